This design comes from an exercise in tuning for small area on the open sky130 flow, not from production work.
Function was checked by simulation only, so behaviour that the tests miss may differ from the original.
Runs are listed by start time; runs that overlapped did not see each other's results, and the first one shown may already differ from the original design.
Not every run is shown, and edits may drop behaviour that the tests do not exercise.
No driver is modelled on the clock port, so clocking that relies on it looks cheaper here than on a real chip.
Power is estimated from default activity; no workload was simulated.

==> design.v <==
module pt6964_engine #(
    parameter NCS         = 4,       
    parameter T_HIGH      = 50,      
    parameter T_LOW       = 50,      
    parameter T_WAIT      = 100,     
    parameter ADDR_OPCODE = 8'hC0    
) (
    input  wire             clk,
    input  wire             rst,         
    input  wire [15:0]      req,
    input  wire             req_valid,
    output wire             req_ready,
    output wire             rsp_valid,
    output reg  [1:0]       rsp_status,
    output reg  [15:0]      rsp_data,
    output reg  [NCS-1:0]   cs_n,
    output reg              sclk,
    output reg              mosi,
    input  wire             miso,
    input  wire [2:0]       obs_sel,
    output reg  [15:0]      obs_data
);
    localparam [1:0] ST_OK       = 2'd0;
    localparam [1:0] ST_RANGE    = 2'd1;
    localparam [1:0] ST_SEQUENCE = 2'd2;
    localparam [1:0] ST_ILLEGAL  = 2'd3;
    localparam [3:0] OP_BUS_IDLE  = 4'h1;
    localparam [3:0] OP_SELECT    = 4'h2;
    localparam [3:0] OP_ACTION    = 4'h3;
    localparam [3:0] OP_MODE      = 4'h4;
    localparam [3:0] OP_ADDR      = 4'h5;
    localparam [3:0] OP_POWER     = 4'h6;
    localparam [3:0] OP_RAW       = 4'h7;
    localparam [3:0] OP_SEND      = 4'h8;
    localparam [3:0] OP_RUN_OPEN  = 4'h9;
    localparam [3:0] OP_RUN_DATA  = 4'hA;
    localparam [3:0] OP_RUN_CLOSE = 4'hB;
    localparam [3:0] OP_KEY_READ  = 4'hC;
    localparam [4:0] S_IDLE      = 5'd0;    
    localparam [4:0] S_CS_LOW    = 5'd1;    
    localparam [4:0] S_BIT_MOSI  = 5'd2;    
    localparam [4:0] S_BIT_HIGH  = 5'd3;    
    localparam [4:0] S_BIT_HOLDH = 5'd4;    
    localparam [4:0] S_BIT_LOW   = 5'd5;    
    localparam [4:0] S_BIT_HOLDL = 5'd6;    
    localparam [4:0] S_CS_HIGH   = 5'd7;    
    localparam [4:0] S_CL_CS     = 5'd8;    
    localparam [4:0] S_CL_MOSI   = 5'd9;    
    localparam [4:0] S_CL_CLK    = 5'd10;   
    localparam [4:0] S_BI_CS     = 5'd11;   
    localparam [4:0] S_BI_CLK    = 5'd12;   
    localparam [4:0] S_BI_MOSI   = 5'd13;   
    localparam [4:0] S_KR_WAIT   = 5'd14;   
    localparam [4:0] S_KR_HIGH   = 5'd15;   
    localparam [4:0] S_KR_HOLDH  = 5'd16;   
    localparam [4:0] S_KR_LOW    = 5'd17;   
    localparam [4:0] S_KR_HOLDL  = 5'd18;   
    localparam [4:0] S_RESP      = 5'd19;   
    localparam [1:0] AFTER_CS_HIGH = 2'd0;  
    localparam [1:0] AFTER_DONE    = 2'd1;  
    localparam [1:0] AFTER_KEYS    = 2'd2;  
    reg [7:0]  target;
    reg        phase_run;
    reg [1:0]  status;
    reg [7:0]  cmd_byte;
    reg        cmd_valid;
    reg [15:0] keys;
    reg        keys_valid;
    reg [4:0]  state;
    reg [3:0]  cur_op;         
    reg [1:0]  cur_status;     
    reg [7:0]  cur_byte;       
    reg [7:0]  tx_byte;        
    reg        tx_msb_first;
    reg [1:0]  tx_after;
    reg [3:0]  bit_cnt;        
    reg [7:0]  delay_cnt;
    reg [15:0] key_shift;
    assign req_ready = (state == S_IDLE);
    assign rsp_valid = (state == S_RESP);
    wire accept = req_valid && req_ready;
    wire [3:0] op    = req[15:12];
    wire       s_bit = req[11];
    wire [7:0] v     = req[7:0];
    reg [1:0] dec_status;
    reg [7:0] dec_byte;       
    reg       dec_builder;    
    always @(*) begin
        dec_status  = ST_OK;
        dec_byte    = 8'h00;
        dec_builder = 1'b0;
        case (op)
            OP_BUS_IDLE: begin
                if (req[11:0] != 12'd0) dec_status = ST_ILLEGAL;
            end
            OP_SELECT: begin
                if (req[11:8] != 4'd0)  dec_status = ST_ILLEGAL;
                else if (phase_run)     dec_status = ST_SEQUENCE;
                else if (v >= NCS)      dec_status = ST_RANGE;
            end
            OP_ACTION: begin
                dec_builder = 1'b1;
                dec_byte    = 8'b0100_0000 | {4'b0000, req[10], ~req[9], ~req[8], 1'b0};
                if (req[7:0] != 8'd0)       dec_status = ST_ILLEGAL;
                else if (phase_run && s_bit) dec_status = ST_SEQUENCE;
            end
            OP_MODE: begin
                dec_builder = 1'b1;
                dec_byte    = v;
                if (req[10:8] != 3'd0)       dec_status = ST_ILLEGAL;
                else if (phase_run && s_bit) dec_status = ST_SEQUENCE;
                else if (v > 8'd3)           dec_status = ST_RANGE;
            end
            OP_ADDR: begin
                dec_builder = 1'b1;
                dec_byte    = ADDR_OPCODE | v;
                if (req[10:8] != 3'd0)       dec_status = ST_ILLEGAL;
                else if (phase_run && s_bit) dec_status = ST_SEQUENCE;
                else if (v > 8'd13)          dec_status = ST_RANGE;
            end
            OP_POWER: begin
                dec_builder = 1'b1;
                dec_byte    = (req[8] ? 8'b1000_1000 : 8'b1000_0000) | v;
                if (req[10:9] != 2'd0)       dec_status = ST_ILLEGAL;
                else if (phase_run && s_bit) dec_status = ST_SEQUENCE;
                else if (v > 8'd7)           dec_status = ST_RANGE;
            end
            OP_RAW: begin
                dec_builder = 1'b1;
                dec_byte    = {req[9:8], 6'b000000} | v;
                if (req[10])                 dec_status = ST_ILLEGAL;
                else if (phase_run && s_bit) dec_status = ST_SEQUENCE;
                else if (v > 8'd63)          dec_status = ST_RANGE;
            end
            OP_SEND: begin
                if (req[11:8] != 4'd0)  dec_status = ST_ILLEGAL;
                else if (phase_run)     dec_status = ST_SEQUENCE;
            end
            OP_RUN_OPEN: begin
                if (req[11:8] != 4'd0)  dec_status = ST_ILLEGAL;
                else if (phase_run)     dec_status = ST_SEQUENCE;
                else if (v > 8'd13)     dec_status = ST_RANGE;
            end
            OP_RUN_DATA: begin
                if (req[11:8] != 4'd0)  dec_status = ST_ILLEGAL;
                else if (!phase_run)    dec_status = ST_SEQUENCE;
            end
            OP_RUN_CLOSE: begin
                if (req[11:0] != 12'd0) dec_status = ST_ILLEGAL;
                else if (!phase_run)    dec_status = ST_SEQUENCE;
            end
            OP_KEY_READ: begin
                if (req[11:0] != 12'd0) dec_status = ST_ILLEGAL;
                else if (phase_run)     dec_status = ST_SEQUENCE;
            end
            default: dec_status = ST_ILLEGAL;
        endcase
    end
    wire go_resp;
    assign go_resp =
        (accept && (dec_status != ST_OK ||
                    op == OP_SELECT ||
                    (dec_builder && !s_bit))) ||
        (state == S_BIT_HOLDL && delay_cnt == 8'd0 && bit_cnt == 4'd7 &&
         tx_after == AFTER_DONE) ||
        (state == S_CS_HIGH) ||
        (state == S_CL_CLK) ||
        (state == S_BI_MOSI);
    wire [3:0] fin_op     = accept ? op : cur_op;
    wire [1:0] fin_status = accept ? dec_status : cur_status;
    wire [7:0] fin_byte   = accept ? dec_byte : cur_byte;
    wire       fin_build  = accept ? dec_builder :
                            (cur_op >= OP_ACTION && cur_op <= OP_RAW);
    integer i;
    always @(posedge clk) begin
        if (rst) begin
            state        <= S_IDLE;
            cs_n         <= {NCS{1'b1}};
            sclk         <= 1'b0;
            mosi         <= 1'b0;
            target       <= 8'd0;
            phase_run    <= 1'b0;
            status       <= ST_OK;
            cmd_byte     <= 8'd0;
            cmd_valid    <= 1'b0;
            keys         <= 16'd0;
            keys_valid   <= 1'b0;
            rsp_status   <= ST_OK;
            rsp_data     <= 16'd0;
            cur_op       <= 4'd0;
            cur_status   <= ST_OK;
            cur_byte     <= 8'd0;
            tx_byte      <= 8'd0;
            tx_msb_first <= 1'b0;
            tx_after     <= AFTER_DONE;
            bit_cnt      <= 4'd0;
            delay_cnt    <= 8'd0;
            key_shift    <= 16'd0;
        end else begin
            if (go_resp) begin
                status     <= fin_status;
                rsp_status <= fin_status;
                rsp_data   <= 16'd0;
                if (fin_status == ST_OK) begin
                    if (fin_build) begin
                        cmd_byte  <= fin_byte;
                        cmd_valid <= 1'b1;
                        rsp_data  <= {8'd0, fin_byte};
                    end
                    case (fin_op)
                        OP_SELECT:    target    <= req[7:0];
                        OP_RUN_OPEN:  phase_run <= 1'b1;
                        OP_RUN_CLOSE: phase_run <= 1'b0;
                        OP_BUS_IDLE:  phase_run <= 1'b0;
                        OP_KEY_READ: begin
                            keys       <= key_shift;
                            keys_valid <= 1'b1;
                            rsp_data   <= key_shift;
                        end
                        default: ;
                    endcase
                end
            end
            case (state)
                S_IDLE: begin
                    if (accept) begin
                        cur_op     <= op;
                        cur_status <= dec_status;
                        cur_byte   <= dec_byte;
                        bit_cnt    <= 4'd0;
                        if (go_resp) begin
                            state <= S_RESP;
                        end else begin
                            case (op)
                                OP_BUS_IDLE: begin
                                    state <= S_BI_CS;
                                end
                                OP_SEND: begin
                                    tx_byte      <= v;
                                    tx_msb_first <= 1'b0;
                                    tx_after     <= AFTER_CS_HIGH;
                                    state        <= S_CS_LOW;
                                end
                                OP_RUN_OPEN: begin
                                    tx_byte      <= ADDR_OPCODE | v;
                                    tx_msb_first <= 1'b0;
                                    tx_after     <= AFTER_DONE;
                                    state        <= S_CS_LOW;
                                end
                                OP_RUN_DATA: begin
                                    tx_byte      <= v;
                                    tx_msb_first <= 1'b1;
                                    tx_after     <= AFTER_DONE;
                                    state        <= S_BIT_MOSI;
                                end
                                OP_RUN_CLOSE: begin
                                    state <= S_CL_CS;
                                end
                                OP_KEY_READ: begin
                                    tx_byte      <= 8'h42;
                                    tx_msb_first <= 1'b0;
                                    tx_after     <= AFTER_KEYS;
                                    state        <= S_CS_LOW;
                                end
                                default: begin
                                    tx_byte      <= dec_byte;
                                    tx_msb_first <= 1'b0;
                                    tx_after     <= AFTER_CS_HIGH;
                                    state        <= S_CS_LOW;
                                end
                            endcase
                        end
                    end
                end
                S_CS_LOW: begin
                    for (i = 0; i < NCS; i = i + 1)
                        if (target == i) cs_n[i] <= 1'b0;
                    bit_cnt <= 4'd0;
                    state   <= S_BIT_MOSI;
                end
                S_BIT_MOSI: begin
                    mosi  <= tx_msb_first ? tx_byte[7 - bit_cnt[2:0]] : tx_byte[bit_cnt[2:0]];
                    state <= S_BIT_HIGH;
                end
                S_BIT_HIGH: begin
                    sclk      <= 1'b1;
                    delay_cnt <= T_HIGH - 1;
                    state     <= S_BIT_HOLDH;
                end
                S_BIT_HOLDH: begin
                    if (delay_cnt == 8'd0) state <= S_BIT_LOW;
                    else delay_cnt <= delay_cnt - 8'd1;
                end
                S_BIT_LOW: begin
                    sclk      <= 1'b0;
                    delay_cnt <= T_LOW - 1;
                    state     <= S_BIT_HOLDL;
                end
                S_BIT_HOLDL: begin
                    if (delay_cnt == 8'd0) begin
                        if (bit_cnt != 4'd7) begin
                            bit_cnt <= bit_cnt + 4'd1;
                            state   <= S_BIT_MOSI;
                        end else begin
                            case (tx_after)
                                AFTER_CS_HIGH: state <= S_CS_HIGH;
                                AFTER_KEYS: begin
                                    delay_cnt <= T_WAIT - 1;
                                    state     <= S_KR_WAIT;
                                end
                                default: state <= S_RESP;
                            endcase
                        end
                    end else begin
                        delay_cnt <= delay_cnt - 8'd1;
                    end
                end
                S_CS_HIGH: begin
                    for (i = 0; i < NCS; i = i + 1)
                        if (target == i) cs_n[i] <= 1'b1;
                    state <= S_RESP;
                end
                S_CL_CS: begin
                    for (i = 0; i < NCS; i = i + 1)
                        if (target == i) cs_n[i] <= 1'b1;
                    state <= S_CL_MOSI;
                end
                S_CL_MOSI: begin
                    mosi  <= 1'b0;
                    state <= S_CL_CLK;
                end
                S_CL_CLK: begin
                    sclk  <= 1'b0;
                    state <= S_RESP;
                end
                S_BI_CS: begin
                    cs_n[bit_cnt] <= 1'b1;
                    if (bit_cnt == NCS - 1) state <= S_BI_CLK;
                    else bit_cnt <= bit_cnt + 4'd1;
                end
                S_BI_CLK: begin
                    sclk  <= 1'b0;
                    state <= S_BI_MOSI;
                end
                S_BI_MOSI: begin
                    mosi  <= 1'b0;
                    state <= S_RESP;
                end
                S_KR_WAIT: begin
                    if (delay_cnt == 8'd0) begin
                        bit_cnt <= 4'd0;
                        state   <= S_KR_HIGH;
                    end else begin
                        delay_cnt <= delay_cnt - 8'd1;
                    end
                end
                S_KR_HIGH: begin
                    sclk      <= 1'b1;
                    delay_cnt <= T_HIGH - 1;
                    state     <= S_KR_HOLDH;
                end
                S_KR_HOLDH: begin
                    if (delay_cnt == 8'd0) state <= S_KR_LOW;
                    else delay_cnt <= delay_cnt - 8'd1;
                end
                S_KR_LOW: begin
                    key_shift <= {miso, key_shift[15:1]};
                    sclk      <= 1'b0;
                    delay_cnt <= T_LOW - 1;
                    state     <= S_KR_HOLDL;
                end
                S_KR_HOLDL: begin
                    if (delay_cnt == 8'd0) begin
                        if (bit_cnt != 4'd15) begin
                            bit_cnt <= bit_cnt + 4'd1;
                            state   <= S_KR_HIGH;
                        end else begin
                            state <= S_CS_HIGH;
                        end
                    end else begin
                        delay_cnt <= delay_cnt - 8'd1;
                    end
                end
                S_RESP: begin
                    state <= S_IDLE;
                end
                default: state <= S_IDLE;
            endcase
        end
    end
    always @(*) begin
        case (obs_sel)
            3'd0:    obs_data = {8'd0, 3'd0, keys_valid, cmd_valid, phase_run, status};
            3'd1:    obs_data = {8'd0, cmd_byte};
            3'd2:    obs_data = keys;
            3'd3:    obs_data = {8'd0, target};
            3'd4:    obs_data = {{(14 - NCS){1'b0}}, cs_n, mosi, sclk};
            default: obs_data = 16'd0;
        endcase
    end
endmodule
==> run.sh <==
#!/bin/bash
# synth_recipe.tcl (not shown) runs the flow's synth.tcl, then flattens the netlist and writes it again
# the make line also repeats each setting of config.mk as NAME=value (left out here)
make -C /OpenROAD-flow-scripts/flow DESIGN_CONFIG=/design/flow/config.mk WORK_HOME=/design/flow/orfs CLKGATE_MAP_FILE= SYNTH_SCRIPT=/design/flow/synth_recipe.tcl finish
==> config.mk <==
export PLATFORM = sky130hd
export DESIGN_NAME = pt6964_engine
export DESIGN_NICKNAME = pt6964_engine
export VERILOG_FILES = /design/flow/design.v
export SDC_FILE = /design/flow/constraint.sdc
export NUM_CORES = 4
export LEC_CHECK = 0
export CAP_MARGIN = 20
export CORE_MARGIN = 2
export CORE_UTILIZATION = 40
export SLEW_MARGIN = 20
==> constraint.sdc <==
create_clock -name core_clock -period 10.0 [get_ports {clk}]
set_input_delay 2.0000 -clock core_clock [delete_from_list [all_inputs] [get_ports {clk}]]
set_output_delay 2.0000 -clock core_clock [all_outputs]
set_load 0.01 [all_outputs]
==> flow_summary.json, run 1 <==
{
  "async_flop_share_pct": 0,
  "clkTransAtPathRegs_ns": 0.06,
  "start_util_pct": 40.3,
  "dieArea_sq_um": 17600,
  "end_kind": "primary output",
  "dp.cells": 1085,
  "drt_iter0_drc": 494,
  "synth_edf_count": 0,
  "antenna_left": 0,
  "hold_class": "flip-flop to flip-flop",
  "synth_top_area_cell": "dfxtp_1",
  "syn_nets": 879,
  "setup_violations": 0,
  "whs_path_depth": 2,
  "drv_cap": 0,
  "final-instance-count-excl-fill": 1116,
  "syn_area_sq_um": 6620,
  "power_mw": 1.81,
  "wirelength_um": 20500,
  "clk-insertion-delay-late_ns": 0.42,
  "postCtsSetupBuffers": 0,
  "period_share_pct": 62.8,
  "antenna_cells": 0,
  "cp_max_fo": 14,
  "wl_per_cell_um": 18.3,
  "final_hold_viol_count": 0,
  "syn_inst": 853,
  "clockRootBuffer": "clkbuf_16",
  "cts_max_level": 4,
  "r2r_cells": 9,
  "syn_area_per_cell_sq_um": 7.76,
  "setup-tns-final_ns": 0,
  "drive_above_1_share_pct": 8.82,
  "grt_pass1_vias": 6084,
  "vias": 6580,
  "ctsHoldBuffers": 0,
  "p_leak_nw": 2.71,
  "fmax_mhz": 159,
  "power_density_nw_per_um2": 227,
  "worst_clock_skew_ns": 0.00666,
  "die_y_um": 133,
  "worstPathRequired_ns": 8.00,
  "critPathSlowestCell": "clkdlybuf4s50_1",
  "period_needed_ns": 6.28,
  "antenna_found_initial": 0,
  "dpl.hpwl_um": 14200,
  "crit_chain": "clkdlybuf4s50_1, nor2b_1, nor2b_1, and2_1, clkdlybuf4s50_1",
  "globalplace.congestion": 0.904,
  "std_cell_rows": 47,
  "worst_ir_drop_vdd_v": 0.000156,
  "crit_arrival_ns": 4.28,
  "grt_max_degree": 76,
  "path_delay_family": "buffers and inverters",
  "synth_common_cells": "117 x dfxtp_1, 112 x a21oi_1, 81 x nand2_1",
  "relSlewSlack_pct": 33.8,
  "synth_seq_cells": 117,
  "worst-path-stages": 5,
  "cts_tree": "done",
  "ys_seq_area_share_pct": 35.4,
  "cts_buffers": 17,
  "crit_type": "input pin to primary output",
  "clock_sinks": 117,
  "worst-r2r-setup-slack_ns": 6.14,
  "ctsResizeCount": 0,
  "syn_to_final_growth_pct": 20.4,
  "ys.flop_type": "dfxtp_1",
  "grt_pass1_wl_um": 32900,
  "drv_slew": 0,
  "yosys.cell_count.top_type": "dfxtp_1",
  "rsz0062_at_grt": "false",
  "synth_cell_types": 70,
  "cp_num_buf_inv": 2,
  "worst_slew_pin_slew_ns": 0.985,
  "status": "timing/DRC/antenna clean",
  "post-route-drc-count": 0,
  "overflow": 0,
  "coreArea_sq_um": 16400,
  "synth_area_leaders": "dfxtp_1 35%, a21oi_1 8.5%, o21ai_0 5.0%",
  "firstDrtPassIters": 7,
  "io_buffers": 64,
  "final_net_count": 910,
  "cpPeakStageDelay_ns": 0.87,
  "synth_top_area_share_pct": 35.4,
  "via_per_inst": 5.90,
  "start_kind": "input pin",
  "num_io_pins": 65,
  "yosys_warnings": 1,
  "grt_usage_pct": 23.3,
  "cts_buffer_depth": 2,
  "die_x_um": 133
}
## layer usage
| metal | track usage, % | vias to the layer above | share of wire, % |
|---|---|---|---|
| met3 | 4.44 | 40 | 5.5 |
| li1 | - | 3203 | - |
| met1 | 31.4 | 3122 | 45 |
| met2 | 37.1 | 215 | 47 |
| met4 | 8.66 | 0 | 2.4 |
| met5 | 0 | - | 0 |
## registers in the layout, summed over array words and instances, names as in the netlist, 2 cells and up
name,flops
bit_cnt,4
key_shift,16
cmd_byte,8
tx_byte,8
cur_op,4
tx_after,2
rsp_data,16
state,5
keys,16
delay_cnt,8
cur_byte,8
rsp_status,2
target,8
cur_status,2
cs_n,4
## tightest hold or removal path, delay by kind of cell, from the launching register on
kind,cells,cell delay (ns)
AOI/OAI and AO/OA,1,0.05
buffers and inverters,1,0.05
DFF,1,0.32
## power breakdown
group	internal, mW	switching (mW)
combinational	0.232	0.415
sequential	0.516	0.0448
clock	0.375	0.230
## per-stage QoR
step	util [%]	setup WS (ns)	area, sq um	hold slack [ns]
2_1_floorplan	-	5.03	6620	0.425
3_3_place_gp	45.0	3.75	7390	0.446
3_5_place_dp	45.0	3.70	7390	0.445
4_1_cts	48.6	3.68	7970	0.461
5_1_grt	48.6	3.50	7970	0.484
6_report	48.6	3.72	7970	0.464
## layout make-up
type | count | area [sq um]
Clock buffer | 18 | 439
Clock inverter | 13 | 148
Fill cell | 1605 | 8430
Inverter | 21 | 78.8
Multi-Input combinational cell | 650 | 3960
Sequential cell | 117 | 2340
Tap cell | 220 | 275
Timing Repair Buffer | 77 | 736
## kinds of logic (layout without fill, tap and decap cells)
family,Yosys count,after routing,synth area share [%]
XOR/XNOR,10,10,1.32
flip-flops,117,117,35.4
buffers and inverters,86,129,4.97
AO/OA/AOI/OAI,276,276,25.8
multiplexers,30,30,6.09
AND/OR/NAND/NOR,331,331,25.8
adder cells (fa/ha/maj),3,3,0.567
## placed cells by master, fill, tap and decap left out, types with 16 or more instances in the layout
cell	n
nor2b_1	21
nand3_1	34
a21oi_1	112
o21ai_0	66
clkdlybuf4s50_1	63
nor2_1	72
nand2_1	81
nor3_1	21
nand4_1	19
dfxtp_1	117
and2_1	16
inv_1	20
clkbuf_16	17
## final timing paths
kind / start / endpoint
setup / recovery: obs_sel[1] / obs_data[11]
hold / removal: cmd_valid$_SDFFE_PP0P_ / cmd_valid$_SDFFE_PP0P_
setup reg to reg: delay_cnt[0]$_SDFFE_PP0P_ / rsp_data[4]$_SDFFE_PP0N_
hold reg to reg: cmd_valid$_SDFFE_PP0P_ / cmd_valid$_SDFFE_PP0P_
==> inputs of run 2 (changes only) <==
==> design.v (replaced) <==
module pt6964_engine (
    input  wire        clk,
    input  wire        rst,
    input  wire [15:0] req,
    input  wire        req_valid,
    output wire        req_ready,
    output wire        rsp_valid,
    output wire [1:0]  rsp_status,
    output wire [15:0] rsp_data,
    output wire [3:0]  cs_n,
    output reg         sclk,
    output reg         mosi,
    input  wire        miso,
    input  wire [2:0]  obs_sel,
    output reg  [15:0] obs_data
);
    localparam [2:0] S_IDLE  = 3'd0;
    localparam [2:0] S_RESP  = 3'd1;
    localparam [2:0] S_CSLO  = 3'd2;    
    localparam [2:0] S_TX    = 3'd3;    
    localparam [2:0] S_WAIT  = 3'd4;    
    localparam [2:0] S_READ  = 3'd5;    
    localparam [2:0] S_CSHI  = 3'd6;    
    localparam [2:0] S_SHORT = 3'd7;    
    localparam [2:0] K_NONE  = 3'd0;    
    localparam [2:0] K_BLD   = 3'd1;    
    localparam [2:0] K_KEY   = 3'd2;    
    localparam [2:0] K_RUN   = 3'd3;    
    localparam [2:0] K_CLOSE = 3'd4;    
    localparam [2:0] K_BIDLE = 3'd5;    
    localparam [6:0] P0   = 7'b0010100;   
    localparam [6:0] P1   = 7'b0101000;   
    localparam [6:0] P2   = 7'b1010001;
    localparam [6:0] P3   = 7'b0100011;   
    localparam [6:0] P5   = 7'b0001111;
    localparam [6:0] P52  = 7'b0100110;   
    localparam [6:0] P102 = 7'b1011111;   
    reg  [1:0]  target;
    reg         phase_run;
    reg  [1:0]  status;
    reg  [7:0]  cmd_byte;
    reg         cmd_valid;
    reg  [15:0] keys;
    reg         keys_valid;
    reg         cs_act;
    reg  [2:0]  st;
    reg  [2:0]  kind;
    reg  [6:0]  s;
    reg  [16:0] sr;
    assign req_ready = (st == S_IDLE);
    assign rsp_valid = (st == S_RESP);
    assign rsp_status = status;
    assign rsp_data = (kind == K_BLD) ? {8'd0, cmd_byte} :
                      (kind == K_KEY) ? keys : 16'd0;
    assign cs_n = ~({3'd0, cs_act} << target);
    wire [3:0] op = req[15:12];
    wire       sb = req[11];
    wire [7:0] v  = req[7:0];
    reg  [1:0] dst;
    reg  [7:0] dbyte;
    reg  [2:0] dkind;
    reg  [2:0] dnext;    
    always @(*) begin
        dst = 2'd0;
        dbyte = v;
        dkind = K_NONE;
        dnext = S_RESP;
        case (op)
            4'h1: begin
                if (req[11:0] != 0) dst = 2'd3;
                dkind = K_BIDLE; dnext = S_SHORT;
            end
            4'h2: begin
                if (req[11:8] != 0) dst = 2'd3;
                else if (phase_run) dst = 2'd2;
                else if (v[7:2] != 0) dst = 2'd1;
            end
            4'h3: begin
                dbyte = {4'b0100, req[10], ~req[9], ~req[8], 1'b0};
                dkind = K_BLD; dnext = sb ? S_CSLO : S_RESP;
                if (v != 0) dst = 2'd3;
                else if (phase_run && sb) dst = 2'd2;
            end
            4'h4: begin
                dkind = K_BLD; dnext = sb ? S_CSLO : S_RESP;
                if (req[10:8] != 0) dst = 2'd3;
                else if (phase_run && sb) dst = 2'd2;
                else if (v[7:2] != 0) dst = 2'd1;
            end
            4'h5: begin
                dbyte = 8'hC0 | v;
                dkind = K_BLD; dnext = sb ? S_CSLO : S_RESP;
                if (req[10:8] != 0) dst = 2'd3;
                else if (phase_run && sb) dst = 2'd2;
                else if (v > 13) dst = 2'd1;
            end
            4'h6: begin
                dbyte = {4'b1000, req[8], v[2:0]};
                dkind = K_BLD; dnext = sb ? S_CSLO : S_RESP;
                if (req[10:9] != 0) dst = 2'd3;
                else if (phase_run && sb) dst = 2'd2;
                else if (v[7:3] != 0) dst = 2'd1;
            end
            4'h7: begin
                dbyte = {req[9:8], v[5:0]};
                dkind = K_BLD; dnext = sb ? S_CSLO : S_RESP;
                if (req[10]) dst = 2'd3;
                else if (phase_run && sb) dst = 2'd2;
                else if (v[7:6] != 0) dst = 2'd1;
            end
            4'h8: begin
                dnext = S_CSLO;
                if (req[11:8] != 0) dst = 2'd3;
                else if (phase_run) dst = 2'd2;
            end
            4'h9: begin
                dbyte = 8'hC0 | v;
                dkind = K_RUN; dnext = S_CSLO;
                if (req[11:8] != 0) dst = 2'd3;
                else if (phase_run) dst = 2'd2;
                else if (v > 13) dst = 2'd1;
            end
            4'hA: begin
                dbyte = {v[0], v[1], v[2], v[3], v[4], v[5], v[6], v[7]};
                dkind = K_RUN; dnext = S_TX;
                if (req[11:8] != 0) dst = 2'd3;
                else if (!phase_run) dst = 2'd2;
            end
            4'hB: begin
                dkind = K_CLOSE; dnext = S_SHORT;
                if (req[11:0] != 0) dst = 2'd3;
                else if (!phase_run) dst = 2'd2;
            end
            4'hC: begin
                dbyte = 8'h42;
                dkind = K_KEY; dnext = S_CSLO;
                if (req[11:0] != 0) dst = 2'd3;
                else if (phase_run) dst = 2'd2;
            end
            default: dst = 2'd3;
        endcase
    end
    wire lfsr_fb = s[6] ^ s[5];
    wire at0   = (s == P0);
    wire at1   = (s == P1);
    wire at2   = (s == P2);
    wire at5   = (s == P5);
    wire at52  = (s == P52);
    wire at102 = (s == P102);
    wire in_tx   = (st == S_TX);
    wire in_read = (st == S_READ);
    wire bits    = in_tx || in_read;
    wire done    = in_read ? sr[0] : sr[8];    
    always @(posedge clk) begin
        case (st)
            S_TX, S_WAIT, S_READ: begin
                if (at102) s <= (st == S_TX) ? ((kind == K_KEY && done) ? P3 : P0) : P1;
                else s <= {s[5:0], lfsr_fb};
            end
            S_SHORT: s <= {s[5:0], lfsr_fb};
            default: s <= P0;
        endcase
        if (st == S_IDLE) sr <= {1'b1, 8'd0, dbyte};
        else if (st == S_WAIT && at102) sr <= {1'b1, 16'd0};
        else if (bits && at52) sr <= {in_tx ? sr[0] : miso, sr[16:1]};
        if (st == S_IDLE) kind <= (dst == 2'd0) ? dkind : K_NONE;
        if (rst) begin
            st <= S_IDLE;
            target <= 2'd0;
            phase_run <= 1'b0;
            status <= 2'd0;
            cmd_byte <= 8'd0;
            cmd_valid <= 1'b0;
            keys <= 16'd0;
            keys_valid <= 1'b0;
            cs_act <= 1'b0;
            sclk <= 1'b0;
            mosi <= 1'b0;
        end else begin
            case (st)
                S_IDLE: begin
                    if (req_valid) begin
                        if (dst != 2'd0) begin
                            st <= S_RESP;
                            status <= dst;
                        end else begin
                            st <= dnext;
                            if (dnext == S_RESP) begin
                                status <= 2'd0;
                                if (dkind == K_BLD) begin
                                    cmd_byte <= dbyte;
                                    cmd_valid <= 1'b1;
                                end
                                if (op == 4'h2) target <= v[1:0];
                            end
                        end
                    end
                end
                S_RESP: st <= S_IDLE;
                S_CSLO: begin
                    cs_act <= 1'b1;
                    st <= S_TX;
                end
                S_CSHI: begin
                    cs_act <= 1'b0;
                    st <= S_RESP;
                    status <= 2'd0;
                    if (kind == K_BLD) begin
                        cmd_byte <= sr[16:9];
                        cmd_valid <= 1'b1;
                    end
                    if (kind == K_KEY) begin
                        keys <= sr[16:1];
                        keys_valid <= 1'b1;
                    end
                end
                S_SHORT: begin
                    if (kind == K_CLOSE) begin
                        if (at0) cs_act <= 1'b0;
                        if (at1) mosi <= 1'b0;
                        if (at2) begin
                            st <= S_RESP;
                            status <= 2'd0;
                            phase_run <= 1'b0;
                        end
                    end else begin
                        if ({s[0], s[5]} == target) cs_act <= 1'b0;
                        if (at5) begin
                            mosi <= 1'b0;
                            st <= S_RESP;
                            status <= 2'd0;
                            phase_run <= 1'b0;
                        end
                    end
                end
                S_WAIT: begin
                    if (at102) st <= S_READ;
                end
                default: begin  
                    if (at0 && in_tx) mosi <= sr[0];
                    if (at1) sclk <= 1'b1;
                    if (at52) sclk <= 1'b0;
                    if (at102 && done) begin
                        if (in_read) st <= S_CSHI;
                        else if (kind == K_KEY) st <= S_WAIT;
                        else if (kind == K_RUN) begin
                            st <= S_RESP;
                            status <= 2'd0;
                            phase_run <= 1'b1;
                        end else st <= S_CSHI;
                    end
                end
            endcase
        end
    end
    always @(*) begin
        case (obs_sel)
            3'd0:    obs_data = {11'd0, keys_valid, cmd_valid, phase_run, status};
            3'd1:    obs_data = {8'd0, cmd_byte};
            3'd2:    obs_data = keys;
            3'd3:    obs_data = {14'd0, target};
            3'd4:    obs_data = {10'd0, cs_n, mosi, sclk};
            default: obs_data = 16'd0;
        endcase
    end
endmodule
==> flow/run.sh (new file) <==
#!/bin/bash
# Layout flow: the standard ORFS flow (standard.sh) with
#  - synthesis mapping the combinational logic with an area-oriented ABC
#    script (flow/abc_min.script); registers are mapped as in standard synthesis
#  - sky130_fd_sc_hd__buf_1 as the port buffer on every input and output
#  - CTS with small clock buffers and no dummy loads
set -euo pipefail
W=$(pwd)
export FLOW_WORK=$W
sed "s|SYNTH_SCRIPT=[^ ]*|SYNTH_SCRIPT=$W/flow/synth_wrap.tcl|" standard.sh > std_custom.sh
export BUFFER_PORTS_ARGS="-buffer_cell sky130_fd_sc_hd__buf_1"
export CTS_ARGS="${CTS_ARGS_OVERRIDE:--sink_clustering_enable -repair_clock_nets -dont_use_dummy_load -sink_clustering_size 6 -buf_list sky130_fd_sc_hd__clkbuf_4}"
bash std_custom.sh > flow_make.log 2>&1
==> flow/abc_min.script (new file) <==
strash
&get -n
&deepsyn -T 40
&put
dch -f
map -a
topo
==> flow/synth_wrap.tcl (new file) <==
proc abc {args} {
  set out {}
  set skip 0
  foreach a $args {
    if {$skip} { set skip 0; continue }
    if {$a eq "-script"} {
      lappend out -script $::env(FLOW_WORK)/flow/abc_min.script
      set skip 1
      continue
    }
    lappend out $a
  }
  yosys abc {*}$out
}
source $::env(FLOW_WORK)/synth_recipe.tcl
==> standard.sh (new file) <==
#!/bin/bash
# synth_recipe.tcl (not shown) runs the flow's synth.tcl, then flattens the netlist and writes it again
# the make line also repeats each setting of config.mk as NAME=value (left out here)
make -C /OpenROAD-flow-scripts/flow DESIGN_CONFIG=/design/flow/config.mk WORK_HOME=/design/flow/orfs CLKGATE_MAP_FILE= SYNTH_SCRIPT=/design/flow/synth_recipe.tcl "${@:-finish}"
--- a/config.mk
+++ b/config.mk
@@ -5,7 +5,8 @@
 export SDC_FILE = /design/flow/constraint.sdc
 export NUM_CORES = 4
 export LEC_CHECK = 0
+export ABC_AREA = 1
 export CAP_MARGIN = 20
 export CORE_MARGIN = 2
-export CORE_UTILIZATION = 40
+export CORE_UTILIZATION = 60
 export SLEW_MARGIN = 20
removed: run.sh
==> flow_summary.json, run 2 <==
{
  "status": "timing/DRC/antenna clean",
  "syn_to_final_growth_pct": 12.2,
  "num_io_pins": 65,
  "via_per_inst": 6.02,
  "synth_cell_types": 27,
  "yosys.cell_count.top_type": "clkinv_1",
  "timing.final.ws_setup_ns": 4.40,
  "setup_violations": 0,
  "synth_common_cells": "108 x clkinv_1, 74 x nor2_1, 53 x dfxtp_1",
  "globalplace.congestion": 0.941,
  "end_kind": "primary output",
  "overflow": 0,
  "synth_edf_count": 11,
  "hold_class": "flip-flop to flip-flop",
  "p_leak_nw": 1.19,
  "power_uw": 727,
  "clockRootBuffer": "clkbuf_4",
  "dpl.hpwl_um": 7680,
  "grt_usage_pct": 34.0,
  "r2r_cells": 15,
  "synth_area_leaders": "dfxtp_1 32%, clkinv_1 12%, edfxtp_1 9.9%",
  "final_net_count": 569,
  "crit_start": "obs_sel[1]",
  "vias": 3708,
  "synth_seq_cells": 64,
  "start_util_pct": 61.1,
  "synth_top_area_cell": "dfxtp_1",
  "r2r-end": "st[0]$_SDFFE_PP0P_",
  "regMostFlops": "sr",
  "crit_chain": "buf_1, clkinv_1, nor3_1, clkinv_1, o22ai_1, buf_1",
  "post-route-drc-count": 0,
  "antenna_found_initial": 0,
  "final_hold_viol_count": 0,
  "critPathSlowestCell": "nor3_1",
  "die_x_um": 78.4,
  "cts_buffers": 9,
  "hold_slack_ns": 0.468,
  "clock_sinks": 64,
  "drv_cap": 0,
  "period_needed_ns": 5.60,
  "grt_max_degree": 18,
  "reg.largest.list": "sr x17, keys x16, cmd_byte x8",
  "largest_reg_flops": 17,
  "std_cell_rows": 27,
  "period_share_pct": 56.0,
  "clkTransAtPathRegs_ns": 0.07,
  "grt_pass1_wl_um": 16100,
  "cpPeakStageDelay_ns": 0.41,
  "cts_buffer_depth": 2,
  "clk-insertion-delay-late_ns": 0.42,
  "wirelength_um": 9890,
  "cts_max_level": 3,
  "drive_above_1_share_pct": 2.39,
  "ctsHoldBuffers": 0,
  "drt_iter0_drc": 382,
  "worst-r2r-setup-slack_ns": 6.82,
  "crit_arrival_ns": 3.60,
  "syn_inst": 470,
  "antenna_cells": 0,
  "fin_area_sq_um": 3730,
  "yosys_warnings": 1,
  "final_common_cell": "clkinv_1",
  "syn_area_sq_um": 3320,
  "cp_max_fo": 10,
  "wl_per_cell_um": 16.1,
  "coreArea_sq_um": 5440,
  "firstDrtPassIters": 5,
  "worst_clock_skew_ns": 0.0412,
  "ys.flop_type": "dfxtp_1",
  "worstPathRequired_ns": 8.00,
  "antenna_left": 0,
  "worst_ir_drop_vdd_v": 0.000149,
  "async_flop_share_pct": 0,
  "num-fill-cells": 517,
  "postCtsSetupBuffers": 0,
  "fmax_mhz": 178,
  "dieArea_sq_um": 6150,
  "syn_nets": 493,
  "ys_seq_area_share_pct": 41.9,
  "reg2reg_from": "st[1]$_SDFFE_PP0P_",
  "relSlewSlack_pct": 41.2,
  "dp_slack_ns": 4.42,
  "cts_tree": "done",
  "placed_area_sq_um": 3660,
  "crit_type": "input pin to primary output",
  "final_cell_mix": "108 x clkinv_1, 74 x nor2_1, 64 x buf_1",
  "syn_area_per_cell_sq_um": 7.07,
  "synth_top_area_share_pct": 31.9,
  "worst_slew_pin_slew_ns": 0.860,
  "setup-tns-final_ns": 0,
  "io_buffers": 64,
  "ctsResizeCount": 0,
  "start_kind": "input pin",
  "power_density_nw_per_um2": 195,
  "rsz0062_at_grt": "false",
  "endpoint": "obs_data[6]",
  "die_y_um": 78.4,
  "grt_pass1_vias": 3289,
  "drv_slew": 0
}
[run 2: worst min path at each step]
stage | start | to | slack [ns] | cells after the start
final | keys_valid$_SDFFE_PP0P_ | keys_valid$_SDFFE_PP0P_ | 0.47 | 2
after CTS | keys_valid$_SDFFE_PP0P_ | keys_valid$_SDFFE_PP0P_ | 0.47 | 2
after detailed placement | keys_valid$_SDFFE_PP0P_ | keys_valid$_SDFFE_PP0P_ | 0.46 | 2
after global routing | keys_valid$_SDFFE_PP0P_ | keys_valid$_SDFFE_PP0P_ | 0.48 | 2
after global placement | keys_valid$_SDFFE_PP0P_ | keys_valid$_SDFFE_PP0P_ | 0.44 | 2
after floorplan | keys_valid$_SDFFE_PP0P_ | keys_valid$_SDFFE_PP0P_ | 0.43 | 2
[run 2: final cells by class]
type	count	area (sq um)	share of cell area, %
multi-input cells	298	1530	40.9
flip-flops and latches	64	1390	37.3
inverters	108	405	10.9
repair buffers	65	248	6.65
well taps	72	90.1	2.42
clock buffers	9	67.6	1.81
[run 2: cell families (layout without fill, tap and decap cells)]
| family | after synthesis | in the layout | share of synthesized area, % |
|---|---|---|---|
| flip-flops | 64 | 64 | 41.9 |
| XOR/XNOR | 2 | 2 | 0.527 |
| AND/OR/NAND/NOR | 169 | 169 | 21.3 |
| buffers and inverters | 108 | 182 | 12.2 |
| AO/OA/AOI/OAI | 127 | 127 | 24.1 |
[run 2: critical path: cells and delay by family]
family	cells	cell delay (ns)
AO/OA/AOI/OAI	1	0.26
AND/OR/NAND/NOR	1	0.41
buffers and inverters	4	0.93
[run 2: routing by layer]
metal / up-vias / track usage (%) / part of all wire [%]
met2: 195 / 52.0 / 45
met5: - / 0 / 0
met4: 0 / 12.1 / 2.3
met3: 31 / 5.40 / 7.9
met1: 1715 / 48.8 / 45
li1: 1767 / - / -
[run 2: through the flow]
step           cells  utilization (%)
2_1_floorplan    470                -
3_3_place_gp     607             67.3
3_5_place_dp     607             67.3
4_1_cts          616             68.5
5_1_grt          616             68.5
6_report         616             68.5
[run 2: power breakdown]
| part | total [mW] | switching, mW | internal [mW] |
|---|---|---|---|
| sequential | 0.342 | 0.0280 | 0.314 |
| clock | 0.127 | 0.0848 | 0.0418 |
| combinational | 0.258 | 0.186 | 0.0722 |
==> inputs of run 3 (changes only) <==
--- a/flow/run.sh
+++ b/flow/run.sh
@@ -9,5 +9,5 @@
 export FLOW_WORK=$W
 sed "s|SYNTH_SCRIPT=[^ ]*|SYNTH_SCRIPT=$W/flow/synth_wrap.tcl|" standard.sh > std_custom.sh
 export BUFFER_PORTS_ARGS="-buffer_cell sky130_fd_sc_hd__buf_1"
-export CTS_ARGS="${CTS_ARGS_OVERRIDE:--sink_clustering_enable -repair_clock_nets -dont_use_dummy_load -sink_clustering_size 6 -buf_list sky130_fd_sc_hd__clkbuf_4}"
+export CTS_ARGS="${CTS_ARGS_OVERRIDE:--sink_clustering_enable -repair_clock_nets -dont_use_dummy_load -buf_list sky130_fd_sc_hd__clkbuf_8}"
 bash std_custom.sh > flow_make.log 2>&1
==> flow_summary.json, run 3 <==
{
  "period_needed_ns": 5.40,
  "relSlewSlack_pct": 47.3,
  "syn_nets": 487,
  "wirelength_um": 9410,
  "largest_reg_flops": 17,
  "synth_seq_cells": 64,
  "grt_usage_pct": 32.0,
  "hold_slack_ns": 0.457,
  "final_net_count": 564,
  "use_met3_pct": 5.98,
  "hold_class": "flip-flop to flip-flop",
  "std_cell_rows": 27,
  "clk-insertion-delay-late_ns": 0.34,
  "clkTransAtPathRegs_ns": 0.05,
  "grt_most_used_layer": "met2",
  "yosys_warnings": 1,
  "io_buffers": 64,
  "firstDrtPassIters": 5,
  "worst_slew_pin_slew_ns": 0.788,
  "cp_max_fo": 6,
  "postCtsSetupBuffers": 0,
  "final_hold_viol_count": 0,
  "period_share_pct": 54.0,
  "antenna_found_initial": 0,
  "clockRootBuffer": "clkbuf_8",
  "num_io_pins": 65,
  "path_delay_family": "buffers and inverters",
  "worstPathRequired_ns": 8.00,
  "drive_above_1_share_pct": 2.97,
  "worst_clock_skew_ns": 0.0191,
  "regMostFlops": "sr",
  "rsz0062_at_grt": "false",
  "final_cell_mix": "97 x clkinv_1, 74 x nor2_1, 64 x buf_1",
  "antenna_cells": 0,
  "coreArea_sq_um": 5410,
  "die_y_um": 78.2,
  "overflow": 0,
  "ctsHoldBuffers": 0,
  "syn_area_sq_um": 3300,
  "crit_arrival_ns": 3.40,
  "cts_buffer_depth": 2,
  "reg.largest.list": "sr x17, keys x16, cmd_byte x8",
  "status": "timing/DRC/antenna clean",
  "antenna_left": 0,
  "yosys.cell_count.top_type": "clkinv_1",
  "drv_cap": 0,
  "dieArea_sq_um": 6120,
  "synth_edf_count": 11,
  "final-instance-count-excl-fill": 611,
  "via_per_inst": 5.85,
  "p_leak_nw": 1.23,
  "ys_seq_area_share_pct": 42.1,
  "post-route-drc-count": 0,
  "grt_pass1_wl_um": 15200,
  "synth_top_area_cell": "dfxtp_1",
  "end_kind": "primary output",
  "syn_area_per_cell_sq_um": 7.12,
  "syn_to_final_growth_pct": 14.4,
  "setup_violations": 0,
  "cpPeakStageDelay_ns": 0.45,
  "async_flop_share_pct": 0,
  "setup-tns-final_ns": 0,
  "ys.flop_type": "dfxtp_1",
  "start_kind": "input pin",
  "crit_type": "input pin to primary output",
  "synth_common_cells": "97 x clkinv_1, 74 x nor2_1, 53 x dfxtp_1",
  "ctsResizeCount": 0,
  "dpl.hpwl_um": 7240,
  "grt_max_degree": 18,
  "globalRouteMet2Util_pct": 50.1,
  "power_density_nw_per_um2": 199,
  "dp.cells": 602,
  "drt_iter0_drc": 247,
  "worst_ir_drop_vdd_v": 0.000158,
  "cts_tree": "done",
  "start_util_pct": 61.1,
  "grt_util_met1_pct": 43.9,
  "syn_inst": 464,
  "wl_per_cell_um": 15.4,
  "drv_slew": 0,
  "die_x_um": 78.2,
  "cts_buffers": 9,
  "final_common_cell": "clkinv_1",
  "globalplace.congestion": 0.922,
  "clock_sinks": 64,
  "synth_cell_types": 33,
  "critPathSlowestCell": "nor3_1",
  "vias": 3572,
  "synth_top_area_share_pct": 32.1,
  "synth_area_leaders": "dfxtp_1 32%, clkinv_1 11%, edfxtp_1 10%",
  "crit_chain": "buf_1, clkinv_1, nor3_1, clkinv_1, o221ai_1, buf_1",
  "fmax_mhz": 185,
  "grt_pass1_vias": 3159,
  "cp_num_buf_inv": 4,
  "cts_max_level": 3
}
run 3: area by class of cell:
type,count,area (sq um)
clock buffer,9,124
fill,476,1630
inverter,97,364
multi-input combinational,303,1550
sequential,64,1390
tap,72,90.1
timing repair buffer,66,255
run 3: kinds of logic (layout without fill, tap and decap cells):
kind of cell | Yosys count | after routing | share of synthesized area [%]
simple gates | 178 | 178 | 22.8
flops | 64 | 64 | 42.1
xor+xnor | 2 | 2 | 0.530
buf+inv | 97 | 172 | 11.0
compound gates | 123 | 123 | 23.6
run 3: worst paths after layout:
path,from,endpoint,slack (ns),cells past startpoint
worst max-delay path,obs_sel[0],obs_data[5],4.60,6
worst min-delay path,keys_valid$_SDFFE_PP0P_,keys_valid$_SDFFE_PP0P_,0.46,2
worst max register to register,s[1]$_DFF_P_,status[0]$_SDFFE_PP0P_,6.79,20
worst min register to register,keys_valid$_SDFFE_PP0P_,keys_valid$_SDFFE_PP0P_,0.46,2
run 3: power breakdown:
part	total (mW)	switching [mW]	internal (mW)
registers	0.342	0.0281	0.314
clock network	0.163	0.0831	0.0800
logic	0.245	0.176	0.0695
run 3: per-stage QoR:
stage	util, %	worst slack, ns	total power [mW]	instance area, sq um
detailed placement	67.5	4.60	0.583	3650
CTS	69.8	4.62	0.743	3770
finish	69.9	4.60	0.750	3780
global route	69.9	4.43	0.792	3780
global placement	67.5	4.64	0.579	3650
floorplan	-	5.20	0.498	3300
run 3: worst register-to-register path, cell delays in order (launching register included):
cell      delay [ns]
dfxtp_1         0.37
clkinv_1        0.10
nor2_1          0.16
nand2_1         0.06
nor3_1          0.14
clkinv_1        0.10
nor3_1          0.43
nand2_1         0.15
a21oi_1         0.17
clkinv_1        0.10
nor2_1          0.15
nand3_1         0.14
clkinv_1        0.08
and2_2          0.15
clkinv_1        0.06
nor2_1          0.12
clkinv_1        0.10
nor2_1          0.18
clkinv_1        0.12
nand3_1         0.08
o21ai_0         0.11
run 3: per-layer routing:
metal  up-vias  wire length (um)
li1       1764                 -
met1      1632              4300
met2       152              4260
met3        24               607
met4         0               238
met5         -                 0
==> inputs of run 4 (changes only) <==
==> design.v (replaced) <==
module pt6964_engine (
    input  wire        clk,
    input  wire        rst,
    input  wire [15:0] req,
    input  wire        req_valid,
    output wire        req_ready,
    output wire        rsp_valid,
    output wire [1:0]  rsp_status,
    output wire [15:0] rsp_data,
    output wire [3:0]  cs_n,
    output reg         sclk,
    output reg         mosi,
    input  wire        miso,
    input  wire [2:0]  obs_sel,
    output reg  [15:0] obs_data
);
    localparam [2:0] S_IDLE  = 3'd0;
    localparam [2:0] S_RESP  = 3'd1;
    localparam [2:0] S_BIDLE = 3'd2;    
    localparam [2:0] S_TX    = 3'd3;    
    localparam [2:0] S_WAIT  = 3'd4;    
    localparam [2:0] S_READ  = 3'd5;    
    localparam [2:0] S_CSHI  = 3'd6;    
    localparam [2:0] S_CLOSE = 3'd7;    
    localparam [1:0] K_NONE  = 2'd0;    
    localparam [1:0] K_BLD   = 2'd1;    
    localparam [1:0] K_KEY   = 2'd2;    
    localparam [1:0] K_RUN   = 2'd3;    
    localparam [6:0] Q0   = 7'b0010100;
    localparam [6:0] Q1   = 7'b0101000;   
    localparam [6:0] Q2   = 7'b1010001;   
    localparam [6:0] Q4   = 7'b1000111;   
    localparam [6:0] Q5   = 7'b0001111;
    localparam [6:0] Q53  = 7'b1001101;   
    localparam [6:0] Q103 = 7'b0111111;   
    reg  [1:0]  target;
    reg         phase_run;
    reg  [1:0]  status;
    reg  [7:0]  cmd_byte;
    reg         cmd_valid;
    reg  [15:0] keys;
    reg         keys_valid;
    reg         cs_act;
    reg  [2:0]  st;
    reg  [1:0]  kind;
    reg  [6:0]  s;
    reg  [16:0] sr;
    assign req_ready = (st == S_IDLE);
    assign rsp_valid = (st == S_RESP);
    assign rsp_status = status;
    assign rsp_data = (kind == K_BLD) ? {8'd0, cmd_byte} :
                      (kind == K_KEY) ? keys : 16'd0;
    assign cs_n = ~({3'd0, cs_act} << target);
    wire [3:0] op = req[15:12];
    wire [7:0] v  = req[7:0];
    wire       sb = req[11];
    wire o1 = op == 4'h1, o2 = op == 4'h2, o3 = op == 4'h3, o4 = op == 4'h4;
    wire o5 = op == 4'h5, o6 = op == 4'h6, o7 = op == 4'h7, o8 = op == 4'h8;
    wire o9 = op == 4'h9, oa = op == 4'hA, ob = op == 4'hB, oc = op == 4'hC;
    wire bld = o3 | o4 | o5 | o6 | o7;
    wire hi_nz = req[11:8] != 0;
    wire v_nz = v != 0;
    wire ill = (op == 0) | (op >= 13)
             | ((o1 | ob | oc) & (hi_nz | v_nz))
             | ((o2 | o8 | o9 | oa) & hi_nz)
             | (o3 & v_nz)
             | ((o4 | o5) & (req[10:8] != 0))
             | (o6 & (req[10:9] != 0))
             | (o7 & req[10]);
    wire seq = phase_run ? (o2 | o8 | o9 | oc | (bld & sb)) : (oa | ob);
    wire rng = ((o2 | o4) & (v[7:2] != 0)) | ((o5 | o9) & (v > 13)) |
               (o6 & (v[7:3] != 0)) | (o7 & (v[7:6] != 0));
    wire [1:0] dst = {ill | seq, ill | (~seq & rng)};
    wire ok = ~(ill | seq | rng);
    wire [7:0] vv = oa ? {v[0], v[1], v[2], v[3], v[4], v[5], v[6], v[7]} : v;
    wire [7:0] mask = {o5 | o9 | o6 | (o7 & req[9]),
                       o3 | o5 | o9 | oc | (o7 & req[8]),
                       2'b00,
                       (o3 & req[10]) | (o6 & req[8]),
                       o3 & ~req[9],
                       (o3 & ~req[8]) | oc,
                       1'b0};
    wire [7:0] dbyte = vv | mask;
    wire [1:0] dkind = bld ? K_BLD : oc ? K_KEY : (o9 | oa) ? K_RUN : K_NONE;
    wire       d_noev = o2 | (bld & ~sb);         
    wire lfsr_fb = s[6] ^ s[5];
    wire [6:0] s_inc = {s[5:0], lfsr_fb};
    wire at0   = (s == Q0);
    wire at1   = (s == Q1);
    wire at2   = (s == Q2);
    wire at5   = (s == Q5);
    wire at53  = (s == Q53);
    wire at103 = (s == Q103);
    wire in_tx   = (st == S_TX);
    wire in_read = (st == S_READ);
    wire bits    = in_tx || in_read;
    wire done    = in_read ? sr[0] : sr[8];    
    always @(posedge clk) begin
        case (st)
            S_IDLE: s <= oa ? Q1 : Q0;
            S_TX:   s <= at103 ? ((kind == K_KEY && done) ? Q4 : Q1) : s_inc;
            S_WAIT, S_READ: s <= at103 ? Q2 : s_inc;
            default: s <= s_inc;
        endcase
        if (st == S_IDLE || (st == S_WAIT && at103)) sr <= {1'b1, 8'd0, dbyte & {8{st == S_IDLE}}};
        else if (bits && at53) sr <= {in_tx ? sr[0] : miso, sr[16:1]};
        if (st == S_IDLE) kind <= ok ? dkind : K_NONE;
        if (rst) begin
            st <= S_IDLE;
            target <= 2'd0;
            phase_run <= 1'b0;
            status <= 2'd0;
            cmd_byte <= 8'd0;
            cmd_valid <= 1'b0;
            keys <= 16'd0;
            keys_valid <= 1'b0;
            cs_act <= 1'b0;
            sclk <= 1'b0;
            mosi <= 1'b0;
        end else begin
            case (st)
                S_IDLE: begin
                    if (req_valid) begin
                        if (!ok || d_noev) begin
                            st <= S_RESP;
                            status <= dst;
                            if (ok && bld) begin
                                cmd_byte <= dbyte;
                                cmd_valid <= 1'b1;
                            end
                            if (ok && o2) target <= v[1:0];
                        end else if (o1) st <= S_BIDLE;
                        else if (ob) st <= S_CLOSE;
                        else st <= S_TX;
                    end
                end
                S_RESP: st <= S_IDLE;
                S_CSHI: begin
                    cs_act <= 1'b0;
                    st <= S_RESP;
                    status <= 2'd0;
                    if (kind == K_BLD) begin
                        cmd_byte <= sr[16:9];
                        cmd_valid <= 1'b1;
                    end
                    if (kind == K_KEY) begin
                        keys <= sr[16:1];
                        keys_valid <= 1'b1;
                    end
                end
                S_CLOSE: begin
                    if (at0) cs_act <= 1'b0;
                    if (at1) mosi <= 1'b0;
                    if (at2) begin
                        st <= S_RESP;
                        status <= 2'd0;
                        phase_run <= 1'b0;
                    end
                end
                S_BIDLE: begin
                    if ({s[0], s[5]} == target) cs_act <= 1'b0;
                    if (at5) begin
                        mosi <= 1'b0;
                        st <= S_RESP;
                        status <= 2'd0;
                        phase_run <= 1'b0;
                    end
                end
                S_WAIT: begin
                    if (at103) st <= S_READ;
                end
                default: begin  
                    if (at0) cs_act <= 1'b1;
                    if (at1 && in_tx) mosi <= sr[0];
                    if (at2) sclk <= 1'b1;
                    if (at53) sclk <= 1'b0;
                    if (at103 && done) begin
                        if (in_read) st <= S_CSHI;
                        else if (kind == K_KEY) st <= S_WAIT;
                        else if (kind == K_RUN) begin
                            st <= S_RESP;
                            status <= 2'd0;
                            phase_run <= 1'b1;
                        end else st <= S_CSHI;
                    end
                end
            endcase
        end
    end
    wire os0 = obs_sel == 3'd0, os1 = obs_sel == 3'd1, os2 = obs_sel == 3'd2;
    wire os3 = obs_sel == 3'd3, os4 = obs_sel == 3'd4;
    always @(*) begin
        obs_data = ({16{os0}} & {11'd0, keys_valid, cmd_valid, phase_run, status})
                 | ({16{os1}} & {8'd0, cmd_byte})
                 | ({16{os2}} & keys)
                 | ({16{os3}} & {14'd0, target})
                 | ({16{os4}} & {10'd0, cs_n, mosi, sclk});
    end
endmodule
==> flow_summary.json, run 4 <==
{
  "synth_common_cells": "99 x clkinv_1, 69 x nor2_1, 53 x dfxtp_1",
  "ctsResizeCount": 0,
  "grt_max_degree": 19,
  "post-route-drc-count": 0,
  "synth_cell_types": 24,
  "end_kind": "primary output",
  "cts_buffer_depth": 2,
  "syn_inst": 441,
  "final_common_cell": "clkinv_1",
  "dpl.hpwl_um": 7200,
  "regMostFlops": "sr",
  "clkTransAtPathRegs_ns": 0.06,
  "antenna_cells": 0,
  "syn_area_sq_um": 3180,
  "rsz0062_at_grt": "false",
  "synth_top_area_share_pct": 33.3,
  "globalplace.congestion": 0.920,
  "cts_tree": "done",
  "drv_cap": 0,
  "synth_adder_area_share_pct": 0,
  "syn_area_per_cell_sq_um": 7.22,
  "async_flop_share_pct": 0,
  "crit_arrival_ns": 3.77,
  "io_buffers": 64,
  "holdPathEnd": "keys[15]$_SDFFE_PP0P_",
  "hold_slack_ns": 0.482,
  "start_util_pct": 62.3,
  "worst_slew_pin_slew_ns": 0.729,
  "reg2reg_from": "st[0]$_SDFFE_PP0P_",
  "cp_max_fo": 12,
  "r2r-end": "status[1]$_SDFFE_PP0P_",
  "via_per_inst": 6.05,
  "hp-start": "keys[15]$_SDFFE_PP0P_",
  "whs_path_depth": 2,
  "yosys.cell_count.top_type": "clkinv_1",
  "syn_nets": 464,
  "dieArea_sq_um": 5900,
  "postCtsSetupBuffers": 0,
  "start_kind": "input pin",
  "antenna_found_initial": 0,
  "reg.largest.list": "sr x17, keys x16, cmd_byte x8",
  "setup_violations": 0,
  "drv_slew": 0,
  "grt_usage_pct": 33.3,
  "die_y_um": 76.8,
  "final_net_count": 541,
  "synth-xor-area-share_pct": 0.825,
  "p_leak_nw": 1.17,
  "clock_sinks": 63,
  "status": "timing/DRC/antenna clean",
  "period_needed_ns": 5.77,
  "num_io_pins": 65,
  "grt_pass1_wl_um": 15300,
  "final_cell_mix": "99 x clkinv_1, 69 x nor2_1, 64 x buf_1",
  "fmax_mhz": 173,
  "ys.flop_type": "dfxtp_1",
  "power_density_nw_per_um2": 190,
  "synth_comb_area_leader": "compound AO/OA/AOI/OAI gates",
  "syn_to_final_growth_pct": 14.7,
  "largest_reg_flops": 17,
  "drt_iter0_drc": 448,
  "hold_class": "flip-flop to flip-flop",
  "cts_max_level": 3,
  "ctsHoldBuffers": 0,
  "antenna_left": 0,
  "final-instance-count-excl-fill": 586,
  "synthSimpleGateAreaFrac_pct": 19.8,
  "vias": 3545,
  "cts_buffers": 9,
  "worstPathRequired_ns": 8.00,
  "setup-tns-final_ns": 0,
  "coreArea_sq_um": 5110,
  "grt_pass1_vias": 3218,
  "synth_area_leaders": "dfxtp_1 33%, clkinv_1 12%, edfxtp_1 9.4%",
  "yosys_warnings": 1,
  "worst_ir_drop_vdd_v": 0.000137,
  "worst-r2r-setup-slack_ns": 7.27,
  "synth_edf_count": 10,
  "final_hold_viol_count": 0,
  "r2r_cells": 12,
  "clockRootBuffer": "clkbuf_8",
  "ys_seq_area_share_pct": 42.8,
  "synth_seq_cells": 63,
  "drive_above_1_share_pct": 2.33,
  "relSlewSlack_pct": 51.3,
  "clk-insertion-delay-late_ns": 0.36,
  "die_x_um": 76.8,
  "final_core_util_pct": 71.5,
  "crit_type": "input pin to primary output",
  "wirelength_um": 9340,
  "synth_mux_area_share_pct": 0,
  "synth_top_area_cell": "dfxtp_1",
  "overflow": 0,
  "std_cell_rows": 26,
  "synth_compound_area_share_pct": 24.9,
  "worst_clock_skew_ns": 0.0219,
  "dp.cells": 577,
  "firstDrtPassIters": 6,
  "wl_per_cell_um": 15.9,
  "period_share_pct": 57.7
}
-- run 4: logic make-up after synthesis --
| logic type | after synthesis |
|---|---|
| simple gates | 150 |
| xor+xnor | 3 |
| buf+inv | 99 |
| flops | 63 |
| compound gates | 126 |
-- run 4: critical path: stages --
cell	delay [ns]
buf_1	0.27
clkinv_1	0.21
nor3_1	0.36
clkinv_1	0.44
o211ai_1	0.31
buf_1	0.18
-- run 4: worst max-delay path by stage --
stage | start | endpoint | cells past startpoint
floorplan | obs_sel[1] | obs_data[5] | 4
global placement | obs_sel[1] | obs_data[5] | 6
detailed placement | obs_sel[1] | obs_data[5] | 6
CTS | obs_sel[1] | obs_data[5] | 6
global route | obs_sel[1] | obs_data[4] | 6
finish | obs_sel[1] | obs_data[4] | 6
-- run 4: cell type report --
| cell class | instances | area [sq um] |
|---|---|---|
| tap | 70 | 87.6 |
| timing repair buffer | 66 | 255 |
| fill | 450 | 1460 |
| multi-input combinational | 279 | 1450 |
| inverter | 99 | 372 |
| clock buffer | 9 | 124 |
| sequential | 63 | 1360 |
-- run 4: through the flow --
| step | total power [mW] | worst slack [ns] | instance area (sq um) |
|---|---|---|---|
| after global routing | 0.729 | 4.05 | 3650 |
| after floorplan | 0.461 | 5.05 | 3180 |
| final | 0.692 | 4.23 | 3650 |
| after global placement | 0.519 | 4.47 | 3530 |
| after detailed placement | 0.525 | 4.33 | 3530 |
| after CTS | 0.687 | 4.34 | 3650 |
-- run 4: where the power goes --
group / leakage (nW) / switching, mW / internal (mW)
clock: 0.0647 / 0.0879 / 0.0799
sequential: 0.530 / 0.0283 / 0.304
combinational: 0.571 / 0.135 / 0.0573
total: 1.17 / 0.251 / 0.441
-- run 4: layer usage --
layer | wire, um | share of wire (%) | GRT usage [%] | vias to the layer above
met5 | 0 | 0 | 0 | -
met4 | 165 | 1.8 | 11.3 | 0
met3 | 997 | 11 | 7.41 | 21
met2 | 4320 | 46 | 53.5 | 204
met1 | 3870 | 41 | 44.4 | 1621
li1 | - | - | - | 1699
==> inputs of run 5 (changes only) <==
==> flow/abc_s1.script (new file) <==
strash
&get -n
&deepsyn -T 25 -S 1
&put
&get -n
&nf -p -R 1000
&put
==> flow/abc_s2.script (new file) <==
strash
&get -n
&deepsyn -T 25 -S 2
&put
&get -n
&nf -p -R 1000
&put
==> flow/abc_s3.script (new file) <==
strash
&get -n
&deepsyn -T 25 -S 3
&put
&get -n
&nf -p -R 1000
&put
==> flow/abc_s4.script (new file) <==
strash
&get -n
&deepsyn -T 25 -S 4
&put
&get -n
&nf -p -R 1000
&put
==> flow/synth_wrap.tcl (replaced) <==
proc abc {args} {
  set rest {}
  set lib ""
  set skip 0
  set prev ""
  foreach a $args {
    if {$skip} { set skip 0; continue }
    if {$a eq "-script"} { set skip 1; continue }
    if {$prev eq "-liberty" && $lib eq ""} { set lib $a }
    lappend rest $a
    set prev $a
  }
  design -save abc_pre
  set best_area 1e18
  set best_script ""
  foreach sc [lsort [glob $::env(FLOW_WORK)/flow/abc_s*.script]] {
    design -load abc_pre
    yosys abc -script $sc {*}$rest
    set rpt [tee -q -s result.string stat -liberty $lib]
    if {[regexp {Chip area for module[^:]*:\s*([0-9.]+)} $rpt -> area]} {
      puts "abc script $sc: area $area"
      if {$area < $best_area} {
        set best_area $area
        set best_script $sc
        design -save abc_best
      }
    }
  }
  puts "abc: kept $best_script (area $best_area)"
  design -load abc_best
}
source $::env(FLOW_WORK)/synth_recipe.tcl
removed: flow/abc_min.script
==> flow_summary.json, run 5 <==
{
  "path_delay_family": "simple AND/OR/NAND/NOR gates",
  "reg2reg_from": "st[2]$_SDFFE_PP0P_",
  "crit_chain": "buf_1, nor2b_1, nor2b_1, a222oi_1, nand2_1, buf_1",
  "clk-insertion-delay-late_ns": 0.34,
  "std_cell_rows": 26,
  "async_flop_share_pct": 0,
  "setup-tns-final_ns": 0,
  "p_leak_nw": 1.28,
  "drv_slew": 0,
  "multiInputGateArea_sq_um": 1700,
  "overflow": 0,
  "clkTransAtPathRegs_ns": 0.05,
  "cts_buffer_depth": 2,
  "final-instance-count-excl-fill": 485,
  "worst-r2r-setup-slack_ns": 6.53,
  "cp_max_fo": 15,
  "syn_nets": 365,
  "synth_top_area_cell": "dfxtp_1",
  "ctsResizeCount": 0,
  "antenna_found_initial": 0,
  "worstPathRequired_ns": 8.00,
  "r2r_cells": 7,
  "synth_seq_cells": 63,
  "die_x_um": 76.1,
  "drive_above_1_share_pct": 2.89,
  "via_per_inst": 6.46,
  "start_util_pct": 61.4,
  "synth_area_leaders": "dfxtp_1 34%, a22o_1 11%, edfxtp_1 9.6%",
  "largest_reg_flops": 17,
  "period_needed_ns": 5.72,
  "fmax_mhz": 175,
  "ys.flop_type": "dfxtp_1",
  "worst_ir_drop_vdd_v": 0.000141,
  "cpPeakStageDelay_ns": 0.79,
  "crit_type": "input pin to primary output",
  "period_share_pct": 57.2,
  "cp_num_buf_inv": 2,
  "rsz0062_at_grt": "false",
  "crit_start": "obs_sel[1]",
  "reg.largest.list": "sr x17, keys x16, cmd_byte x8",
  "r2r-end": "sr[16]$_SDFFE_PN1P_",
  "cts_buffers": 9,
  "regMostFlops": "sr",
  "dpl.hpwl_um": 6530,
  "synth_top_area_share_pct": 34.0,
  "relSlewSlack_pct": 35.9,
  "wirelength_um": 8730,
  "setup_violations": 0,
  "final_net_count": 440,
  "power_density_nw_per_um2": 220,
  "globalplace.congestion": 0.914,
  "syn_to_final_growth_pct": 14.7,
  "io_buffers": 64,
  "worst_clock_skew_ns": 0.0249,
  "ctsHoldBuffers": 0,
  "die_y_um": 76.1,
  "drt_iter0_drc": 370,
  "synth_common_cells": "53 x dfxtp_1, 38 x a22o_1, 30 x nor2_1",
  "yosys_warnings": 1,
  "firstDrtPassIters": 7,
  "final_cell_mix": "64 x buf_1, 53 x dfxtp_1, 38 x a22o_1",
  "antenna_cells": 0,
  "post-route-drc-count": 0,
  "endpoint": "obs_data[1]",
  "wl_per_cell_um": 18.0,
  "cts_max_level": 3,
  "register_area_sq_um": 1360,
  "syn_area_sq_um": 3120,
  "final_common_cell": "buf_1",
  "critPathSlowestCell": "nor2b_1",
  "postCtsSetupBuffers": 0,
  "clock_sinks": 63,
  "grt_pass1_wl_um": 14400,
  "grt_max_degree": 19,
  "dp.cells": 476,
  "status": "timing/DRC/antenna clean",
  "dieArea_sq_um": 5790,
  "synth_edf_count": 10,
  "grt_pass1_vias": 2804,
  "syn_area_per_cell_sq_um": 9.11,
  "cts_tree": "done",
  "grt_usage_pct": 31.4,
  "start_kind": "input pin",
  "coreArea_sq_um": 5070,
  "synth_cell_types": 48,
  "vias": 3131,
  "drv_cap": 0,
  "clockRootBuffer": "clkbuf_8",
  "syn_inst": 342,
  "worst_slew_pin_slew_ns": 0.959,
  "antenna_left": 0,
  "ys_seq_area_share_pct": 43.7,
  "num_io_pins": 65,
  "final_hold_viol_count": 0,
  "yosys.cell_count.top_type": "dfxtp_1",
  "end_kind": "primary output",
  "crit_arrival_ns": 3.72,
  "hold_class": "flip-flop to flip-flop",
  "num-fill-cells": 446,
  "worst-path-stages": 6
}
[run 5: routing by layer]
metal	vias up	GRT usage [%]	routed length (um)	share of wire (%)
met2	174	45.5	3770	43
li1	1478	-	-	-
met5	-	0	0	0
met4	0	11.8	143	1.6
met1	1465	47.2	4080	47
met3	14	5.09	737	8.4
[run 5: kinds of logic (layout without fill, tap and decap cells)]
group / Yosys count / count (layout) / synth area share [%]
compound gates: 124 / 124 / 30.6
buf+inv: 18 / 91 / 2.17
mux: 1 / 1 / 0.321
simple gates: 135 / 135 / 23.0
flops: 63 / 63 / 43.7
xor+xnor: 1 / 1 / 0.281
[run 5: worst min-delay path by stage]
| stage | start | end | slack (ns) | depth (start not counted) |
|---|---|---|---|---|
| 3_3_place_gp | keys_valid$_SDFFE_PP0P_ | keys_valid$_SDFFE_PP0P_ | 0.46 | 2 |
| 5_1_grt | keys_valid$_SDFFE_PP0P_ | keys_valid$_SDFFE_PP0P_ | 0.50 | 2 |
| 2_1_floorplan | cmd_valid$_SDFFE_PP0P_ | cmd_valid$_SDFFE_PP0P_ | 0.44 | 2 |
| 4_1_cts | keys_valid$_SDFFE_PP0P_ | keys_valid$_SDFFE_PP0P_ | 0.47 | 2 |
| 3_5_place_dp | keys_valid$_SDFFE_PP0P_ | keys_valid$_SDFFE_PP0P_ | 0.46 | 2 |
| 6_report | keys_valid$_SDFFE_PP0P_ | keys_valid$_SDFFE_PP0P_ | 0.47 | 2 |
[run 5: per-stage QoR]
stage / utilization (%) / instance area, sq um / hold slack, ns / setup WS (ns) / power [mW]
5_1_grt: 70.5 / 3580 / 0.497 / 4.06 / 0.835
3_5_place_dp: 67.9 / 3440 / 0.461 / 4.30 / 0.622
4_1_cts: 70.3 / 3570 / 0.473 / 4.31 / 0.782
3_3_place_gp: 67.9 / 3440 / 0.458 / 4.41 / 0.614
2_1_floorplan: - / 3120 / 0.440 / 4.99 / 0.531
6_report: 70.5 / 3580 / 0.472 / 4.28 / 0.788
[run 5: where the power goes]
part           switching, mW  internal [mW]
combinational          0.160         0.0883
clock                 0.0835         0.0799
sequential            0.0600          0.316
total                  0.303          0.485
[run 5: tightest hold or removal path: stages (launching register included)]
cell and delay, ns:
dfxtp_1 0.32, nor2_1 0.05, nor2_1 0.07
[run 5: cell type report]
cell class,instances,area share (%)
multi-input cells,261,47.4
flip-flops and latches,63,38.1
repair buffers,64,6.72
clock buffers,9,3.46
well taps,70,2.45
inverters,18,1.89
==> inputs of run 6 (changes only) <==
--- a/flow/run.sh
+++ b/flow/run.sh
@@ -9,5 +9,5 @@
 export FLOW_WORK=$W
 sed "s|SYNTH_SCRIPT=[^ ]*|SYNTH_SCRIPT=$W/flow/synth_wrap.tcl|" standard.sh > std_custom.sh
 export BUFFER_PORTS_ARGS="-buffer_cell sky130_fd_sc_hd__buf_1"
-export CTS_ARGS="${CTS_ARGS_OVERRIDE:--sink_clustering_enable -repair_clock_nets -dont_use_dummy_load -buf_list sky130_fd_sc_hd__clkbuf_8}"
+export CTS_ARGS="-sink_clustering_enable -repair_clock_nets -dont_use_dummy_load -sink_clustering_size 5 -buf_list sky130_fd_sc_hd__clkbuf_4"
 bash std_custom.sh > flow_make.log 2>&1
==> flow_summary.json, run 6 <==
{
  "start_util_pct": 61.9,
  "cts_buffers": 9,
  "cp_num_buf_inv": 2,
  "regMostFlops": "sr",
  "timing.final.ws_setup_ns": 4.52,
  "setup-tns-final_ns": 0,
  "fin_area_sq_um": 3580,
  "power_density_nw_per_um2": 209,
  "power_uw": 749,
  "final_common_cell": "buf_1",
  "rsz0062_at_grt": "false",
  "ctsResizeCount": 0,
  "die_x_um": 76.4,
  "crit_chain": "buf_1, nor3b_1, a222oi_1, nand2_1, buf_1",
  "yosys.cell_count.top_type": "dfxtp_1",
  "postCtsSetupBuffers": 0,
  "wl_per_cell_um": 17.8,
  "syn_nets": 378,
  "worstPathRequired_ns": 8.00,
  "dpl.hpwl_um": 6530,
  "coreArea_sq_um": 5070,
  "synth_cell_types": 43,
  "grt_usage_pct": 32.1,
  "cp_max_fo": 8,
  "crit_type": "input pin to primary output",
  "clkTransAtPathRegs_ns": 0.07,
  "cts_buffer_depth": 2,
  "synth_area_leaders": "dfxtp_1 34%, edfxtp_1 9.6%, a22o_1 9.2%",
  "via_per_inst": 6.41,
  "final_core_util_pct": 70.6,
  "drv_slew": 0,
  "final_hold_viol_count": 0,
  "placed_area_sq_um": 3510,
  "p_leak_nw": 1.30,
  "ctsHoldBuffers": 0,
  "relSlewSlack_pct": 31.3,
  "cts_max_level": 3,
  "antenna_found_initial": 0,
  "overflow": 0,
  "clock_sinks": 63,
  "path_delay_family": "simple AND/OR/NAND/NOR gates",
  "syn_area_per_cell_sq_um": 8.85,
  "largest_reg_flops": 17,
  "synth_top_area_cell": "dfxtp_1",
  "dieArea_sq_um": 5830,
  "globalplace.congestion": 0.966,
  "start_kind": "input pin",
  "firstDrtPassIters": 5,
  "ys_seq_area_share_pct": 43.3,
  "final_cell_mix": "64 x buf_1, 53 x dfxtp_1, 35 x nand2_1",
  "dp_slack_ns": 4.53,
  "std_cell_rows": 26,
  "cpMostUsedCell": "buf_1",
  "worst_slew_pin_slew_ns": 1.03,
  "worst_ir_drop_vdd_v": 0.000118,
  "antenna_cells": 0,
  "grt_pass1_wl_um": 14800,
  "hold_class": "flip-flop to flip-flop",
  "antenna_left": 0,
  "clk-insertion-delay-late_ns": 0.43,
  "status": "timing/DRC/antenna clean",
  "syn_area_sq_um": 3140,
  "final_net_count": 457,
  "post-route-drc-count": 0,
  "worst_clock_skew_ns": 0.0412,
  "syn_inst": 355,
  "synth_top_area_share_pct": 33.8,
  "cpPeakStageDelay_ns": 0.84,
  "vias": 3220,
  "die_y_um": 76.4,
  "crit_arrival_ns": 3.48,
  "drv_cap": 0,
  "fmax_mhz": 182,
  "clockRootBuffer": "clkbuf_4",
  "setup_violations": 0,
  "period_share_pct": 54.8,
  "cts_tree": "done",
  "ys.flop_type": "dfxtp_1",
  "grt_pass1_vias": 2883,
  "end_kind": "primary output",
  "period_needed_ns": 5.48,
  "reg.largest.list": "sr x17, keys x16, cmd_byte x8",
  "syn_to_final_growth_pct": 14.0,
  "async_flop_share_pct": 0,
  "io_buffers": 64,
  "num_io_pins": 65,
  "critPathSlowestCell": "nor3b_1",
  "yosys_warnings": 1,
  "synth_edf_count": 10,
  "grt_max_degree": 18,
  "synth_seq_cells": 63,
  "synth_common_cells": "53 x dfxtp_1, 35 x nand2_1, 33 x a22o_1",
  "drive_above_1_share_pct": 3.70,
  "wirelength_um": 8930,
  "drt_iter0_drc": 323
}
run 6: cell count changes in the layout (fill, tap and decap cells not counted), moves of 4 or more:
cell,delta
a211oi_1,-4
a21o_1,-5
a22o_1,-5
a22oi_1,+6
a31oi_1,+4
buf_4,+4
clkbuf_4,+9
clkbuf_8,-9
nand2_1,+11
nand2b_1,+5
nor3_1,+7
o21ai_0,+4
run 6: cell families (layout without fill, tap and decap cells):
logic type      count (synthesis)  in the layout  synth area share [%]
compound gates                116            116                  27.7
xor+xnor                        3              3                 0.836
buf+inv                        17             94                  2.03
flops                          63             63                  43.3
mux                             2              2                 0.637
simple gates                  154            154                  25.4
run 6: path summary, 6_finish.rpt:
path                                          endpoint              startpoint  cells after the start  slack (ns)
worst max register to register         sr[0]$_DFFE_PP_      st[1]$_SDFFE_PP0P_                      5        6.95
worst min register to register  cmd_valid$_SDFFE_PP0P_  cmd_valid$_SDFFE_PP0P_                      2        0.49
worst max-delay path                       obs_data[1]              obs_sel[0]                      5        4.52
worst min-delay path            cmd_valid$_SDFFE_PP0P_  cmd_valid$_SDFFE_PP0P_                      2        0.49
run 6: power breakdown:
group / switching [mW] / internal, mW
clock network: 0.0820 / 0.0417
registers: 0.0547 / 0.317
logic: 0.166 / 0.0884
total: 0.303 / 0.447
run 6: layer usage:
metal,wire length (um),global-route usage (%)
met1,3790,43.9
met2,4100,50.0
met3,880,7.35
met4,156,11.5
met5,0,0
run 6: area by class of cell:
type	count	area, sq um
clock buffer	9	67.6
sequential	63	1360
tap	70	87.6
fill	453	1490
multi-input combinational	275	1730
timing repair buffer	68	270
inverter	17	63.8
run 6: worst register-to-register path, stage by stage (launching register included):
cell	delay (ns)
dfxtp_1	0.66
or2_0	0.24
and3_1	0.28
nor4b_2	0.86
a21oi_1	0.33
clkinv_1	0.33
run 6: stage by stage:
step                hold slack (ns)  std cells
floorplan                     0.415        355
global placement              0.456        493
detailed placement            0.469        493
CTS                           0.482        502
global route                  0.493        502
finish                        0.489        502
==> inputs of run 7 (changes only) <==
--- a/flow/run.sh
+++ b/flow/run.sh
@@ -9,5 +9,5 @@
 export FLOW_WORK=$W
 sed "s|SYNTH_SCRIPT=[^ ]*|SYNTH_SCRIPT=$W/flow/synth_wrap.tcl|" standard.sh > std_custom.sh
 export BUFFER_PORTS_ARGS="-buffer_cell sky130_fd_sc_hd__buf_1"
-export CTS_ARGS="-sink_clustering_enable -repair_clock_nets -dont_use_dummy_load -sink_clustering_size 5 -buf_list sky130_fd_sc_hd__clkbuf_4"
+export CTS_ARGS="-sink_clustering_enable -repair_clock_nets -dont_use_dummy_load -sink_clustering_size 6 -sink_clustering_max_diameter 40 -buf_list {sky130_fd_sc_hd__clkbuf_4 sky130_fd_sc_hd__clkbuf_8}"
 bash std_custom.sh > flow_make.log 2>&1
==> flow_summary.json, run 7 <==
{
  "status": "timing/DRC/antenna clean",
  "clock_sinks": 63,
  "reg.largest.list": "sr x17, keys x16, cmd_byte x8",
  "grt_usage_pct": 32.4,
  "dpl.hpwl_um": 6530,
  "die_y_um": 76.4,
  "placed_area_sq_um": 3510,
  "syn_to_final_growth_pct": 16.1,
  "final-instance-count-excl-fill": 502,
  "synth_edf_count": 10,
  "final_cell_mix": "64 x buf_1, 53 x dfxtp_1, 35 x nand2_1",
  "power_density_nw_per_um2": 219,
  "via_per_inst": 6.39,
  "synth_area_leaders": "dfxtp_1 34%, edfxtp_1 9.6%, a22o_1 9.2%",
  "setup_violations": 0,
  "wirelength_um": 8990,
  "register_area_sq_um": 1360,
  "final_common_cell": "buf_1",
  "regMostFlops": "sr",
  "globalplace.congestion": 0.966,
  "syn_area_per_cell_sq_um": 8.85,
  "grt_pass1_vias": 2898,
  "syn_inst": 355,
  "p_leak_nw": 1.33,
  "synth-xor-area-share_pct": 0.836,
  "num-fill-cells": 440,
  "grt_max_degree": 18,
  "postCtsSetupBuffers": 0,
  "ctsHoldBuffers": 0,
  "start_util_pct": 61.9,
  "drv_slew": 0,
  "rsz0062_at_grt": "false",
  "largest_reg_flops": 17,
  "ys.flop_type": "dfxtp_1",
  "antenna_left": 0,
  "drive_above_1_share_pct": 3.70,
  "start_kind": "input pin",
  "cts_tree": "done",
  "yosys_warnings": 1,
  "final_core_util_pct": 71.9,
  "syn_nets": 378,
  "clk-insertion-delay-late_ns": 0.35,
  "drt_iter0_drc": 432,
  "power_uw": 798,
  "worst_ir_drop_vdd_v": 0.000144,
  "antenna_cells": 0,
  "dp_slack_ns": 4.53,
  "cpPeakStageDelay_ns": 0.85,
  "cp_max_fo": 8,
  "hold_slack_ns": 0.486,
  "synth_top_area_cell": "dfxtp_1",
  "synth_top_area_share_pct": 33.8,
  "coreArea_sq_um": 5070,
  "worst_slew_pin_slew_ns": 1.02,
  "ys_seq_area_share_pct": 43.3,
  "cts_max_level": 3,
  "synth_mux_area_share_pct": 0.637,
  "wl_per_cell_um": 17.9,
  "synthSimpleGateAreaFrac_pct": 25.4,
  "yosys.cell_count.top_type": "dfxtp_1",
  "dieArea_sq_um": 5830,
  "final_net_count": 457,
  "crit_type": "input pin to primary output",
  "hold_class": "flip-flop to flip-flop",
  "ctsResizeCount": 0,
  "dp.cells": 493,
  "std_cell_rows": 26,
  "fmax_mhz": 183,
  "fin_area_sq_um": 3650,
  "firstDrtPassIters": 5,
  "drv_cap": 0,
  "period_share_pct": 54.6,
  "overflow": 0,
  "worst_clock_skew_ns": 0.0239,
  "setup-tns-final_ns": 0,
  "final_hold_viol_count": 0,
  "synth_cell_types": 43,
  "clockRootBuffer": "clkbuf_8",
  "cts_buffer_depth": 2,
  "end_kind": "primary output",
  "num_io_pins": 65,
  "clkTransAtPathRegs_ns": 0.05,
  "cpMostUsedCell": "buf_1",
  "async_flop_share_pct": 0,
  "period_needed_ns": 5.46,
  "synth_comb_area_leader": "compound AO/OA/AOI/OAI gates",
  "die_x_um": 76.4,
  "io_buffers": 64,
  "synth_seq_cells": 63,
  "relSlewSlack_pct": 32.1,
  "vias": 3208,
  "synth_compound_area_share_pct": 27.7,
  "crit_chain": "buf_1, nor3b_1, a222oi_1, nand2_1, buf_1",
  "crit_arrival_ns": 3.46,
  "grt_pass1_wl_um": 14900,
  "timing.final.ws_setup_ns": 4.54,
  "critPathSlowestCell": "nor3b_1",
  "synth_common_cells": "53 x dfxtp_1, 35 x nand2_1, 33 x a22o_1",
  "synth_adder_area_share_pct": 0,
  "antenna_found_initial": 0,
  "cts_buffers": 9,
  "multiInputGateArea_sq_um": 1740,
  "post-route-drc-count": 0,
  "worstPathRequired_ns": 8.00,
  "syn_area_sq_um": 3140
}
[run 7: cell types whose count changed in the layout (fill, tap and decap cells not counted)]
cell,before,now
clkbuf_4,9,0
clkbuf_8,0,9
nor4b_2,1,0
nor4b_4,0,1
[run 7: routing by layer]
metal  vias up  wire (um)  track usage, %
met3        19        799            8.53
met5         -          0               0
met4         0        167            10.9
li1       1521          -               -
met1      1484       3840            43.6
met2       184       4180            50.6
[run 7: path summary, 6_finish.rpt]
| check | startpoint | slack, ns | cells past startpoint | endpoint |
|---|---|---|---|---|
| min reg2reg | cmd_valid$_SDFFE_PP0P_ | 0.49 | 2 | cmd_valid$_SDFFE_PP0P_ |
| max reg2reg | st[1]$_SDFFE_PP0P_ | 7.04 | 5 | sr[0]$_DFFE_PP_ |
| max | obs_sel[0] | 4.54 | 5 | obs_data[1] |
| min | cmd_valid$_SDFFE_PP0P_ | 0.49 | 2 | cmd_valid$_SDFFE_PP0P_ |
[run 7: layout make-up]
type | instances | area share, %
Clock buffer | 9 | 3.40
Inverter | 17 | 1.75
Sequential cell | 63 | 37.3
Multi-Input combinational cell | 275 | 47.7
Timing Repair Buffer | 68 | 7.41
Tap cell | 70 | 2.40
[run 7: cells by family (layout without fill, tap and decap cells)]
| family | Yosys count | count (layout) |
|---|---|---|
| mux | 2 | 2 |
| buf+inv | 17 | 94 |
| flops | 63 | 63 |
| compound gates | 116 | 116 |
| xor+xnor | 3 | 3 |
| simple gates | 154 | 154 |
[run 7: where the power goes]
group	leakage (nW)	internal, mW	switching (mW)
combinational	0.737	0.0888	0.168
sequential	0.531	0.317	0.0563
clock	0.0647	0.0800	0.0878
[run 7: critical path: cells and delay by family]
| family | cells | cell delay (ns) |
|---|---|---|
| AOI/OAI and AO/OA | 1 | 0.16 |
| buffers and inverters | 2 | 0.31 |
| and+or+nand+nor | 2 | 0.99 |
==> inputs of run 8 (changes only) <==
--- a/flow/run.sh
+++ b/flow/run.sh
@@ -9,5 +9,5 @@
 export FLOW_WORK=$W
 sed "s|SYNTH_SCRIPT=[^ ]*|SYNTH_SCRIPT=$W/flow/synth_wrap.tcl|" standard.sh > std_custom.sh
 export BUFFER_PORTS_ARGS="-buffer_cell sky130_fd_sc_hd__buf_1"
-export CTS_ARGS="-sink_clustering_enable -repair_clock_nets -dont_use_dummy_load -sink_clustering_size 6 -sink_clustering_max_diameter 40 -buf_list {sky130_fd_sc_hd__clkbuf_4 sky130_fd_sc_hd__clkbuf_8}"
+export CTS_ARGS="-sink_clustering_enable -repair_clock_nets -dont_use_dummy_load -sink_clustering_size 5 -sink_clustering_max_diameter 15 -buf_list sky130_fd_sc_hd__clkbuf_4"
 bash std_custom.sh > flow_make.log 2>&1
==> flow_summary.json, run 8 <==
{
  "cell_internal_pwr_uw": 447,
  "final_common_cell": "buf_1",
  "synth_common_cells": "53 x dfxtp_1, 35 x nand2_1, 33 x a22o_1",
  "worstPathRequired_ns": 8.00,
  "dp.cells": 493,
  "syn_area_per_cell_sq_um": 8.85,
  "clk-insertion-delay-late_ns": 0.43,
  "grt_max_degree": 18,
  "start_util_pct": 61.9,
  "yosys_warnings": 1,
  "ys.flop_type": "dfxtp_1",
  "yosys.cell_count.top_type": "dfxtp_1",
  "wirelength_um": 8930,
  "overflow": 0,
  "cts_buffers": 9,
  "reg.largest.list": "sr x17, keys x16, cmd_byte x8",
  "syn_nets": 378,
  "end_kind": "primary output",
  "setup-tns-final_ns": 0,
  "syn_area_sq_um": 3140,
  "r2r_cells": 5,
  "crit_arrival_ns": 3.48,
  "synth_compound_area_share_pct": 27.7,
  "synth_seq_cells": 63,
  "r2r-end": "sr[0]$_DFFE_PP_",
  "vias": 3220,
  "synth_comb_area_leader": "compound AO/OA/AOI/OAI gates",
  "relSlewSlack_pct": 31.3,
  "cts_max_level": 3,
  "num-fill-cells": 453,
  "clock_sinks": 63,
  "drive_above_1_share_pct": 3.70,
  "synth_adder_area_share_pct": 0,
  "cts_tree": "done",
  "power_frac_seq_pct": 49.5,
  "coreArea_sq_um": 5070,
  "grt_pass1_vias": 2883,
  "endpoint": "obs_data[1]",
  "synth_mux_area_share_pct": 0.637,
  "rsz0062_at_grt": "false",
  "regMostFlops": "sr",
  "antenna_cells": 0,
  "via_per_inst": 6.41,
  "firstDrtPassIters": 5,
  "dp_slack_ns": 4.53,
  "synthSimpleGateAreaFrac_pct": 25.4,
  "hold_class": "flip-flop to flip-flop",
  "worst_clock_skew_ns": 0.0412,
  "drv_slew": 0,
  "p_sw_uw": 303,
  "postCtsSetupBuffers": 0,
  "cp_max_fo": 8,
  "worst_ir_drop_vdd_v": 0.000118,
  "die_y_um": 76.4,
  "timing.final.ws_setup_ns": 4.52,
  "final_hold_viol_count": 0,
  "synth_top_area_cell": "dfxtp_1",
  "p_leak_nw": 1.30,
  "synth_top_area_share_pct": 33.8,
  "worst_slew_pin_slew_ns": 1.03,
  "pwr-share-comb_pct": 34.0,
  "clockRootBuffer": "clkbuf_4",
  "sw_frac_of_total_pct": 40.4,
  "synth_area_leaders": "dfxtp_1 34%, edfxtp_1 9.6%, a22o_1 9.2%",
  "setup_violations": 0,
  "die_x_um": 76.4,
  "io_buffers": 64,
  "synth-xor-area-share_pct": 0.836,
  "post-route-drc-count": 0,
  "p_clk_share_pct": 16.5,
  "std_cell_rows": 26,
  "synth_edf_count": 10,
  "drt_iter0_drc": 323,
  "grt_usage_pct": 32.1,
  "ctsResizeCount": 0,
  "crit_start": "obs_sel[0]",
  "final-instance-count-excl-fill": 502,
  "wl_per_cell_um": 17.8,
  "power_density_nw_per_um2": 209,
  "grt_pass1_wl_um": 14800,
  "start_kind": "input pin",
  "hold_slack_ns": 0.489,
  "syn_to_final_growth_pct": 14.0,
  "status": "timing/DRC/antenna clean",
  "cts_buffer_depth": 2,
  "worst-r2r-setup-slack_ns": 6.95,
  "final_cell_mix": "64 x buf_1, 53 x dfxtp_1, 35 x nand2_1",
  "dpl.hpwl_um": 6530,
  "fmax_mhz": 182,
  "ctsHoldBuffers": 0,
  "period_needed_ns": 5.48,
  "ys_seq_area_share_pct": 43.3,
  "async_flop_share_pct": 0,
  "final_net_count": 457,
  "syn_inst": 355,
  "num_io_pins": 65,
  "antenna_found_initial": 0,
  "largest_reg_flops": 17,
  "dieArea_sq_um": 5830,
  "period_share_pct": 54.8,
  "reg2reg_from": "st[1]$_SDFFE_PP0P_",
  "synth_cell_types": 43,
  "crit_type": "input pin to primary output",
  "drv_cap": 0,
  "clkTransAtPathRegs_ns": 0.07,
  "antenna_left": 0,
  "globalplace.congestion": 0.966
}
## run 8: cell counts after synthesis
Identical to the previous run, type by type.
## run 8: kinds of logic (layout without fill, tap and decap cells)
kind of cell              after synthesis  count (layout)
AOI/OAI and AO/OA                     116             116
DFF                                    63              63
buffers and inverters                  17              94
and+or+nand+nor                       154             154
xor gates and xnor gates                3               3
muxes                                   2               2
## run 8: per-stage QoR
step	total power [mW]	instance area (sq um)	util, %
2_1_floorplan	0.536	3140	-
3_3_place_gp	0.622	3510	69.2
3_5_place_dp	0.624	3510	69.2
4_1_cts	0.747	3580	70.5
5_1_grt	0.801	3580	70.6
6_report	0.749	3580	70.6
## run 8: area by class of cell
type | count | area, sq um | share of cell area, %
clock buffers | 9 | 67.6 | 1.89
multi-input cells | 275 | 1730 | 48.3
repair buffers | 68 | 270 | 7.54
flip-flops and latches | 63 | 1360 | 38.0
well taps | 70 | 87.6 | 2.44
inverters | 17 | 63.8 | 1.78
## run 8: per-layer routing
metal	up-vias	part of all wire, %	routed length (um)	global-route usage [%]
met3	15	9.9	880	7.35
li1	1528	-	-	-
met2	193	46	4100	50.0
met5	-	0	0	0
met1	1484	42	3790	43.9
met4	0	1.7	156	11.5
## run 8: how the worst min path moves through the flow
| stage | start | to | slack (ns) | depth (start not counted) |
|---|---|---|---|---|
| after floorplan | cmd_valid$_SDFFE_PP0P_ | cmd_valid$_SDFFE_PP0P_ | 0.41 | 2 |
| after global placement | cmd_valid$_SDFFE_PP0P_ | cmd_valid$_SDFFE_PP0P_ | 0.46 | 2 |
| after detailed placement | cmd_valid$_SDFFE_PP0P_ | cmd_valid$_SDFFE_PP0P_ | 0.47 | 2 |
| after CTS | s[3]$_DFF_P_ | s[4]$_DFF_P_ | 0.48 | 2 |
| after global routing | cmd_valid$_SDFFE_PP0P_ | cmd_valid$_SDFFE_PP0P_ | 0.49 | 2 |
| final | cmd_valid$_SDFFE_PP0P_ | cmd_valid$_SDFFE_PP0P_ | 0.49 | 2 |
## run 8: power by group through the flow
stage	Clock (mW)	Combinational, mW	Sequential, mW
CTS	0.126	0.251	0.370
global route	0.137	0.285	0.379
finish	0.124	0.254	0.371
detailed placement	0	0.249	0.375
global placement	0	0.246	0.376
floorplan	0	0.178	0.357
## run 8: critical path: stages
cell and delay [ns]:
buf_1 0.15, nor3b_1 0.84, a222oi_1 0.16, nand2_1 0.16, buf_1 0.17
==> inputs of run 9 (changes only) <==
--- a/flow/run.sh
+++ b/flow/run.sh
@@ -9,5 +9,5 @@
 export FLOW_WORK=$W
 sed "s|SYNTH_SCRIPT=[^ ]*|SYNTH_SCRIPT=$W/flow/synth_wrap.tcl|" standard.sh > std_custom.sh
 export BUFFER_PORTS_ARGS="-buffer_cell sky130_fd_sc_hd__buf_1"
-export CTS_ARGS="-sink_clustering_enable -repair_clock_nets -dont_use_dummy_load -sink_clustering_size 5 -sink_clustering_max_diameter 15 -buf_list sky130_fd_sc_hd__clkbuf_4"
+export CTS_ARGS="-repair_clock_nets -dont_use_dummy_load -buf_list sky130_fd_sc_hd__clkbuf_4"
 bash std_custom.sh > flow_make.log 2>&1
==> flow_summary.json, run 9 <==
{
  "status": "timing/DRC/antenna clean",
  "syn_inst": 355,
  "cpPeakStageDelay_ns": 0.84,
  "syn_area_sq_um": 3140,
  "sw_frac_of_total_pct": 40.4,
  "regMostFlops": "sr",
  "yosys.cell_count.top_type": "dfxtp_1",
  "synth_comb_area_leader": "compound AO/OA/AOI/OAI gates",
  "end_kind": "primary output",
  "largest_reg_flops": 17,
  "postCtsSetupBuffers": 0,
  "start_kind": "input pin",
  "synth_adder_area_share_pct": 0,
  "clockRootBuffer": "clkbuf_4",
  "crit_chain": "buf_1, nor3b_1, a222oi_1, nand2_1, buf_1",
  "start_util_pct": 61.9,
  "cts_max_level": 3,
  "die_y_um": 76.4,
  "power_density_nw_per_um2": 209,
  "fmax_mhz": 182,
  "worst_clock_skew_ns": 0.0412,
  "wirelength_um": 8930,
  "ctsHoldBuffers": 0,
  "drv_cap": 0,
  "critPathSlowestCell": "nor3b_1",
  "final_hold_viol_count": 0,
  "num_io_pins": 65,
  "worst_slew_pin_slew_ns": 1.03,
  "cts_buffer_depth": 2,
  "antenna_cells": 0,
  "ys_seq_area_share_pct": 43.3,
  "ctsResizeCount": 0,
  "cts_tree": "done",
  "async_flop_share_pct": 0,
  "ys.flop_type": "dfxtp_1",
  "io_buffers": 64,
  "antenna_found_initial": 0,
  "via_per_inst": 6.41,
  "worst_ir_drop_vdd_v": 0.000118,
  "syn_area_per_cell_sq_um": 8.85,
  "globalplace.congestion": 0.966,
  "grt_max_degree": 18,
  "grt_pass1_wl_um": 14800,
  "cp_max_fo": 8,
  "p_leak_nw": 1.30,
  "worstPathRequired_ns": 8.00,
  "drive_above_1_share_pct": 3.70,
  "synth_common_cells": "53 x dfxtp_1, 35 x nand2_1, 33 x a22o_1",
  "final_net_count": 457,
  "relSlewSlack_pct": 31.3,
  "period_share_pct": 54.8,
  "synth-xor-area-share_pct": 0.836,
  "clk-insertion-delay-late_ns": 0.43,
  "synth_mux_area_share_pct": 0.637,
  "num-fill-cells": 453,
  "period_needed_ns": 5.48,
  "post-route-drc-count": 0,
  "whs_path_depth": 2,
  "top_layer": "met4",
  "fin_area_sq_um": 3580,
  "clkTransAtPathRegs_ns": 0.07,
  "die_x_um": 76.4,
  "hold_class": "flip-flop to flip-flop",
  "synthSimpleGateAreaFrac_pct": 25.4,
  "vias": 3220,
  "dp.cells": 493,
  "clock_sinks": 63,
  "reg.largest.list": "sr x17, keys x16, cmd_byte x8",
  "setup-tns-final_ns": 0,
  "p_clk_share_pct": 16.5,
  "synth_compound_area_share_pct": 27.7,
  "power_uw": 749,
  "final_cell_mix": "64 x buf_1, 53 x dfxtp_1, 35 x nand2_1",
  "rsz0062_at_grt": "false",
  "synth_top_area_share_pct": 33.8,
  "synth_edf_count": 10,
  "syn_nets": 378,
  "dpl.hpwl_um": 6530,
  "synth_cell_types": 43,
  "std_cell_rows": 26,
  "overflow": 0,
  "firstDrtPassIters": 5,
  "drv_slew": 0,
  "cts_buffers": 9,
  "cell_internal_pwr_uw": 447,
  "p_sw_uw": 303,
  "synth_area_leaders": "dfxtp_1 34%, edfxtp_1 9.6%, a22o_1 9.2%",
  "routed-wl-met2_um": 4100,
  "cpMostUsedCell": "buf_1",
  "r2r_cells": 5,
  "syn_to_final_growth_pct": 14.0,
  "final_common_cell": "buf_1",
  "grt_usage_pct": 32.1,
  "final-instance-count-excl-fill": 502,
  "dieArea_sq_um": 5830,
  "route.met3.wl_um": 880,
  "crit_type": "input pin to primary output",
  "power_frac_seq_pct": 49.5,
  "synth_seq_cells": 63,
  "antenna_left": 0,
  "yosys_warnings": 1,
  "routedLengthMet1_um": 3790,
  "pwr-share-comb_pct": 34.0,
  "placed_area_sq_um": 3510,
  "coreArea_sq_um": 5070,
  "drt_iter0_drc": 323,
  "setup_violations": 0,
  "synth_top_area_cell": "dfxtp_1",
  "wl_per_cell_um": 17.8,
  "grt_pass1_vias": 2883,
  "crit_arrival_ns": 3.48
}
==> run 9: cell counts after synthesis <==
Identical to the previous run, type by type.
==> run 9: critical path, delay by kind of cell <==
kind                   cells  cell delay [ns]
and+or+nand+nor            2             1.00
buffers and inverters      2             0.32
AOI/OAI and AO/OA          1             0.16
==> run 9: per-layer routing <==
layer	global-route usage [%]	up-vias
li1	-	1528
met1	43.9	1484
met2	50.0	193
met3	7.35	15
met4	11.5	0
met5	0	-
==> run 9: cell type report <==
class | count | area [sq um] | share of cell area (%)
flip-flops and latches | 63 | 1360 | 38.0
inverters | 17 | 63.8 | 1.78
clock buffers | 9 | 67.6 | 1.89
repair buffers | 68 | 270 | 7.54
multi-input cells | 275 | 1730 | 48.3
well taps | 70 | 87.6 | 2.44
==> run 9: through the flow <==
| step | setup slack (ns) | utilization [%] | hold slack [ns] |
|---|---|---|---|
| finish | 4.52 | 70.6 | 0.489 |
| global route | 4.27 | 70.6 | 0.493 |
| CTS | 4.54 | 70.5 | 0.482 |
| detailed placement | 4.53 | 69.2 | 0.469 |
| global placement | 4.60 | 69.2 | 0.456 |
| floorplan | 4.76 | - | 0.415 |
==> run 9: path summary, 6_finish.rpt <==
check                    startpoint                      to  slack (ns)
max                      obs_sel[0]             obs_data[1]        4.52
min          cmd_valid$_SDFFE_PP0P_  cmd_valid$_SDFFE_PP0P_        0.49
max reg2reg      st[1]$_SDFFE_PP0P_         sr[0]$_DFFE_PP_        6.95
min reg2reg  cmd_valid$_SDFFE_PP0P_  cmd_valid$_SDFFE_PP0P_        0.49
==> run 9: power groups by stage <==
stage | clock network (mW) | registers, mW | logic, mW
after floorplan | 0 | 0.357 | 0.178
after global placement | 0 | 0.376 | 0.246
after detailed placement | 0 | 0.375 | 0.249
after CTS | 0.126 | 0.370 | 0.251
after global routing | 0.137 | 0.379 | 0.285
final | 0.124 | 0.371 | 0.254
==> run 9: cell families after synthesis <==
group / after synthesis
flip-flops: 63
multiplexers: 2
XOR/XNOR: 3
buffers and inverters: 17
AO/OA/AOI/OAI: 116
AND/OR/NAND/NOR: 154
==> inputs of run 10 (changes only) <==
--- a/flow/run.sh
+++ b/flow/run.sh
@@ -9,5 +9,5 @@
 export FLOW_WORK=$W
 sed "s|SYNTH_SCRIPT=[^ ]*|SYNTH_SCRIPT=$W/flow/synth_wrap.tcl|" standard.sh > std_custom.sh
 export BUFFER_PORTS_ARGS="-buffer_cell sky130_fd_sc_hd__buf_1"
-export CTS_ARGS="-repair_clock_nets -dont_use_dummy_load -buf_list sky130_fd_sc_hd__clkbuf_4"
+export CTS_ARGS="-sink_clustering_enable -repair_clock_nets -dont_use_dummy_load -sink_clustering_size 5 -buf_list sky130_fd_sc_hd__clkbuf_4"
 bash std_custom.sh > flow_make.log 2>&1
--- a/config.mk
+++ b/config.mk
@@ -8,5 +8,6 @@
 export ABC_AREA = 1
 export CAP_MARGIN = 20
 export CORE_MARGIN = 2
-export CORE_UTILIZATION = 60
+export CORE_UTILIZATION = 75
+export PLACE_DENSITY = 0.8
 export SLEW_MARGIN = 20
==> flow_summary.json, run 10 <==
{
  "clock_sinks": 63,
  "synth_common_cells": "53 x dfxtp_1, 35 x nand2_1, 33 x a22o_1",
  "crit_arrival_ns": 3.61,
  "path_delay_family": "simple AND/OR/NAND/NOR gates",
  "syn_area_per_cell_sq_um": 8.85,
  "vias": 3390,
  "dieArea_sq_um": 4720,
  "p_clk_share_pct": 16.0,
  "synth-xor-area-share_pct": 0.836,
  "cpPeakStageDelay_ns": 0.70,
  "crit_chain": "buf_1, nor3b_1, buf_4, a222oi_1, nand3_1, buf_1",
  "die_x_um": 68.7,
  "worst_slew_pin_slew_ns": 1.01,
  "synth_seq_cells": 63,
  "cpMostUsedCell": "buf_1",
  "setup_violations": 0,
  "hp-start": "cmd_valid$_SDFFE_PP0P_",
  "cts_tree": "done",
  "rsz0062_at_grt": "false",
  "globalplace.congestion": 0.949,
  "syn_area_sq_um": 3140,
  "relSlewSlack_pct": 32.0,
  "ctsResizeCount": 0,
  "final_cell_mix": "64 x buf_1, 53 x dfxtp_1, 35 x nand2_1",
  "ctsHoldBuffers": 0,
  "antenna_found_initial": 0,
  "drv_cap": 0,
  "period_share_pct": 56.1,
  "pwr-share-comb_pct": 34.2,
  "power_density_nw_per_um2": 213,
  "dpl.hpwl_um": 6690,
  "synth_adder_area_share_pct": 0,
  "syn_nets": 378,
  "status": "timing/DRC/antenna clean",
  "crit_type": "input pin to primary output",
  "ys_seq_area_share_pct": 43.3,
  "coreArea_sq_um": 4030,
  "cp_num_buf_inv": 3,
  "hold_class": "flip-flop to flip-flop",
  "postCtsSetupBuffers": 0,
  "reg2reg_from": "st[1]$_SDFFE_PP0P_",
  "worst_ir_drop_vdd_v": 0.000159,
  "reg.largest.list": "sr x17, keys x16, cmd_byte x8",
  "cell_internal_pwr_uw": 445,
  "via_per_inst": 7.06,
  "clkTransAtPathRegs_ns": 0.08,
  "num_io_pins": 65,
  "yosys.cell_count.top_type": "dfxtp_1",
  "firstDrtPassIters": 9,
  "worst_clock_skew_ns": 0.0270,
  "antenna_cells": 0,
  "period_needed_ns": 5.61,
  "hold_slack_ns": 0.481,
  "cts_buffers": 9,
  "clockRootBuffer": "clkbuf_4",
  "power_frac_seq_pct": 49.8,
  "synth_compound_area_share_pct": 27.7,
  "grt_pass1_wl_um": 13800,
  "synth_comb_area_leader": "compound AO/OA/AOI/OAI gates",
  "worstPathRequired_ns": 8.00,
  "syn_to_final_growth_pct": 13.0,
  "end_kind": "primary output",
  "ys.flop_type": "dfxtp_1",
  "regMostFlops": "sr",
  "final_net_count": 455,
  "synthSimpleGateAreaFrac_pct": 25.4,
  "sw_frac_of_total_pct": 41.1,
  "critPathSlowestCell": "nor3b_1",
  "drive_above_1_share_pct": 3.72,
  "p_leak_nw": 1.29,
  "die_y_um": 68.7,
  "final_common_cell": "buf_1",
  "std_cell_rows": 23,
  "async_flop_share_pct": 0,
  "grt_usage_pct": 40.6,
  "overflow": 0,
  "largest_reg_flops": 17,
  "io_buffers": 64,
  "yosys_warnings": 1,
  "wl_per_cell_um": 19.3,
  "grt_pass1_vias": 2922,
  "start_kind": "input pin",
  "fmax_mhz": 178,
  "synth_top_area_cell": "dfxtp_1",
  "antenna_left": 0,
  "post-route-drc-count": 0,
  "synth_mux_area_share_pct": 0.637,
  "p_sw_uw": 310,
  "drt_iter0_drc": 472,
  "cp_max_fo": 9,
  "wirelength_um": 9250,
  "syn_inst": 355,
  "clk-insertion-delay-late_ns": 0.42,
  "final_hold_viol_count": 0,
  "cts_max_level": 3,
  "synth_cell_types": 43,
  "start_util_pct": 78.0,
  "synth_top_area_share_pct": 33.8,
  "synth_edf_count": 10,
  "setup-tns-final_ns": 0,
  "drv_slew": 0,
  "grt_max_degree": 18,
  "cts_buffer_depth": 2,
  "crit_start": "obs_sel[1]",
  "synth_area_leaders": "dfxtp_1 34%, edfxtp_1 9.6%, a22o_1 9.2%"
}
-- run 10: cell types whose count changed in the layout (fill, tap and decap cells not counted) --
cell,before,now
nor3_1,15,14
nor2b_2,0,1
buf_4,4,2
nor2b_1,9,8
nor3_2,0,1
-- run 10: power by group through the flow --
| stage | Combinational (mW) | Sequential, mW | Clock [mW] |
|---|---|---|---|
| floorplan | 0.178 | 0.357 | 0 |
| global placement | 0.237 | 0.373 | 0 |
| detailed placement | 0.246 | 0.377 | 0 |
| CTS | 0.248 | 0.371 | 0.119 |
| global route | 0.281 | 0.381 | 0.131 |
| finish | 0.258 | 0.376 | 0.121 |
-- run 10: area by class of cell --
| type | count | area [sq um] |
|---|---|---|
| multi-input combinational | 275 | 1740 |
| sequential | 63 | 1360 |
| fill | 232 | 479 |
| timing repair buffer | 66 | 255 |
| clock buffer | 9 | 67.6 |
| inverter | 17 | 63.8 |
| tap | 50 | 62.6 |
-- run 10: tightest hold or removal path, delay by kind of cell (launching register included) --
| family | cells | cell delay [ns] |
|---|---|---|
| flip-flops | 1 | 0.33 |
| AO/OA/AOI/OAI | 1 | 0.05 |
| buffers and inverters | 1 | 0.05 |
-- run 10: metrics by stage --
step           util, %  std cells  power, mW  setup slack, ns  instance area (sq um)
3_5_place_dp      86.2        471      0.623             4.41                   3470
2_1_floorplan        -        355      0.536             4.76                   3140
5_1_grt           88.1        480      0.792             4.17                   3550
6_report          88.1        480      0.755             4.39                   3550
4_1_cts           87.9        480      0.738             4.40                   3540
3_3_place_gp      86.2        471      0.610             4.53                   3470
-- run 10: cells by family (layout without fill, tap and decap cells) --
family / count (synthesis) / after routing
DFF: 63 / 63
muxes: 2 / 2
and+or+nand+nor: 154 / 154
xor gates and xnor gates: 3 / 3
buffers and inverters: 17 / 92
AOI/OAI and AO/OA: 116 / 116
-- run 10: layer usage --
metal	share of wire (%)	track usage, %	wire length, um
met1	37	50.3	3460
met5	0	0	0
met4	5.4	24.3	501
met2	46	62.4	4220
met3	11	12.0	1060
-- run 10: path summary, 6_finish.rpt --
path	end	slack (ns)	cells past startpoint
setup / recovery	obs_data[0]	4.39	6
hold / removal	cmd_valid$_SDFFE_PP0P_	0.48	2
setup reg to reg	sr[1]$_DFFE_PP_	6.87	5
hold reg to reg	cmd_valid$_SDFFE_PP0P_	0.48	2
==> inputs of run 11 (changes only) <==
--- a/flow/run.sh
+++ b/flow/run.sh
@@ -9,5 +9,5 @@
 export FLOW_WORK=$W
 sed "s|SYNTH_SCRIPT=[^ ]*|SYNTH_SCRIPT=$W/flow/synth_wrap.tcl|" standard.sh > std_custom.sh
 export BUFFER_PORTS_ARGS="-buffer_cell sky130_fd_sc_hd__buf_1"
-export CTS_ARGS="-sink_clustering_enable -repair_clock_nets -dont_use_dummy_load -sink_clustering_size 5 -buf_list sky130_fd_sc_hd__clkbuf_4"
+export CTS_ARGS="-sink_clustering_enable -repair_clock_nets -dont_use_dummy_load -buf_list sky130_fd_sc_hd__clkbuf_8"
 bash std_custom.sh > flow_make.log 2>&1
==> flow/abc_s1a.script (new file) <==
strash
&get -n
&deepsyn -J 200 -T 600 -S 1
&put
&get -n
&nf -p -R 1000
&put
==> flow/abc_s1b.script (new file) <==
strash
&get -n
&deepsyn -J 200 -T 600 -S 1
&put
dch -f
map -a
topo
==> flow/abc_s2a.script (new file) <==
strash
&get -n
&deepsyn -J 200 -T 600 -S 2
&put
&get -n
&nf -p -R 1000
&put
==> flow/abc_s2b.script (new file) <==
strash
&get -n
&deepsyn -J 200 -T 600 -S 2
&put
dch -f
map -a
topo
==> flow/abc_s3a.script (new file) <==
strash
&get -n
&deepsyn -J 200 -T 600 -S 3
&put
&get -n
&nf -p -R 1000
&put
==> flow/abc_s3b.script (new file) <==
strash
&get -n
&deepsyn -J 200 -T 600 -S 3
&put
dch -f
map -a
topo
==> flow/abc_s4a.script (new file) <==
strash
&get -n
&deepsyn -J 200 -T 600 -S 4
&put
&get -n
&nf -p -R 1000
&put
==> flow/abc_s4b.script (new file) <==
strash
&get -n
&deepsyn -J 200 -T 600 -S 4
&put
dch -f
map -a
topo
--- a/config.mk
+++ b/config.mk
@@ -8,6 +8,5 @@
 export ABC_AREA = 1
 export CAP_MARGIN = 20
 export CORE_MARGIN = 2
-export CORE_UTILIZATION = 75
-export PLACE_DENSITY = 0.8
+export CORE_UTILIZATION = 60
 export SLEW_MARGIN = 20
removed: flow/abc_s1.script
removed: flow/abc_s2.script
removed: flow/abc_s3.script
removed: flow/abc_s4.script
==> flow_summary.json, run 11 <==
{
  "status": "timing/DRC/antenna clean",
  "firstDrtPassIters": 8,
  "worstPathRequired_ns": 8.00,
  "syn_area_per_cell_sq_um": 9.17,
  "synth_seq_cells": 63,
  "power_uw": 579,
  "ctsHoldBuffers": 0,
  "cts_tree": "done",
  "num_io_pins": 65,
  "syn_nets": 360,
  "setup_violations": 0,
  "largest_reg_flops": 17,
  "drv_cap": 0,
  "end_kind": "primary output",
  "start_kind": "input pin",
  "final-instance-count-excl-fill": 482,
  "wl_per_cell_um": 19.2,
  "hold_class": "flip-flop to flip-flop",
  "yosys_warnings": 1,
  "worst_slew_pin_slew_ns": 0.942,
  "std_cell_rows": 26,
  "antenna_found_initial": 0,
  "clk-insertion-delay-late_ns": 0.34,
  "post-route-drc-count": 0,
  "cp_max_fo": 15,
  "synth_common_cells": "53 x dfxtp_1, 37 x a22o_1, 31 x nor2_1",
  "die_x_um": 75.8,
  "period_share_pct": 56.8,
  "syn_to_final_growth_pct": 15.5,
  "io_buffers": 64,
  "dieArea_sq_um": 5740,
  "crit_arrival_ns": 3.68,
  "via_per_inst": 6.68,
  "vias": 3222,
  "r2r_cells": 6,
  "dpl.hpwl_um": 6640,
  "synth_top_area_share_pct": 34.3,
  "p_leak_nw": 1.22,
  "clock_sinks": 63,
  "crit_type": "input pin to primary output",
  "synth_cell_types": 42,
  "syn_inst": 337,
  "drv_slew": 0,
  "whs_path_depth": 2,
  "drive_above_1_share_pct": 3.40,
  "relSlewSlack_pct": 37.0,
  "drt_iter0_drc": 388,
  "setup-tns-final_ns": 0,
  "dp.cells": 473,
  "syn_area_sq_um": 3090,
  "async_flop_share_pct": 0,
  "clockRootBuffer": "clkbuf_8",
  "clkTransAtPathRegs_ns": 0.07,
  "reg.largest.list": "sr x17, keys x16, cmd_byte x8",
  "grt_max_degree": 19,
  "regMostFlops": "sr",
  "die_y_um": 75.8,
  "final_cell_mix": "64 x buf_1, 53 x dfxtp_1, 37 x a22o_1",
  "cts_buffer_depth": 2,
  "cts_buffers": 9,
  "postCtsSetupBuffers": 0,
  "start_util_pct": 61.3,
  "final_hold_viol_count": 0,
  "antenna_left": 0,
  "fmax_mhz": 176,
  "cts_max_level": 3,
  "worst_ir_drop_vdd_v": 0.000101,
  "wirelength_um": 9230,
  "power_density_nw_per_um2": 162,
  "globalplace.congestion": 0.909,
  "period_needed_ns": 5.68,
  "worst_clock_skew_ns": 0.0215,
  "rsz0062_at_grt": "false",
  "yosys.cell_count.top_type": "dfxtp_1",
  "antenna_cells": 0,
  "final_net_count": 437,
  "overflow": 0,
  "ys_seq_area_share_pct": 44.0,
  "synth_top_area_cell": "dfxtp_1",
  "grt_pass1_vias": 2763,
  "ys.flop_type": "dfxtp_1",
  "grt_usage_pct": 33.3,
  "coreArea_sq_um": 5040,
  "ctsResizeCount": 0,
  "grt_pass1_wl_um": 13900,
  "synth_edf_count": 10,
  "final_common_cell": "buf_1",
  "synth_area_leaders": "dfxtp_1 34%, a22o_1 10%, edfxtp_1 9.7%"
}
run 11: area by class of cell:
| class | instances | area [sq um] |
|---|---|---|
| clock buffers | 9 | 124 |
| flip-flops and latches | 63 | 1360 |
| multi-input cells | 250 | 1650 |
| fillers | 415 | 1470 |
| repair buffers | 66 | 255 |
| well taps | 70 | 87.6 |
| inverters | 24 | 90.1 |
run 11: metrics by stage:
stage                     utilization [%]  setup slack [ns]  hold slack (ns)  instance area, sq um
after global placement               68.2              4.37            0.447                  3440
after floorplan                         -              5.00            0.414                  3090
after detailed placement             68.3              4.32            0.455                  3440
final                                70.8              4.32            0.462                  3570
after global routing                 70.8              4.14            0.495                  3570
after CTS                            70.7              4.31            0.464                  3570
run 11: worst paths after layout:
path / startpoint / to / slack [ns]
max: obs_sel[1] / obs_data[0] / 4.32
min: cmd_valid$_SDFFE_PP0P_ / cmd_valid$_SDFFE_PP0P_ / 0.46
max reg2reg: st[2]$_SDFFE_PP0P_ / sr[1]$_DFFE_PP_ / 7.07
min reg2reg: cmd_valid$_SDFFE_PP0P_ / cmd_valid$_SDFFE_PP0P_ / 0.46
run 11: layer usage:
metal,vias up,share of wire [%],track usage (%)
met3,16,10,9.52
met2,216,46,51.1
li1,1471,-,-
met5,-,0,0
met4,0,1.4,9.75
met1,1519,42,45.7
run 11: worst max-delay path: stages:
cell and delay, ns:
buf_1 0.16, nor2b_1 0.22, nor2b_1 0.77, a222oi_1 0.26, nand2_1 0.12, buf_1 0.15
run 11: cells by family after synthesis:
family,count (synthesis),synth area share [%]
AOI/OAI and AO/OA,118,29.8
and+or+nand+nor,129,22.4
DFF,63,44.0
buffers and inverters,24,2.91
xor gates and xnor gates,3,0.850
run 11: report_power, final:
group	internal, mW	switching [mW]	leakage (nW)
sequential	0.284	0.0220	0.530
clock	0.0799	0.0837	0.0647
combinational	0.0365	0.0728	0.622
total	0.400	0.178	1.22
==> inputs of run 12 (changes only) <==
--- a/flow/run.sh
+++ b/flow/run.sh
@@ -9,5 +9,6 @@
 export FLOW_WORK=$W
 sed "s|SYNTH_SCRIPT=[^ ]*|SYNTH_SCRIPT=$W/flow/synth_wrap.tcl|" standard.sh > std_custom.sh
 export BUFFER_PORTS_ARGS="-buffer_cell sky130_fd_sc_hd__buf_1"
-export CTS_ARGS="-sink_clustering_enable -repair_clock_nets -dont_use_dummy_load -buf_list sky130_fd_sc_hd__clkbuf_8"
+export CTS_ARGS="-sink_clustering_enable -repair_clock_nets -dont_use_dummy_load -buf_list sky130_fd_sc_hd__clkbuf_4"
+export POST_CTS_TCL=$W/flow/post_cts.tcl
 bash std_custom.sh > flow_make.log 2>&1
==> flow/post_cts.tcl (new file) <==
# After CTS: a clock buffer that drives more than 8 clock sinks is resized
# from clkbuf_4 to clkbuf_8, to keep the flip-flop clock-pin slew low.
set block [ord::get_db_block]
foreach inst [$block getInsts] {
  if {[[$inst getMaster] getName] ne "sky130_fd_sc_hd__clkbuf_4"} { continue }
  set oterm [$inst findITerm X]
  if {$oterm eq "NULL"} { continue }
  set net [$oterm getNet]
  if {$net eq "NULL"} { continue }
  set fanout [expr {[llength [$net getITerms]] - 1}]
  if {$fanout > 8} {
    puts "post_cts: [$inst getName] drives $fanout pins, resized to clkbuf_8"
    replace_cell [get_cells [$inst getName]] sky130_fd_sc_hd__clkbuf_8
  }
}
estimate_parasitics -placement
==> flow_summary.json, run 12 <==
{
  "antenna_found_initial": 0,
  "reg.largest.list": "sr x17, keys x16, cmd_byte x8",
  "worst_clock_skew_ns": 0.0204,
  "endpoint": "obs_data[0]",
  "relSlewSlack_pct": 37.6,
  "clk-insertion-delay-late_ns": 0.40,
  "grt_pass1_vias": 2698,
  "p_clk_share_pct": 23.6,
  "synth_seq_cells": 63,
  "firstDrtPassIters": 8,
  "syn_area_sq_um": 3090,
  "drv_cap": 0,
  "cpPeakStageDelay_ns": 0.77,
  "dieArea_sq_um": 5740,
  "synth_cell_types": 42,
  "worst_slew_pin_slew_ns": 0.934,
  "crit_start": "obs_sel[1]",
  "ys.flop_type": "dfxtp_1",
  "ys_seq_area_share_pct": 44.0,
  "timing.final.ws_setup_ns": 4.32,
  "drive_above_1_share_pct": 3.40,
  "start_kind": "input pin",
  "r2r_cells": 6,
  "hold_class": "flip-flop to flip-flop",
  "overflow": 0,
  "worst_ir_drop_vdd_v": 0.0000946,
  "pwr-share-comb_pct": 20.1,
  "end_kind": "primary output",
  "dpl.hpwl_um": 6640,
  "syn_inst": 337,
  "wl_per_cell_um": 18.8,
  "drt_iter0_drc": 399,
  "yosys_warnings": 1,
  "grt_pass1_wl_um": 13700,
  "drv_slew": 0,
  "rsz0062_at_grt": "false",
  "period_needed_ns": 5.68,
  "std_cell_rows": 26,
  "crit_arrival_ns": 3.68,
  "path_delay_family": "simple AND/OR/NAND/NOR gates",
  "crit_type": "input pin to primary output",
  "die_y_um": 75.8,
  "cell_internal_pwr_uw": 370,
  "p_sw_uw": 172,
  "final_common_cell": "buf_1",
  "yosys.cell_count.top_type": "dfxtp_1",
  "final_net_count": 437,
  "dp_slack_ns": 4.32,
  "period_share_pct": 56.8,
  "final_core_util_pct": 70.0,
  "regMostFlops": "sr",
  "async_flop_share_pct": 0,
  "crit_chain": "buf_1, nor2b_1, nor2b_1, a222oi_1, nand2_1, buf_1",
  "cp_max_fo": 15,
  "antenna_left": 0,
  "worst-r2r-setup-slack_ns": 7.06,
  "fmax_mhz": 176,
  "globalplace.congestion": 0.909,
  "p_leak_nw": 1.20,
  "largest_reg_flops": 17,
  "grt_max_degree": 19,
  "worstPathRequired_ns": 8.00,
  "power_density_nw_per_um2": 154,
  "status": "timing/DRC/antenna clean",
  "coreArea_sq_um": 5040,
  "r2r-end": "sr[6]$_DFFE_PP_",
  "final_cell_mix": "64 x buf_1, 53 x dfxtp_1, 37 x a22o_1",
  "reg2reg_from": "st[2]$_SDFFE_PP0P_",
  "cts_tree": "done",
  "setup-tns-final_ns": 0,
  "io_buffers": 64,
  "antenna_cells": 0,
  "setup_violations": 0,
  "post-route-drc-count": 0,
  "power_uw": 542,
  "synth_top_area_share_pct": 34.3,
  "critPathSlowestCell": "nor2b_1",
  "cp_num_buf_inv": 2,
  "syn_nets": 360,
  "worst-path-stages": 6,
  "num_io_pins": 65,
  "final_hold_viol_count": 0,
  "synth_area_leaders": "dfxtp_1 34%, a22o_1 10%, edfxtp_1 9.7%",
  "syn_to_final_growth_pct": 14.1,
  "vias": 3210,
  "start_util_pct": 61.3,
  "synth_top_area_cell": "dfxtp_1",
  "synth_edf_count": 10,
  "via_per_inst": 6.66,
  "power_frac_seq_pct": 56.3,
  "synth_common_cells": "53 x dfxtp_1, 37 x a22o_1, 31 x nor2_1",
  "die_x_um": 75.8,
  "sw_frac_of_total_pct": 31.7,
  "grt_usage_pct": 32.5,
  "clock_sinks": 63,
  "wirelength_um": 9050,
  "clkTransAtPathRegs_ns": 0.07,
  "syn_area_per_cell_sq_um": 9.17
}
[run 12: cell count changes in the layout (fill, tap and decap cells not counted)]
cell | previous run | this run
clkbuf_4 | 0 | 7
clkbuf_8 | 9 | 2
[run 12: worst min-delay path by stage]
stage / from / to / cells after the start
2_1_floorplan: cmd_valid$_SDFFE_PP0P_ / cmd_valid$_SDFFE_PP0P_ / 2
3_3_place_gp: cmd_valid$_SDFFE_PP0P_ / cmd_valid$_SDFFE_PP0P_ / 2
3_5_place_dp: cmd_valid$_SDFFE_PP0P_ / cmd_valid$_SDFFE_PP0P_ / 2
5_1_grt: cmd_valid$_SDFFE_PP0P_ / cmd_valid$_SDFFE_PP0P_ / 2
6_report: cmd_valid$_SDFFE_PP0P_ / cmd_valid$_SDFFE_PP0P_ / 2
[run 12: logic make-up after synthesis]
| logic type | count (synthesis) | synth area share [%] |
|---|---|---|
| compound gates | 118 | 29.8 |
| xor+xnor | 3 | 0.850 |
| buf+inv | 24 | 2.91 |
| flops | 63 | 44.0 |
| simple gates | 129 | 22.4 |
[run 12: per-layer routing]
metal  GRT usage, %  vias up  share of wire [%]  routed length, um
li1               -     1475                  -                  -
met1           45.8     1529                 43               3910
met2           51.1      187                 46               4120
met3           6.88       19                9.8                888
met4           8.38        0                1.4                128
met5              0        -                  0                  0
[run 12: cell type report]
class	instances	area [sq um]
clock buffer	9	80.1
timing repair buffer	66	255
multi-input combinational	250	1650
inverter	24	90.1
tap	70	87.6
sequential	63	1360
fill	421	1510
[run 12: per-stage QoR]
stage / hold WS (ns) / std cells / area (sq um)
after global placement: 0.447 / 473 / 3440
final: 0.463 / 482 / 3530
after floorplan: 0.414 / 337 / 3090
after global routing: 0.495 / 482 / 3530
after detailed placement: 0.455 / 473 / 3440
[run 12: power groups by stage]
| stage | Combinational [mW] | Sequential (mW) | Clock [mW] |
|---|---|---|---|
| after floorplan | 0.0697 | 0.304 | 0 |
| after global routing | 0.120 | 0.307 | 0.139 |
| after detailed placement | 0.106 | 0.310 | 0 |
| after global placement | 0.104 | 0.310 | 0 |
| final | 0.109 | 0.305 | 0.128 |
[run 12: worst min-delay path: stages (launching register included)]
cell	delay, ns
dfxtp_1	0.32
clkinv_1	0.04
a21oi_1	0.05
==> inputs of run 13 (changes only) <==
--- a/config.mk
+++ b/config.mk
@@ -8,5 +8,6 @@
 export ABC_AREA = 1
 export CAP_MARGIN = 20
 export CORE_MARGIN = 2
-export CORE_UTILIZATION = 60
+export CORE_UTILIZATION = 75
+export PLACE_DENSITY = 0.8
 export SLEW_MARGIN = 20
removed: flow/abc_s1a.script
removed: flow/abc_s1b.script
removed: flow/abc_s2a.script
removed: flow/abc_s2b.script
removed: flow/abc_s3b.script
removed: flow/abc_s4a.script
removed: flow/abc_s4b.script
==> flow_summary.json, run 13 <==
{
  "hold_class": "flip-flop to flip-flop",
  "ys.flop_type": "dfxtp_1",
  "p_clk_share_pct": 24.6,
  "start_util_pct": 77.9,
  "start_kind": "input pin",
  "drv_slew": 0,
  "status": "timing/DRC/antenna clean",
  "dieArea_sq_um": 4650,
  "route.met3.wl_um": 1390,
  "setup_violations": 0,
  "vias": 3409,
  "num-fill-cells": 219,
  "dpl.hpwl_um": 6670,
  "pwr-share-comb_pct": 20.2,
  "synth-xor-area-share_pct": 0.850,
  "io_buffers": 64,
  "routedLengthMet1_um": 3600,
  "relSlewSlack_pct": 26.4,
  "rsz0062_at_grt": "false",
  "synth_common_cells": "53 x dfxtp_1, 37 x a22o_1, 31 x nor2_1",
  "syn_area_sq_um": 3090,
  "final_net_count": 437,
  "final-instance-count-excl-fill": 462,
  "routed-wl-met2_um": 4220,
  "post-route-drc-count": 0,
  "crit_arrival_ns": 3.76,
  "async_flop_share_pct": 0,
  "synth_top_area_share_pct": 34.3,
  "cts_tree": "done",
  "final_hold_viol_count": 0,
  "clock_sinks": 63,
  "grt_pass1_wl_um": 14500,
  "synth_mux_area_share_pct": 0,
  "antenna_found_initial": 0,
  "worstPathRequired_ns": 8.00,
  "fmax_mhz": 174,
  "die_y_um": 68.2,
  "drive_above_1_share_pct": 3.16,
  "ys_seq_area_share_pct": 44.0,
  "power_frac_seq_pct": 55.3,
  "wirelength_um": 9690,
  "num_io_pins": 65,
  "coreArea_sq_um": 3970,
  "synth_compound_area_share_pct": 29.8,
  "synth_edf_count": 10,
  "regMostFlops": "sr",
  "yosys.cell_count.top_type": "dfxtp_1",
  "syn_nets": 360,
  "die_x_um": 68.2,
  "synth_cell_types": 42,
  "grt_pass1_vias": 2937,
  "firstDrtPassIters": 8,
  "period_needed_ns": 5.76,
  "syn_to_final_growth_pct": 13.4,
  "worst_ir_drop_vdd_v": 0.000128,
  "power_density_nw_per_um2": 158,
  "clk-insertion-delay-late_ns": 0.42,
  "hold_slack_ns": 0.465,
  "end_kind": "primary output",
  "globalplace.congestion": 0.924,
  "reg2reg_from": "st[2]$_SDFFE_PP0P_",
  "antenna_left": 0,
  "yosys_warnings": 1,
  "worst_slew_pin_slew_ns": 1.10,
  "overflow": 0,
  "wl_per_cell_um": 21.0,
  "drv_cap": 0,
  "final_common_cell": "buf_1",
  "power_uw": 553,
  "synth_top_area_cell": "dfxtp_1",
  "register_area_sq_um": 1360,
  "antenna_cells": 0,
  "reg.largest.list": "sr x17, keys x16, cmd_byte x8",
  "std_cell_rows": 23,
  "top_layer": "met4",
  "crit_start": "obs_sel[1]",
  "p_sw_uw": 179,
  "grt_max_degree": 19,
  "drt_iter0_drc": 657,
  "final_cell_mix": "64 x buf_1, 53 x dfxtp_1, 37 x a22o_1",
  "period_share_pct": 57.6,
  "synthSimpleGateAreaFrac_pct": 22.4,
  "worst_clock_skew_ns": 0.0298,
  "cell_internal_pwr_uw": 374,
  "synth_seq_cells": 63,
  "synth_adder_area_share_pct": 0,
  "synth_area_leaders": "dfxtp_1 34%, a22o_1 10%, edfxtp_1 9.7%",
  "grt_usage_pct": 43.3,
  "syn_inst": 337,
  "cp_max_fo": 15,
  "hp-start": "cmd_valid$_SDFFE_PP0P_",
  "via_per_inst": 7.38,
  "syn_area_per_cell_sq_um": 9.17,
  "sw_frac_of_total_pct": 32.3,
  "setup-tns-final_ns": 0,
  "p_leak_nw": 1.20,
  "synth_comb_area_leader": "compound AO/OA/AOI/OAI gates",
  "largest_reg_flops": 17,
  "dp.cells": 453,
  "multiInputGateArea_sq_um": 1650,
  "crit_type": "input pin to primary output",
  "clkTransAtPathRegs_ns": 0.07
}
## run 13: stage by stage
stage	cell area, sq um	utilization [%]	worst slack (ns)
3_3_place_gp	3420	86.0	4.44
2_1_floorplan	3090	-	5.00
5_1_grt	3500	88.2	4.11
6_report	3500	88.2	4.24
3_5_place_dp	3420	86.0	4.34
## run 13: cell families (layout without fill, tap and decap cells)
group | after synthesis | after routing
and+or+nand+nor | 129 | 129
AOI/OAI and AO/OA | 118 | 118
xor gates and xnor gates | 3 | 3
DFF | 63 | 63
buffers and inverters | 24 | 99
## run 13: path summary, 6_finish.rpt
check | end | slack [ns] | cells after the start
max reg2reg | sr[2]$_DFFE_PP_ | 6.88 | 6
min | cmd_valid$_SDFFE_PP0P_ | 0.47 | 2
max | obs_data[2] | 4.24 | 6
min reg2reg | cmd_valid$_SDFFE_PP0P_ | 0.47 | 2
## run 13: layout make-up
class / instances / area share, %
Timing Repair Buffer: 66 / 7.28
Clock buffer: 9 / 2.46
Inverter: 24 / 2.57
Tap cell: 50 / 1.79
Multi-Input combinational cell: 250 / 47.1
Sequential cell: 63 / 38.8
## run 13: worst max-delay path: stages
cell,delay [ns]
buf_1,0.14
nor2b_1,0.22
nor2b_1,0.82
a22oi_1,0.25
nand2_1,0.16
buf_1,0.17
## run 13: power by group through the flow
stage          clock (mW)  combinational [mW]  sequential [mW]
2_1_floorplan           0              0.0697            0.304
3_3_place_gp            0               0.100            0.310
3_5_place_dp            0               0.105            0.310
5_1_grt             0.142               0.119            0.308
6_report            0.136               0.111            0.306
## run 13: per-layer routing
layer  global-route usage [%]  vias to the layer above
met5                        0                        -
met4                     25.5                        0
met3                     10.7                       60
met2                     63.2                      337
met1                     58.0                     1541
li1                         -                     1471
==> inputs of run 14 (changes only) <==
--- a/config.mk
+++ b/config.mk
@@ -6,8 +6,7 @@
 export NUM_CORES = 4
 export LEC_CHECK = 0
 export ABC_AREA = 1
-export CAP_MARGIN = 20
+export CAP_MARGIN = 0
 export CORE_MARGIN = 2
-export CORE_UTILIZATION = 75
-export PLACE_DENSITY = 0.8
-export SLEW_MARGIN = 20
+export CORE_UTILIZATION = 60
+export SLEW_MARGIN = 0
==> flow_summary.json, run 14 <==
{
  "synth_area_leaders": "dfxtp_1 34%, a22o_1 10%, edfxtp_1 9.7%",
  "cp_max_fo": 8,
  "final-instance-count-excl-fill": 482,
  "via_per_inst": 6.59,
  "multiInputGateArea_sq_um": 1650,
  "die_y_um": 75.8,
  "fin_area_sq_um": 3520,
  "firstDrtPassIters": 5,
  "io_buffers": 64,
  "power_frac_seq_pct": 55.5,
  "num-fill-cells": 453,
  "drv_slew": 0,
  "worst_slew_pin_slew_ns": 1.29,
  "coreArea_sq_um": 5040,
  "wl_per_cell_um": 19.3,
  "relSlewSlack_pct": 13.6,
  "final_net_count": 437,
  "fmax_mhz": 173,
  "grt_pass1_vias": 2659,
  "ys.flop_type": "dfxtp_1",
  "yosys_warnings": 1,
  "num_io_pins": 65,
  "yosys.cell_count.top_type": "dfxtp_1",
  "dp.cells": 473,
  "placed_area_sq_um": 3440,
  "final_hold_viol_count": 0,
  "globalplace.congestion": 0.886,
  "die_x_um": 75.8,
  "cts_tree": "done",
  "register_area_sq_um": 1360,
  "grt_pass1_wl_um": 13500,
  "synth_common_cells": "53 x dfxtp_1, 37 x a22o_1, 31 x nor2_1",
  "wirelength_um": 9290,
  "syn_area_sq_um": 3090,
  "synth_edf_count": 10,
  "start_util_pct": 61.3,
  "syn_nets": 360,
  "rsz0062_at_grt": "false",
  "drive_above_1_share_pct": 2.91,
  "antenna_found_initial": 0,
  "syn_to_final_growth_pct": 13.9,
  "synth_top_area_cell": "dfxtp_1",
  "reg.largest.list": "sr x17, keys x16, cmd_byte x8",
  "p_leak_nw": 1.20,
  "dpl.hpwl_um": 6640,
  "crit_type": "input pin to primary output",
  "power_density_nw_per_um2": 156,
  "antenna_left": 0,
  "ys_seq_area_share_pct": 44.0,
  "drv_cap": 0,
  "std_cell_rows": 26,
  "largest_reg_flops": 17,
  "period_share_pct": 57.7,
  "dp_slack_ns": 4.28,
  "regMostFlops": "sr",
  "crit_arrival_ns": 3.77,
  "worst_clock_skew_ns": 0.0256,
  "synth_cell_types": 42,
  "end_kind": "primary output",
  "antenna_cells": 0,
  "p_sw_uw": 179,
  "p_clk_share_pct": 24.6,
  "synth_seq_cells": 63,
  "clock_sinks": 63,
  "timing.final.ws_setup_ns": 4.23,
  "hold_slack_ns": 0.465,
  "synth_top_area_share_pct": 34.3,
  "sw_frac_of_total_pct": 32.6,
  "drt_iter0_drc": 324,
  "worstPathRequired_ns": 8.00,
  "final_core_util_pct": 69.8,
  "start_kind": "input pin",
  "power_uw": 549,
  "setup_violations": 0,
  "status": "timing/DRC/antenna clean",
  "final_cell_mix": "64 x buf_1, 53 x dfxtp_1, 37 x a22o_1",
  "period_needed_ns": 5.77,
  "worst_ir_drop_vdd_v": 0.0000988,
  "setup-tns-final_ns": 0,
  "pwr-share-comb_pct": 19.8,
  "grt_usage_pct": 32.7,
  "dieArea_sq_um": 5740,
  "clkTransAtPathRegs_ns": 0.08,
  "syn_inst": 337,
  "syn_area_per_cell_sq_um": 9.17,
  "final_common_cell": "buf_1",
  "hold_class": "flip-flop to flip-flop",
  "clk-insertion-delay-late_ns": 0.43,
  "async_flop_share_pct": 0,
  "post-route-drc-count": 0,
  "overflow": 0,
  "vias": 3174,
  "cell_internal_pwr_uw": 370,
  "grt_max_degree": 19
}
-- run 14: cells by family (layout without fill, tap and decap cells) --
kind of cell | after synthesis | in the layout | share of synthesized area, %
AO/OA/AOI/OAI | 118 | 118 | 29.8
XOR/XNOR | 3 | 3 | 0.850
buffers and inverters | 24 | 99 | 2.91
flip-flops | 63 | 63 | 44.0
AND/OR/NAND/NOR | 129 | 129 | 22.4
-- run 14: power groups by stage --
stage	combinational [mW]	clock [mW]	sequential, mW
final	0.109	0.135	0.305
after global routing	0.118	0.145	0.307
after detailed placement	0.106	0	0.310
after global placement	0.104	0	0.310
after floorplan	0.0697	0	0.304
-- run 14: final cells by class --
type | count | area share (%)
Clock buffer | 9 | 2.27
Tap cell | 70 | 2.49
Multi-Input combinational cell | 250 | 46.8
Timing Repair Buffer | 66 | 7.25
Sequential cell | 63 | 38.7
Inverter | 24 | 2.56
-- run 14: worst paths after layout --
| kind | from | endpoint | slack [ns] | cells past startpoint |
|---|---|---|---|---|
| min reg2reg | cmd_valid$_SDFFE_PP0P_ | cmd_valid$_SDFFE_PP0P_ | 0.47 | 2 |
| max reg2reg | s[2]$_DFF_P_ | status[1]$_SDFFE_PP0P_ | 7.11 | 12 |
| min | cmd_valid$_SDFFE_PP0P_ | cmd_valid$_SDFFE_PP0P_ | 0.47 | 2 |
| max | obs_sel[0] | obs_data[4] | 4.23 | 5 |
-- run 14: routing by layer --
metal	part of all wire (%)	up-vias	GRT usage [%]	routed length [um]
met1	44	1476	46.2	4070
met3	10	17	6.75	938
met5	0	-	0	0
met4	1.6	0	12.7	151
met2	44	201	49.2	4130
li1	-	1480	-	-
-- run 14: critical path, cell delays in order --
cell and delay [ns]:
buf_1 0.20, nor3b_1 1.00, a22o_1 0.28, a221o_1 0.12, buf_1 0.17
==> inputs of run 15 (changes only) <==
--- a/design.v
+++ b/design.v
@@ -15,13 +15,13 @@
     output reg  [15:0] obs_data
 );
     localparam [2:0] S_IDLE  = 3'd0;
-    localparam [2:0] S_RESP  = 3'd1;
+    localparam [2:0] S_RESP  = 3'd4;
     localparam [2:0] S_BIDLE = 3'd2;    
     localparam [2:0] S_TX    = 3'd3;    
-    localparam [2:0] S_WAIT  = 3'd4;    
-    localparam [2:0] S_READ  = 3'd5;    
-    localparam [2:0] S_CSHI  = 3'd6;    
-    localparam [2:0] S_CLOSE = 3'd7;    
+    localparam [2:0] S_WAIT  = 3'd6;    
+    localparam [2:0] S_READ  = 3'd7;    
+    localparam [2:0] S_CSHI  = 3'd5;    
+    localparam [2:0] S_CLOSE = 3'd1;    
     localparam [1:0] K_NONE  = 2'd0;    
     localparam [1:0] K_BLD   = 2'd1;    
     localparam [1:0] K_KEY   = 2'd2;    
==> flow/run.sh (replaced) <==
#!/bin/bash
# Layout flow: the standard ORFS flow (standard.sh), with three changes:
#  - synthesis (flow/synth_wrap.tcl around synth_recipe.tcl) maps the
#    combinational logic with area-oriented ABC scripts (flow/abc_s*.script,
#    &deepsyn with fixed seeds, then &nf) and keeps the smallest result;
#    registers are mapped exactly as in the standard synthesis
#  - every input and output port gets a sky130_fd_sc_hd__buf_1 port buffer
#  - CTS uses clkbuf_4 buffers without dummy loads; after CTS, a clock buffer
#    that drives more than 8 sinks is resized to clkbuf_8 (flow/post_cts.tcl)
# The make output goes to flow_make.log; each ORFS step keeps its own log
# under orfs/logs/.
set -euo pipefail
W=$(pwd)
export FLOW_WORK=$W
sed "s|SYNTH_SCRIPT=[^ ]*|SYNTH_SCRIPT=$W/flow/synth_wrap.tcl|" standard.sh > std_custom.sh
export BUFFER_PORTS_ARGS="-buffer_cell sky130_fd_sc_hd__buf_1"
export CTS_ARGS="-sink_clustering_enable -repair_clock_nets -dont_use_dummy_load -buf_list sky130_fd_sc_hd__clkbuf_4"
export POST_CTS_TCL=$W/flow/post_cts.tcl
bash std_custom.sh > flow_make.log 2>&1
==> flow/abc_s1a.script (new file) <==
strash
&get -n
&deepsyn -J 200 -T 600 -S 1
&put
&get -n
&nf -p -R 1000
&put
==> flow/abc_s2a.script (new file) <==
strash
&get -n
&deepsyn -J 200 -T 600 -S 2
&put
&get -n
&nf -p -R 1000
&put
==> flow/abc_s4a.script (new file) <==
strash
&get -n
&deepsyn -J 200 -T 600 -S 4
&put
&get -n
&nf -p -R 1000
&put
==> flow/abc_s5a.script (new file) <==
strash
&get -n
&deepsyn -J 200 -T 600 -S 5
&put
&get -n
&nf -p -R 1000
&put
==> flow/abc_s6a.script (new file) <==
strash
&get -n
&deepsyn -J 200 -T 600 -S 6
&put
&get -n
&nf -p -R 1000
&put
==> flow/abc_s7a.script (new file) <==
strash
&get -n
&deepsyn -J 200 -T 600 -S 7
&put
&get -n
&nf -p -R 1000
&put
==> flow/abc_s8a.script (new file) <==
strash
&get -n
&deepsyn -J 200 -T 600 -S 8
&put
&get -n
&nf -p -R 1000
&put
--- a/config.mk
+++ b/config.mk
@@ -6,7 +6,7 @@
 export NUM_CORES = 4
 export LEC_CHECK = 0
 export ABC_AREA = 1
-export CAP_MARGIN = 0
+export CAP_MARGIN = 20
 export CORE_MARGIN = 2
 export CORE_UTILIZATION = 60
-export SLEW_MARGIN = 0
+export SLEW_MARGIN = 20
==> flow_summary.json, run 15 <==
{
  "status": "timing/DRC/antenna clean",
  "final_cell_mix": "64 x buf_1, 53 x dfxtp_1, 37 x nand2_1",
  "coreArea_sq_um": 5040,
  "globalplace.congestion": 0.955,
  "yosys.cell_count.top_type": "dfxtp_1",
  "grt_usage_pct": 33.8,
  "yosys_warnings": 1,
  "wl_per_cell_um": 18.6,
  "clkTransAtPathRegs_ns": 0.08,
  "syn_nets": 367,
  "reg.largest.list": "sr x17, keys x16, cmd_byte x8",
  "synth_common_cells": "53 x dfxtp_1, 37 x nand2_1, 36 x nor2_1",
  "ys_seq_area_share_pct": 44.2,
  "period_needed_ns": 5.50,
  "drive_above_1_share_pct": 3.33,
  "worst_clock_skew_ns": 0.0212,
  "antenna_left": 0,
  "antenna_found_initial": 0,
  "period_share_pct": 55.0,
  "synth_cell_types": 45,
  "post-route-drc-count": 0,
  "std_cell_rows": 26,
  "wirelength_um": 9130,
  "vias": 3209,
  "reg2reg_from": "st[2]$_SDFFE_PP0P_",
  "final_net_count": 445,
  "firstDrtPassIters": 6,
  "holdPathEnd": "keys_valid$_SDFFE_PP0P_",
  "synth_top_area_share_pct": 34.4,
  "grt_pass1_wl_um": 14200,
  "syn_inst": 344,
  "synth_top_area_cell": "dfxtp_1",
  "power_density_nw_per_um2": 225,
  "dp.cells": 481,
  "cts_tree": "done",
  "final_hold_viol_count": 0,
  "synth_seq_cells": 63,
  "crit_arrival_ns": 3.50,
  "synth_edf_count": 10,
  "overflow": 0,
  "dpl.hpwl_um": 6760,
  "worst_ir_drop_vdd_v": 0.000139,
  "end_kind": "primary output",
  "io_buffers": 64,
  "setup-tns-final_ns": 0,
  "r2r_cells": 5,
  "worst-r2r-setup-slack_ns": 6.94,
  "clock_sinks": 63,
  "whs_path_depth": 1,
  "synth_area_leaders": "dfxtp_1 34%, a22o_1 9.9%, edfxtp_1 9.7%",
  "drv_slew": 0,
  "die_x_um": 75.7,
  "dieArea_sq_um": 5730,
  "antenna_cells": 0,
  "hold_class": "flip-flop to flip-flop",
  "crit_type": "input pin to primary output",
  "drt_iter0_drc": 422,
  "worstPathRequired_ns": 8.00,
  "ys.flop_type": "dfxtp_1",
  "largest_reg_flops": 17,
  "worst_slew_pin_slew_ns": 0.928,
  "regMostFlops": "sr",
  "async_flop_share_pct": 0,
  "setup_violations": 0,
  "num_io_pins": 65,
  "drv_cap": 0,
  "final_common_cell": "buf_1",
  "final-instance-count-excl-fill": 490,
  "start_kind": "input pin",
  "grt_pass1_vias": 2852,
  "die_y_um": 75.7,
  "rsz0062_at_grt": "false",
  "start_util_pct": 61.1,
  "grt_max_degree": 21,
  "cp_max_fo": 16,
  "fmax_mhz": 182,
  "syn_area_sq_um": 3080,
  "final_core_util_pct": 70.0,
  "hp-start": "keys_valid$_SDFFE_PP0P_",
  "clk-insertion-delay-late_ns": 0.40,
  "p_leak_nw": 1.31,
  "r2r-end": "sr[6]$_DFFE_PP_",
  "relSlewSlack_pct": 37.9,
  "via_per_inst": 6.55,
  "syn_to_final_growth_pct": 14.5,
  "syn_area_per_cell_sq_um": 8.96
}
[run 15: changes by cell type after synthesis, moves of 5 or more]
| cell | change |
|---|---|
| and2_0 | +8 |
| nor2_1 | +5 |
| nor3_1 | -7 |
| nand2b_1 | +5 |
| a22oi_1 | +5 |
| nor2b_1 | -13 |
| clkinv_1 | -8 |
| nand3_1 | -6 |
| nand2_1 | +25 |
[run 15: metrics by stage]
stage | total power [mW] | hold WS, ns | setup WS (ns) | instance area (sq um)
floorplan | 0.556 | 0.427 | 4.78 | 3080
global placement | 0.650 | 0.441 | 4.46 | 3440
detailed placement | 0.656 | 0.441 | 4.44 | 3440
global route | 0.838 | 0.468 | 4.37 | 3530
finish | 0.794 | 0.462 | 4.50 | 3530
[run 15: power breakdown]
group | switching, mW | internal [mW] | total, mW
sequential | 0.0630 | 0.323 | 0.386
clock | 0.0823 | 0.0544 | 0.137
combinational | 0.176 | 0.0966 | 0.272
total | 0.321 | 0.474 | 0.794
[run 15: worst max-delay path by stage]
stage,startpoint,endpoint,slack (ns),cells after the start
global route,obs_sel[1],obs_data[0],4.37,5
detailed placement,obs_sel[0],obs_data[4],4.44,5
global placement,obs_sel[0],obs_data[4],4.46,5
floorplan,obs_sel[0],obs_data[0],4.78,3
finish,obs_sel[1],obs_data[0],4.50,5
[run 15: cell type report]
cell class	instances	area, sq um
tap	70	87.6
clock buffer	9	86.3
timing repair buffer	67	263
multi-input combinational	265	1670
sequential	63	1360
fill	438	1510
inverter	16	60.1
[run 15: worst max-delay path: stages]
cell and delay (ns):
buf_1 0.17, nor3b_2 0.79, a222oi_1 0.27, nand2_1 0.11
buf_1 0.16
[run 15: cell families (layout without fill, tap and decap cells)]
group / Yosys count / count (layout) / synth area share, %
flops: 63 / 63 / 44.2
simple gates: 145 / 145 / 23.6
compound gates: 116 / 116 / 29.1
buf+inv: 16 / 92 / 1.95
mux: 1 / 1 / 0.325
xor+xnor: 3 / 3 / 0.853
[run 15: layer usage]
metal / GRT usage [%] / routed length [um] / vias to the layer above
met5: 0 / 0 / -
met4: 11.3 / 143 / 0
met3: 7.41 / 952 / 19
met2: 51.9 / 4220 / 196
met1: 47.4 / 3810 / 1518
li1: - / - / 1476

-- static timing again, ports no longer ideal --
Ports are ideal in the flow. The routed layouts listed here were re-timed in OpenROAD. Step 1 assumes that a clkbuf_16 drives the clock port and a buf_2 every other input. Step 2 adds t to the input delays and takes it off the output delays; t is the mean of the earliest and latest rising clock arrival at the registers after step 1. Input paths then give back, and output paths get back, about the clock's delay inside the block. Three values: ideal ports, drivers, drivers and shift; two values: the first two.
run	shift t [ns]	slack for setup (ns)	worst setup path at the end	pins driven straight from the clock port
run 1	0.454	3.723 / 3.692 / 3.692	input to output	1
run 2	0.428	4.396 / 4.374 / 4.374	input to output	1
run 3	0.356	4.596 / 4.566 / 4.566	input to output	1
run 4	0.372	4.231 / 4.203 / 4.203	input to output	1
run 5	0.360	4.284 / 4.258 / 4.258	input to output	1
run 6	0.435	4.520 / 4.490 / 4.490	input to output	1
run 7	0.368	4.540 / 4.512 / 4.512	input to output	1
run 8	0.435	4.520 / 4.490 / 4.490	input to output	1
run 9	0.435	4.520 / 4.490 / 4.490	input to output	1
run 10	0.431	4.392 / 4.355 / 4.355	input to output	1
run 11	0.361	4.317 / 4.289 / 4.289	input to output	1
run 12	0.421	4.322 / 4.294 / 4.294	input to output	1
run 13	0.435	4.239 / 4.214 / 4.214	input to output	1
run 14	0.446	4.231 / 4.205 / 4.205	input to output	1
run 15	0.422	4.504 / 4.478 / 4.478	input to output	1
After both steps setup and hold are still met in every run listed. For run 10, which loses most, drivers alone change the setup slack by -0.037 ns; drivers and shift together by -0.037 ns.
